Context: an optimization exercise on an open-source flow, tuned for small area, a short achievable clock period and few clock cycles per item. The choices shown serve that exercise and are no tape-out recipe.
At most, simulation tests tie the RTL to the original design; equivalence was not proved.
The runs stand in the order in which they began. Some may have run side by side, so a run need not build on the results above it, and the first need not be the original design.
Some runs may be left out. An edit can pass the tests and still lose a function that they never use.
For runs 1 to 4, 6 and 7, only the layout was checked, not whether the RTL still works.
Power and IR drop assume default switching activity.

===== design/flow/run.sh =====
#!/bin/bash
# synth_recipe.tcl (not shown) runs the flow's synth.tcl, then flattens the netlist and writes it again
# the make line also repeats each setting of config.mk as NAME=value (left out here)
make -C /OpenROAD-flow-scripts/flow DESIGN_CONFIG=/design/flow/config.mk WORK_HOME=/design/flow/orfs CLKGATE_MAP_FILE= SYNTH_SCRIPT=/design/flow/synth_recipe.tcl finish

===== design/flow/config.mk =====
export PLATFORM = sky130hd
export DESIGN_NAME = rs_parity
export DESIGN_NICKNAME = rs_parity
export VERILOG_FILES = /design/flow/design.v
export SDC_FILE = /design/flow/constraint.sdc
export NUM_CORES = 4
export LEC_CHECK = 0
export CAP_MARGIN = 20
export CORE_MARGIN = 2
export CORE_UTILIZATION = 40
export SLEW_MARGIN = 20

===== design/flow/constraint.sdc =====
create_clock -name core_clock -period 8.0 [get_ports {clk}]
set_input_delay 1.6000 -clock core_clock [delete_from_list [all_inputs] [get_ports {clk}]]
set_output_delay 1.6000 -clock core_clock [all_outputs]
set_load 0.01 [all_outputs]

===== design/flow/design.v =====
module gf256_mul (
    input  wire [7:0] a,
    input  wire [7:0] b,
    output wire [7:0] p
);
    wire [14:0] prod;
    wire [14:0] red [0:7];
    genvar i;
    generate
        for (i = 0; i < 15; i = i + 1) begin : g_prod
            wire [7:0] terms;
            genvar j;
            for (j = 0; j < 8; j = j + 1) begin : g_term
                if (i - j >= 0 && i - j < 8) begin : g_in
                    assign terms[j] = a[j] & b[i-j];
                end else begin : g_out
                    assign terms[j] = 1'b0;
                end
            end
            assign prod[i] = ^terms;
        end
    endgenerate
    assign red[7] = prod;
    generate
        for (i = 6; i >= 0; i = i - 1) begin : g_red
            wire [14:0] r = red[i+1];
            assign red[i] = r[i+8] ? (r ^ (15'h011D << i)) : r;
        end
    endgenerate
    assign p = red[0][7:0];
endmodule
module rs_parity (
    input  wire       clk,
    input  wire       rst,
    input  wire       s_valid,
    output wire       s_ready,
    input  wire [7:0] s_data,
    input  wire       s_last,
    input  wire [4:0] ecc_len,
    output wire       m_valid,
    input  wire       m_ready,
    output wire [7:0] m_data,
    output wire       m_last
);
    localparam EMAX = 30;
    localparam [2:0] S_IDLE  = 3'd0,    
                     S_GEN   = 3'd1,    
                     S_FIRST = 3'd2,    
                     S_RUN   = 3'd3,    
                     S_OUT   = 3'd4;    
    reg [2:0] state;
    reg [4:0] e;           
    reg [4:0] cnt;         
    reg [7:0] held;        
    reg       held_last;
    reg [7:0] root;        
    reg [7:0] gen [0:EMAX-1];
    reg [7:0] rem [0:EMAX-1];
    wire [7:0] gen_prod [0:EMAX-1];
    genvar k;
    generate
        for (k = 0; k < EMAX; k = k + 1) begin : g_genmul
            wire [7:0] lower;
            if (k == 0) begin : g_top
                assign lower = 8'd1;
            end else begin : g_rest
                assign lower = gen[k-1];
            end
            gf256_mul u_mul (.a(lower), .b(root), .p(gen_prod[k]));
        end
    endgenerate
    wire       in_fire = (state == S_RUN) && s_valid;
    wire [7:0] din     = (state == S_FIRST) ? held : s_data;
    wire [7:0] fb      = din ^ rem[0];
    wire [7:0] div_prod [0:EMAX-1];
    generate
        for (k = 0; k < EMAX; k = k + 1) begin : g_divmul
            gf256_mul u_mul (.a(gen[k]), .b(fb), .p(div_prod[k]));
        end
    endgenerate
    wire out_fire = (state == S_OUT) && m_ready;
    wire out_end  = (cnt == e - 5'd1);
    integer j;
    always @(posedge clk) begin
        if (rst) begin
            state <= S_IDLE;
        end else begin
            case (state)
                S_IDLE: begin
                    if (s_valid) begin
                        e         <= ecc_len;
                        held      <= s_data;
                        held_last <= s_last;
                        root      <= 8'd1;
                        cnt       <= 5'd0;
                        for (j = 0; j < EMAX; j = j + 1) begin
                            gen[j] <= 8'd0;
                            rem[j] <= 8'd0;
                        end
                        state <= S_GEN;
                    end
                end
                S_GEN: begin
                    for (j = 0; j < EMAX; j = j + 1)
                        gen[j] <= gen[j] ^ gen_prod[j];
                    root <= {root[6:0], 1'b0} ^ (root[7] ? 8'h1D : 8'h00);
                    cnt  <= cnt + 5'd1;
                    if (cnt == e - 5'd1)
                        state <= S_FIRST;
                end
                S_FIRST, S_RUN: begin
                    if (state == S_FIRST || in_fire) begin
                        for (j = 0; j < EMAX - 1; j = j + 1)
                            rem[j] <= rem[j+1] ^ div_prod[j];
                        rem[EMAX-1] <= div_prod[EMAX-1];
                        if ((state == S_FIRST) ? held_last : s_last) begin
                            cnt   <= 5'd0;
                            state <= S_OUT;
                        end else begin
                            state <= S_RUN;
                        end
                    end
                end
                S_OUT: begin
                    if (out_fire) begin
                        for (j = 0; j < EMAX - 1; j = j + 1)
                            rem[j] <= rem[j+1];
                        rem[EMAX-1] <= 8'd0;
                        cnt <= cnt + 5'd1;
                        if (out_end)
                            state <= S_IDLE;
                    end
                end
                default: state <= S_IDLE;
            endcase
        end
    end
    assign s_ready = (state == S_IDLE) || (state == S_RUN);
    assign m_valid = (state == S_OUT);
    assign m_data  = rem[0];
    assign m_last  = (state == S_OUT) && out_end;
endmodule

==> impl_metrics.json, run 1 <==
{
  "run_status": "finished clean",
  "initial_core_util": 0.403,
  "crit_family": "XOR/XNOR gates",
  "synth.ff_latch_count": 510,
  "worstHoldPathType": "flip-flop to flip-flop",
  "cp-end-kind": "flip-flop",
  "fmax_mhz": 175,
  "coreArea_um2": 202000,
  "drv_cap": 0,
  "drc": 0,
  "globalplace.congestion": 0.863,
  "die_w_um": 455,
  "cts_setup_buffers": 0,
  "grt_first_pass_wirelength_mm": 405,
  "clk_pin_slew_worst_paths_ns": 0.07,
  "synth_warnings": 6,
  "cpMaxStageDelayCell": "nand2b_2",
  "grt_max_degree": 181,
  "clock_sinks": 510,
  "cp_max_fo": 64,
  "clock-skew-final_ns": 0.0354,
  "totalWireLength_mm": 259,
  "antenna_found_initial": 7,
  "final_cell_mix": "nand2_1, xnor2_1, xor2_1, edfxtp_1, o21ai_0",
  "async_reset_ff_frac": 0,
  "yosysSeqAreaShare": 0.188,
  "finalPower_mw": 49.7,
  "firstDrtPassIters": 6,
  "slew_violations": 0,
  "overflow": 0,
  "dp_cells": 12796,
  "synth_cell_types": 55,
  "fin_crit_ns": 5.71,
  "fin_util": 0.420,
  "setup_ws_ns": 2.29,
  "cp.arrival_ns": 6.24,
  "h-tree-depth": 3,
  "nNetsFinal": 10228,
  "power_density_nw_per_um2": 584,
  "finalCritPeriodShare": 0.714,
  "drive_gt1_frac": 0.0316,
  "cp-start-kind": "input pin",
  "cp_slowest_stage_delay_ns": 0.88,
  "final_cell_area_um2": 85000,
  "dpl_cell_area_um2": 82700,
  "p_leak_nw": 30.3,
  "peakVddDrop_v": 0.000281,
  "wire_per_inst_um": 20.1,
  "ys.flop_type": "edfxtp_1",
  "ant_nets": 0,
  "setup_viol_count_final": 0,
  "portBuffers": 28,
  "rows": 165,
  "clock_latency_ns": 0.71,
  "synth_edf_count": 507,
  "path_class": "input pin to flip-flop",
  "post_cts_resized": 0,
  "first_global_vias": 68344,
  "relSlewSlack": 0.149,
  "vias": 69291,
  "place_ws_ns": 1.64,
  "die_area_um2": 207000,
  "final_common_cell": "nand2_1",
  "rsz0062_at_grt": "false",
  "cts_buffers": 72,
  "path_cells": "clkdlybuf4s50_1 > xor2_1 > mux2_8 > nand2b_2 > o21ai_0 > a22o_1 > xnor3_1 > xnor3_1 > xnor2_1 > or3_1 > o21ai_0",
  "dp_hpwl_mm": 153,
  "finalHoldViolCount": 0,
  "first_iter_violations": 7103,
  "cts_root_buffer": "clkbuf_16",
  "worst_pin_slew_ns": 1.28,
  "ios": 29,
  "drt-vias-per-instance": 5.36,
  "crit_required_ns": 8.53,
  "die_y_um": 455,
  "avgSynthCellArea_um2": 7.43,
  "track_usage": 0.243,
  "cts_hold_buf": 0,
  "fin_setup_tns_ns": 0,
  "whs_ns": 0.556,
  "cts_tree": "built",
  "synth_area_um2": 81500,
  "crit_buf_inv": 1,
  "syn2layout_area_growth_pct": 4.35,
  "syn_inst": 10964,
  "cts.path.max_buffers": 3,
  "fin_cells": 12928
}
[power breakdown]
group          internal, mW  switching, mW  leakage (nW)
combinational          20.3           19.9          24.2
clock                  1.96           1.44          1.14
sequential             3.98           2.15          4.93
total                  26.2           23.5          30.3
[cells by family after synthesis]
kind of cell | Yosys count | synth area share
multiplexers | 46 | 0.00589
AO/OA/AOI/OAI | 753 | 0.0560
AND/OR/NAND/NOR | 4240 | 0.200
flip-flops | 510 | 0.188
adder cells (fa/ha/maj) | 10 | 0.00154
XOR/XNOR | 4281 | 0.493
buffers and inverters | 1124 | 0.0559
[cell type report]
type | count | area (um^2)
diodes | 2 | 5.00
clock buffers | 94 | 2010
multi-input cells | 9330 | 61900
clock inverters | 34 | 323
fillers | 20142 | 117000
flip-flops and latches | 510 | 15300
inverters | 92 | 350
repair buffers | 194 | 1840
well taps | 2672 | 3340
[routing by layer]
metal / global-route usage / vias to the layer above / part of all wire
met1: 0.325 / 33686 / 0.43
li1: - / 32287 / -
met5: 0 / - / 0.00010
met3: 0.0333 / 472 / 0.079
met2: 0.399 / 2842 / 0.46
met4: 0.0865 / 4 / 0.034
[synth_stat cells, types with 3 or more instances]
| cell | number | share of area |
|---|---|---|
| a222oi_1 | 32 | 0.0039 |
| o21ai_0 | 331 | 0.020 |
| o211ai_1 | 29 | 0.0027 |
| xnor3_1 | 178 | 0.049 |
| nand2b_1 | 8 | 0.00061 |
| buf_6 | 7 | 0.00097 |
| xor2_1 | 893 | 0.096 |
| edfxtp_1 | 507 | 0.19 |
| nor4_1 | 3 | 0.00023 |
| clkbuf_1 | 634 | 0.029 |
| ha_1 | 10 | 0.0015 |
| a21o_1 | 51 | 0.0047 |
| xnor2_2 | 23 | 0.0046 |
| and2_1 | 17 | 0.0013 |
| nand2_1 | 3764 | 0.17 |
| buf_1 | 231 | 0.011 |
| o22ai_1 | 45 | 0.0035 |
| a211o_1 | 3 | 0.00032 |
| nor2b_1 | 63 | 0.0048 |
| o21ai_1 | 3 | 0.00018 |
| xnor2_1 | 3182 | 0.34 |
| buf_2 | 126 | 0.0077 |
| a22o_1 | 23 | 0.0025 |
| buf_4 | 34 | 0.0031 |
| nand3_1 | 9 | 0.00055 |
| a21oi_1 | 128 | 0.0079 |
| mux2i_1 | 42 | 0.0052 |
| nor2_1 | 316 | 0.015 |
| nor3b_1 | 3 | 0.00028 |
| dfxtp_1 | 3 | 0.00074 |
| and3_1 | 5 | 0.00038 |
| inv_1 | 90 | 0.0041 |
| a22oi_1 | 93 | 0.0086 |
| or3_1 | 40 | 0.0031 |
| nor3_1 | 9 | 0.00055 |
[registers in the layout (all words and copies together) (netlist names)]
register and flops:
gen 240, rem 240, held 8, root 8
cnt 5, e 5, state 3, held_last 1
[tightest hold or removal path, cell delays in order, from the launching register on]
cell and delay, ns:
edfxtp_1 0.34, nand2_1 0.05, o21ai_0 0.06
[path summary, 6_finish.rpt]
path,to,slack (ns),depth (start not counted),from
setup reg to reg,rem[13][4]$_DFFE_PP_,2.59,11,state[1]$_SDFFE_PP0P_
hold reg to reg,rem[0][0]$_DFFE_PP_,0.56,2,rem[1][0]$_DFFE_PP_
hold / removal,rem[0][0]$_DFFE_PP_,0.56,2,rem[1][0]$_DFFE_PP_
setup / recovery,rem[0][4]$_DFFE_PP_,2.29,11,s_data[7]
==> run 2, diff against run 1 <==
==> design/flow/design.v (replaced) <==
module gf256_mul (
    input  wire [7:0] a,
    input  wire [7:0] b,
    output wire [7:0] p
);
    wire [14:0] prod;
    wire [14:0] red [0:7];
    genvar i;
    generate
        for (i = 0; i < 15; i = i + 1) begin : g_prod
            wire [7:0] terms;
            genvar j;
            for (j = 0; j < 8; j = j + 1) begin : g_term
                if (i - j >= 0 && i - j < 8) begin : g_in
                    assign terms[j] = a[j] & b[i-j];
                end else begin : g_out
                    assign terms[j] = 1'b0;
                end
            end
            assign prod[i] = ^terms;
        end
    endgenerate
    assign red[7] = prod;
    generate
        for (i = 6; i >= 0; i = i - 1) begin : g_red
            wire [14:0] r = red[i+1];
            assign red[i] = r[i+8] ? (r ^ (15'h011D << i)) : r;
        end
    endgenerate
    assign p = red[0][7:0];
endmodule
module rs_parity (
    input  wire       clk,
    input  wire       rst,
    input  wire       s_valid,
    output wire       s_ready,
    input  wire [7:0] s_data,
    input  wire       s_last,
    input  wire [4:0] ecc_len,
    output wire       m_valid,
    input  wire       m_ready,
    output wire [7:0] m_data,
    output wire       m_last
);
    localparam EMAX = 30;
    reg       in_v;        
    reg [7:0] in_d;
    reg       in_first;    
    reg       in_last;     
    reg       inblk;       
    reg [4:0] ecur;        
    reg [7:0] rem [0:EMAX-1];
    reg       done;        
    reg [4:0] done_e;
    reg [7:0] ob [0:EMAX-1];
    reg [4:0] ob_e;        
    reg [4:0] ob_n;        
    reg [4:0] ob_r;        
    wire ob_free  = (ob_n == ob_e);
    wire go       = !done || ob_free;
    wire step     = in_v && go;
    wire xfer     = done && ob_free;
    wire accept   = s_valid && s_ready;
    wire out_fire = m_valid && m_ready;
    reg [8*EMAX-1:0] gtab;
    always @* begin
        case (ecur)
            5'd1: gtab = 240'h000000000000000000000000000000000000000000000000000000000001;
            5'd2: gtab = 240'h000000000000000000000000000000000000000000000000000000000203;
            5'd3: gtab = 240'h000000000000000000000000000000000000000000000000000000080E07;
            5'd4: gtab = 240'h00000000000000000000000000000000000000000000000000004078360F;
            5'd5: gtab = 240'h0000000000000000000000000000000000000000000000000074933FC61F;
            5'd6: gtab = 240'h00000000000000000000000000000000000000000000000026E320DA013F;
            5'd7: gtab = 240'h000000000000000000000000000000000000000000000075440BA49A7A7F;
            5'd8: gtab = 240'h0000000000000000000000000000000000000000000018C8ADEF36510BFF;
            5'd9: gtab = 240'h00000000000000000000000000000000000000000025C5E8A4EBF59ECFE2;
            5'd10: gtab = 240'h0000000000000000000000000000000000000000C19D715F5EC76F9FC2D8;
            5'd11: gtab = 240'h00000000000000000000000000000000000000A07490F8A2DB7B32A382AC;
            5'd12: gtab = 240'h00000000000000000000000000000000000061D57F5C54071FDC76437744;
            5'd13: gtab = 240'h00000000000000000000000000000000007884532B2E0D3411B111E34989;
            5'd14: gtab = 240'h00000000000000000000000000000000A3EAD2A67FC39E2B97AE4672360E;
            5'd15: gtab = 240'h0000000000000000000000000000001A862097848B69690A4A70A36FC41D;
            5'd16: gtab = 240'h00000000000000000000000000003B243262E52941A3081ED144BD680D3B;
            5'd17: gtab = 240'h000000000000000000000000004F637D3555868F29F953C5167778534277;
            5'd18: gtab = 240'h00000000000000000000000092D943204BAD5249DCF0D7C7AF9571B7FBEF;
            5'd19: gtab = 240'h0000000000000000000000B3AC218AAD6D9285EE735598BBDF14921A08C2;
            5'd20: gtab = 240'h00000000000000000000AEA57979C6E416BB24459670DC06636F05F0B998;
            5'd21: gtab = 240'h00000000000000000059FF528EEC25F49E527C591CD643C28431830DF32C;
            5'd22: gtab = 240'h0000000000000000F5911AE6DA56FD437B1D891C2845BD13F4B6B083B359;
            5'd23: gtab = 240'h0000000000000047295D78028212C6711BC40313551998BE888CA39A44B3;
            5'd24: gtab = 240'h0000000000007590D97FF7ED01CE2B3D488249E5967366D8EDB246A9767A;
            5'd25: gtab = 240'h0000000000C1ADAB177DE262A87E86518B6150385226D2CD06D735E431F5;
            5'd26: gtab = 240'h000000005E2B4D92904644872AE975D1289118CE384D98C7628804B733F6;
            5'd27: gtab = 240'h000000D9A49806D519C3717B66CAA92169C1865E8B3A30967590911D3DF0;
            5'd28: gtab = 240'h0000C53A4AB0937964B57FE9777538F70CA72964AE6796D0FB120D1C09FC;
            5'd29: gtab = 240'h00AA8F846C99BF703AC95255FB0F1857FF58204F8F36D95056AA30C4C1E4;
            5'd30: gtab = 240'h96826A0BC3D84AE42E121948F6B5338AD916B1674605624BC0C3494DF6D4;
            default: gtab = 240'h0;
        endcase
    end
    wire [7:0] fb = in_d ^ (in_first ? 8'd0 : rem[0]);
    wire [7:0] pm [0:7];
    assign pm[0] = fb;
    genvar i, k;
    generate
        for (i = 1; i < 8; i = i + 1) begin : g_pm
            assign pm[i] = {pm[i-1][6:0], 1'b0} ^ (pm[i-1][7] ? 8'h1D : 8'h00);
        end
    endgenerate
    wire [7:0] rem_nx [0:EMAX-1];
    generate
        for (k = 0; k < EMAX; k = k + 1) begin : g_tap
            wire [7:0] g = gtab[8*k +: 8];
            wire [7:0] p = ({8{g[0]}} & pm[0]) ^ ({8{g[1]}} & pm[1]) ^
                           ({8{g[2]}} & pm[2]) ^ ({8{g[3]}} & pm[3]) ^
                           ({8{g[4]}} & pm[4]) ^ ({8{g[5]}} & pm[5]) ^
                           ({8{g[6]}} & pm[6]) ^ ({8{g[7]}} & pm[7]);
            if (k < EMAX - 1) begin : g_mid
                assign rem_nx[k] = (in_first ? 8'd0 : rem[k+1]) ^ p;
            end else begin : g_end
                assign rem_nx[k] = p;
            end
        end
    endgenerate
    integer j;
    always @(posedge clk) begin
        if (step)
            for (j = 0; j < EMAX; j = j + 1)
                rem[j] <= rem_nx[j];
        for (j = 0; j < EMAX; j = j + 1)
            ob[j] <= xfer ? rem[j] : ob[(j + 1) % EMAX];
    end
    always @(posedge clk) begin
        if (rst) begin
            in_v  <= 1'b0;
            inblk <= 1'b0;
            done  <= 1'b0;
            ob_e  <= 5'd0;
            ob_n  <= 5'd0;
            ob_r  <= 5'd0;
        end else begin
            if (accept) begin
                in_v     <= 1'b1;
                in_d     <= s_data;
                in_first <= !inblk;
                in_last  <= s_last;
                inblk    <= !s_last;
                if (!inblk)
                    ecur <= ecc_len;
            end else if (step) begin
                in_v <= 1'b0;
            end
            if (step && in_last) begin
                done   <= 1'b1;
                done_e <= ecur;
            end else if (xfer) begin
                done <= 1'b0;
            end
            if (xfer) begin
                ob_e <= done_e;
                ob_n <= 5'd0;
                ob_r <= 5'd0;
            end else begin
                if (out_fire)
                    ob_n <= ob_n + 5'd1;
                ob_r <= (ob_r == EMAX - 1) ? 5'd0 : ob_r + 5'd1;
            end
        end
    end
    assign s_ready = !in_v || go;
    assign m_valid = !ob_free && (ob_r == ob_n);
    assign m_data  = ob[0];
    assign m_last  = (ob_n == ob_e - 5'd1);
endmodule
==> run 2 against run 1 <==
Effect of this change:
- the run now fails in synthesis (1_2_yosys)
==> impl_metrics.json, run 2 <==
{
  "run_status": "aborted with a tool error",
  "haltStage": "synthesis (1_2_yosys)",
  "error": "ERROR: TCL interpreter returned an error: Source files actually used in the design:",
  "synth_warnings": 3
}
==> run 3, diff against run 2 <==
==> design/flow/design.v (replaced) <==
module gf256_mul (
    input  wire [7:0] a,
    input  wire [7:0] b,
    output wire [7:0] p
);
    wire [14:0] prod;
    wire [14:0] red [0:7];
    genvar i;
    generate
        for (i = 0; i < 15; i = i + 1) begin : g_prod
            wire [7:0] terms;
            genvar j;
            for (j = 0; j < 8; j = j + 1) begin : g_term
                if (i - j >= 0 && i - j < 8) begin : g_in
                    assign terms[j] = a[j] & b[i-j];
                end else begin : g_out
                    assign terms[j] = 1'b0;
                end
            end
            assign prod[i] = ^terms;
        end
    endgenerate
    assign red[7] = prod;
    generate
        for (i = 6; i >= 0; i = i - 1) begin : g_red
            wire [14:0] r = red[i+1];
            assign red[i] = r[i+8] ? (r ^ (15'h011D << i)) : r;
        end
    endgenerate
    assign p = red[0][7:0];
endmodule
module rs_parity (
    input  wire       clk,
    input  wire       rst,
    input  wire       s_valid,
    output wire       s_ready,
    input  wire [7:0] s_data,
    input  wire       s_last,
    input  wire [4:0] ecc_len,
    output wire       m_valid,
    input  wire       m_ready,
    output wire [7:0] m_data,
    output wire       m_last
);
    localparam EMAX = 30;
    reg       in_v;        
    reg [7:0] in_d;
    reg       in_first;    
    reg       in_last;     
    reg       inblk;       
    reg [4:0] ecur;        
    reg [8*EMAX-1:0] rem;
    reg       done;        
    reg [4:0] done_e;
    reg [8*EMAX-1:0] ob;
    reg [4:0] ob_e;        
    reg [4:0] ob_n;        
    reg [4:0] ob_r;        
    wire ob_free  = (ob_n == ob_e);
    wire go       = !done || ob_free;
    wire step     = in_v && go;
    wire xfer     = done && ob_free;
    wire accept   = s_valid && s_ready;
    wire out_fire = m_valid && m_ready;
    wire [8*EMAX-1:0] gtab =
        ({240{ecur == 5'd1}} & 240'h000000000000000000000000000000000000000000000000000000000001) |
        ({240{ecur == 5'd2}} & 240'h000000000000000000000000000000000000000000000000000000000203) |
        ({240{ecur == 5'd3}} & 240'h000000000000000000000000000000000000000000000000000000080E07) |
        ({240{ecur == 5'd4}} & 240'h00000000000000000000000000000000000000000000000000004078360F) |
        ({240{ecur == 5'd5}} & 240'h0000000000000000000000000000000000000000000000000074933FC61F) |
        ({240{ecur == 5'd6}} & 240'h00000000000000000000000000000000000000000000000026E320DA013F) |
        ({240{ecur == 5'd7}} & 240'h000000000000000000000000000000000000000000000075440BA49A7A7F) |
        ({240{ecur == 5'd8}} & 240'h0000000000000000000000000000000000000000000018C8ADEF36510BFF) |
        ({240{ecur == 5'd9}} & 240'h00000000000000000000000000000000000000000025C5E8A4EBF59ECFE2) |
        ({240{ecur == 5'd10}} & 240'h0000000000000000000000000000000000000000C19D715F5EC76F9FC2D8) |
        ({240{ecur == 5'd11}} & 240'h00000000000000000000000000000000000000A07490F8A2DB7B32A382AC) |
        ({240{ecur == 5'd12}} & 240'h00000000000000000000000000000000000061D57F5C54071FDC76437744) |
        ({240{ecur == 5'd13}} & 240'h00000000000000000000000000000000007884532B2E0D3411B111E34989) |
        ({240{ecur == 5'd14}} & 240'h00000000000000000000000000000000A3EAD2A67FC39E2B97AE4672360E) |
        ({240{ecur == 5'd15}} & 240'h0000000000000000000000000000001A862097848B69690A4A70A36FC41D) |
        ({240{ecur == 5'd16}} & 240'h00000000000000000000000000003B243262E52941A3081ED144BD680D3B) |
        ({240{ecur == 5'd17}} & 240'h000000000000000000000000004F637D3555868F29F953C5167778534277) |
        ({240{ecur == 5'd18}} & 240'h00000000000000000000000092D943204BAD5249DCF0D7C7AF9571B7FBEF) |
        ({240{ecur == 5'd19}} & 240'h0000000000000000000000B3AC218AAD6D9285EE735598BBDF14921A08C2) |
        ({240{ecur == 5'd20}} & 240'h00000000000000000000AEA57979C6E416BB24459670DC06636F05F0B998) |
        ({240{ecur == 5'd21}} & 240'h00000000000000000059FF528EEC25F49E527C591CD643C28431830DF32C) |
        ({240{ecur == 5'd22}} & 240'h0000000000000000F5911AE6DA56FD437B1D891C2845BD13F4B6B083B359) |
        ({240{ecur == 5'd23}} & 240'h0000000000000047295D78028212C6711BC40313551998BE888CA39A44B3) |
        ({240{ecur == 5'd24}} & 240'h0000000000007590D97FF7ED01CE2B3D488249E5967366D8EDB246A9767A) |
        ({240{ecur == 5'd25}} & 240'h0000000000C1ADAB177DE262A87E86518B6150385226D2CD06D735E431F5) |
        ({240{ecur == 5'd26}} & 240'h000000005E2B4D92904644872AE975D1289118CE384D98C7628804B733F6) |
        ({240{ecur == 5'd27}} & 240'h000000D9A49806D519C3717B66CAA92169C1865E8B3A30967590911D3DF0) |
        ({240{ecur == 5'd28}} & 240'h0000C53A4AB0937964B57FE9777538F70CA72964AE6796D0FB120D1C09FC) |
        ({240{ecur == 5'd29}} & 240'h00AA8F846C99BF703AC95255FB0F1857FF58204F8F36D95056AA30C4C1E4) |
        ({240{ecur == 5'd30}} & 240'h96826A0BC3D84AE42E121948F6B5338AD916B1674605624BC0C3494DF6D4);
    wire [7:0] fb = in_d ^ (in_first ? 8'd0 : rem[7:0]);
    wire [7:0] pm [0:7];
    assign pm[0] = fb;
    genvar i, k;
    generate
        for (i = 1; i < 8; i = i + 1) begin : g_pm
            assign pm[i] = {pm[i-1][6:0], 1'b0} ^ (pm[i-1][7] ? 8'h1D : 8'h00);
        end
    endgenerate
    wire [8*EMAX-1:0] rem_nx;
    generate
        for (k = 0; k < EMAX; k = k + 1) begin : g_tap
            wire [7:0] g = gtab[8*k +: 8];
            wire [7:0] p = ({8{g[0]}} & pm[0]) ^ ({8{g[1]}} & pm[1]) ^
                           ({8{g[2]}} & pm[2]) ^ ({8{g[3]}} & pm[3]) ^
                           ({8{g[4]}} & pm[4]) ^ ({8{g[5]}} & pm[5]) ^
                           ({8{g[6]}} & pm[6]) ^ ({8{g[7]}} & pm[7]);
            if (k < EMAX - 1) begin : g_mid
                assign rem_nx[8*k +: 8] = (in_first ? 8'd0 : rem[8*k+8 +: 8]) ^ p;
            end else begin : g_end
                assign rem_nx[8*k +: 8] = p;
            end
        end
    endgenerate
    always @(posedge clk) begin
        if (step)
            rem <= rem_nx;
        ob <= xfer ? rem : {ob[7:0], ob[8*EMAX-1:8]};
    end
    always @(posedge clk) begin
        if (rst) begin
            in_v  <= 1'b0;
            inblk <= 1'b0;
            done  <= 1'b0;
            ob_e  <= 5'd0;
            ob_n  <= 5'd0;
            ob_r  <= 5'd0;
        end else begin
            if (accept) begin
                in_v     <= 1'b1;
                in_d     <= s_data;
                in_first <= !inblk;
                in_last  <= s_last;
                inblk    <= !s_last;
                if (!inblk)
                    ecur <= ecc_len;
            end else if (step) begin
                in_v <= 1'b0;
            end
            if (step && in_last) begin
                done   <= 1'b1;
                done_e <= ecur;
            end else if (xfer) begin
                done <= 1'b0;
            end
            if (xfer) begin
                ob_e <= done_e;
                ob_n <= 5'd0;
                ob_r <= 5'd0;
            end else begin
                if (out_fire)
                    ob_n <= ob_n + 5'd1;
                ob_r <= (ob_r == EMAX - 1) ? 5'd0 : ob_r + 5'd1;
            end
        end
    end
    assign s_ready = !in_v || go;
    assign m_valid = !ob_free && (ob_r == ob_n);
    assign m_data  = ob[7:0];
    assign m_last  = (ob_n == ob_e - 5'd1);
endmodule
==> run 3 against run 2 <==
Effect of this change:
- now clean on timing, DRC and antenna
==> impl_metrics.json, run 3 <==
{
  "synth_warnings": 1,
  "totalWireLength_mm": 233,
  "cts_hold_buf": 0,
  "ios": 29,
  "clk_pin_slew_worst_paths_ns": 0.05,
  "drive_gt1_frac": 0.0682,
  "clock-skew-final_ns": 0.0526,
  "critical_path_depth": 6,
  "cp_slowest_stage_delay_ns": 0.90,
  "worstHoldPathType": "flip-flop to flip-flop",
  "synth_area_um2": 48100,
  "synthTopCellsByCount": "nand2_1, xnor2_1, nor2_1, clkbuf_1, a21oi_1",
  "run_status": "finished clean",
  "rsz0062_at_grt": "false",
  "first_iter_violations": 7475,
  "synth.ff_latch_count": 518,
  "fin_setup_tns_ns": 0,
  "reg.largest.list": "ob: 240 flops, rem: 240 flops, in_d: 8 flops",
  "path_cells": "xnor2_1 > nand2_1 > nor4_1 > nor2b_1 > nand2_1 > clkdlybuf4s50_1",
  "fmax_mhz": 205,
  "setup_viol_count_final": 0,
  "yosys.area.top_type_share": 0.265,
  "crit_path_frequent_cell": "nand2_1",
  "cts_root_buffer": "clkbuf_16",
  "final_common_cell": "nand2_1",
  "drv_cap": 0,
  "synth_edf_count": 260,
  "ant_nets": 0,
  "relSlewSlack": 0.155,
  "initial_core_util": 0.402,
  "cpMaxStageDelayCell": "nor4_1",
  "setup_ws_ns": 3.12,
  "yosysSeqAreaShare": 0.270,
  "cp_max_fo": 8,
  "power_density_nw_per_um2": 371,
  "finalCritPeriodShare": 0.610,
  "p_leak_nw": 18.9,
  "cp-start-kind": "flip-flop",
  "globalplace.congestion": 1.06,
  "yosys.area.top_type": "xnor2_1",
  "crit_buf_inv": 1,
  "nNetsFinal": 6452,
  "place_ws_ns": 3.54,
  "post_cts_resized": 0,
  "dp_hpwl_mm": 152,
  "grt_max_degree": 154,
  "wire_per_inst_um": 28.7,
  "synth_cell_types": 82,
  "clock_sinks": 518,
  "cp-end-kind": "output pin",
  "r2r_setup_slack_ns": 3.22,
  "die_y_um": 351,
  "clock_latency_ns": 0.70,
  "die_w_um": 351,
  "cp.arrival_ns": 3.28,
  "first_global_vias": 45375,
  "async_reset_ff_frac": 0,
  "track_usage": 0.370,
  "rows": 127,
  "cts_buffers": 69,
  "cts.path.max_buffers": 3,
  "yosys-top-cells-area": "xnor2_1, edfxtp_1, nand2_1, dfxtp_1, nor2_1",
  "syn_inst": 6611,
  "crit_family": "simple AND/OR/NAND/NOR gates",
  "antenna_found_initial": 8,
  "drt-vias-per-instance": 5.93,
  "worstRegToRegCells": 10,
  "crit_required_ns": 6.40,
  "whs_ns": 0.411,
  "slew_violations": 0,
  "worst_pin_slew_ns": 1.26,
  "vias": 48053,
  "fin_crit_ns": 4.88,
  "overflow": 0,
  "avgSynthCellArea_um2": 7.28,
  "final_cell_mix": "nand2_1, xnor2_1, nor2_1, a21oi_1, edfxtp_1",
  "drc": 0,
  "portBuffers": 28,
  "cts_tree": "built",
  "h-tree-depth": 3,
  "syn2layout_area_growth_pct": 10.3,
  "coreArea_um2": 120000,
  "hold_depth": 2,
  "firstDrtPassIters": 7,
  "die_area_um2": 123000,
  "path_class": "flip-flop to output pin",
  "finalHoldViolCount": 0,
  "cts_setup_buffers": 0,
  "ys.flop_type": "edfxtp_1",
  "grt_first_pass_wirelength_mm": 330,
  "peakVddDrop_v": 0.000429,
  "yosysMostFrequentCell": "nand2_1"
}
==> run 3: power breakdown <==
part	leakage [nW]	internal, mW	switching [mW]
clock	1.10	1.82	1.39
combinational	13.2	4.19	7.53
sequential	4.62	4.23	0.524
total	18.9	10.2	9.45
==> run 3: routing by layer <==
layer / part of all wire / global-route usage
met1: 0.39 / 0.483
met2: 0.41 / 0.530
met3: 0.13 / 0.106
met4: 0.077 / 0.245
met5: 0.00033 / 0
==> run 3: path summary, 6_finish.rpt <==
kind,endpoint,from
setup / recovery,s_ready,ob_n[2]$_SDFFE_PP0P_
hold / removal,ob[161]$_DFF_P_,ob[169]$_DFF_P_
setup reg to reg,rem[153]$_DFFE_PP_,ecur[4]$_DFFE_PP_
hold reg to reg,ob[161]$_DFF_P_,ob[169]$_DFF_P_
==> run 3: per-stage QoR <==
step	cells	utilization	power, mW	area (um^2)
floorplan	6611	-	12.0	48100
global placement	7959	0.423	15.8	50600
detailed placement	7962	0.423	15.9	50700
CTS	8088	0.442	19.2	52900
global route	8097	0.443	20.2	53000
finish	8098	0.443	19.7	53000
==> run 3: area by class of cell <==
cell class | count | area (um^2)
multi-input combinational | 5586 | 33700
timing repair buffer | 240 | 1980
clock inverter | 34 | 359
tap | 1612 | 2020
clock buffer | 92 | 1900
antenna | 1 | 2.50
sequential | 518 | 13000
fill | 12104 | 66600
inverter | 15 | 56.3
==> run 3: cell families after synthesis <==
group	count (synthesis)	synth area share
AND/OR/NAND/NOR	3007	0.256
XOR/XNOR	1716	0.318
AO/OA/AOI/OAI	825	0.104
flip-flops	518	0.270
buffers and inverters	507	0.0435
multiplexers	34	0.00723
adder cells (fa/ha/maj)	4	0.00104
==> run 3: worst min-delay path, stage by stage, from the launching register on <==
cell	delay (ns)
dfxtp_1	0.30
nand2_1	0.04
nand2_1	0.05
==> run 4, diff against run 3 <==
==> design/flow/design.v (replaced) <==
module gf_aside (
    input  wire [7:0]  a,
    output wire [26:0] ax
);
    function [3:0] mul_lam(input [3:0] v);
        mul_lam = {v[0] ^ v[1] ^ v[2] ^ v[3], v[1] ^ v[3], v[2], v[2] ^ v[3]};
    endfunction
    function [1:0] mul_nu(input [1:0] v);
        mul_nu = {v[1] ^ v[0], v[1]};
    endfunction
    function [2:0] ex4(input [1:0] v);
        ex4 = {v[0] ^ v[1], v[1], v[0]};
    endfunction
    function [8:0] ex16(input [3:0] v);
        ex16 = {ex4(v[3:2] ^ v[1:0]), ex4(v[1:0]), ex4(mul_nu(v[3:2]))};
    endfunction
    assign ax = {ex16(a[7:4] ^ a[3:0]), ex16(a[3:0]), ex16(mul_lam(a[7:4]))};
endmodule
module gf_aside_inv (
    input  wire [26:0] ax,
    output wire [7:0]  a
);
    wire [3:0] lo  = {ax[16:15] ^ ax[13:12], ax[13:12]};
    wire [3:0] sum = {ax[25:24] ^ ax[22:21], ax[22:21]};
    assign a = {sum ^ lo, lo};
endmodule
module gf_tap (
    input  wire [26:0] ax,
    input  wire [17:0] bx,
    output wire [7:0]  p
);
    function [1:0] m4(input [2:0] x, input [1:0] y);
        m4 = {(y[0] & x[1]) ^ (y[1] & x[2]), (y[0] & x[0]) ^ (y[1] & x[1])};
    endfunction
    function [3:0] m16(input [8:0] x, input [5:0] y);
        reg [1:0] q1, q2, q3;
        begin
            q1 = m4(x[2:0], y[1:0]);
            q2 = m4(x[5:3], y[3:2]);
            q3 = m4(x[8:6], y[5:4]);
            m16 = {q3 ^ q2, q2 ^ q1};
        end
    endfunction
    wire [3:0] p1 = m16(ax[8:0],   bx[5:0]);
    wire [3:0] p2 = m16(ax[17:9],  bx[11:6]);
    wire [3:0] p3 = m16(ax[26:18], bx[17:12]);
    assign p = {p3 ^ p2, p2 ^ p1};
endmodule
module rs_parity (
    input  wire       clk,
    input  wire       rst,
    input  wire       s_valid,
    output wire       s_ready,
    input  wire [7:0] s_data,
    input  wire       s_last,
    input  wire [4:0] ecc_len,
    output wire       m_valid,
    input  wire       m_ready,
    output wire [7:0] m_data,
    output wire       m_last
);
    localparam EMAX = 30;
    reg        in_v;        
    reg [26:0] in_dx;       
    reg        in_first;    
    reg        in_cont;     
    reg        in_last;     
    reg        inblk;       
    reg [4:0]  ecur;        
    reg [EMAX-1:0] eoh;     
    reg [8*EMAX-1:8] rem;
    reg [26:0] rem0x;
    reg        done;        
    reg [4:0]  done_e;
    reg [8*EMAX-1:0] ob;
    reg [4:0]  ob_e;        
    reg [4:0]  ob_n;        
    reg [4:0]  ob_r;        
    reg        s_ready_r, m_valid_r, m_last_r;
    reg [7:0]  m_data_r;
    wire [7:0] s_data_t, head_t, head_p, rem0;
    wire [26:0] s_data_x;
    gf_aside     u_sx  (.a(s_data_t), .ax(s_data_x));
    gf_aside_inv u_r0  (.ax(rem0x), .a(rem0));
    assign s_data_t[0] = s_data[0] ^ s_data[6];
    assign s_data_t[1] = s_data[1] ^ s_data[3];
    assign s_data_t[2] = s_data[2] ^ s_data[5] ^ s_data[7];
    assign s_data_t[3] = s_data[2] ^ s_data[3] ^ s_data[5] ^ s_data[7];
    assign s_data_t[4] = s_data[1] ^ s_data[2] ^ s_data[3] ^ s_data[6] ^ s_data[7];
    assign s_data_t[5] = s_data[2] ^ s_data[5] ^ s_data[6];
    assign s_data_t[6] = s_data[1] ^ s_data[2] ^ s_data[3] ^ s_data[4] ^ s_data[6];
    assign s_data_t[7] = s_data[5];
    assign head_p[0] = head_t[0] ^ head_t[1] ^ head_t[2] ^ head_t[4] ^ head_t[7];
    assign head_p[1] = head_t[1] ^ head_t[2] ^ head_t[3];
    assign head_p[2] = head_t[1] ^ head_t[2] ^ head_t[4] ^ head_t[5];
    assign head_p[3] = head_t[2] ^ head_t[3];
    assign head_p[4] = head_t[1] ^ head_t[5] ^ head_t[6] ^ head_t[7];
    assign head_p[5] = head_t[7];
    assign head_p[6] = head_t[1] ^ head_t[2] ^ head_t[4] ^ head_t[7];
    assign head_p[7] = head_t[1] ^ head_t[4] ^ head_t[5] ^ head_t[7];
    wire ob_free  = (ob_n == ob_e);
    wire go       = !done || ob_free;
    wire step     = in_v && go;
    wire xfer     = done && ob_free;
    wire accept   = s_valid && s_ready_r;
    wire out_fire = m_valid_r && m_ready;
    wire       in_v_n   = accept || (in_v && !step);
    wire       done_n   = (step && in_last) || (done && !xfer);
    wire [4:0] ob_e_n   = xfer ? done_e : ob_e;
    wire [4:0] ob_n_n   = xfer ? 5'd0 : ob_n + {4'd0, out_fire};
    wire [4:0] ob_r_n   = (xfer || ob_r == EMAX - 1) ? 5'd0 : ob_r + 5'd1;
    wire       ob_free_n = (ob_n_n == ob_e_n);
    assign head_t = xfer ? rem0 : ob[15:8];
    wire [18*EMAX-1:0] gtab =
        ({540{eoh[0]}} & 540'h000000000000000000000000000000000000000000000000000000000000000000000000000000000000000000000000000000000000000000000000000000000014500) |
        ({540{eoh[1]}} & 540'h000000000000000000000000000000000000000000000000000000000000000000000000000000000000000000000000000000000000000000000000000000B68179F05) |
        ({540{eoh[2]}} & 540'h00000000000000000000000000000000000000000000000000000000000000000000000000000000000000000000000000000000000000000000000000F285F11B673E8) |
        ({540{eoh[3]}} & 540'h000000000000000000000000000000000000000000000000000000000000000000000000000000000000000000000000000000000000000000000E54B5EB736E8CE816D) |
        ({540{eoh[4]}} & 540'h00000000000000000000000000000000000000000000000000000000000000000000000000000000000000000000000000000000000000000F51B3CF000DB6B7C47917C) |
        ({540{eoh[5]}} & 540'h0000000000000000000000000000000000000000000000000000000000000000000000000000000000000000000000000000000000002A889EA36E732AD168514000DB6) |
        ({540{eoh[6]}} & 540'h00000000000000000000000000000000000000000000000000000000000000000000000000000000000000000000000000000001B01B9E7036D80033CD4445CC5DB989B) |
        ({540{eoh[7]}} & 540'h00000000000000000000000000000000000000000000000000000000000000000000000000000000000000000000000000078A511B7C6EDD8F45E6E8CFC03CDB601E44F) |
        ({540{eoh[8]}} & 540'h0000000000000000000000000000000000000000000000000000000000000000000000000000000000000000000000335275005287B6033CD18B3F333CA8A8DA250AF36) |
        ({540{eoh[9]}} & 540'h0000000000000000000000000000000000000000000000000000000000000000000000000000000000000000002B3E737AD173D80451505479A11A2229EDA8CCFF00B6D) |
        ({540{eoh[10]}} & 540'h00000000000000000000000000000000000000000000000000000000000000000000000000000000000001E01E3D46F6CC5E5E9F3A1BE51A2747615B7A7F1B29B44FE76) |
        ({540{eoh[11]}} & 540'h0000000000000000000000000000000000000000000000000000000000000000000000000000000005339C5005E626F9B54DA74673E8E45F1E7808BC780A28DA87A79C0) |
        ({540{eoh[12]}} & 540'h00000000000000000000000000000000000000000000000000000000000000000000000000001EB73E40E51A393C52858A716DA3603615445B50F15445EA3688AA3CB51) |
        ({540{eoh[13]}} & 540'h0000000000000000000000000000000000000000000000000000000000000000000000009FC6C5DB388FB6D6F6E626E76FC2A2A0F14A47CB6247328F17C3F36E8CFC46D) |
        ({540{eoh[14]}} & 540'h000000000000000000000000000000000000000000000000000000000000000000033891528F39CCA47CB7903944551BE626F98A28806F6B519F69FC6E888A014514B79) |
        ({540{eoh[15]}} & 540'h0000000000000000000000000000000000000000000000000000000000000007856E702715B7AD3E2B737A2B4FB40B67F1B3CA16D47C6F3A279C02AD9CFB6216DA1E15B) |
        ({540{eoh[16]}} & 540'h000000000000000000000000000000000000000000000000000000000011440E5B89429E894DA2CD1528F0FDB98AD3ED2A7468E5401489BE76A1E7ADCD1A3953CA36A1E) |
        ({540{eoh[17]}} & 540'h0000000000000000000000000000000000000000000000000000006DB014E6D028A39CCA3E2B5BB7617CE622A879E036522A28039A11D85CFC528173DA83E702288F45E) |
        ({540{eoh[18]}} & 540'h000000000000000000000000000000000000000000000000036F0A3F9DAD9CA15151BB7614A3DB6C0B54E5B15EA1BCE2CD1E79039D8F9E214FCFC6DB0338913CA1733FC) |
        ({540{eoh[19]}} & 540'h000000000000000000000000000000000000000000000891CD49F32B9CCAE73B7C4799DE89BE79D8F9C09F3CC0168B519F679E0336E8E5B8A888A2A7B7652251E2B9E40) |
        ({540{eoh[20]}} & 540'h0000000000000000000000000000000000000000332B97913C5F396E2E76B5BCD49E89CF2A2A05F3901E7B32B9039E7CF00028A333FCE40E7C9DB78F445B683E89E82A2) |
        ({540{eoh[21]}} & 540'h000000000000000000000000000000000000F333E29C5CE24543DBB45A1B3D4CF9280A289D1D94B79F2D440E79DB93F3CC02AD9E8F14A273FC6E73C03DE3D1DBC2B32B9) |
        ({540{eoh[22]}} & 540'h00000000000000000000000000000001E6C58AD3EDE547ADCEDA0529B47CA14B7C445CF69F6440514E7C168F148B344A794E79033462A394762BC9FC6D44459E7036F0A) |
        ({540{eoh[23]}} & 540'h0000000000000000000000000006C06F6CC5539B7989B45B2A2E5B514022D943C52AD7B3D9EA0A6D188AA2DCDE168B686F3CFC3C0B6D8B96E2A0A28F14579B8BC7B3176) |
        ({540{eoh[24]}} & 540'h00000000000000000000000ACF96EDDA8D9ED8FE5429E2BCDAD3E244A6EDD9B528F3C03C445514CE7A14F27E5E17CE4AA2288FB5B291CDBA28A00894DB99DEF276FCCCF) |
        ({540{eoh[25]}} & 540'h00000000000000000050544F14AF3915B6C0DB314A3C59E7000F3C6D12BC2B66C06DBCE8DB93E29C578A522D949F97BCE45E79039A11B4F8A8E517B3B683E744F7853CA) |
        ({540{eoh[26]}} & 540'h000000000000014E6D033CF9E40CDBA0500529E5276FC173DA7476CFC3FC17915E6ED9CA6F988ACF9528F1415144550A45BA336C5A2D6C06F6CC58A7154B79B5ECF6522) |
        ({540{eoh[27]}} & 540'h00000000050050A45B6F6B4F00F3CF00AE737942859E2E626FC2B6DA879B01B9F97916CA479A393F68AD3DE50A891CE7A0F168B4F9E80228BCA1416DA00E796DE167B4A) |
        ({540{eoh[28]}} & 540'h00003C89E3F6E7903945E3EDB409C58919F62916C5E7C17CE62CD10228A816D78A50F6D47913E77B9E732914403F6E5BA33539B6853C6CF53C89EA336C05142B3E799DE) |
        ({540{eoh[29]}} & 540'h168B4A6D18859F6D809DBF00B6D6F6B799DE1629FCA1429E5367A814F2859E244F785454539B626F96D43E7A0F28F14A9EDB4F88F8AD7A7E676FC88AA3CE4514F291505);
    wire [26:0] fbx = in_dx ^ (in_cont ? rem0x : 27'd0);
    genvar k;
    wire [8*EMAX-1:0] rem_nx;
    wire [26:0] rem0x_nx;
    gf_aside u_r0x (.a(rem_nx[7:0]), .ax(rem0x_nx));
    generate
        for (k = 0; k < EMAX; k = k + 1) begin : g_tap
            wire [7:0] p;
            gf_tap u_tap (.ax(fbx), .bx(gtab[18*k +: 18]), .p(p));
            if (k < EMAX - 1) begin : g_mid
                assign rem_nx[8*k +: 8] = (in_first ? 8'd0 : rem[8*k+8 +: 8]) ^ p;
            end else begin : g_end
                assign rem_nx[8*k +: 8] = p;
            end
        end
    endgenerate
    always @(posedge clk) begin
        if (step) begin
            rem   <= rem_nx[8*EMAX-1:8];
            rem0x <= rem0x_nx;
        end
        ob <= xfer ? {rem, rem0} : {ob[7:0], ob[8*EMAX-1:8]};
        m_data_r <= head_p;
        if (step && in_last)
            done_e <= ecur;
        if (accept) begin
            in_dx    <= s_data_x;
            in_first <= !inblk;
            in_cont  <= inblk;
            in_last  <= s_last;
        end
        if (accept && !inblk) begin
            ecur <= ecc_len;
            eoh  <= (32'd1 << ecc_len) >> 1;
        end
    end
    always @(posedge clk) begin
        if (rst) begin
            in_v      <= 1'b0;
            inblk     <= 1'b0;
            done      <= 1'b0;
            ob_e      <= 5'd0;
            ob_n      <= 5'd0;
            ob_r      <= 5'd0;
            s_ready_r <= 1'b1;
            m_valid_r <= 1'b0;
            m_last_r  <= 1'b0;
        end else begin
            in_v      <= in_v_n;
            if (accept)
                inblk <= !s_last;
            done      <= done_n;
            ob_e      <= ob_e_n;
            ob_n      <= ob_n_n;
            ob_r      <= ob_r_n;
            s_ready_r <= !in_v_n || !done_n || ob_free_n;
            m_valid_r <= !ob_free_n && (ob_r_n == ob_n_n);
            m_last_r  <= (ob_n_n == ob_e_n - 5'd1);
        end
    end
    assign s_ready = s_ready_r;
    assign m_valid = m_valid_r;
    assign m_data  = m_data_r;
    assign m_last  = m_last_r;
endmodule
--- a/design/flow/config.mk
+++ b/design/flow/config.mk
@@ -9,3 +9,5 @@
 export CORE_MARGIN = 2
-export CORE_UTILIZATION = 40
+export CORE_UTILIZATION = 55
+export SETUP_SLACK_MARGIN = 5.0
 export SLEW_MARGIN = 20
+export SYNTH_HIERARCHICAL = 1
==> run 4 against run 3 <==
Effect of this change:
- the flow now stops in global routing (5_1_grt)
- area after synthesis is 10% lower
- synthesized cell count down 18%
==> impl_metrics.json, run 4 <==
{
  "syn_inst": 5428,
  "overflow": 578,
  "die_y_um": 284,
  "initial_core_util": 0.556,
  "clock_sinks": 597,
  "cts.path.max_buffers": 3,
  "synth_area_um2": 43100,
  "globalplace.congestion": 1.20,
  "yosys.area.top_type_share": 0.229,
  "ys.flop_type": "edfxtp_1",
  "track_usage": 0.882,
  "die_w_um": 284,
  "synth_edf_count": 329,
  "synthTopCellsByCount": "nand2_1, xnor2_1, xor2_1, edfxtp_1, dfxtp_1",
  "cts_hold_buf": 0,
  "rows": 102,
  "cts_buffers": 59,
  "yosysMostFrequentCell": "nand2_1",
  "synth_warnings": 9,
  "avgSynthCellArea_um2": 7.93,
  "place_ws_ns": 3.32,
  "yosysSeqAreaShare": 0.354,
  "cts_root_buffer": "clkbuf_16",
  "h-tree-depth": 2,
  "yosys-top-cells-area": "edfxtp_1, xnor2_1, nand2_1, dfxtp_1, xor2_1",
  "crit_endpoint": "rem0x[26]$_DFFE_PP_/D",
  "run_status": "aborted with a tool error",
  "ios": 29,
  "yosys.area.top_type": "edfxtp_1",
  "synth.ff_latch_count": 597,
  "worst-endpoint-pin-kind": "sequential cell input",
  "portBuffers": 28,
  "dp_hpwl_mm": 165,
  "error": "[ERROR GRT-0232] Routing congestion too high. Check the congestion heatmap in the GUI.",
  "grt_max_degree": 233,
  "async_reset_ff_frac": 0,
  "synth_cell_types": 55,
  "haltStage": "global routing (5_1_grt)"
}
run 4: routing by layer:
layer,GRT usage,GRT overflow
met2,0.974,277
met1,0.883,43
met5,0.590,11
met4,0.876,184
met3,0.803,63
run 4: per-module statistics from Yosys, one instance, submodules excluded:
module        cells  copies in the design
gf_tap           74                    30
gf_aside_inv     10                     1
gf_aside         30                     2
rs_parity      3138                     1
run 4: worst max-delay path by stage:
stage | to | from | slack [ns]
after floorplan | rem0x[26]$_DFFE_PP_ | eoh[29]$_SDFFCE_PN0P_ | 4.61
after global placement | rem0x[26]$_DFFE_PP_ | eoh[12]$_SDFFCE_PP0P_ | 3.32
after detailed placement | rem0x[26]$_DFFE_PP_ | eoh[12]$_SDFFCE_PP0P_ | 3.32
after CTS | rem0x[26]$_DFFE_PP_ | eoh[14]$_SDFFCE_PP0P_ | 4.66
run 4: power by group through the flow:
stage          clock network [mW]  registers, mW  logic, mW
4_1_cts                      2.97           7.21       24.7
3_5_place_dp                    0           7.17       21.3
3_3_place_gp                    0           7.07       20.4
2_1_floorplan                   0           6.83       16.5
run 4: logic make-up after synthesis:
family,synth area share
simple gates,0.305
xor+xnor,0.307
flops,0.354
buf+inv,0.0270
compound gates,0.00430
mux,0.00139
fa+ha+maj,0.00145
other cells,0.0000871
run 4: timing repair:
item	CTS
gates resized for setup	668
pin swaps	189
setup buffers	265
cloned	21
setup endpoints to repair	399
run 4: metrics by stage:
| stage | area [um^2] | util | cells |
|---|---|---|---|
| floorplan | 43900 | - | 5455 |
| global placement | 45800 | 0.591 | 6428 |
| detailed placement | 45800 | 0.591 | 6428 |
| CTS | 53600 | 0.692 | 6824 |
==> run 5, diff against run 4 <==
--- a/design/flow/design.v
+++ b/design/flow/design.v
@@ -70,2 +70,3 @@
     reg [EMAX-1:0] eoh;     
+    reg [17:0] g0x;         
     reg [8*EMAX-1:8] rem;
@@ -113,40 +114,77 @@
     assign head_t = xfer ? rem0 : ob[15:8];
-    wire [18*EMAX-1:0] gtab =
-        ({540{eoh[0]}} & 540'h000000000000000000000000000000000000000000000000000000000000000000000000000000000000000000000000000000000000000000000000000000000014500) |
-        ({540{eoh[1]}} & 540'h000000000000000000000000000000000000000000000000000000000000000000000000000000000000000000000000000000000000000000000000000000B68179F05) |
-        ({540{eoh[2]}} & 540'h00000000000000000000000000000000000000000000000000000000000000000000000000000000000000000000000000000000000000000000000000F285F11B673E8) |
-        ({540{eoh[3]}} & 540'h000000000000000000000000000000000000000000000000000000000000000000000000000000000000000000000000000000000000000000000E54B5EB736E8CE816D) |
-        ({540{eoh[4]}} & 540'h00000000000000000000000000000000000000000000000000000000000000000000000000000000000000000000000000000000000000000F51B3CF000DB6B7C47917C) |
-        ({540{eoh[5]}} & 540'h0000000000000000000000000000000000000000000000000000000000000000000000000000000000000000000000000000000000002A889EA36E732AD168514000DB6) |
-        ({540{eoh[6]}} & 540'h00000000000000000000000000000000000000000000000000000000000000000000000000000000000000000000000000000001B01B9E7036D80033CD4445CC5DB989B) |
-        ({540{eoh[7]}} & 540'h00000000000000000000000000000000000000000000000000000000000000000000000000000000000000000000000000078A511B7C6EDD8F45E6E8CFC03CDB601E44F) |
-        ({540{eoh[8]}} & 540'h0000000000000000000000000000000000000000000000000000000000000000000000000000000000000000000000335275005287B6033CD18B3F333CA8A8DA250AF36) |
-        ({540{eoh[9]}} & 540'h0000000000000000000000000000000000000000000000000000000000000000000000000000000000000000002B3E737AD173D80451505479A11A2229EDA8CCFF00B6D) |
-        ({540{eoh[10]}} & 540'h00000000000000000000000000000000000000000000000000000000000000000000000000000000000001E01E3D46F6CC5E5E9F3A1BE51A2747615B7A7F1B29B44FE76) |
-        ({540{eoh[11]}} & 540'h0000000000000000000000000000000000000000000000000000000000000000000000000000000005339C5005E626F9B54DA74673E8E45F1E7808BC780A28DA87A79C0) |
-        ({540{eoh[12]}} & 540'h00000000000000000000000000000000000000000000000000000000000000000000000000001EB73E40E51A393C52858A716DA3603615445B50F15445EA3688AA3CB51) |
-        ({540{eoh[13]}} & 540'h0000000000000000000000000000000000000000000000000000000000000000000000009FC6C5DB388FB6D6F6E626E76FC2A2A0F14A47CB6247328F17C3F36E8CFC46D) |
-        ({540{eoh[14]}} & 540'h000000000000000000000000000000000000000000000000000000000000000000033891528F39CCA47CB7903944551BE626F98A28806F6B519F69FC6E888A014514B79) |
-        ({540{eoh[15]}} & 540'h0000000000000000000000000000000000000000000000000000000000000007856E702715B7AD3E2B737A2B4FB40B67F1B3CA16D47C6F3A279C02AD9CFB6216DA1E15B) |
-        ({540{eoh[16]}} & 540'h000000000000000000000000000000000000000000000000000000000011440E5B89429E894DA2CD1528F0FDB98AD3ED2A7468E5401489BE76A1E7ADCD1A3953CA36A1E) |
-        ({540{eoh[17]}} & 540'h0000000000000000000000000000000000000000000000000000006DB014E6D028A39CCA3E2B5BB7617CE622A879E036522A28039A11D85CFC528173DA83E702288F45E) |
-        ({540{eoh[18]}} & 540'h000000000000000000000000000000000000000000000000036F0A3F9DAD9CA15151BB7614A3DB6C0B54E5B15EA1BCE2CD1E79039D8F9E214FCFC6DB0338913CA1733FC) |
-        ({540{eoh[19]}} & 540'h000000000000000000000000000000000000000000000891CD49F32B9CCAE73B7C4799DE89BE79D8F9C09F3CC0168B519F679E0336E8E5B8A888A2A7B7652251E2B9E40) |
-        ({540{eoh[20]}} & 540'h0000000000000000000000000000000000000000332B97913C5F396E2E76B5BCD49E89CF2A2A05F3901E7B32B9039E7CF00028A333FCE40E7C9DB78F445B683E89E82A2) |
-        ({540{eoh[21]}} & 540'h000000000000000000000000000000000000F333E29C5CE24543DBB45A1B3D4CF9280A289D1D94B79F2D440E79DB93F3CC02AD9E8F14A273FC6E73C03DE3D1DBC2B32B9) |
-        ({540{eoh[22]}} & 540'h00000000000000000000000000000001E6C58AD3EDE547ADCEDA0529B47CA14B7C445CF69F6440514E7C168F148B344A794E79033462A394762BC9FC6D44459E7036F0A) |
-        ({540{eoh[23]}} & 540'h0000000000000000000000000006C06F6CC5539B7989B45B2A2E5B514022D943C52AD7B3D9EA0A6D188AA2DCDE168B686F3CFC3C0B6D8B96E2A0A28F14579B8BC7B3176) |
-        ({540{eoh[24]}} & 540'h00000000000000000000000ACF96EDDA8D9ED8FE5429E2BCDAD3E244A6EDD9B528F3C03C445514CE7A14F27E5E17CE4AA2288FB5B291CDBA28A00894DB99DEF276FCCCF) |
-        ({540{eoh[25]}} & 540'h00000000000000000050544F14AF3915B6C0DB314A3C59E7000F3C6D12BC2B66C06DBCE8DB93E29C578A522D949F97BCE45E79039A11B4F8A8E517B3B683E744F7853CA) |
-        ({540{eoh[26]}} & 540'h000000000000014E6D033CF9E40CDBA0500529E5276FC173DA7476CFC3FC17915E6ED9CA6F988ACF9528F1415144550A45BA336C5A2D6C06F6CC58A7154B79B5ECF6522) |
-        ({540{eoh[27]}} & 540'h00000000050050A45B6F6B4F00F3CF00AE737942859E2E626FC2B6DA879B01B9F97916CA479A393F68AD3DE50A891CE7A0F168B4F9E80228BCA1416DA00E796DE167B4A) |
-        ({540{eoh[28]}} & 540'h00003C89E3F6E7903945E3EDB409C58919F62916C5E7C17CE62CD10228A816D78A50F6D47913E77B9E732914403F6E5BA33539B6853C6CF53C89EA336C05142B3E799DE) |
-        ({540{eoh[29]}} & 540'h168B4A6D18859F6D809DBF00B6D6F6B799DE1629FCA1429E5367A814F2859E244F785454539B626F96D43E7A0F28F14A9EDB4F88F8AD7A7E676FC88AA3CE4514F291505);
+    wire [18*EMAX-1:18] gtab =
+        ({522{eoh[0]}} & 522'h00000000000000000000000000000000000000000000000000000000000000000000000000000000000000000000000000000000000000000000000000000000000) |
+        ({522{eoh[1]}} & 522'h0000000000000000000000000000000000000000000000000000000000000000000000000000000000000000000000000000000000000000000000000000002DA05) |
+        ({522{eoh[2]}} & 522'h000000000000000000000000000000000000000000000000000000000000000000000000000000000000000000000000000000000000000000000000003CA17C46D) |
+        ({522{eoh[3]}} & 522'h0000000000000000000000000000000000000000000000000000000000000000000000000000000000000000000000000000000000000000000003952D7ADCDBA33) |
+        ({522{eoh[4]}} & 522'h000000000000000000000000000000000000000000000000000000000000000000000000000000000000000000000000000000000000000003D46CF3C0036DADF11) |
+        ({522{eoh[5]}} & 522'h0000000000000000000000000000000000000000000000000000000000000000000000000000000000000000000000000000000000000AA227A8DB9CCAB45A14500) |
+        ({522{eoh[6]}} & 522'h000000000000000000000000000000000000000000000000000000000000000000000000000000000000000000000000000000006C06E79C0DB6000CF3511173176) |
+        ({522{eoh[7]}} & 522'h0000000000000000000000000000000000000000000000000000000000000000000000000000000000000000000000000001E29446DF1BB763D179BA33F00F36D80) |
+        ({522{eoh[8]}} & 522'h00000000000000000000000000000000000000000000000000000000000000000000000000000000000000000000000CD49D4014A1ED80CF3462CFCCCF2A2A36894) |
+        ({522{eoh[9]}} & 522'h0000000000000000000000000000000000000000000000000000000000000000000000000000000000000000000ACF9CDEB45CF6011454151E6846888A7B6A333FC) |
+        ({522{eoh[10]}} & 522'h0000000000000000000000000000000000000000000000000000000000000000000000000000000000000078078F51BDB31797A7CE86F94689D1D856DE9FC6CA6D1) |
+        ({522{eoh[11]}} & 522'h00000000000000000000000000000000000000000000000000000000000000000000000000000000014CE714017989BE6D5369D19CFA3917C79E022F1E028A36A1E) |
+        ({522{eoh[12]}} & 522'h000000000000000000000000000000000000000000000000000000000000000000000000000007ADCF9039468E4F14A1629C5B68D80D855116D43C55117A8DA22A8) |
+        ({522{eoh[13]}} & 522'h00000000000000000000000000000000000000000000000000000000000000000000000027F1B176CE23EDB5BDB989B9DBF0A8A83C5291F2D891CCA3C5F0FCDBA33) |
+        ({522{eoh[14]}} & 522'h00000000000000000000000000000000000000000000000000000000000000000000CE2454A3CE73291F2DE40E511546F989BE628A201BDAD467DA7F1BA22280514) |
+        ({522{eoh[15]}} & 522'h0000000000000000000000000000000000000000000000000000000000000001E15B9C09C56DEB4F8ADCDE8AD3ED02D9FC6CF285B51F1BCE89E700AB673ED885B68) |
+        ({522{eoh[16]}} & 522'h000000000000000000000000000000000000000000000000000000000004510396E250A7A25368B3454A3C3F6E62B4FB4A9D1A395005226F9DA879EB73468E54F28) |
+        ({522{eoh[17]}} & 522'h0000000000000000000000000000000000000000000000000000001B6C0539B40A28E7328F8AD6EDD85F3988AA1E780D948A8A00E68476173F14A05CF6A0F9C08A2) |
+        ({522{eoh[18]}} & 522'h00000000000000000000000000000000000000000000000000DBC28FE76B672854546EDD8528F6DB02D5396C57A86F38B3479E40E763E78853F3F1B6C0CE244F285) |
+        ({522{eoh[19]}} & 522'h00000000000000000000000000000000000000000000022473527CCAE732B9CEDF11E677A26F9E763E7027CF3005A2D467D9E780CDBA396E2A2228A9EDD9489478A) |
+        ({522{eoh[20]}} & 522'h00000000000000000000000000000000000000000CCAE5E44F17CE5B8B9DAD6F3527A273CA8A817CE4079ECCAE40E79F3C000A28CCFF39039F276DE3D116DA0FA27) |
+        ({522{eoh[21]}} & 522'h0000000000000000000000000000000000003CCCF8A717389150F6ED1686CF533E4A028A2747652DE7CB51039E76E4FCF300AB67A3C5289CFF1B9CF00F78F476F0A) |
+        ({522{eoh[22]}} & 522'h0000000000000000000000000000000079B162B4FB7951EB73B6814A6D1F2852DF11173DA7D91014539F05A3C522CD129E539E40CD18A8E51D8AF27F1B5111679C0) |
+        ({522{eoh[23]}} & 522'h0000000000000000000000000001B01BDB3154E6DE626D16CA8B96D45008B650F14AB5ECF67A829B4622A8B73785A2DA1BCF3F0F02DB62E5B8A828A3C515E6E2F1E) |
+        ({522{eoh[24]}} & 522'h000000000000000000000002B3E5BB76A367B63F950A78AF36B4F89129BB766D4A3CF00F111545339E853C9F9785F392A88A23ED6CA4736E8A28022536E677BC9DB) |
+        ({522{eoh[25]}} & 522'h000000000000000000141513C52BCE456DB036CC528F1679C003CF1B44AF0AD9B01B6F3A36E4F8A715E2948B6527E5EF39179E40E6846D3E2A3945ECEDA0F9D13DE) |
+        ({522{eoh[26]}} & 522'h00000000000000539B40CF3E790336E814014A7949DBF05CF69D1DB3F0FF05E4579BB6729BE622B3E54A3C5054511542916E8CDB168B5B01BDB31629C552DE6D7B3) |
+        ({522{eoh[27]}} & 522'h000000000140142916DBDAD3C03CF3C02B9CDE50A1678B989BF0ADB6A1E6C06E7E5E45B291E68E4FDA2B4F7942A24739E83C5A2D3E7A008A2F28505B68039E5B785) |
+        ({522{eoh[28]}} & 522'h00000F2278FDB9E40E5178FB6D027162467D8A45B179F05F398B34408A2A05B5E2943DB51E44F9DEE79CCA45100FDB96E8CD4E6DA14F1B3D4F227A8CDB01450ACF9) |
+        ({522{eoh[29]}} & 522'h05A2D29B462167DB60276FC02DB5BDADE677858A7F2850A794D9EA053CA1678913DE151514E6D89BE5B50F9E83CA3C52A7B6D3E23E2B5E9F99DBF222A8F391453CA);
+    reg [17:0] g0x_in;
+    always @* begin
+        case (ecc_len)
+            5'd1: g0x_in = 18'h14500;
+            5'd2: g0x_in = 18'h39F05;
+            5'd3: g0x_in = 18'h273E8;
+            5'd4: g0x_in = 18'h2816D;
+            5'd5: g0x_in = 18'h3917C;
+            5'd6: g0x_in = 18'h00DB6;
+            5'd7: g0x_in = 18'h3989B;
+            5'd8: g0x_in = 18'h1E44F;
+            5'd9: g0x_in = 18'h0AF36;
+            5'd10: g0x_in = 18'h00B6D;
+            5'd11: g0x_in = 18'h0FE76;
+            5'd12: g0x_in = 18'h279C0;
+            5'd13: g0x_in = 18'h3CB51;
+            5'd14: g0x_in = 18'h3C46D;
+            5'd15: g0x_in = 18'h14B79;
+            5'd16: g0x_in = 18'h1E15B;
+            5'd17: g0x_in = 18'h36A1E;
+            5'd18: g0x_in = 18'h0F45E;
+            5'd19: g0x_in = 18'h333FC;
+            5'd20: g0x_in = 18'h39E40;
+            5'd21: g0x_in = 18'h282A2;
+            5'd22: g0x_in = 18'h332B9;
+            5'd23: g0x_in = 18'h36F0A;
+            5'd24: g0x_in = 18'h33176;
+            5'd25: g0x_in = 18'h3CCCF;
+            5'd26: g0x_in = 18'h053CA;
+            5'd27: g0x_in = 18'h36522;
+            5'd28: g0x_in = 18'h27B4A;
+            5'd29: g0x_in = 18'h399DE;
+            5'd30: g0x_in = 18'h11505;
+            default: g0x_in = 18'd0;
+        endcase
+    end
     wire [26:0] fbx = in_dx ^ (in_cont ? rem0x : 27'd0);
     genvar k;
-    wire [8*EMAX-1:0] rem_nx;
-    wire [26:0] rem0x_nx;
-    gf_aside u_r0x (.a(rem_nx[7:0]), .ax(rem0x_nx));
+    wire [8*EMAX-1:8] rem_nx;
+    wire [26:0] rem1x, rem0x_nx;
+    gf_aside u_r1x (.a(in_first ? 8'd0 : rem[15:8]), .ax(rem1x));
+    gf_tap_x u_tap0 (.ax(fbx), .bx(g0x), .cx(rem1x), .px(rem0x_nx));
     generate
-        for (k = 0; k < EMAX; k = k + 1) begin : g_tap
+        for (k = 1; k < EMAX; k = k + 1) begin : g_tap
             wire [7:0] p;
@@ -162,3 +200,3 @@
         if (step) begin
-            rem   <= rem_nx[8*EMAX-1:8];
+            rem   <= rem_nx;
             rem0x <= rem0x_nx;
@@ -178,2 +216,3 @@
             eoh  <= (32'd1 << ecc_len) >> 1;
+            g0x  <= g0x_in;
         end
@@ -209 +248,45 @@
 endmodule
+module gf_tap_x (
+    input  wire [26:0] ax,
+    input  wire [17:0] bx,
+    input  wire [26:0] cx,
+    output wire [26:0] px
+);
+    wire [17:0] q;
+    genvar n;
+    generate
+        for (n = 0; n < 9; n = n + 1) begin : g_q
+            wire [2:0] x = ax[3*n +: 3];
+            wire [1:0] y = bx[2*n +: 2];
+            assign q[2*n+1] = (y[0] & x[1]) ^ (y[1] & x[2]);
+            assign q[2*n]   = (y[0] & x[0]) ^ (y[1] & x[1]);
+        end
+    endgenerate
+    assign px[0] = cx[0] ^ q[6] ^ q[7] ^ q[10] ^ q[11] ^ q[12] ^ q[13] ^ q[16] ^ q[17];
+    assign px[1] = cx[1] ^ q[6] ^ q[10] ^ q[12] ^ q[16];
+    assign px[2] = cx[2] ^ q[7] ^ q[11] ^ q[13] ^ q[17];
+    assign px[3] = cx[3] ^ q[8] ^ q[9] ^ q[10] ^ q[11] ^ q[14] ^ q[15] ^ q[16] ^ q[17];
+    assign px[4] = cx[4] ^ q[8] ^ q[10] ^ q[14] ^ q[16];
+    assign px[5] = cx[5] ^ q[9] ^ q[11] ^ q[15] ^ q[17];
+    assign px[6] = cx[6] ^ q[7] ^ q[8] ^ q[9] ^ q[10] ^ q[13] ^ q[14] ^ q[15] ^ q[16];
+    assign px[7] = cx[7] ^ q[6] ^ q[7] ^ q[8] ^ q[11] ^ q[12] ^ q[13] ^ q[14] ^ q[17];
+    assign px[8] = cx[8] ^ q[6] ^ q[9] ^ q[10] ^ q[11] ^ q[12] ^ q[15] ^ q[16] ^ q[17];
+    assign px[9] = cx[9] ^ q[3] ^ q[5] ^ q[9] ^ q[11];
+    assign px[10] = cx[10] ^ q[2] ^ q[3] ^ q[4] ^ q[5] ^ q[8] ^ q[9] ^ q[10] ^ q[11];
+    assign px[11] = cx[11] ^ q[2] ^ q[4] ^ q[8] ^ q[10];
+    assign px[12] = cx[12] ^ q[0] ^ q[2] ^ q[6] ^ q[8];
+    assign px[13] = cx[13] ^ q[1] ^ q[3] ^ q[7] ^ q[9];
+    assign px[14] = cx[14] ^ q[0] ^ q[1] ^ q[2] ^ q[3] ^ q[6] ^ q[7] ^ q[8] ^ q[9];
+    assign px[15] = cx[15] ^ q[0] ^ q[4] ^ q[6] ^ q[10];
+    assign px[16] = cx[16] ^ q[1] ^ q[5] ^ q[7] ^ q[11];
+    assign px[17] = cx[17] ^ q[0] ^ q[1] ^ q[4] ^ q[5] ^ q[6] ^ q[7] ^ q[10] ^ q[11];
+    assign px[18] = cx[18] ^ q[3] ^ q[5] ^ q[15] ^ q[17];
+    assign px[19] = cx[19] ^ q[2] ^ q[3] ^ q[4] ^ q[5] ^ q[14] ^ q[15] ^ q[16] ^ q[17];
+    assign px[20] = cx[20] ^ q[2] ^ q[4] ^ q[14] ^ q[16];
+    assign px[21] = cx[21] ^ q[0] ^ q[2] ^ q[12] ^ q[14];
+    assign px[22] = cx[22] ^ q[1] ^ q[3] ^ q[13] ^ q[15];
+    assign px[23] = cx[23] ^ q[0] ^ q[1] ^ q[2] ^ q[3] ^ q[12] ^ q[13] ^ q[14] ^ q[15];
+    assign px[24] = cx[24] ^ q[0] ^ q[4] ^ q[12] ^ q[16];
+    assign px[25] = cx[25] ^ q[1] ^ q[5] ^ q[13] ^ q[17];
+    assign px[26] = cx[26] ^ q[0] ^ q[1] ^ q[4] ^ q[5] ^ q[12] ^ q[13] ^ q[16] ^ q[17];
+endmodule
--- a/design/flow/config.mk
+++ b/design/flow/config.mk
@@ -9,3 +9,3 @@
 export CORE_MARGIN = 2
-export CORE_UTILIZATION = 55
+export CORE_UTILIZATION = 45
 export SETUP_SLACK_MARGIN = 5.0
==> run 5 against run 4 <==
Effect of this change:
- now clean on timing, DRC and antenna
- area after synthesis is 4.3% higher
- synthesized cell count is 2.9% higher
==> impl_metrics.json, run 5 <==
{
  "antenna_found_initial": 12,
  "finalPower_mw": 32.5,
  "register_area_um2": 15800,
  "fin_crit_ns": 3.08,
  "multi_input_comb_area_um2": 31400,
  "use_met3": 0.114,
  "final_cell_mix": "nand2_1, xnor2_1, xor2_1, edfxtp_1, dfxtp_1",
  "path_cells": "buf_4 > clkbuf_16 > nor2_4 > nand2_1 > nand2_1 > xor2_1 > xnor2_1 > xnor2_1 > xnor2_1",
  "clock-skew-final_ns": 0.0345,
  "p_leak_nw": 22.6,
  "drive_gt1_frac": 0.167,
  "drv_cap": 0,
  "cp-end-kind": "flip-flop",
  "coreArea_um2": 98700,
  "peakVddDrop_v": 0.000628,
  "worst_pin_slew_ns": 0.991,
  "cp_max_fo": 10,
  "fmax_mhz": 325,
  "dp_cells": 6832,
  "cts_tree": "built",
  "crit_path_frequent_cell": "xnor2_1",
  "startpoint": "eoh[21]$_SDFFCE_PN0P_",
  "ys.flop_type": "edfxtp_1",
  "power_density_nw_per_um2": 583,
  "cts_hold_buf": 0,
  "grt_max_degree": 162,
  "largest_register": "ob",
  "setup_viol_count_final": 0,
  "rows": 115,
  "worstHoldPathType": "flip-flop to flip-flop",
  "comb_power_share": 0.682,
  "cpMaxStageDelayCell": "nor2_4",
  "r2r_setup_slack_ns": 4.92,
  "finalHoldViolCount": 0,
  "run_status": "finished clean",
  "wire_per_inst_um": 30.9,
  "r2r-end": "rem[168]$_DFFE_PP_",
  "switching_power_mw": 14.1,
  "h-tree-depth": 3,
  "vias": 42128,
  "cts_buffers": 70,
  "async_reset_ff_frac": 0,
  "first_iter_violations": 5682,
  "finalCritPeriodShare": 0.385,
  "die_w_um": 320,
  "rsz0062_at_grt": "true",
  "min_from": "ob[150]$_DFF_P_",
  "synth_warnings": 9,
  "sw_frac_of_total": 0.435,
  "slew_violations": 0,
  "clock_sinks": 614,
  "relSlewSlack": 0.340,
  "worstRegToRegCells": 9,
  "ant_nets": 0,
  "firstDrtPassIters": 9,
  "die_y_um": 320,
  "nNetsFinal": 5882,
  "dp_hpwl_mm": 148,
  "yosys.area.top_type_share": 0.231,
  "yosys.area.top_type": "edfxtp_1",
  "synthTopCellsByCount": "nand2_1, xnor2_1, xor2_1, edfxtp_1, dfxtp_1",
  "fin_cells": 7201,
  "cp-start-kind": "flip-flop",
  "yosys-top-cells-area": "edfxtp_1, xnor2_1, nand2_1, dfxtp_1, xor2_1",
  "largest_reg_flops": 240,
  "syn_inst": 5585,
  "first_global_vias": 40020,
  "totalWireLength_mm": 222,
  "overflow": 0,
  "cts.path.max_buffers": 3,
  "syn2layout_area_growth_pct": 24.2,
  "path_class": "flip-flop to flip-flop",
  "yosysSeqAreaShare": 0.351,
  "cts_root_buffer": "clkbuf_16",
  "nFillCells": 9056,
  "final_common_cell": "nand2_1",
  "reg.largest.list": "ob: 240 flops, rem: 232 flops, eoh: 29 flops",
  "fin_setup_tns_ns": 0,
  "p_seq_frac": 0.213,
  "ios": 29,
  "clk_pin_slew_worst_paths_ns": 0.06,
  "top_usage_layer": "met2",
  "crit_required_ns": 8.40,
  "grt_first_pass_wirelength_mm": 300,
  "grt_util_met2": 0.639,
  "track_usage": 0.414,
  "synth_area_um2": 44900,
  "portBuffers": 28,
  "clock_latency_ns": 0.67,
  "synth_edf_count": 346,
  "intPower_mw": 18.4,
  "avgSynthCellArea_um2": 8.04,
  "gr-usage-met1": 0.504,
  "drc": 0,
  "globalplace.congestion": 1.14,
  "hold_depth": 2,
  "pwr-share-clk": 0.105,
  "yosysMostFrequentCell": "nand2_1",
  "cp_slowest_stage_delay_ns": 0.63,
  "synth.ff_latch_count": 614,
  "drt-vias-per-instance": 5.85,
  "cp.arrival_ns": 3.48,
  "rr_startpoint": "eoh[21]$_SDFFCE_PN0P_",
  "synth_cell_types": 70,
  "initial_core_util": 0.455,
  "min_to": "ob[142]$_DFF_P_",
  "die_area_um2": 102000
}
## run 5: changes by cell type after synthesis, moves of 17 or more
cell / previous run / this run
a21oi_1: 8 / 33
buf_2: 62 / 20
clkbuf_1: 133 / 159
edfxtp_1: 329 / 346
nand2_1: 1947 / 1969
nor3_1: 107 / 124
xnor2_1: 1021 / 1042
## run 5: kinds of logic after synthesis
family                     share of synthesized area
AOI/OAI and AO/OA                             0.0143
xor gates and xnor gates                       0.312
adders and majority gates                    0.00362
buffers and inverters                         0.0264
DFF                                            0.351
muxes                                        0.00306
other                                      0.0000835
and+or+nand+nor                                0.289
## run 5: power groups by stage
stage | sequential (mW) | clock (mW) | combinational, mW
floorplan | 6.68 | 0 | 15.8
global placement | 6.95 | 0 | 20.1
detailed placement | 6.97 | 0 | 20.4
CTS | 6.92 | 3.45 | 21.3
global route | 7.08 | 3.57 | 23.5
finish | 6.93 | 3.41 | 22.2
## run 5: final cells by class
cell class,count,area share
multi-input combinational,4716,0.563
sequential,614,0.283
timing repair buffer,388,0.0754
clock buffer,96,0.0361
tap,1287,0.0289
clock inverter,32,0.00740
inverter,60,0.00577
antenna,7,0.000314
timing repair inverter,1,0.000157
## run 5: how the worst max path moves through the flow
stage	slack, ns	endpoint
6_report	4.92	rem[168]$_DFFE_PP_
5_1_grt	4.91	rem[111]$_DFFE_PP_
4_1_cts	4.94	rem[43]$_DFFE_PP_
3_5_place_dp	3.60	rem[17]$_DFFE_PP_
3_3_place_gp	3.55	rem[17]$_DFFE_PP_
2_1_floorplan	4.71	rem0x[0]$_DFFE_PP_
## run 5: per-stage QoR
stage / util / cell area, um^2 / hold slack, ns / setup WS, ns
after floorplan: - / 45800 / 0.399 / 4.71
after detailed placement: 0.487 / 48100 / 0.405 / 3.60
final: 0.565 / 55800 / 0.411 / 4.92
after global placement: 0.485 / 47900 / 0.405 / 3.55
after CTS: 0.543 / 53600 / 0.411 / 4.94
after global routing: 0.565 / 55700 / 0.431 / 4.91
## run 5: critical path: cells and delay by family, from the launching register on
kind,cells,cell delay [ns]
XOR/XNOR,4,0.65
buffers and inverters,2,0.41
flip-flops,1,0.45
AND/OR/NAND/NOR,3,1.29
## run 5: modules after synthesis, one instance, submodules excluded
module	times used	cells	flops+latches
gf_aside_inv	1	10	0
gf_tap_x	1	152	0
gf_aside	2	30	0
rs_parity	1	3217	614
gf_tap	29	74	0
## run 5: timing repair
| action | 4_1_cts | 5_1_grt |
|---|---|---|
| setup buffers | 122 | 93 |
| pin swaps | 91 | 111 |
| cloned | 7 | 12 |
| setup endpoints to repair | 436 | 262 |
| resized for setup | 426 | 217 |
## run 5: layer usage
| layer | wire length, um | share of wire |
|---|---|---|
| met3 | 24800 | 0.11 |
| met2 | 95200 | 0.43 |
| met1 | 83000 | 0.37 |
| met5 | 104 | 0.00047 |
| met4 | 19400 | 0.087 |
Testbench counts for the RTL of run 5, summed over its fixed seeds: cycles 12,602, bytes 12,345.
==> run 6, diff against run 5 <==
--- a/design/flow/design.v
+++ b/design/flow/design.v
@@ -70,2 +70,3 @@
     reg [EMAX-1:0] eoh;     
+    reg [14:0] eohn;        
     reg [17:0] g0x;         
@@ -81,14 +82,32 @@
     reg [7:0]  m_data_r;
-    wire [7:0] s_data_t, head_t, head_p, rem0;
+    wire [7:0] head_t, head_p, rem0;
     wire [26:0] s_data_x;
-    gf_aside     u_sx  (.a(s_data_t), .ax(s_data_x));
     gf_aside_inv u_r0  (.ax(rem0x), .a(rem0));
-    assign s_data_t[0] = s_data[0] ^ s_data[6];
-    assign s_data_t[1] = s_data[1] ^ s_data[3];
-    assign s_data_t[2] = s_data[2] ^ s_data[5] ^ s_data[7];
-    assign s_data_t[3] = s_data[2] ^ s_data[3] ^ s_data[5] ^ s_data[7];
-    assign s_data_t[4] = s_data[1] ^ s_data[2] ^ s_data[3] ^ s_data[6] ^ s_data[7];
-    assign s_data_t[5] = s_data[2] ^ s_data[5] ^ s_data[6];
-    assign s_data_t[6] = s_data[1] ^ s_data[2] ^ s_data[3] ^ s_data[4] ^ s_data[6];
-    assign s_data_t[7] = s_data[5];
+    assign s_data_x[0] = s_data[2] ^ s_data[4] ^ s_data[6] ^ s_data[7];
+    assign s_data_x[1] = s_data[4] ^ s_data[7];
+    assign s_data_x[2] = s_data[2] ^ s_data[6];
+    assign s_data_x[3] = s_data[1] ^ s_data[2] ^ s_data[3] ^ s_data[4] ^ s_data[5] ^ s_data[6];
+    assign s_data_x[4] = s_data[1] ^ s_data[2] ^ s_data[3] ^ s_data[4] ^ s_data[6];
+    assign s_data_x[5] = s_data[5];
+    assign s_data_x[6] = s_data[1] ^ s_data[3] ^ s_data[4] ^ s_data[5];
+    assign s_data_x[7] = s_data[1] ^ s_data[3] ^ s_data[7];
+    assign s_data_x[8] = s_data[4] ^ s_data[5] ^ s_data[7];
+    assign s_data_x[9] = s_data[2] ^ s_data[3] ^ s_data[5] ^ s_data[7];
+    assign s_data_x[10] = s_data[3];
+    assign s_data_x[11] = s_data[2] ^ s_data[5] ^ s_data[7];
+    assign s_data_x[12] = s_data[0] ^ s_data[6];
+    assign s_data_x[13] = s_data[1] ^ s_data[3];
+    assign s_data_x[14] = s_data[0] ^ s_data[1] ^ s_data[3] ^ s_data[6];
+    assign s_data_x[15] = s_data[0] ^ s_data[2] ^ s_data[5] ^ s_data[6] ^ s_data[7];
+    assign s_data_x[16] = s_data[1] ^ s_data[2] ^ s_data[5] ^ s_data[7];
+    assign s_data_x[17] = s_data[0] ^ s_data[1] ^ s_data[6];
+    assign s_data_x[18] = s_data[2] ^ s_data[3] ^ s_data[7];
+    assign s_data_x[19] = s_data[1] ^ s_data[2] ^ s_data[4] ^ s_data[5] ^ s_data[6];
+    assign s_data_x[20] = s_data[1] ^ s_data[3] ^ s_data[4] ^ s_data[5] ^ s_data[6] ^ s_data[7];
+    assign s_data_x[21] = s_data[0] ^ s_data[1] ^ s_data[2] ^ s_data[3] ^ s_data[7];
+    assign s_data_x[22] = s_data[1] ^ s_data[2] ^ s_data[3] ^ s_data[5] ^ s_data[6];
+    assign s_data_x[23] = s_data[0] ^ s_data[5] ^ s_data[6] ^ s_data[7];
+    assign s_data_x[24] = s_data[0] ^ s_data[2] ^ s_data[4] ^ s_data[5] ^ s_data[6];
+    assign s_data_x[25] = s_data[1] ^ s_data[5] ^ s_data[6] ^ s_data[7];
+    assign s_data_x[26] = s_data[0] ^ s_data[1] ^ s_data[2] ^ s_data[4] ^ s_data[7];
     assign head_p[0] = head_t[0] ^ head_t[1] ^ head_t[2] ^ head_t[4] ^ head_t[7];
@@ -114,33 +133,50 @@
     assign head_t = xfer ? rem0 : ob[15:8];
-    wire [18*EMAX-1:18] gtab =
-        ({522{eoh[0]}} & 522'h00000000000000000000000000000000000000000000000000000000000000000000000000000000000000000000000000000000000000000000000000000000000) |
-        ({522{eoh[1]}} & 522'h0000000000000000000000000000000000000000000000000000000000000000000000000000000000000000000000000000000000000000000000000000002DA05) |
-        ({522{eoh[2]}} & 522'h000000000000000000000000000000000000000000000000000000000000000000000000000000000000000000000000000000000000000000000000003CA17C46D) |
-        ({522{eoh[3]}} & 522'h0000000000000000000000000000000000000000000000000000000000000000000000000000000000000000000000000000000000000000000003952D7ADCDBA33) |
-        ({522{eoh[4]}} & 522'h000000000000000000000000000000000000000000000000000000000000000000000000000000000000000000000000000000000000000003D46CF3C0036DADF11) |
-        ({522{eoh[5]}} & 522'h0000000000000000000000000000000000000000000000000000000000000000000000000000000000000000000000000000000000000AA227A8DB9CCAB45A14500) |
-        ({522{eoh[6]}} & 522'h000000000000000000000000000000000000000000000000000000000000000000000000000000000000000000000000000000006C06E79C0DB6000CF3511173176) |
-        ({522{eoh[7]}} & 522'h0000000000000000000000000000000000000000000000000000000000000000000000000000000000000000000000000001E29446DF1BB763D179BA33F00F36D80) |
-        ({522{eoh[8]}} & 522'h00000000000000000000000000000000000000000000000000000000000000000000000000000000000000000000000CD49D4014A1ED80CF3462CFCCCF2A2A36894) |
-        ({522{eoh[9]}} & 522'h0000000000000000000000000000000000000000000000000000000000000000000000000000000000000000000ACF9CDEB45CF6011454151E6846888A7B6A333FC) |
-        ({522{eoh[10]}} & 522'h0000000000000000000000000000000000000000000000000000000000000000000000000000000000000078078F51BDB31797A7CE86F94689D1D856DE9FC6CA6D1) |
-        ({522{eoh[11]}} & 522'h00000000000000000000000000000000000000000000000000000000000000000000000000000000014CE714017989BE6D5369D19CFA3917C79E022F1E028A36A1E) |
-        ({522{eoh[12]}} & 522'h000000000000000000000000000000000000000000000000000000000000000000000000000007ADCF9039468E4F14A1629C5B68D80D855116D43C55117A8DA22A8) |
-        ({522{eoh[13]}} & 522'h00000000000000000000000000000000000000000000000000000000000000000000000027F1B176CE23EDB5BDB989B9DBF0A8A83C5291F2D891CCA3C5F0FCDBA33) |
-        ({522{eoh[14]}} & 522'h00000000000000000000000000000000000000000000000000000000000000000000CE2454A3CE73291F2DE40E511546F989BE628A201BDAD467DA7F1BA22280514) |
-        ({522{eoh[15]}} & 522'h0000000000000000000000000000000000000000000000000000000000000001E15B9C09C56DEB4F8ADCDE8AD3ED02D9FC6CF285B51F1BCE89E700AB673ED885B68) |
-        ({522{eoh[16]}} & 522'h000000000000000000000000000000000000000000000000000000000004510396E250A7A25368B3454A3C3F6E62B4FB4A9D1A395005226F9DA879EB73468E54F28) |
-        ({522{eoh[17]}} & 522'h0000000000000000000000000000000000000000000000000000001B6C0539B40A28E7328F8AD6EDD85F3988AA1E780D948A8A00E68476173F14A05CF6A0F9C08A2) |
-        ({522{eoh[18]}} & 522'h00000000000000000000000000000000000000000000000000DBC28FE76B672854546EDD8528F6DB02D5396C57A86F38B3479E40E763E78853F3F1B6C0CE244F285) |
-        ({522{eoh[19]}} & 522'h00000000000000000000000000000000000000000000022473527CCAE732B9CEDF11E677A26F9E763E7027CF3005A2D467D9E780CDBA396E2A2228A9EDD9489478A) |
-        ({522{eoh[20]}} & 522'h00000000000000000000000000000000000000000CCAE5E44F17CE5B8B9DAD6F3527A273CA8A817CE4079ECCAE40E79F3C000A28CCFF39039F276DE3D116DA0FA27) |
-        ({522{eoh[21]}} & 522'h0000000000000000000000000000000000003CCCF8A717389150F6ED1686CF533E4A028A2747652DE7CB51039E76E4FCF300AB67A3C5289CFF1B9CF00F78F476F0A) |
-        ({522{eoh[22]}} & 522'h0000000000000000000000000000000079B162B4FB7951EB73B6814A6D1F2852DF11173DA7D91014539F05A3C522CD129E539E40CD18A8E51D8AF27F1B5111679C0) |
-        ({522{eoh[23]}} & 522'h0000000000000000000000000001B01BDB3154E6DE626D16CA8B96D45008B650F14AB5ECF67A829B4622A8B73785A2DA1BCF3F0F02DB62E5B8A828A3C515E6E2F1E) |
-        ({522{eoh[24]}} & 522'h000000000000000000000002B3E5BB76A367B63F950A78AF36B4F89129BB766D4A3CF00F111545339E853C9F9785F392A88A23ED6CA4736E8A28022536E677BC9DB) |
-        ({522{eoh[25]}} & 522'h000000000000000000141513C52BCE456DB036CC528F1679C003CF1B44AF0AD9B01B6F3A36E4F8A715E2948B6527E5EF39179E40E6846D3E2A3945ECEDA0F9D13DE) |
-        ({522{eoh[26]}} & 522'h00000000000000539B40CF3E790336E814014A7949DBF05CF69D1DB3F0FF05E4579BB6729BE622B3E54A3C5054511542916E8CDB168B5B01BDB31629C552DE6D7B3) |
-        ({522{eoh[27]}} & 522'h000000000140142916DBDAD3C03CF3C02B9CDE50A1678B989BF0ADB6A1E6C06E7E5E45B291E68E4FDA2B4F7942A24739E83C5A2D3E7A008A2F28505B68039E5B785) |
-        ({522{eoh[28]}} & 522'h00000F2278FDB9E40E5178FB6D027162467D8A45B179F05F398B34408A2A05B5E2943DB51E44F9DEE79CCA45100FDB96E8CD4E6DA14F1B3D4F227A8CDB01450ACF9) |
-        ({522{eoh[29]}} & 522'h05A2D29B462167DB60276FC02DB5BDADE677858A7F2850A794D9EA053CA1678913DE151514E6D89BE5B50F9E83CA3C52A7B6D3E23E2B5E9F99DBF222A8F391453CA);
+    wire [18*15-1:18] gtab_a =
+        ({252{eoh[0]}} & 252'h000000000000000000000000000000000000000000000000000000000000000) |
+        ({252{eoh[1]}} & 252'h00000000000000000000000000000000000000000000000000000000002DA05) |
+        ({252{eoh[2]}} & 252'h0000000000000000000000000000000000000000000000000000003CA17C46D) |
+        ({252{eoh[3]}} & 252'h00000000000000000000000000000000000000000000000003952D7ADCDBA33) |
+        ({252{eoh[4]}} & 252'h0000000000000000000000000000000000000000000003D46CF3C0036DADF11) |
+        ({252{eoh[5]}} & 252'h00000000000000000000000000000000000000000AA227A8DB9CCAB45A14500) |
+        ({252{eoh[6]}} & 252'h0000000000000000000000000000000000006C06E79C0DB6000CF3511173176) |
+        ({252{eoh[7]}} & 252'h00000000000000000000000000000001E29446DF1BB763D179BA33F00F36D80) |
+        ({252{eoh[8]}} & 252'h000000000000000000000000000CD49D4014A1ED80CF3462CFCCCF2A2A36894) |
+        ({252{eoh[9]}} & 252'h00000000000000000000000ACF9CDEB45CF6011454151E6846888A7B6A333FC) |
+        ({252{eoh[10]}} & 252'h00000000000000000078078F51BDB31797A7CE86F94689D1D856DE9FC6CA6D1) |
+        ({252{eoh[11]}} & 252'h000000000000014CE714017989BE6D5369D19CFA3917C79E022F1E028A36A1E) |
+        ({252{eoh[12]}} & 252'h0000000007ADCF9039468E4F14A1629C5B68D80D855116D43C55117A8DA22A8) |
+        ({252{eoh[13]}} & 252'h000027F1B176CE23EDB5BDB989B9DBF0A8A83C5291F2D891CCA3C5F0FCDBA33) |
+        ({252{eoh[14]}} & 252'hCE2454A3CE73291F2DE40E511546F989BE628A201BDAD467DA7F1BA22280514) |
+        ({252{eoh[15]}} & 252'h9C09C56DEB4F8ADCDE8AD3ED02D9FC6CF285B51F1BCE89E700AB673ED885B68) |
+        ({252{eoh[16]}} & 252'h50A7A25368B3454A3C3F6E62B4FB4A9D1A395005226F9DA879EB73468E54F28) |
+        ({252{eoh[17]}} & 252'hE7328F8AD6EDD85F3988AA1E780D948A8A00E68476173F14A05CF6A0F9C08A2) |
+        ({252{eoh[18]}} & 252'h6EDD8528F6DB02D5396C57A86F38B3479E40E763E78853F3F1B6C0CE244F285) |
+        ({252{eoh[19]}} & 252'hE677A26F9E763E7027CF3005A2D467D9E780CDBA396E2A2228A9EDD9489478A) |
+        ({252{eoh[20]}} & 252'hA273CA8A817CE4079ECCAE40E79F3C000A28CCFF39039F276DE3D116DA0FA27) |
+        ({252{eoh[21]}} & 252'h028A2747652DE7CB51039E76E4FCF300AB67A3C5289CFF1B9CF00F78F476F0A) |
+        ({252{eoh[22]}} & 252'h173DA7D91014539F05A3C522CD129E539E40CD18A8E51D8AF27F1B5111679C0) |
+        ({252{eoh[23]}} & 252'hB5ECF67A829B4622A8B73785A2DA1BCF3F0F02DB62E5B8A828A3C515E6E2F1E) |
+        ({252{eoh[24]}} & 252'hF00F111545339E853C9F9785F392A88A23ED6CA4736E8A28022536E677BC9DB) |
+        ({252{eoh[25]}} & 252'h6F3A36E4F8A715E2948B6527E5EF39179E40E6846D3E2A3945ECEDA0F9D13DE) |
+        ({252{eoh[26]}} & 252'hB6729BE622B3E54A3C5054511542916E8CDB168B5B01BDB31629C552DE6D7B3) |
+        ({252{eoh[27]}} & 252'h45B291E68E4FDA2B4F7942A24739E83C5A2D3E7A008A2F28505B68039E5B785) |
+        ({252{eoh[28]}} & 252'h3DB51E44F9DEE79CCA45100FDB96E8CD4E6DA14F1B3D4F227A8CDB01450ACF9) |
+        ({252{eoh[29]}} & 252'h151514E6D89BE5B50F9E83CA3C52A7B6D3E23E2B5E9F99DBF222A8F391453CA);
+    wire [18*EMAX-1:18*15] gtab_b =
+        ({270{~eohn[0]}} & 270'h0000000000000000000000000000000000000000000000000000000000000001E15B) |
+        ({270{~eohn[1]}} & 270'h000000000000000000000000000000000000000000000000000000000004510396E2) |
+        ({270{~eohn[2]}} & 270'h0000000000000000000000000000000000000000000000000000001B6C0539B40A28) |
+        ({270{~eohn[3]}} & 270'h00000000000000000000000000000000000000000000000000DBC28FE76B67285454) |
+        ({270{~eohn[4]}} & 270'h00000000000000000000000000000000000000000000022473527CCAE732B9CEDF11) |
+        ({270{~eohn[5]}} & 270'h00000000000000000000000000000000000000000CCAE5E44F17CE5B8B9DAD6F3527) |
+        ({270{~eohn[6]}} & 270'h0000000000000000000000000000000000003CCCF8A717389150F6ED1686CF533E4A) |
+        ({270{~eohn[7]}} & 270'h0000000000000000000000000000000079B162B4FB7951EB73B6814A6D1F2852DF11) |
+        ({270{~eohn[8]}} & 270'h0000000000000000000000000001B01BDB3154E6DE626D16CA8B96D45008B650F14A) |
+        ({270{~eohn[9]}} & 270'h000000000000000000000002B3E5BB76A367B63F950A78AF36B4F89129BB766D4A3C) |
+        ({270{~eohn[10]}} & 270'h000000000000000000141513C52BCE456DB036CC528F1679C003CF1B44AF0AD9B01B) |
+        ({270{~eohn[11]}} & 270'h00000000000000539B40CF3E790336E814014A7949DBF05CF69D1DB3F0FF05E4579B) |
+        ({270{~eohn[12]}} & 270'h000000000140142916DBDAD3C03CF3C02B9CDE50A1678B989BF0ADB6A1E6C06E7E5E) |
+        ({270{~eohn[13]}} & 270'h00000F2278FDB9E40E5178FB6D027162467D8A45B179F05F398B34408A2A05B5E294) |
+        ({270{~eohn[14]}} & 270'h05A2D29B462167DB60276FC02DB5BDADE677858A7F2850A794D9EA053CA1678913DE);
+    wire [18*EMAX-1:18] gtab = {gtab_b, gtab_a};
     reg [17:0] g0x_in;
@@ -216,2 +252,3 @@
             eoh  <= (32'd1 << ecc_len) >> 1;
+            eohn <= ~((32'd1 << ecc_len) >> 16);
             g0x  <= g0x_in;
--- a/design/flow/config.mk
+++ b/design/flow/config.mk
@@ -10,2 +10,4 @@
 export CORE_UTILIZATION = 45
+export CTS_CLUSTER_DIAMETER = 100
+export CTS_CLUSTER_SIZE = 30
 export SETUP_SLACK_MARGIN = 5.0
==> run 6 against run 5 <==
Effect of this change:
- final cell count decreased by 6.9%
- die area increased by 2.1%
- maximum frequency decreased by 0.11%
- sequential share of layout area increased by 1.6 points
- global-route usage decreased by 5.9 points
==> impl_metrics.json, run 6 <==
{
  "run_status": "finished clean",
  "yosysMostFrequentCell": "nand2_1",
  "first_iter_violations": 5191,
  "fin_util": 0.535,
  "clock_sinks": 629,
  "portBuffers": 28,
  "ios": 29,
  "overflow": 0,
  "worstRegToRegCells": 9,
  "power_density_nw_per_um2": 454,
  "synth_comb_area_leader": "XOR/XNOR gates",
  "synth_compound_area_frac": 0.0132,
  "cts_hold_buf": 0,
  "die_area_um2": 104000,
  "die_y_um": 323,
  "firstDrtPassIters": 8,
  "cp_max_fo": 19,
  "grt_max_degree": 154,
  "die_w_um": 323,
  "drv_cap": 0,
  "worst_pin_slew_ns": 1.05,
  "synth_cell_types": 69,
  "avgSynthCellArea_um2": 8.88,
  "cts.path.max_buffers": 3,
  "clock_latency_ns": 0.71,
  "m1WireLength_mm": 78.8,
  "yosys.area_share.adder": 0.00355,
  "synth.area.mux_share": 0.0631,
  "rr_startpoint": "eoh[10]$_SDFFCE_PP0P_",
  "yosys.area.top_type": "edfxtp_1",
  "first_global_vias": 37249,
  "ys.flop_type": "edfxtp_1",
  "grt_first_pass_wirelength_mm": 268,
  "dr_wl_met2_mm": 81.3,
  "track_usage": 0.355,
  "register_area_um2": 16200,
  "synthXorXnorAreaFrac": 0.306,
  "yosys-top-cells-area": "edfxtp_1, xnor2_1, dfxtp_1, nand2_1, xor2_1",
  "h-tree-depth": 1,
  "worstHoldPathType": "flip-flop to flip-flop",
  "cts_buffers": 30,
  "reg.largest.list": "ob: 240 flops, rem: 232 flops, eoh: 29 flops",
  "largest_register": "ob",
  "ant_nets": 0,
  "globalplace.congestion": 1.11,
  "initial_core_util": 0.452,
  "cts_root_buffer": "clkbuf_16",
  "rows": 117,
  "p_leak_nw": 20.4,
  "fin_crit_ns": 3.08,
  "slew_violations": 0,
  "peakVddDrop_v": 0.000330,
  "synth_area_um2": 45900,
  "final_cell_mix": "nand2_1, xnor2_1, xor2_1, edfxtp_1, dfxtp_1",
  "cp.arrival_ns": 3.51,
  "cts_tree": "built",
  "nFillCells": 9286,
  "largest_reg_flops": 240,
  "path_class": "flip-flop to flip-flop",
  "wl_met3_mm": 20.1,
  "min_to": "ob[42]$_DFF_P_",
  "final_cell_area_um2": 54300,
  "rsz0062_at_grt": "true",
  "r2r-end": "rem[60]$_DFFE_PP_",
  "clock-skew-final_ns": 0.0789,
  "whs_ns": 0.443,
  "synthTopCellsByCount": "nand2_1, xnor2_1, xor2_1, edfxtp_1, dfxtp_1",
  "min_from": "ob[50]$_DFF_P_",
  "drive_gt1_frac": 0.193,
  "fin_setup_tns_ns": 0,
  "r2r_setup_slack_ns": 4.92,
  "top_layer_used": "met5",
  "drt-vias-per-instance": 5.81,
  "cp-end-kind": "flip-flop",
  "setup_ws_ns": 4.92,
  "syn2layout_area_growth_pct": 18.3,
  "dp_hpwl_mm": 132,
  "synthSimpleGateAreaFrac": 0.234,
  "crit_required_ns": 8.42,
  "multi_input_comb_area_um2": 31900,
  "setup_viol_count_final": 0,
  "startpoint": "eoh[10]$_SDFFCE_PP0P_",
  "yosys.area.top_type_share": 0.236,
  "async_reset_ff_frac": 0,
  "syn_inst": 5166,
  "final_common_cell": "nand2_1",
  "finalCritPeriodShare": 0.386,
  "cp-start-kind": "flip-flop",
  "totalWireLength_mm": 192,
  "synth_warnings": 9,
  "vias": 38955,
  "place_ws_ns": 3.53,
  "antenna_found_initial": 9,
  "relSlewSlack": 0.300,
  "synth.ff_latch_count": 629,
  "clk_pin_slew_worst_paths_ns": 0.12,
  "fmax_mhz": 324,
  "drc": 0,
  "yosysSeqAreaShare": 0.353,
  "nNetsFinal": 5341,
  "hold_depth": 1,
  "wire_per_inst_um": 28.7,
  "dpl_cell_area_um2": 48600,
  "coreArea_um2": 101000,
  "finalHoldViolCount": 0,
  "synth_edf_count": 361
}
-- run 6: per-layer routing --
metal	global-route usage	vias to the layer above
met2	0.533	2366
li1	-	17166
met5	0	-
met1	0.478	18750
met3	0.0827	671
met4	0.176	2
-- run 6: what timing repair did --
action	CTS	global route
setup buffers	68	88
pin swaps	59	110
cloned	6	10
hold endpoints to repair	0	0
setup endpoints to repair	549	421
gates resized for setup	363	264
-- run 6: report_power, final --
group	leakage [nW]	switching, mW	internal, mW	total, mW
logic	14.2	8.81	7.55	16.4
registers	5.65	0.674	5.66	6.34
clock network	0.491	1.17	0.765	1.93
-- run 6: cell families after synthesis --
group,after synthesis
buffers and inverters,285
AOI/OAI and AO/OA,91
DFF,629
muxes,255
xor gates and xnor gates,1561
and+or+nand+nor,2331
adders and majority gates,13
other,1
-- run 6: layout make-up --
class                           instances  share of cell area
Tap cell                             1368              0.0315
Timing Repair Buffer                  300              0.0574
Inverter                               61             0.00484
Clock inverter                         14             0.00429
Timing Repair inverter                  4            0.000369
Sequential cell                       629               0.299
Clock buffer                           41              0.0148
Antenna cell                            2           0.0000922
Multi-Input combinational cell       4284               0.588
-- run 6: worst max-delay path by stage --
| stage | to | depth (start not counted) |
|---|---|---|
| finish | rem[60]$_DFFE_PP_ | 9 |
| global route | rem[38]$_DFFE_PP_ | 10 |
| CTS | rem[150]$_DFFE_PP_ | 6 |
| detailed placement | g0x[0]$_DFFE_PP_ | 8 |
| global placement | g0x[0]$_DFFE_PP_ | 8 |
| floorplan | s_ready_r$_SDFF_PP1_ | 9 |
-- run 6: worst max-delay path, stage by stage, from the launching register on --
cell and delay (ns):
edfxtp_1 0.39, buf_4 0.27, or2_2 0.49, nor3_4 0.36
nand3_1 0.25, nand2_1 0.19, xor2_2 0.21, xnor2_1 0.14
xnor2_2 0.36, xnor2_1 0.11
-- run 6: per-module statistics from Yosys, one instance, submodules excluded --
module | cell area [um^2] | times used
rs_parity | 30400 | 1
gf_tap_x | 1500 | 1
gf_tap | 468 | 29
gf_aside | 256 | 1
gf_aside_inv | 100 | 1
-- run 6: stage by stage --
stage	std cells	total power, mW
2_1_floorplan	5193	16.7
3_3_place_gp	6473	20.5
3_5_place_dp	6474	20.7
4_1_cts	6603	23.6
5_1_grt	6701	25.7
6_report	6703	24.6
==> run 7, diff against run 6 <==
==> design/flow/flow/run.sh (new file) <==
#!/bin/bash
# Layout: the standard flow (standard.sh, unchanged synthesis and steps),
# with the port buffers that placement inserts made plain buffers
# (sky130_fd_sc_hd__buf_2) instead of the delay-cell buffer buffer_ports picks
# by default; the resizer can still size them. Every input and output port is
# still buffered. The whole make output goes to standard.log here; each tool's
# own log is under orfs/logs/.
set -euo pipefail
export BUFFER_PORTS_ARGS="-buffer_cell sky130_fd_sc_hd__buf_2"
bash standard.sh > standard.log 2>&1
==> design/flow/standard.sh (new file) <==
#!/bin/bash
# synth_recipe.tcl (not shown) runs the flow's synth.tcl, then flattens the netlist and writes it again
# the make line also repeats each setting of config.mk as NAME=value (left out here)
make -C /OpenROAD-flow-scripts/flow DESIGN_CONFIG=/design/flow/config.mk WORK_HOME=/design/flow/orfs CLKGATE_MAP_FILE= SYNTH_SCRIPT=/design/flow/synth_recipe.tcl "${@:-finish}"
removed: design/flow/run.sh
==> run 7 against run 6 <==
Effect of this change:
- still clean on timing, DRC and antenna
- clock skew down 0.032 ns
- sequential share of layout area up 0.56 points
- worst hold slack lost 0.015 ns
- first-iteration DRC count increased by 1.9%
- setup slack got worse by 0.037 ns
- count of clock-buffer cells in the layout decreased by 1
- sequential power is essentially flat
- wire length shrank 1.4%
- clock power shrank 2%
- maximum frequency shrank 1.2%
- die area stayed put
- non-clock buffer count fell by 23
- critical path type unchanged
- highest routed layer unchanged
==> impl_metrics.json, run 7 <==
{
  "rr_startpoint": "eoh[20]$_DFFE_PP_",
  "final_common_cell": "nand2_1",
  "grt_first_pass_wirelength_mm": 264,
  "ios": 29,
  "finalHoldViolCount": 0,
  "switching_power_mw": 10.3,
  "peakVddDrop_v": 0.000254,
  "fin_setup_tns_ns": 0,
  "sw_frac_of_total": 0.432,
  "die_y_um": 323,
  "synth_warnings": 9,
  "reg.largest.list": "ob: 240 flops, rem: 232 flops, eoh: 29 flops",
  "cts.path.max_buffers": 3,
  "crit_family": "simple AND/OR/NAND/NOR gates",
  "p_seq_frac": 0.264,
  "dp_hpwl_mm": 130,
  "vias": 38857,
  "drive_gt1_frac": 0.182,
  "syn_inst": 5166,
  "crit_path_frequent_cell": "xnor2_1",
  "cts_tree": "built",
  "yosys-top-cells-area": "edfxtp_1, xnor2_1, dfxtp_1, nand2_1, xor2_1",
  "finalCritPeriodShare": 0.390,
  "clock_sinks": 629,
  "globalplace.congestion": 1.08,
  "run_status": "finished clean",
  "slew_violations": 0,
  "synthTopCellsByCount": "nand2_1, xnor2_1, xor2_1, edfxtp_1, dfxtp_1",
  "async_reset_ff_frac": 0,
  "antenna_found_initial": 3,
  "track_usage": 0.347,
  "fmax_mhz": 320,
  "avgSynthCellArea_um2": 8.88,
  "synth.ff_latch_count": 629,
  "synth_edf_count": 361,
  "initial_core_util": 0.452,
  "fin_crit_ns": 3.12,
  "setup_viol_count_final": 0,
  "yosys.area.top_type": "edfxtp_1",
  "h-tree-depth": 1,
  "yosysMostFrequentCell": "nand2_1",
  "relSlewSlack": 0.271,
  "drc": 0,
  "synth_area_um2": 45900,
  "intPower_mw": 13.6,
  "cp-end-kind": "flip-flop",
  "crit_required_ns": 8.42,
  "final_cell_mix": "nand2_1, xnor2_1, xor2_1, edfxtp_1, dfxtp_1",
  "clk_pin_slew_worst_paths_ns": 0.11,
  "startpoint": "eoh[20]$_DFFE_PP_",
  "comb_power_share": 0.657,
  "largest_reg_flops": 240,
  "totalWireLength_mm": 190,
  "overflow": 0,
  "clock_latency_ns": 0.67,
  "rows": 117,
  "path_class": "flip-flop to flip-flop",
  "final_cell_area_um2": 53300,
  "rsz0062_at_grt": "true",
  "yosysSeqAreaShare": 0.353,
  "first_global_vias": 37192,
  "pwr-share-clk": 0.079,
  "synth_cell_types": 69,
  "worstRegToRegCells": 9,
  "ys.flop_type": "edfxtp_1",
  "path_cells": "buf_6 > nor2_1 > and4_1 > nand4_1 > nand2_1 > xor2_1 > xnor2_1 > xnor2_1 > xnor2_1",
  "power_density_nw_per_um2": 450,
  "worst_pin_slew_ns": 1.09,
  "largest_register": "ob",
  "min_from": "ob[53]$_DFF_P_",
  "drt-vias-per-instance": 5.82,
  "portBuffers": 28,
  "critical_path_depth": 9,
  "clock-skew-final_ns": 0.0472,
  "drv_cap": 0,
  "cp.arrival_ns": 3.54,
  "cts_hold_buf": 0,
  "nFillCells": 9375,
  "nNetsFinal": 5319,
  "grt_max_degree": 130,
  "cts_buffers": 29,
  "cts_root_buffer": "clkbuf_16",
  "dpl_cell_area_um2": 48400,
  "cp_max_fo": 32,
  "hold_depth": 1,
  "cpMaxStageDelayCell": "nor2_1",
  "die_area_um2": 104000,
  "wire_per_inst_um": 28.4,
  "worstHoldPathType": "flip-flop to flip-flop",
  "ant_nets": 0,
  "crit_buf_inv": 1,
  "first_iter_violations": 5292,
  "coreArea_um2": 101000,
  "cp_slowest_stage_delay_ns": 0.68,
  "syn2layout_area_growth_pct": 16.1,
  "die_w_um": 323,
  "firstDrtPassIters": 8,
  "yosys.area.top_type_share": 0.236,
  "cp-start-kind": "flip-flop",
  "p_leak_nw": 20.0
}
-- run 7: Yosys stat by module (local to each module, per instance) --
module        times used  area [um^2]  flops+latches  cells inside
rs_parity              1        30400            629          2828
gf_aside               1          256              0            30
gf_aside_inv           1          100              0            10
gf_tap_x               1         1500              0           152
gf_tap                29          468              0            74
-- run 7: cell families (layout without fill, tap and decap cells) --
logic type,Yosys count,in the layout,synth area share
and+or+nand+nor,2331,2337,0.234
xor gates and xnor gates,1561,1562,0.306
DFF,629,629,0.353
buffers and inverters,285,396,0.0268
muxes,255,255,0.0631
AOI/OAI and AO/OA,91,91,0.0132
adders and majority gates,13,13,0.00355
other,1,30,0.0000818
-- run 7: power by group through the flow --
stage / clock network (mW) / registers, mW / logic [mW]
4_1_cts: 1.93 / 6.32 / 15.0
6_report: 1.89 / 6.32 / 15.7
3_5_place_dp: 0 / 6.38 / 14.2
2_1_floorplan: 0 / 6.06 / 10.6
5_1_grt: 2.03 / 6.45 / 16.5
3_3_place_gp: 0 / 6.37 / 14.1
-- run 7: stage by stage --
stage | cells | total power, mW | setup slack, ns | utilization | hold WS, ns
after floorplan | 5193 | 16.7 | 4.70 | - | 0.400
after global placement | 6464 | 20.4 | 3.65 | 0.477 | 0.404
after detailed placement | 6465 | 20.6 | 3.40 | 0.477 | 0.406
after CTS | 6578 | 23.3 | 4.84 | 0.505 | 0.422
after global routing | 6679 | 25.0 | 4.79 | 0.525 | 0.431
final | 6681 | 23.9 | 4.88 | 0.525 | 0.428
-- run 7: per-layer routing --
metal | global-route usage | vias up | part of all wire
li1 | - | 17124 | -
met1 | 0.471 | 18640 | 0.41
met2 | 0.516 | 2374 | 0.42
met3 | 0.0768 | 715 | 0.10
met4 | 0.185 | 4 | 0.066
met5 | 0 | - | 0.00015
-- run 7: final timing paths --
check	to	slack, ns
min	ob[45]$_DFF_P_	0.43
max	rem[18]$_DFFE_PP_	4.88
max reg2reg	rem[18]$_DFFE_PP_	4.88
min reg2reg	ob[45]$_DFF_P_	0.43
-- run 7: cell type report --
class | instances | area, um^2 | area share
well taps | 1368 | 1710 | 0.0321
repair buffers | 277 | 2750 | 0.0516
flip-flops and latches | 629 | 16200 | 0.304
clock inverters | 14 | 213 | 0.00399
diodes | 2 | 5.00 | 0.0000940
repair inverters | 4 | 20.0 | 0.000376
multi-input cells | 4286 | 31300 | 0.588
clock buffers | 40 | 788 | 0.0148
inverters | 61 | 251 | 0.00472
-- run 7: repair_timing --
action                                  CTS  global route
resized for setup                       281           201
setup buffers                            50            90
pin swaps                                43            85
cloned                                    9            11
endpoints found under the setup margin  602           384
-- run 7: worst reg2reg max path: cells and delay by family, from the launching register on --
| kind | cells | cell delay (ns) |
|---|---|---|
| xor gates and xnor gates | 4 | 0.70 |
| and+or+nand+nor | 4 | 1.55 |
| buffers and inverters | 1 | 0.24 |
| DFF | 1 | 0.39 |
==> run 8, diff against run 7 <==
--- a/design/flow/design.v
+++ b/design/flow/design.v
@@ -81,2 +81,3 @@
     reg        s_ready_r, m_valid_r, m_last_r;
+    reg        ob_free_r;
     reg [7:0]  m_data_r;
@@ -120,3 +121,3 @@
     assign head_p[7] = head_t[1] ^ head_t[4] ^ head_t[5] ^ head_t[7];
-    wire ob_free  = (ob_n == ob_e);
+    wire ob_free  = ob_free_r;    
     wire go       = !done || ob_free;
@@ -130,4 +131,10 @@
     wire [4:0] ob_n_n   = xfer ? 5'd0 : ob_n + {4'd0, out_fire};
-    wire [4:0] ob_r_n   = (xfer || ob_r == EMAX - 1) ? 5'd0 : ob_r + 5'd1;
-    wire       ob_free_n = (ob_n_n == ob_e_n);
+    wire [4:0] ob_r_inc = (ob_r == EMAX - 1) ? 5'd0 : ob_r + 5'd1;
+    wire [4:0] ob_r_n   = xfer ? 5'd0 : ob_r_inc;
+    wire       n_eq1    = (ob_n + 5'd1 == ob_e);
+    wire       n_eq2    = (ob_n + 5'd2 == ob_e);
+    wire       ob_free_n = !xfer && (out_fire ? n_eq1 : ob_free);
+    wire       m_valid_n = xfer || (!ob_free_n &&
+                           (out_fire ? (ob_r_inc == ob_n + 5'd1) : (ob_r_inc == ob_n)));
+    wire       m_last_n  = xfer ? (done_e == 5'd1) : (out_fire ? n_eq2 : n_eq1);
     assign head_t = xfer ? rem0 : ob[15:8];
@@ -267,2 +274,3 @@
             m_last_r  <= 1'b0;
+            ob_free_r <= 1'b1;
         end else begin
@@ -276,4 +284,5 @@
             s_ready_r <= !in_v_n || !done_n || ob_free_n;
-            m_valid_r <= !ob_free_n && (ob_r_n == ob_n_n);
-            m_last_r  <= (ob_n_n == ob_e_n - 5'd1);
+            ob_free_r <= ob_free_n;
+            m_valid_r <= m_valid_n;
+            m_last_r  <= m_last_n;
         end
==> design/flow/run.sh (new file) <==
#!/bin/bash
# synth_recipe.tcl (not shown) runs the flow's synth.tcl, then flattens the netlist and writes it again
# the make line also repeats each setting of config.mk as NAME=value (left out here)
make -C /OpenROAD-flow-scripts/flow DESIGN_CONFIG=/design/flow/config.mk WORK_HOME=/design/flow/orfs CLKGATE_MAP_FILE= SYNTH_SCRIPT=/design/flow/synth_recipe.tcl finish
--- a/design/flow/config.mk
+++ b/design/flow/config.mk
@@ -11,3 +11,3 @@
 export CTS_CLUSTER_DIAMETER = 100
-export CTS_CLUSTER_SIZE = 30
+export CTS_CLUSTER_SIZE = 24
 export SETUP_SLACK_MARGIN = 5.0
removed: design/flow/flow/run.sh
removed: design/flow/standard.sh
==> run 8 against run 7 <==
Effect of this change:
- maximum frequency up 0.33%
- wire length up 11%
- sequential power down 0.6%
- critical path depth unchanged
- sequential share of layout area up 0.44 points
- clock skew up 0.016 ns
- worst hold slack worse by 0.018 ns
- register-to-register slack about the same
- clock power up 7%
- non-clock buffer count down 2
- first-iteration DRC count up 4.6%
- critical endpoint is now rem[114]$_DFFE_PP_
- largest cell class unchanged
==> impl_metrics.json, run 8 <==
{
  "run_status": "finished clean",
  "synth.area.mux_share": 0.00270,
  "die_area_um2": 104000,
  "drive_gt1_frac": 0.105,
  "setup_ws_ns": 4.89,
  "switching_power_mw": 9.95,
  "synth_cell_types": 65,
  "synthXorXnorAreaFrac": 0.306,
  "overflow": 0,
  "firstDrtPassIters": 7,
  "synthSimpleGateAreaFrac": 0.292,
  "finalHoldViolCount": 0,
  "setup_viol_count_final": 0,
  "antenna_found_initial": 5,
  "coreArea_um2": 101000,
  "rr_startpoint": "eoh[16]$_DFFE_PP_",
  "globalplace.congestion": 1.11,
  "comb_power_share": 0.637,
  "clock_sinks": 630,
  "syn2layout_area_growth_pct": 14.7,
  "relSlewSlack": 0.336,
  "yosysMostFrequentCell": "nand2_1",
  "clock-skew-final_ns": 0.0629,
  "totalWireLength_mm": 210,
  "peakVddDrop_v": 0.000279,
  "cts_root_buffer": "clkbuf_16",
  "clock_latency_ns": 0.67,
  "yosys-top-cells-area": "edfxtp_1, xnor2_1, nand2_1, dfxtp_1, xor2_1",
  "reg.largest.list": "ob: 240 flops, rem: 232 flops, eoh: 29 flops",
  "synth_compound_area_frac": 0.0149,
  "largest_reg_flops": 240,
  "intPower_mw": 12.9,
  "portBuffers": 28,
  "endpoint": "rem[114]$_DFFE_PP_",
  "drt-vias-per-instance": 5.82,
  "worstHoldPathType": "flip-flop to flip-flop",
  "worstRegToRegCells": 9,
  "avgSynthCellArea_um2": 8.05,
  "ys.flop_type": "edfxtp_1",
  "yosys.area.top_type": "edfxtp_1",
  "p_leak_nw": 20.7,
  "place_ws_ns": 4.07,
  "die_y_um": 323,
  "synthTopCellsByCount": "nand2_1, xnor2_1, xor2_1, edfxtp_1, dfxtp_1",
  "finalPower_mw": 22.9,
  "crit_required_ns": 8.36,
  "yosysSeqAreaShare": 0.354,
  "first_global_vias": 39001,
  "syn_inst": 5688,
  "r2r_setup_slack_ns": 4.89,
  "pwr-share-clk": 0.088,
  "drc": 0,
  "h-tree-depth": 2,
  "cp_max_fo": 8,
  "wire_per_inst_um": 29.3,
  "yosys.area.top_type_share": 0.237,
  "cts.path.max_buffers": 3,
  "yosys.area_share.adder": 0.00382,
  "drv_cap": 0,
  "startpoint": "eoh[16]$_DFFE_PP_",
  "cp-start-kind": "flip-flop",
  "cts_hold_buf": 0,
  "nNetsFinal": 5805,
  "path_class": "flip-flop to flip-flop",
  "initial_core_util": 0.452,
  "ant_nets": 0,
  "synth_area_um2": 45800,
  "worst_pin_slew_ns": 0.996,
  "grt_max_degree": 117,
  "first_iter_violations": 5537,
  "fin_setup_tns_ns": 0,
  "dp_hpwl_mm": 136,
  "async_reset_ff_frac": 0,
  "cts_tree": "built",
  "cp-end-kind": "flip-flop",
  "vias": 41686,
  "rsz0062_at_grt": "true",
  "synth_comb_area_leader": "XOR/XNOR gates",
  "cp.arrival_ns": 3.47,
  "final_common_cell": "nand2_1",
  "finalCritPeriodShare": 0.389,
  "synth_warnings": 9,
  "final_cell_mix": "nand2_1, xnor2_1, xor2_1, edfxtp_1, dfxtp_1",
  "ios": 29,
  "die_w_um": 323,
  "largest_register": "ob",
  "slew_violations": 0,
  "r2r-end": "rem[114]$_DFFE_PP_",
  "fin_crit_ns": 3.11,
  "fmax_mhz": 321,
  "cts_buffers": 34,
  "synth_edf_count": 361,
  "power_density_nw_per_um2": 435,
  "grt_first_pass_wirelength_mm": 290,
  "p_seq_frac": 0.275,
  "rows": 117,
  "track_usage": 0.389,
  "sw_frac_of_total": 0.435,
  "clk_pin_slew_worst_paths_ns": 0.10,
  "synth.ff_latch_count": 630
}
-- run 8: changes by cell type after synthesis, moves of 13 or more --
cell / change
nand4_1: +13
nand2_1: +727
mux2_1: -22
mux2_2: -216
buf_4: -26
o21ai_0: +14
clkbuf_1: +54
-- run 8: power groups by stage --
stage	sequential, mW	combinational [mW]	clock [mW]
2_1_floorplan	6.03	10.5	0
3_3_place_gp	6.31	13.6	0
3_5_place_dp	6.32	13.7	0
4_1_cts	6.27	14.1	2.06
5_1_grt	6.39	15.5	2.16
6_report	6.28	14.6	2.02
-- run 8: area by class of cell --
| type | instances | area, um^2 |
|---|---|---|
| multi-input combinational | 4767 | 30300 |
| tap | 1368 | 1710 |
| sequential | 630 | 16200 |
| antenna | 1 | 2.50 |
| clock inverter | 8 | 91.3 |
| clock buffer | 53 | 943 |
| fill | 9689 | 48800 |
| timing repair inverter | 1 | 5.00 |
| inverter | 64 | 260 |
| timing repair buffer | 275 | 2980 |
-- run 8: how the worst min path moves through the flow --
stage,startpoint,end,cells past startpoint
4_1_cts,ob[209]$_DFF_P_,ob[201]$_DFF_P_,2
6_report,ob[209]$_DFF_P_,ob[201]$_DFF_P_,2
3_3_place_gp,ecur[2]$_DFFE_PP_,done_e[2]$_DFFE_PP_,0
3_5_place_dp,ob[152]$_DFF_P_,ob[144]$_DFF_P_,2
5_1_grt,ob[209]$_DFF_P_,ob[201]$_DFF_P_,2
2_1_floorplan,ob[18]$_DFF_P_,ob[10]$_DFF_P_,2
-- run 8: cell families (layout without fill, tap and decap cells) --
logic type                 after synthesis  count (layout)
adders and majority gates               14              14
and+or+nand+nor                       3047            3047
AOI/OAI and AO/OA                      109             109
other                                    1              29
muxes                                   11              11
DFF                                    630             630
xor gates and xnor gates              1557            1558
buffers and inverters                  319             401
-- run 8: layer usage --
layer | part of all wire | track usage | up-vias
met4 | 0.075 | 0.226 | 6
met2 | 0.41 | 0.569 | 2631
met1 | 0.40 | 0.527 | 19984
met5 | 0.00022 | 0 | -
met3 | 0.11 | 0.0878 | 728
li1 | - | - | 18337
-- run 8: per-stage QoR --
stage                      util  hold WS (ns)  cells  instance area [um^2]
final                     0.519         0.410   7167                 52600
after CTS                 0.505         0.407   7102                 51200
after floorplan               -         0.399   5715                 46400
after global routing      0.519         0.428   7166                 52500
after detailed placement  0.478         0.404   6965                 48500
after global placement    0.478         0.401   6965                 48500
-- run 8: Yosys stat by module (local to each module, per instance) --
module | times used | cells inside
gf_tap | 29 | 74
gf_aside_inv | 1 | 10
rs_parity | 1 | 3350
gf_tap_x | 1 | 152
gf_aside | 1 | 30
-- run 8: repair_timing --
item | 4_1_cts | 5_1_grt
pin swaps | 29 | 56
setup buffers | 68 | 58
gates cloned | 8 | 6
gates resized for setup | 244 | 153
setup endpoints to repair | 357 | 262
-- run 8: worst max-delay path: stages, from the launching register on --
cell and delay (ns):
edfxtp_1 0.44, buf_12 0.17, buf_4 0.15, nor4_1 0.77
nand3_1 0.39, nand2_1 0.18, xor2_1 0.19, xnor2_1 0.20
xnor2_1 0.20, xnor2_1 0.11
Testbench counts for the RTL of run 8, summed over its fixed seeds: cycles 12,602, bytes 12,345.
==> run 9, diff against run 8 <==
--- a/design/flow/config.mk
+++ b/design/flow/config.mk
@@ -9,7 +9,8 @@
 export CORE_MARGIN = 2
-export CORE_UTILIZATION = 45
+export CORE_UTILIZATION = 50
 export CTS_CLUSTER_DIAMETER = 100
 export CTS_CLUSTER_SIZE = 24
+export PLACE_DENSITY = 0.7
 export SETUP_SLACK_MARGIN = 5.0
-export SLEW_MARGIN = 20
+export SLEW_MARGIN = 30
 export SYNTH_HIERARCHICAL = 1
==> run 9 against run 8 <==
Effect of this change:
- worst hold slack better by 0.017 ns
- highest routed layer unchanged
- register-to-register slack better by 0.05 ns
- via count down 0.65%
- count of clock-buffer cells in the layout up 3
- non-clock buffer count down 24
- maximum frequency up 1.8%
- flip-flop and latch count unchanged
- clock power up 6%
- largest cell class unchanged
- global-route usage up 0.65 points
- die area down 9.9%
- final area down 0.38%
- core utilization up 5.5 points
==> impl_metrics.json, run 9 <==
{
  "crit_path_frequent_cell": "xnor2_1",
  "critical_path_depth": 8,
  "run_status": "finished clean",
  "dp_cells": 6775,
  "drv_cap": 0,
  "relSlewSlack": 0.363,
  "die_area_um2": 94000,
  "cp.arrival_ns": 3.43,
  "fmax_mhz": 327,
  "clock_latency_ns": 0.67,
  "rows": 111,
  "final_common_cell": "nand2_1",
  "yosys.area.top_type": "edfxtp_1",
  "path_cells": "buf_4 > nor2_1 > nand4_1 > nand2_1 > xor2_1 > xnor2_1 > xnor2_1 > xnor2_1",
  "cp_slowest_stage_delay_ns": 0.75,
  "final_cell_mix": "nand2_1, xnor2_1, xor2_1, edfxtp_1, dfxtp_1",
  "path_class": "flip-flop to flip-flop",
  "r2r_setup_slack_ns": 4.94,
  "peakVddDrop_v": 0.000312,
  "grt_first_pass_wirelength_mm": 271,
  "switching_power_mw": 9.92,
  "yosys-top-cells-area": "edfxtp_1, xnor2_1, nand2_1, dfxtp_1, xor2_1",
  "fin_setup_tns_ns": 0,
  "cp-start-kind": "flip-flop",
  "yosysMostFrequentCell": "nand2_1",
  "rr_startpoint": "eoh[17]$_DFFE_PP_",
  "grt_max_degree": 106,
  "synth_warnings": 9,
  "nFillCells": 8291,
  "cp-end-kind": "flip-flop",
  "whs_ns": 0.427,
  "wire_per_inst_um": 27.7,
  "largest_register": "ob",
  "yosys.area.top_type_share": 0.237,
  "finalHoldViolCount": 0,
  "ys.flop_type": "edfxtp_1",
  "overflow": 0,
  "crit_buf_inv": 1,
  "cts_hold_buf": 0,
  "rsz0062_at_grt": "true",
  "fin_util": 0.574,
  "synth_edf_count": 361,
  "synth_area_um2": 45800,
  "clock_sinks": 630,
  "syn_inst": 5688,
  "synth_cell_types": 65,
  "setup_viol_count_final": 0,
  "fin_crit_ns": 3.06,
  "largest_reg_flops": 240,
  "syn2layout_area_growth_pct": 14.3,
  "nNetsFinal": 5785,
  "cts_tree": "built",
  "register_area_um2": 16200,
  "h-tree-depth": 2,
  "synthTopCellsByCount": "nand2_1, xnor2_1, xor2_1, edfxtp_1, dfxtp_1",
  "vias": 41415,
  "ios": 29,
  "clk_pin_slew_worst_paths_ns": 0.09,
  "async_reset_ff_frac": 0,
  "portBuffers": 28,
  "drt-vias-per-instance": 5.94,
  "cts.path.max_buffers": 3,
  "yosysSeqAreaShare": 0.354,
  "pwr-share-clk": 0.093,
  "min_from": "ob[155]$_DFF_P_",
  "multi_input_comb_area_um2": 30500,
  "hold_depth": 2,
  "cp_max_fo": 32,
  "ant_nets": 0,
  "worst_pin_slew_ns": 0.951,
  "slew_violations": 0,
  "initial_core_util": 0.502,
  "totalWireLength_mm": 193,
  "intPower_mw": 13.0,
  "worstRegToRegCells": 8,
  "fin_cells": 6969,
  "drive_gt1_frac": 0.106,
  "comb_power_share": 0.635,
  "p_leak_nw": 20.6,
  "crit_family": "simple AND/OR/NAND/NOR gates",
  "first_iter_violations": 5878,
  "track_usage": 0.396,
  "cpMaxStageDelayCell": "nor2_1",
  "firstDrtPassIters": 10,
  "power_density_nw_per_um2": 438,
  "antenna_found_initial": 3,
  "clock-skew-final_ns": 0.0537,
  "globalplace.congestion": 1.11,
  "reg.largest.list": "ob: 240 flops, rem: 232 flops, eoh: 29 flops",
  "dp_hpwl_mm": 128,
  "avgSynthCellArea_um2": 8.05,
  "cts_buffers": 37,
  "p_seq_frac": 0.272,
  "die_w_um": 307,
  "crit_required_ns": 8.38,
  "first_global_vias": 39251,
  "r2r-end": "rem[70]$_DFFE_PP_",
  "startpoint": "eoh[17]$_DFFE_PP_",
  "synth.ff_latch_count": 630,
  "worstHoldPathType": "flip-flop to flip-flop",
  "drc": 0,
  "min_to": "ob[147]$_DFF_P_",
  "sw_frac_of_total": 0.433,
  "finalCritPeriodShare": 0.382,
  "coreArea_um2": 91200,
  "cts_root_buffer": "clkbuf_16",
  "die_y_um": 307
}
-- run 9: cell type report --
type | count | share of cell area
multi-input cells | 4767 | 0.583
clock inverters | 11 | 0.00356
clock buffers | 56 | 0.0196
repair inverters | 2 | 0.000191
diodes | 2 | 0.0000956
inverters | 64 | 0.00483
repair buffers | 251 | 0.0508
well taps | 1186 | 0.0283
flip-flops and latches | 630 | 0.310
-- run 9: power by group through the flow --
stage / sequential (mW) / clock, mW / combinational, mW
floorplan: 6.03 / 0 / 10.5
global placement: 6.26 / 0 / 13.5
detailed placement: 6.28 / 0 / 13.6
CTS: 6.22 / 2.18 / 14.0
global route: 6.35 / 2.28 / 15.4
finish: 6.24 / 2.14 / 14.6
-- run 9: cells by family after synthesis --
group,count (synthesis),share of synthesized area
compound gates,109,0.0149
xor+xnor,1557,0.306
fa+ha+maj,14,0.00382
buf+inv,319,0.0270
flops,630,0.354
mux,11,0.00270
other cells,1,0.0000819
simple gates,3047,0.292
-- run 9: worst min-delay path, stage by stage, from the launching register on --
cell and delay [ns]:
dfxtp_1 0.31, nand2_1 0.04, nand2_1 0.04
-- run 9: metrics by stage --
stage | total power, mW | cell area (um^2) | setup slack [ns]
finish | 22.9 | 52400 | 4.94
floorplan | 16.5 | 46400 | 4.92
detailed placement | 19.9 | 48200 | 3.81
global placement | 19.7 | 48100 | 3.82
global route | 24.0 | 52300 | 4.93
CTS | 22.4 | 50900 | 4.97
-- run 9: per-module statistics from Yosys (local to each module, per instance) --
module,flops+latches,copies in the design,cells
gf_tap_x,0,1,152
gf_tap,0,29,74
gf_aside_inv,0,1,10
rs_parity,630,1,3350
gf_aside,0,1,30
-- run 9: metal layers --
metal  track usage  share of wire
met1         0.520           0.39
met2         0.592           0.42
met3         0.124           0.12
met4         0.187          0.061
met5             0        0.00023
-- run 9: worst max-delay path by stage --
stage                              endpoint  slack, ns
after floorplan           ecur[0]$_DFFE_PP_       4.92
after global placement     g0x[7]$_DFFE_PP_       3.82
after detailed placement   g0x[7]$_DFFE_PP_       3.81
after CTS                 rem[58]$_DFFE_PP_       4.97
after global routing      rem[70]$_DFFE_PP_       4.93
final                     rem[70]$_DFFE_PP_       4.94
-- run 9: what timing repair did --
item,CTS,global route
cloned,7,4
gates resized for setup,229,181
endpoints found under the setup margin,433,249
pin swaps,31,59
setup buffers,53,60
==> run 10, diff against run 9 <==
--- a/design/flow/config.mk
+++ b/design/flow/config.mk
@@ -16 +16,2 @@
 export SYNTH_HIERARCHICAL = 1
+export TNS_END_PERCENT = 50
==> run 10 against run 9 <==
Effect of this change:
- count of clock-buffer cells in the layout down 2
- critical endpoint is now rem[106]$_DFFE_PP_
- core utilization up 0.15 points
- sequential power up 0.8%
- non-clock buffer count up 26
==> impl_metrics.json, run 10 <==
{
  "endpoint": "rem[106]$_DFFE_PP_",
  "cp-end-kind": "flip-flop",
  "yosysSeqAreaShare": 0.354,
  "clock-skew-final_ns": 0.0485,
  "rows": 111,
  "cp_max_fo": 25,
  "r2r_setup_slack_ns": 4.90,
  "nNetsFinal": 5809,
  "cp.arrival_ns": 3.48,
  "fin_cells": 6990,
  "die_w_um": 307,
  "h-tree-depth": 2,
  "grt_max_degree": 125,
  "largest_reg_flops": 240,
  "synth.ff_latch_count": 630,
  "crit_required_ns": 8.37,
  "path_cells": "buf_4 > nor2_2 > buf_4 > nand2_1 > nor3_4 > nand3_1 > nand2_1 > xor2_1 > xnor2_1 > xnor2_1 > xnor2_1",
  "avgSynthCellArea_um2": 8.05,
  "drc": 0,
  "power_density_nw_per_um2": 443,
  "rr_startpoint": "eoh[27]$_DFFE_PP_",
  "worstHoldPathType": "flip-flop to flip-flop",
  "reg.largest.list": "ob: 240 flops, rem: 232 flops, eoh: 29 flops",
  "first_iter_violations": 6399,
  "clk_pin_slew_worst_paths_ns": 0.10,
  "critical_path_depth": 11,
  "crit_buf_inv": 2,
  "track_usage": 0.431,
  "grt_first_pass_wirelength_mm": 291,
  "setup_viol_count_final": 0,
  "p_leak_nw": 20.8,
  "ys.flop_type": "edfxtp_1",
  "fin_crit_ns": 3.10,
  "dp_cells": 6784,
  "fmax_mhz": 322,
  "final_cell_mix": "nand2_1, xnor2_1, xor2_1, edfxtp_1, dfxtp_1",
  "worst_pin_slew_ns": 0.985,
  "portBuffers": 28,
  "yosys-top-cells-area": "edfxtp_1, xnor2_1, nand2_1, dfxtp_1, xor2_1",
  "firstDrtPassIters": 9,
  "initial_core_util": 0.502,
  "yosys.area.top_type": "edfxtp_1",
  "dp_hpwl_mm": 135,
  "cts_root_buffer": "clkbuf_16",
  "synth_warnings": 9,
  "coreArea_um2": 91200,
  "wire_per_inst_um": 30.1,
  "peakVddDrop_v": 0.000330,
  "synth_area_um2": 45800,
  "final_common_cell": "nand2_1",
  "startpoint": "eoh[27]$_DFFE_PP_",
  "worstRegToRegCells": 11,
  "finalHoldViolCount": 0,
  "yosys.area.top_type_share": 0.237,
  "cts_buffers": 34,
  "yosysMostFrequentCell": "nand2_1",
  "globalplace.congestion": 1.11,
  "synthTopCellsByCount": "nand2_1, xnor2_1, xor2_1, edfxtp_1, dfxtp_1",
  "clock_latency_ns": 0.66,
  "die_area_um2": 94000,
  "rsz0062_at_grt": "true",
  "drt-vias-per-instance": 6.08,
  "cts_tree": "built",
  "vias": 42517,
  "synth_cell_types": 65,
  "async_reset_ff_frac": 0,
  "relSlewSlack": 0.343,
  "cp_slowest_stage_delay_ns": 0.38,
  "fin_setup_tns_ns": 0,
  "run_status": "finished clean",
  "r2r-end": "rem[106]$_DFFE_PP_",
  "fin_util": 0.575,
  "syn2layout_area_growth_pct": 14.6,
  "totalWireLength_mm": 210,
  "first_global_vias": 40240,
  "drv_cap": 0,
  "finalCritPeriodShare": 0.388,
  "cts.path.max_buffers": 3,
  "slew_violations": 0,
  "clock_sinks": 630,
  "cpMaxStageDelayCell": "edfxtp_1",
  "crit_family": "simple AND/OR/NAND/NOR gates",
  "ios": 29,
  "cp-start-kind": "flip-flop",
  "syn_inst": 5688,
  "crit_path_frequent_cell": "xnor2_1",
  "antenna_found_initial": 7,
  "drive_gt1_frac": 0.109,
  "largest_register": "ob",
  "overflow": 0,
  "ant_nets": 0,
  "die_y_um": 307,
  "synth_edf_count": 361,
  "path_class": "flip-flop to flip-flop"
}
==> run 10: how the worst min path moves through the flow <==
stage | start | endpoint | slack (ns) | cells past startpoint
global route | ecur[4]$_DFFE_PP_ | done_e[4]$_DFFE_PP_ | 0.44 | 0
floorplan | ob[18]$_DFF_P_ | ob[10]$_DFF_P_ | 0.40 | 2
CTS | ob[214]$_DFF_P_ | ob[206]$_DFF_P_ | 0.43 | 2
global placement | ob[234]$_DFF_P_ | ob[226]$_DFF_P_ | 0.40 | 2
detailed placement | ob[113]$_DFF_P_ | ob[105]$_DFF_P_ | 0.41 | 2
finish | ecur[1]$_DFFE_PP_ | done_e[1]$_DFFE_PP_ | 0.42 | 0
==> run 10: metal layers <==
metal,wire (um),track usage,vias to the layer above
met5,127,0,-
met4,16600,0.272,12
met3,26900,0.119,860
met2,85600,0.620,3079
met1,81200,0.569,20224
li1,-,-,18342
==> run 10: what timing repair did <==
action | in CTS | in global routing
resized for setup | 231 | 198
pin swaps | 35 | 50
gates cloned | 10 | 8
endpoints found under the setup margin | 288 | 351
setup buffers | 69 | 56
hold buffers | 0 | 0
==> run 10: kinds of logic after synthesis <==
logic type               count (synthesis)  synth area share
AO/OA/AOI/OAI                          109            0.0149
XOR/XNOR                              1557             0.306
buffers and inverters                  319            0.0270
adder cells (fa/ha/maj)                 14           0.00382
AND/OR/NAND/NOR                       3047             0.292
other                                    1         0.0000819
multiplexers                            11           0.00270
flip-flops                             630             0.354
==> run 10: worst register-to-register path: stages, from the launching register on <==
cell and delay [ns]:
edfxtp_1 0.38, buf_4 0.30, nor2_2 0.30, buf_4 0.27, nand2_1 0.14, nor3_4 0.38
nand3_1 0.25, nand2_1 0.15, xor2_1 0.25, xnor2_1 0.17, xnor2_1 0.16, xnor2_1 0.10
==> run 10: metrics by stage <==
step	area [um^2]	hold WS (ns)	power, mW	setup slack, ns
2_1_floorplan	46000	0.399	16.4	4.09
3_3_place_gp	47900	0.401	19.8	3.99
3_5_place_dp	48000	0.407	20.0	3.85
4_1_cts	50900	0.427	22.6	4.79
5_1_grt	52500	0.436	24.3	4.87
6_report	52500	0.424	23.3	4.90
==> run 10: layout make-up <==
class	instances	area [um^2]
tap	1186	1480
clock inverter	8	103
fill	8325	38800
timing repair inverter	2	10.0
multi-input combinational	4768	30400
sequential	630	16200
clock buffer	54	956
timing repair buffer	277	3050
antenna	1	2.50
inverter	64	268
==> run 10: modules after synthesis (local to each module, per instance) <==
module        cells  times used  flip-flops and latches
rs_parity      3350           1                     630
gf_aside_inv     10           1                       0
gf_tap_x        152           1                       0
gf_tap           74          29                       0
gf_aside         30           1                       0
==> run 10: where the power goes <==
group	switching, mW	internal (mW)	leakage (nW)
clock network	1.15	0.857	0.508
registers	0.689	5.60	5.64
logic	8.39	6.58	14.7
==> run 11, diff against run 10 <==
--- a/design/flow/config.mk
+++ b/design/flow/config.mk
@@ -12,3 +12,3 @@
 export CTS_CLUSTER_SIZE = 24
-export PLACE_DENSITY = 0.7
+export PLACE_DENSITY = 0.8
 export SETUP_SLACK_MARGIN = 5.0
@@ -16,2 +16 @@
 export SYNTH_HIERARCHICAL = 1
-export TNS_END_PERCENT = 50
==> run 11 against run 10 <==
Effect of this change:
- maximum frequency is 0.81% lower
- via count increased by 1.2%
- clock skew is 0.016 ns higher
- global-route usage decreased by 0.10 points
- area after synthesis unchanged
- combinational power is 9% higher
- final area is 2.9% higher
- wire length is 0.19% higher
- synthesized cell count did not move
==> impl_metrics.json, run 11 <==
{
  "crit_buf_inv": 2,
  "fin_crit_ns": 3.13,
  "clock_sinks": 630,
  "synth.ff_latch_count": 630,
  "yosysMostFrequentCell": "nand2_1",
  "finalCritPeriodShare": 0.391,
  "portBuffers": 28,
  "clock_latency_ns": 0.67,
  "firstDrtPassIters": 10,
  "r2r-end": "rem[69]$_DFFE_PP_",
  "peakVddDrop_v": 0.000319,
  "crit_family": "simple AND/OR/NAND/NOR gates",
  "hold_depth": 2,
  "setup_ws_ns": 4.87,
  "rows": 111,
  "final_cell_area_um2": 54000,
  "first_global_vias": 40347,
  "grt_first_pass_wirelength_mm": 290,
  "dpl_cell_area_um2": 48300,
  "nNetsFinal": 5850,
  "drv_cap": 0,
  "p_leak_nw": 21.4,
  "crit_path_frequent_cell": "xnor2_4",
  "final_cell_mix": "nand2_1, xnor2_1, xor2_1, edfxtp_1, dfxtp_1",
  "power_density_nw_per_um2": 455,
  "cts_root_buffer": "clkbuf_16",
  "min_from": "ob[128]$_DFF_P_",
  "overflow": 0,
  "setup_viol_count_final": 0,
  "avgSynthCellArea_um2": 8.05,
  "cp_slowest_stage_delay_ns": 0.45,
  "yosys-top-cells-area": "edfxtp_1, xnor2_1, nand2_1, dfxtp_1, xor2_1",
  "initial_core_util": 0.502,
  "ys.flop_type": "edfxtp_1",
  "cpMaxStageDelayCell": "edfxtp_1",
  "grt_max_degree": 128,
  "clk_pin_slew_worst_paths_ns": 0.10,
  "wire_per_inst_um": 30.0,
  "synthTopCellsByCount": "nand2_1, xnor2_1, xor2_1, edfxtp_1, dfxtp_1",
  "dp_hpwl_mm": 141,
  "yosys.area.top_type": "edfxtp_1",
  "drive_gt1_frac": 0.135,
  "path_cells": "buf_12 > buf_4 > nor2_4 > nand2b_4 > nor3_1 > nand4_1 > nand2_2 > xor2_4 > xnor2_4 > xnor2_4 > xnor2_1",
  "h-tree-depth": 2,
  "totalWireLength_mm": 211,
  "coreArea_um2": 91200,
  "yosysSeqAreaShare": 0.354,
  "async_reset_ff_frac": 0,
  "worst_pin_slew_ns": 0.972,
  "finalHoldViolCount": 0,
  "cp_max_fo": 8,
  "syn2layout_area_growth_pct": 17.9,
  "r2r_setup_slack_ns": 4.87,
  "cts_buffers": 34,
  "worstRegToRegCells": 11,
  "cp-end-kind": "flip-flop",
  "min_to": "ob[120]$_DFF_P_",
  "cp.arrival_ns": 3.50,
  "fmax_mhz": 320,
  "clock-skew-final_ns": 0.0646,
  "synth_cell_types": 65,
  "globalplace.congestion": 1.13,
  "nFillCells": 7928,
  "place_ws_ns": 3.89,
  "synth_warnings": 9,
  "relSlewSlack": 0.350,
  "synth_area_um2": 45800,
  "crit_required_ns": 8.37,
  "first_iter_violations": 6199,
  "path_class": "flip-flop to flip-flop",
  "vias": 43028,
  "fin_setup_tns_ns": 0,
  "largest_reg_flops": 240,
  "syn_inst": 5688,
  "drc": 0,
  "run_status": "finished clean",
  "yosys.area.top_type_share": 0.237,
  "rsz0062_at_grt": "true",
  "die_w_um": 307,
  "reg.largest.list": "ob: 240 flops, rem: 232 flops, eoh: 29 flops",
  "cts.path.max_buffers": 3,
  "worstHoldPathType": "flip-flop to flip-flop",
  "cts_tree": "built",
  "largest_register": "ob",
  "final_common_cell": "nand2_1",
  "die_y_um": 307,
  "antenna_found_initial": 12,
  "track_usage": 0.430,
  "drt-vias-per-instance": 6.12,
  "synth_edf_count": 361,
  "cp-start-kind": "flip-flop",
  "slew_violations": 0,
  "ant_nets": 0,
  "ios": 29,
  "die_area_um2": 94000,
  "rr_startpoint": "eoh[25]$_DFFE_PP_"
}
==> run 11: cell count changes in the layout (fill, tap and decap cells not counted), moves of 8 or more <==
cell / change
buf_4: +34
nand2_2: +20
xnor2_4: +22
nor2_4: +16
xnor2_2: +37
xor2_2: +18
xor2_1: -25
nor2_2: -17
nand2_1: -21
buf_12: +11
dlygate4sd2_1: +8
xnor2_1: -61
==> run 11: kinds of logic after synthesis <==
| group | count (synthesis) | synth area share |
|---|---|---|
| adders and majority gates | 14 | 0.00382 |
| AOI/OAI and AO/OA | 109 | 0.0149 |
| xor gates and xnor gates | 1557 | 0.306 |
| DFF | 630 | 0.354 |
| other | 1 | 0.0000819 |
| buffers and inverters | 319 | 0.0270 |
| muxes | 11 | 0.00270 |
| and+or+nand+nor | 3047 | 0.292 |
==> run 11: what timing repair did <==
| item | 4_1_cts | 5_1_grt |
|---|---|---|
| cloned | 7 | 8 |
| pin swaps | 56 | 124 |
| hold buffers | 0 | 0 |
| setup buffers | 88 | 84 |
| endpoints found under the setup margin | 337 | 269 |
| gates resized for setup | 298 | 261 |
==> run 11: per-stage QoR <==
stage	hold WS, ns	cells	util	power [mW]
after global placement	0.401	6777	0.528	20.1
after CTS	0.398	6938	0.566	23.1
final	0.384	7034	0.592	24.6
after floorplan	0.399	5715	-	16.5
after global routing	0.402	7030	0.592	25.5
after detailed placement	0.405	6781	0.530	20.4
==> run 11: worst register-to-register path: stages (launching register included) <==
cell	delay [ns]
edfxtp_1	0.45
buf_12	0.18
buf_4	0.15
nor2_4	0.30
nand2b_4	0.16
nor3_1	0.19
nand4_1	0.24
nand2_2	0.19
xor2_4	0.29
xnor2_4	0.19
xnor2_4	0.37
xnor2_1	0.14
==> run 11: cell type report <==
cell class / instances / area (um^2) / area share
clock buffer: 54 / 937 / 0.0174
timing repair buffer: 320 / 3440 / 0.0637
timing repair inverter: 2 / 10.0 / 0.000185
antenna: 4 / 10.0 / 0.000185
sequential: 630 / 16200 / 0.301
clock inverter: 8 / 108 / 0.00199
tap: 1186 / 1480 / 0.0275
inverter: 64 / 268 / 0.00496
multi-input combinational: 4766 / 31500 / 0.584
==> run 11: worst max path at each step <==
stage | startpoint | end | cells after the start
3_5_place_dp | ecc_len[1] | g0x[7]$_DFFE_PP_ | 8
3_3_place_gp | ecc_len[1] | g0x[8]$_DFFE_PP_ | 6
5_1_grt | eoh[25]$_DFFE_PP_ | rem[71]$_DFFE_PP_ | 10
4_1_cts | eoh[24]$_DFFE_PP_ | rem[71]$_DFFE_PP_ | 10
6_report | eoh[25]$_DFFE_PP_ | rem[69]$_DFFE_PP_ | 11
2_1_floorplan | s_valid | ecur[0]$_DFFE_PP_ | 2
==> run 11: where the power goes <==
part	internal [mW]	leakage, nW	total (mW)	switching, mW
logic	7.12	15.3	16.3	9.17
registers	5.60	5.64	6.25	0.650
clock network	0.843	0.502	2.02	1.17
==> run 11: modules after synthesis, one instance, submodules excluded <==
module,flip-flops and latches,times used
rs_parity,630,1
gf_tap_x,0,1
gf_tap,0,29
gf_aside,0,1
gf_aside_inv,0,1
==> run 11: routing by layer <==
layer  global-route usage  routed length [um]  part of all wire  vias to the layer above
li1                     -                   -                 -                    18401
met1                0.560               79600              0.38                    20527
met2                0.617               85000              0.40                     3198
met3                0.157               30800              0.15                      892
met4                0.231               15400             0.073                       10
met5                    0                  62           0.00029                        -

[afterwards: timing with drivers on the ports]
How much do the figures lean on ideal ports? The routed layouts below were timed once more, with nothing changed but the port constraints.
Step 1 assumes that a clkbuf_16 drives the clock port and a buf_2 every other input.
Step 2 also shifts input and output timing later by t, the mid clock arrival at the registers, as if the neighbouring blocks saw the same clock.
a / b / c = no drivers / after step 1 / after step 2; a / b = the first two.
run | t, ns | setup WS [ns] | worst setup path at the end | slew at the worst register clock pin (ns) | cell pins on the clock port's net
run 1 | 0.778 | 2.290 / 2.353 / 1.575 | input to register | 0.07 / 0.07 | 1
run 3 | 0.757 | 3.120 / 3.037 / 3.216 | register to register | 0.07 / 0.07 | 1
run 5 | 0.732 | 4.919 / 4.919 / 4.381 | input to register | 0.08 / 0.08 | 1
run 6 | 0.746 | 4.916 / 4.916 / 4.384 | input to register | 0.12 / 0.12 | 1
run 7 | 0.718 | 4.879 / 4.879 / 4.341 | input to register | 0.12 / 0.12 | 1
run 8 | 0.715 | 4.889 / 4.889 / 4.388 | input to register | 0.10 / 0.10 | 1
run 9 | 0.715 | 4.944 / 4.944 / 4.380 | input to register | 0.10 / 0.10 | 1
run 10 | 0.710 | 4.896 / 4.837 / 4.424 | input to register | 0.11 / 0.11 | 1
run 11 | 0.713 | 4.871 / 4.871 / 4.429 | input to register | 0.11 / 0.11 | 1
After both steps every run listed still meets setup and hold. The setup slack of run 1, which loses most, moves by +0.063 ns with the drivers and by -0.715 ns with both steps.
